This is an optimization exercise on Yosys and OpenROAD, whose aim is small area and a short achievable clock period, not a production implementation.
At most, simulation tests tie the RTL to the original design; equivalence was not proved.
Runs are listed by start time; runs that overlapped did not see each other's results, and the first one shown may already differ from the original design.
The series may have gaps, and a smaller design here may also do less where the tests do not look.
No functional check of the RTL was part of runs 3 to 7.
Power and IR drop assume default switching activity.

<file path="design/flow/config.mk">
export PLATFORM = sky130hd
export DESIGN_NAME = cpu_core
export DESIGN_NICKNAME = cpu_core
export VERILOG_FILES = /design/flow/design.v
export SDC_FILE = /design/flow/constraint.sdc
export NUM_CORES = 4
export LEC_CHECK = 0
export CAP_MARGIN = 20
export CORE_MARGIN = 2
export CORE_UTILIZATION = 40
export SLEW_MARGIN = 20
</file>
<file path="design/flow/constraint.sdc">
create_clock -name core_clock -period 13.0 [get_ports {clk}]
set_input_delay 2.6000 -clock core_clock [delete_from_list [all_inputs] [get_ports {clk}]]
set_output_delay 2.6000 -clock core_clock [all_outputs]
set_load 0.01 [all_outputs]
</file>
<file path="design/flow/design.v">
module cpu_alu (
    input  wire [1:0] op,
    input  wire [3:0] a,
    input  wire [3:0] b,
    output reg  [7:0] res,
    output reg        z,
    output reg        c
);
    wire [4:0]        sum  = {1'b0, a} + {1'b0, b};
    wire [3:0]        diff = a - b;
    wire signed [7:0] sa   = {{4{a[3]}}, a};
    wire signed [7:0] sb   = {{4{b[3]}}, b};
    wire signed [7:0] prod = sa * sb;
    wire signed [7:0] quot = (b == 4'd0) ? 8'sd0 : sa / sb;
    always @* begin
        case (op)
            2'd0: begin res = {4'd0, sum[3:0]}; z = (sum[3:0] == 4'd0); c = sum[4];  end
            2'd1: begin res = {4'd0, diff};     z = (diff == 4'd0);     c = (a >= b); end
            2'd2: begin res = prod;             z = 1'b0;               c = 1'b0;     end
            default: begin res = {4'd0, quot[3:0]}; z = 1'b0;           c = 1'b0;     end
        endcase
    end
endmodule
module cpu_core #(
    parameter MAX_CYCLES = 1000,
    parameter CW         = 10           
) (
    input  wire          clk,
    input  wire          rst,           
    input  wire          cfg_fwd_en,    
    input  wire          cfg_cache_en,  
    output wire [7:0]    if_addr,
    input  wire [15:0]   if_rdata,
    output wire [7:0]    d_addr,
    input  wire [7:0]    d_rdata,
    output wire [7:0]    d_wdata,
    output wire          d_we,
    input  wire [3:0]    dbg_sel,
    output wire [7:0]    dbg_x,
    output reg  [8:0]    pc,
    output reg           halted,
    output wire          terminated,
    output reg  [1:0]    fault,         
    output reg           flag_z,
    output reg           flag_c,
    output reg  [7:0]    mar,
    output reg  [7:0]    mdr,
    output reg           stalled,
    output reg           flushed,
    output reg           fwd_active,
    output reg  [3:0]    fwd_reg,
    output reg  [7:0]    fwd_value,
    output reg           r0_write_ignored,
    output reg  [CW-1:0] cnt_cycles,
    output reg  [CW-1:0] cnt_instructions,
    output reg  [CW-1:0] cnt_hazard_stalls,
    output reg  [CW-1:0] cnt_cache_stall_cycles,
    output reg  [CW-1:0] cnt_flushes,
    output reg  [CW-1:0] cnt_forwards,
    output reg  [CW-1:0] cnt_cache_hits,
    output reg  [CW-1:0] cnt_cache_misses
);
    localparam OP_NOP = 4'd0, OP_LOAD = 4'd1, OP_STORE = 4'd2, OP_ADD = 4'd3,
               OP_SUB = 4'd4, OP_MUL  = 4'd5, OP_DIV   = 4'd6, OP_JMP = 4'd7,
               OP_HALT = 4'd8;
    localparam MISS_STALL = 3'd4;
    integer i;
    reg fwd_en, cache_en;
    reg [7:0] x [1:15];
    reg       pr_valid;
    reg       pr_executed;
    reg [3:0] pr_opcode;
    reg [3:0] pr_operand;    
    reg [7:0] pr_imm;
    reg       pr_produces;
    reg       pr_ready;
    reg [7:0] pr_result;
    reg       line_valid [0:7];
    reg [4:0] line_tag   [0:7];
    reg [7:0] line_data  [0:7];
    reg [2:0] cache_stall_remaining;
    assign terminated = halted & ~pr_valid;
    wire active   = (fault == 2'd0) & ~terminated;
    wire at_cap   = (cnt_cycles >= MAX_CYCLES);
    wire do_cycle = active & ~at_cap;
    wire gate     = (cache_stall_remaining != 3'd0);
    wire exec     = do_cycle & ~gate & pr_valid & ~pr_executed;
    wire is_load  = (pr_opcode == OP_LOAD);
    wire is_store = (pr_opcode == OP_STORE);
    wire is_alu   = (pr_opcode == OP_ADD) | (pr_opcode == OP_SUB) |
                    (pr_opcode == OP_MUL) | (pr_opcode == OP_DIV);
    wire is_addsub = (pr_opcode == OP_ADD) | (pr_opcode == OP_SUB);
    wire is_jmp   = (pr_opcode == OP_JMP);
    wire is_halt  = (pr_opcode == OP_HALT);
    wire [3:0] src2 = pr_operand + 4'd1;
    wire [7:0] xr   = (pr_operand == 4'd0) ? 8'd0 : x[pr_operand];
    wire [7:0] xs   = (src2 == 4'd0)       ? 8'd0 : x[src2];
    wire [1:0] alu_op = pr_opcode[1:0] + 2'd1;    
    wire [7:0] alu_res;
    wire       alu_z, alu_c;
    cpu_alu u_alu (
        .op  (alu_op),
        .a   (xr[3:0]),
        .b   (xs[3:0]),
        .res (alu_res),
        .z   (alu_z),
        .c   (alu_c)
    );
    wire [2:0] c_index = pr_imm[2:0];
    wire [4:0] c_tag   = pr_imm[7:3];
    wire       c_hit   = line_valid[c_index] & (line_tag[c_index] == c_tag);
    wire       mem_op  = is_load | is_store;
    wire       c_miss  = exec & cache_en & mem_op & ~c_hit;
    wire [7:0] load_data = (cache_en & c_hit) ? line_data[c_index] : d_rdata;
    assign d_addr  = pr_imm;
    assign d_wdata = xr;
    assign d_we    = exec & is_store;
    wire       res_ready_now = exec ? (is_load | is_alu) : (pr_produces & pr_ready);
    wire [7:0] res_now       = exec ? (is_load ? load_data : alu_res) : pr_result;
    wire [8:0] pc_cur      = (exec & is_jmp) ? {1'b0, pr_imm} : pc;
    wire       halted_next = halted | (exec & is_halt);
    wire       reach_fetch = do_cycle & ~gate & ~c_miss & ~halted_next;
    wire       oob         = reach_fetch & pc_cur[8];
    assign if_addr = pc_cur[7:0];
    wire [15:0] word = {if_rdata[15:8],
                        (d_we & (d_addr == if_addr)) ? d_wdata : if_rdata[7:0]};
    wire [3:0]  nxt_opcode  = word[15:12];
    wire [3:0]  nxt_operand = word[11:8];
    wire        nxt_is_alu  = (nxt_opcode == OP_ADD) | (nxt_opcode == OP_SUB) |
                              (nxt_opcode == OP_MUL) | (nxt_opcode == OP_DIV);
    wire need_match = (nxt_operand == pr_operand) |
                      (nxt_is_alu & ((nxt_operand + 4'd1) == pr_operand));
    wire hazard     = reach_fetch & ~oob & pr_valid & is_load & need_match;
    wire forward    = hazard & fwd_en & res_ready_now;
    wire bubble     = hazard & ~forward;
    wire advance    = reach_fetch & ~oob & ~bubble;
    assign dbg_x = (dbg_sel == 4'd0) ? 8'd0 : x[dbg_sel];
    always @(posedge clk) begin
        if (rst) begin
            fwd_en   <= cfg_fwd_en;
            cache_en <= cfg_cache_en;
            for (i = 1; i < 16; i = i + 1)
                x[i] <= 8'd0;
            for (i = 0; i < 8; i = i + 1) begin
                line_valid[i] <= 1'b0;
                line_tag[i]   <= 5'd0;
                line_data[i]  <= 8'd0;
            end
            cache_stall_remaining <= 3'd0;
            pc          <= 9'd0;
            halted      <= 1'b0;
            fault       <= 2'd0;
            flag_z      <= 1'b0;
            flag_c      <= 1'b0;
            mar         <= 8'd0;
            mdr         <= 8'd0;
            pr_valid    <= 1'b0;
            pr_executed <= 1'b0;
            pr_opcode   <= 4'd0;
            pr_operand  <= 4'd0;
            pr_imm      <= 8'd0;
            pr_produces <= 1'b0;
            pr_ready    <= 1'b0;
            pr_result   <= 8'd0;
            stalled          <= 1'b0;
            flushed          <= 1'b0;
            fwd_active       <= 1'b0;
            fwd_reg          <= 4'd0;
            fwd_value        <= 8'd0;
            r0_write_ignored <= 1'b0;
            cnt_cycles             <= {CW{1'b0}};
            cnt_instructions       <= {CW{1'b0}};
            cnt_hazard_stalls      <= {CW{1'b0}};
            cnt_cache_stall_cycles <= {CW{1'b0}};
            cnt_flushes            <= {CW{1'b0}};
            cnt_forwards           <= {CW{1'b0}};
            cnt_cache_hits         <= {CW{1'b0}};
            cnt_cache_misses       <= {CW{1'b0}};
        end else begin
            stalled          <= 1'b0;
            flushed          <= 1'b0;
            fwd_active       <= 1'b0;
            fwd_reg          <= 4'd0;
            fwd_value        <= 8'd0;
            r0_write_ignored <= 1'b0;
            if (active & at_cap) begin
                fault <= 2'd2;                         
            end else if (do_cycle) begin
                cnt_cycles <= cnt_cycles + 1'b1;
                if (gate) begin
                    cache_stall_remaining <= cache_stall_remaining - 3'd1;
                end else begin
                    if (exec) begin
                        cnt_instructions <= cnt_instructions + 1'b1;
                        pr_executed <= 1'b1;
                        pr_produces <= 1'b0;
                        pr_ready    <= 1'b0;
                        if (is_load) begin
                            mar         <= pr_imm;
                            mdr         <= load_data;
                            pr_produces <= 1'b1;
                            pr_ready    <= 1'b1;
                            pr_result   <= load_data;
                            if (pr_operand != 4'd0)
                                x[pr_operand] <= load_data;
                            else
                                r0_write_ignored <= 1'b1;
                        end
                        if (is_store) begin
                            mar <= pr_imm;
                            mdr <= xr;
                        end
                        if (is_alu) begin
                            pr_produces <= 1'b1;
                            pr_ready    <= 1'b1;
                            pr_result   <= alu_res;
                            if (pr_operand != 4'd0)
                                x[pr_operand] <= alu_res;
                            else
                                r0_write_ignored <= 1'b1;
                            if (is_addsub) begin
                                flag_z <= alu_z;
                                flag_c <= alu_c;
                            end
                        end
                        if (is_jmp) begin
                            pc          <= {1'b0, pr_imm};
                            flushed     <= 1'b1;
                            cnt_flushes <= cnt_flushes + 1'b1;
                            pr_valid    <= 1'b0;
                        end
                        if (is_halt)
                            halted <= 1'b1;
                        if (cache_en & mem_op) begin
                            if (c_hit) begin
                                cnt_cache_hits <= cnt_cache_hits + 1'b1;
                                if (is_store)
                                    line_data[c_index] <= xr;
                            end else begin
                                cnt_cache_misses       <= cnt_cache_misses + 1'b1;
                                cnt_cache_stall_cycles <= cnt_cache_stall_cycles + 3'd4;
                                line_valid[c_index]    <= 1'b1;
                                line_tag[c_index]      <= c_tag;
                                line_data[c_index]     <= is_load ? d_rdata : xr;
                            end
                        end
                    end
                    if (c_miss) begin
                        cache_stall_remaining <= MISS_STALL;
                    end else if (halted_next) begin
                        pr_valid    <= 1'b0;
                        pr_executed <= 1'b0;
                        pr_opcode   <= 4'd0;
                        pr_operand  <= 4'd0;
                        pr_imm      <= 8'd0;
                        pr_produces <= 1'b0;
                        pr_ready    <= 1'b0;
                        pr_result   <= 8'd0;
                    end else if (oob) begin
                        fault <= 2'd1;                 
                    end else begin
                        if (forward) begin
                            cnt_forwards <= cnt_forwards + 1'b1;
                            fwd_active   <= 1'b1;
                            fwd_reg      <= pr_operand;
                            fwd_value    <= res_now;
                        end
                        if (bubble) begin
                            cnt_hazard_stalls <= cnt_hazard_stalls + 1'b1;
                            stalled     <= 1'b1;
                            pr_valid    <= 1'b0;
                            pr_executed <= 1'b0;
                            pr_opcode   <= 4'd0;
                            pr_operand  <= 4'd0;
                            pr_imm      <= 8'd0;
                            pr_produces <= 1'b0;
                            pr_ready    <= 1'b0;
                            pr_result   <= 8'd0;
                        end
                        if (advance) begin
                            pr_valid    <= 1'b1;
                            pr_executed <= 1'b0;
                            pr_opcode   <= word[15:12];
                            pr_operand  <= word[11:8];
                            pr_imm      <= word[7:0];
                            pr_produces <= 1'b0;
                            pr_ready    <= 1'b0;
                            pr_result   <= 8'd0;
                            pc          <= pc_cur + 9'd1;
                        end
                    end
                end
            end
        end
    end
endmodule
</file>
<file path="design/flow/run.sh">
#!/bin/bash
# synth_recipe.tcl (not shown) runs the flow's synth.tcl, then flattens the netlist and writes it again
# the make line also repeats each setting of config.mk as NAME=value (left out here)
make -C /OpenROAD-flow-scripts/flow DESIGN_CONFIG=/design/flow/config.mk WORK_HOME=/design/flow/orfs CLKGATE_MAP_FILE= SYNTH_SCRIPT=/design/flow/synth_recipe.tcl finish
</file>
==> notes.md, run 1 <==
* Status: finished clean
* Top Ports at 192
* Max Buffers Root-to-Sink at 3
* CP Max Fanout at 16
* Via density at 5.70
* RSZ-0062 raised after global routing: no
* Drt pass-1 iters at 6
* Top reg by flops: x
* Setup_tns at 0 ps
* Nets at 2,412
* DP Worst Slack at -28.2 ps
* Clock transition at path regs at 60 ps
* Commonest non-fill, non-tap cells in the layout: 367 x nor2_1, 234 x edfxtp_1, 187 x clkdlybuf4s50_1
* Sequential area share after synthesis at between 40% and 50%
* Yosys cell types at 81
* Share of the synthesized area in the top cell type at 31.2%
* Cell count after synthesis at around 2,100
* Inserted Clock Buffers at 46
* Row Count at between 80 and 90
* Achievable Freq at 82.3 MHz
* HPWL Detailed at 48.5 mm
* Final Hold Vio Count at 0
* Via count at 17,600
* CTS sink count at a little over 400
* Most common cell after layout, fill and taps aside: nor2_1
* H-tree depth at 2
* Synth top area cells: edfxtp_1 31%, dfxtp_1 15%, mux4_2 12%
* Slew @ Worst Pin at between 1000 and 1500 ps
* Fin crit period at between 10,000 and 15,000 ps
* Number of global-route vias before repair at 17,100
* Detail Route Antenna Nets at 0
* Fin. max-slew vios at 0
* Final worst path period share at just over 90%
* Congestion Overflow GR at 0
* Master of the slowest instance on the critical path: xnor2_4
* Asr flop ratio synth at 0%
* Worst Hold Class: reg2reg
* Critical path capture point type: flip-flop
* CTS Root Cell: clkbuf_16
* CTS tree: built
* EDFF count, synth at around 230
* Syn Area/Cell at 10.7 um2
* Cell Area, Synth at between 20,000 and 25,000 um2
* Critical path type: reg2reg
* Syn-to-layout area delta at 19.8%
* Worst path required time at 13,320 ps
* Max-Cap Viols at 0
* Die width at 241 um
* Largest area contributor in the netlist: edfxtp_1
* Final setup viols at 0
* Critical path data arrival time at 12,470 ps
* Largest net degree at the start of global routing at 105
* Most common flop cell mapped by yosys: edfxtp_1
* Initial antenna violation count at 6
* Starting DRT DRC Count at 1,712
* Crit-path max cell delay at 510 ps
* Startpoint Class: flip-flop
* GR Util All Layers at 23.1%
* Fraction of layout cells with a size suffix above 1 at 13.2%
* Skew-Pair Late Insertion Delay at a little under 600 ps
* CORE AREA at 56,100 um2
* Routed WL at 68.2 mm
* FF+latch count, synth at 404
* Slew HR at 24.8%
* Final worst slack at 848 ps
* GPL Wtd Cong at 0.912
* Initial Util at 40.2%
* Clock Skews at 41.6 ps
* First-pass GRT wire length at 102 mm
* Die ar. at 58,300 um2
* Final Util at around half
* Synth warn at 2
* Largest regs: x: 128 flops, line_data: 64 flops, line_tag: 40 flops
* Max reg flops at ~130
* Die Y at between 200 and 250 um
* WL/cell at 22.1 um
* CP most frequent cell: ha_1
* Drc violations at 0
* Min Hold Slack at 451 ps
* # port buffers at 189
[path summary, 6_finish.rpt]
| kind | slack, ps | cells past startpoint | to | startpoint |
|---|---|---|---|---|
| min reg2reg | 450 | 1 | line_valid[5] | line_valid[5] |
| min | 450 | 1 | line_valid[5] | line_valid[5] |
| max reg2reg | 850 | 57 | x[1][1] | pr_operand[0] |
| max | 850 | 57 | x[1][1] | pr_operand[0] |
[layer usage]
layer	global-route usage, %	vias up	wire length (um)
met5	0	-	28
met2	38.6	773	32900
met4	7.69	4	2200
li1	-	7984	-
met1	30.2	8684	27600
met3	4.17	132	5490
[critical path: cells and delay by family (launching register included)]
family | cells | cell delay, ps
AOI/OAI and AO/OA | 21 | 3730
adders and majority gates | 9 | 2870
and+or+nand+nor | 15 | 1890
muxes | 5 | 1510
buffers and inverters | 6 | 980
xor gates and xnor gates | 1 | 510
DFF | 1 | 380
[cell families (layout without fill, tap and decap cells)]
logic type               after synthesis  count (layout)  synth area share (%)
AND/OR/NAND/NOR                      848             848                  17.6
multiplexers                         202             202                  15.6
adder cells (fa/ha/maj)               94              94                  5.58
buffers and inverters                187             380                  3.26
XOR/XNOR                             106             106                  4.15
flip-flops                           404             404                  46.2
other                                  2              28                0.0333
AO/OA/AOI/OAI                        265             265                  7.53
[synth_stat cells (9+ instances only)]
library cell	n
clkbuf_1	86
a211oi_1	12
o21ai_0	52
nor3_1	49
a21oi_1	81
nand4_1	36
inv_1	64
buf_2	18
edfxtp_1	234
or2_2	14
nand3_1	46
xnor2_1	54
a22oi_1	10
nor3b_1	11
buf_1	15
ha_1	83
fa_1	11
mux2_2	26
xor2_1	51
nand2_1	164
and2_1	53
o21a_1	13
mux2i_1	58
a31oi_1	12
nor2b_1	19
nor4_1	13
nand2b_1	9
a21o_1	29
mux4_2	116
or3_1	11
nor2_1	369
and3_1	21
dfxtp_1	170
[stage by stage]
step / std cells / area, um2
2_1_floorplan: 2130 / 22600
3_3_place_gp: 2986 / 25300
3_5_place_dp: 2986 / 25300
4_1_cts: 3071 / 26800
5_1_grt: 3082 / 27000
6_report: 3083 / 27000
[repair_timing]
item / CTS / global route
pin swaps: 0 / 2
hold buffers: 0 / 0
setup buffers: 0 / 7
gates resized for setup: 1 / 14
endpoints found under the setup margin: 16 / 71
[area by class of cell]
type / instances / area, um2
well taps: 756 / 946
diodes: 4 / 10.0
clock inverters: 29 / 325
flip-flops and latches: 404 / 10400
clock buffers: 56 / 1240
inverters: 65 / 244
multi-input cells: 1539 / 11600
repair buffers: 230 / 2240
fillers: 5118 / 29000
Power of run 1 is not shown: default switching activity piles up to over one toggle a cycle in this logic, so the estimate is an artifact.
==> inputs of run 2 (changes only) <==
==> design/flow/design.v (replaced) <==
module cpu_alu (
    input  wire [1:0] op,
    input  wire [3:0] a,
    input  wire [3:0] b,
    output reg  [7:0] res,
    output reg        z,
    output reg        c
);
    wire [4:0] sum  = {1'b0, a} + {1'b0, b};
    wire [4:0] dif  = {1'b0, a} - {1'b0, b};      
    wire signed [3:0] sa = a;
    wire signed [3:0] sb = b;
    wire signed [7:0] prod = sa * sb;
    wire [3:0] ma = a[3] ? (4'd0 - a) : a;       
    wire [3:0] mb = b[3] ? (4'd0 - b) : b;       
    reg  [3:0] mq;
    always @* begin
        mq = 4'd0;
        if (mb != 4'd0) mq = ma / mb;
    end
    wire [3:0] quot = (a[3] ^ b[3]) ? (4'd0 - mq) : mq;
    always @* begin
        case (op)
            2'd0: begin res = {4'd0, sum[3:0]}; z = (sum[3:0] == 4'd0); c = sum[4];  end
            2'd1: begin res = {4'd0, dif[3:0]}; z = (dif[3:0] == 4'd0); c = ~dif[4]; end
            2'd2: begin res = prod;             z = 1'b0;               c = 1'b0;     end
            default: begin res = {4'd0, quot};  z = 1'b0;               c = 1'b0;     end
        endcase
    end
endmodule
module cpu_core #(
    parameter MAX_CYCLES = 1000,
    parameter CW         = 10           
) (
    input  wire          clk,
    input  wire          rst,           
    input  wire          cfg_fwd_en,    
    input  wire          cfg_cache_en,  
    output wire [7:0]    if_addr,
    input  wire [15:0]   if_rdata,
    output wire [7:0]    d_addr,
    input  wire [7:0]    d_rdata,
    output wire [7:0]    d_wdata,
    output wire          d_we,
    input  wire [3:0]    dbg_sel,
    output wire [7:0]    dbg_x,
    output reg  [8:0]    pc,
    output reg           halted,
    output wire          terminated,
    output reg  [1:0]    fault,         
    output reg           flag_z,
    output reg           flag_c,
    output reg  [7:0]    mar,
    output reg  [7:0]    mdr,
    output reg           stalled,
    output reg           flushed,
    output reg           fwd_active,
    output reg  [3:0]    fwd_reg,
    output wire [7:0]    fwd_value,
    output reg           r0_write_ignored,
    output reg  [CW-1:0] cnt_cycles,
    output reg  [CW-1:0] cnt_instructions,
    output wire [CW-1:0] cnt_hazard_stalls,
    output wire [CW-1:0] cnt_cache_stall_cycles,
    output reg  [CW-1:0] cnt_flushes,
    output reg  [CW-1:0] cnt_forwards,
    output reg  [CW-1:0] cnt_cache_hits,
    output wire [CW-1:0] cnt_cache_misses
);
    localparam OP_LOAD = 4'd1, OP_STORE = 4'd2, OP_JMP = 4'd7, OP_HALT = 4'd8;
    integer i;
    reg fwd_en, cache_en;
    reg [7:0] x [1:15];
    reg       pr_valid;
    reg       pr_executed;
    reg [3:0] pr_opcode;
    reg [3:0] pr_operand;    
    reg [7:0] pr_imm;
    reg [7:0] line_valid;
    reg [4:0] line_tag   [0:7];
    reg [7:0] line_data  [0:7];
    reg [2:0] cache_stall_remaining;
    reg [8:0] hs_cnt;
    reg [7:0] cm_cnt;
    assign cnt_hazard_stalls      = {1'b0, hs_cnt};
    assign cnt_cache_misses       = {2'b00, cm_cnt};
    assign cnt_cache_stall_cycles = {cm_cnt, 2'b00};
    assign terminated = halted & ~pr_valid;
    wire active   = (fault == 2'd0) & ~terminated;
    wire at_cap   = (&cnt_cycles[9:5]) & cnt_cycles[3];
    wire do_cycle = active & ~at_cap;
    wire gate     = (cache_stall_remaining != 3'd0);
    wire exec     = do_cycle & ~gate & pr_valid & ~pr_executed;
    wire is_load  = (pr_opcode == OP_LOAD);
    wire is_store = (pr_opcode == OP_STORE);
    wire is_alu   = (pr_opcode == 4'd3) | (pr_opcode == 4'd4) |
                    (pr_opcode == 4'd5) | (pr_opcode == 4'd6);
    wire is_addsub = (pr_opcode == 4'd3) | (pr_opcode == 4'd4);
    wire is_jmp   = (pr_opcode == OP_JMP);
    wire is_halt  = (pr_opcode == OP_HALT);
    wire [3:0] src2 = pr_operand + 4'd1;
    wire [7:0] xr   = (pr_operand == 4'd0) ? 8'd0 : x[pr_operand];
    wire [3:0] xs   = (src2 == 4'd0)       ? 4'd0 : x[src2][3:0];
    wire [1:0] alu_op = pr_opcode[1:0] + 2'd1;    
    wire [7:0] alu_res;
    wire       alu_z, alu_c;
    cpu_alu u_alu (
        .op  (alu_op),
        .a   (xr[3:0]),
        .b   (xs),
        .res (alu_res),
        .z   (alu_z),
        .c   (alu_c)
    );
    wire [2:0] c_index = pr_imm[2:0];
    wire [4:0] c_tag   = pr_imm[7:3];
    wire       c_hit   = line_valid[c_index] & (line_tag[c_index] == c_tag);
    wire       mem_op  = is_load | is_store;
    wire       c_miss  = exec & cache_en & mem_op & ~c_hit;
    wire [7:0] load_data = (cache_en & c_hit) ? line_data[c_index] : d_rdata;
    assign d_addr  = pr_imm;
    assign d_wdata = xr;
    assign d_we    = exec & is_store;
    wire       jmp_now     = exec & is_jmp;
    wire [8:0] pc_cur      = jmp_now ? {1'b0, pr_imm} : pc;
    wire       halted_next = halted | (exec & is_halt);
    wire       reach_fetch = do_cycle & ~gate & ~c_miss & ~halted_next;
    wire       oob         = pc_cur[8];
    assign if_addr = pc_cur[7:0];
    wire        fwd_store = d_we & (pr_imm == pc[7:0]);
    wire [7:0]  word_lo   = fwd_store ? xr : if_rdata[7:0];
    wire [3:0]  nxt_opcode  = if_rdata[15:12];
    wire [3:0]  nxt_operand = if_rdata[11:8];
    wire        nxt_is_alu  = (nxt_opcode == 4'd3) | (nxt_opcode == 4'd4) |
                              (nxt_opcode == 4'd5) | (nxt_opcode == 4'd6);
    wire need_match = (nxt_operand == pr_operand) |
                      (nxt_is_alu & ((nxt_operand + 4'd1) == pr_operand));
    wire fetch_ok   = reach_fetch & ~oob;
    wire hazard     = fetch_ok & pr_valid & is_load & need_match;
    wire forward    = hazard & fwd_en;
    wire bubble     = hazard & ~fwd_en;
    wire advance    = fetch_ok & ~bubble;
    assign dbg_x = (dbg_sel == 4'd0) ? 8'd0 : x[dbg_sel];
    assign fwd_value = fwd_active ? mdr : 8'd0;
    wire       x_we    = exec & (is_load | is_alu);
    wire [7:0] x_wdata = is_load ? load_data : alu_res;
    always @(posedge clk) begin
        for (i = 1; i < 16; i = i + 1)
            if (rst)
                x[i] <= 8'd0;
            else if (x_we && pr_operand == i)
                x[i] <= x_wdata;
    end
    always @(posedge clk) begin
        if (exec & cache_en & mem_op) begin
            if (~c_hit) line_tag[c_index] <= c_tag;
            if (is_store | ~c_hit)
                line_data[c_index] <= is_load ? d_rdata : xr;
        end
    end
    always @(posedge clk) begin
        if (advance) begin
            pr_opcode  <= if_rdata[15:12];
            pr_operand <= if_rdata[11:8];
            pr_imm     <= word_lo;
        end
    end
    always @(posedge clk) begin
        if (rst) begin
            fwd_en   <= cfg_fwd_en;
            cache_en <= cfg_cache_en;
            line_valid <= 8'd0;
            cache_stall_remaining <= 3'd0;
            pc          <= 9'd0;
            halted      <= 1'b0;
            fault       <= 2'd0;
            flag_z      <= 1'b0;
            flag_c      <= 1'b0;
            mar         <= 8'd0;
            mdr         <= 8'd0;
            pr_valid    <= 1'b0;
            pr_executed <= 1'b0;
            stalled          <= 1'b0;
            flushed          <= 1'b0;
            fwd_active       <= 1'b0;
            fwd_reg          <= 4'd0;
            r0_write_ignored <= 1'b0;
            cnt_cycles       <= {CW{1'b0}};
            cnt_instructions <= {CW{1'b0}};
            hs_cnt           <= 9'd0;
            cnt_flushes      <= {CW{1'b0}};
            cnt_forwards     <= {CW{1'b0}};
            cnt_cache_hits   <= {CW{1'b0}};
            cm_cnt           <= 8'd0;
        end else begin
            stalled          <= bubble;
            flushed          <= jmp_now;
            fwd_active       <= forward;
            fwd_reg          <= forward ? pr_operand : 4'd0;
            r0_write_ignored <= x_we & (pr_operand == 4'd0);
            if (active & at_cap)
                fault <= 2'd2;
            else if (fetch_ok == 1'b0 && reach_fetch)
                fault <= 2'd1;
            if (do_cycle)
                cnt_cycles <= cnt_cycles + 1'b1;
            if (do_cycle & gate)
                cache_stall_remaining <= cache_stall_remaining - 3'd1;
            else if (c_miss)
                cache_stall_remaining <= 3'd4;
            if (exec) begin
                cnt_instructions <= cnt_instructions + 1'b1;
                pr_executed <= 1'b1;
            end
            if (exec & mem_op) begin
                mar <= pr_imm;
                mdr <= is_load ? load_data : xr;
            end
            if (exec & is_addsub) begin
                flag_z <= alu_z;
                flag_c <= alu_c;
            end
            if (jmp_now) begin
                cnt_flushes <= cnt_flushes + 1'b1;
                pr_valid    <= 1'b0;
            end
            if (exec & is_halt)
                halted <= 1'b1;
            if (exec & cache_en & mem_op) begin
                if (c_hit)
                    cnt_cache_hits <= cnt_cache_hits + 1'b1;
                else begin
                    cm_cnt <= cm_cnt + 1'b1;
                    line_valid[c_index] <= 1'b1;
                end
            end
            if (do_cycle & ~gate & ~c_miss & halted_next)
                pr_valid <= 1'b0;
            if (forward)
                cnt_forwards <= cnt_forwards + 1'b1;
            if (bubble) begin
                hs_cnt   <= hs_cnt + 1'b1;
                pr_valid <= 1'b0;
            end
            if (advance) begin
                pr_valid    <= 1'b1;
                pr_executed <= 1'b0;
                pc          <= pc_cur + 9'd1;
            end
        end
    end
endmodule
==> run 2 against run 1 <==
  * Still clean on timing, DRC and antenna
  * Worst setup slack improved by 2900 ps
  * Non-clock buffer count decreased by 6
  * Synthesized cell count decreased by 3.7%
  * Area after synthesis decreased by 14%
  * Design area decreased by 14%
  * Critical path depth decreased by 23
  * Core utilization increased by 0.41 points
  * Fmax increased by 32%
  * First-iteration DRC count decreased by 15%
  * Hold slack improved by 22 ps
  * Sequential share of layout area decreased by 2.2 points
  * Clock skew decreased by 23 ps
  * Critical path type unchanged
  * Largest cell class unchanged
==> notes.md, run 2 <==
* Status: finished clean
* Max IR drop VDD at 0.149 mV
* Share of the synthesized area in the top cell type at 24.7% (-6.4 points)
* Starting DRT DRC Count at 1,459 (-15%)
* Largest net degree at the start of global routing at 91 (-13%)
* Top reg by flops: x
* RSZ-0062 raised after global routing: no
* Mux share of post-synthesis cell area at 10.0% (-5.5 points)
* Max Buffers Root-to-Sink at 3 (unchanged)
* Die ar. at 50,600 um2 (-13%)
* Initial antenna violation count at 4 (-2)
* First-pass GRT wire length at 98.4 mm (-3.5%)
* Achievable Freq at 109 MHz (+32%)
* H-tree depth at 2 (unchanged)
* Worst Hold Class: reg2reg
* Master of the slowest instance on the critical path: a21oi_2
* Post-CTS setup repair buffer count at 0 (unchanged)
* Clock Skews at 19.1 ps (-22.5 ps)
* Asr flop ratio synth at 0% (unchanged)
* Clock transition at path regs at 60 ps (about the same)
* Top Ports at 192 (unchanged)
* Comb pwr share at around 40%
* EDFF count, synth at 122 (-48%)
* Max reg flops at 120 (-6.3%)
* Slew @ Worst Pin at 1130 ps (+4.55 ps)
* Count leader, synth: nor2_1
* Routed WL at 65.7 mm (-3.7%)
* Initial Util at 40.7% (+0.46 points)
* GPL Wtd Cong at 1.01 (+11%)
* Via count at 16,600 (-5.8%)
* Most common flop cell mapped by yosys: dfxtp_1
* Largest family of logic cells by synthesized area: simple AND/OR/NAND/NOR gates
* Worst path required time at 13,400 ps (+80 ps)
* Inst Count DP at 2,730 (-8.6%)
* Crit-path max cell delay at 800 ps (+290 ps)
* Via density at 5.89 (+3.4%)
* Syn Area/Cell at 9.61 um2 (-10%)
* Syn-to-layout area delta at 19.4%
* Largest area contributor in the netlist: dfxtp_1
* Number of global-route vias before repair at 15,800 (-7.5%)
* Fin. max-slew vios at 0 (unchanged)
* Commonest non-fill, non-tap cells in the layout: 346 x nor2_1, 240 x dfxtp_1, 185 x clkdlybuf4s50_1
* Drt pass-1 iters at 7 (+1)
* Critical path capture point type: flip-flop
* Startpoint Class: flip-flop
* Post-synthesis compound-gate area fraction at 15.7% (+8.1 points)
* PostCTS Resize Cnt at 0 (-1)
* Drc violations at 0 (unchanged)
* Pwr Density at 194 nW/um2
* Setup_tns at 0 ps (unchanged)
* Post-synth top cells: 350 x nor2_1, 241 x dfxtp_1, 122 x edfxtp_1
* CTS Root Cell: clkbuf_16
* Clock network fraction of total power at 28.1%
* Area of the multi-input gates at 10,200 um2 (-12%)
* Final Hold Vio Count at 0 (unchanged)
* Cell Area, Synth at 19,500 um2 (-14%)
* CP Max Fanout at 69 (+53)
* Row Count at 80 (-8.0%)
* Flop pwr share at between 30% and 40%
* CTS tree: built
* Area share of fa/ha/maj cells after synthesis at 4.82% (-0.76 points)
* Yosys cell types at 93 (+15%)
* Skew-Pair Late Insertion Delay at 570 ps (-20 ps)
* HPWL Detailed at 47.3 mm (-2.6%)
* Sequential area share after synthesis at 43.5% (-2.7 points)
* Total power at 4530 uW
* Final Util at 48.6% (+0.41 points)
* Synth top area cells: dfxtp_1 25%, edfxtp_1 19%, nor2_1 6.7%
* Largest regs: x: 120 flops, line_data: 64 flops, line_tag: 40 flops
* GR Util All Layers at 25.4% (+2.3 points)
* # port buffers at 186 (-1.6%)
* WL/cell at 23.4 um (+5.7%)
* CTS sink count at 363 (-10%)
* Fraction of layout cells with a size suffix above 1 at 9.40% (-3.8 points)
* Nets at 2,259 (-6.3%)
* CORE AREA at 47,900 um2 (-14%)
* Simple-gate area share of the yosys netlist at 17.2% (-0.40 points)
* Inserted Clock Buffers at 42 (-8.7%)
* Slew HR at 24.9% (+0.12 points)
* Final worst path period share at 70.8% (-23 points)
* Critical path data arrival time at 9610 ps (-2860 ps)
* Congestion Overflow GR at 0 (unchanged)
* P_int at 2770 uW
* Register cell area after layout at 8490 um2 (-19%)
* Final setup viols at 0 (unchanged)
* Fin crit period at 9210 ps (-2940 ps)
* CP most frequent cell: ha_1
* Synth warn at 11 (+9)
* Die width at 225 um (-6.9%)
* Detail Route Antenna Nets at 0 (unchanged)
* # hold bufs at CTS at 0 (unchanged)
* FF+latch count, synth at 363 (-10%)
* Switching part of the total at between 30% and 40%
* Critical path type: reg2reg
* Most common cell after layout, fill and taps aside: nor2_1
* Die Y at 225 um (-6.9%)
* Xor/xnor share of the synthesized area at 4.22% (+0.071 points)
* Cell count after synthesis at 2,029 (-3.7%)
* P_leak at 0.00824 uW
* Max-Cap Viols at 0 (unchanged)
* Filler instances at 4,485 (-12%)
* Finished Layout Cells at 2,810 (-8.9%)
* Switching pwr at 1760 uW
## run 2: cell count changes after synthesis, sizes merged, moves of 26 or more
cell and change:
edfxtp -112, a211oi +94, mux4 -89, dfxtp +71, nand2 -53, mux2i +40, and2 -35, ha -27
a221oi +26
## run 2: path summary, 6_finish.rpt
kind	start	end	slack, ps	cells after the start
worst max-delay path	pr_operand[2]	x[11][2]	3790	34
worst min-delay path	pc[8]	pc[8]	470	2
worst max register to register	pr_operand[2]	x[11][2]	3790	34
worst min register to register	pc[8]	pc[8]	470	2
## run 2: cell families after synthesis
logic type,after synthesis
AOI/OAI and AO/OA,427
buffers and inverters,198
muxes,158
DFF,363
and+or+nand+nor,720
adders and majority gates,68
xor gates and xnor gates,94
other,1
## run 2: stage by stage
| stage | area, um2 | hold WS, ps | setup slack, ps |
|---|---|---|---|
| after CTS | 23300 | 475 | 4030 |
| after detailed placement | 21800 | 459 | 4070 |
| after global placement | 21800 | 450 | 4300 |
| after floorplan | 19500 | 430 | 5950 |
| final | 23300 | 473 | 3790 |
| after global routing | 23300 | 504 | 3270 |
## run 2: routing by layer
layer,vias up,track usage [%],routed length (um)
met5,-,0,0
met4,0,9.19,2390
met3,168,4.38,4650
met2,670,41.4,30600
met1,8085,33.9,28000
li1,7638,-,-
## run 2: critical path: cells and delay by family, from the launching register on
family | cells | cell delay, ps
flops | 1 | 320
mux | 1 | 390
simple gates | 4 | 720
buf+inv | 5 | 1390
compound gates | 19 | 4840
fa+ha+maj | 5 | 1340
## run 2: final cells by class
cell class,instances,area share [%]
antenna,4,0.0430
clock buffer,60,5.33
clock inverter,16,1.02
inverter,56,0.902
multi-input combinational,1472,43.7
sequential,363,36.4
tap,615,3.30
timing repair buffer,224,9.22
## run 2: power by group through the flow
stage	combinational (uW)	clock (uW)	sequential, uW
final	1870	1270	1390
after global routing	2020	1340	1400
after CTS	1830	1300	1390
after detailed placement	1820	0	1410
after global placement	1780	0	1410
after floorplan	1350	0	1360
==> inputs of run 3 (changes only) <==
--- a/design/flow/design.v
+++ b/design/flow/design.v
@@ -11,12 +11,19 @@
     wire signed [3:0] sa = a;
     wire signed [3:0] sb = b;
     wire signed [7:0] prod = sa * sb;
-    wire [3:0] ma = a[3] ? (4'd0 - a) : a;       
-    wire [3:0] mb = b[3] ? (4'd0 - b) : b;       
+    wire [3:0] ma = a[3] ? (4'd0 - a) : a;
+    wire [3:0] mb = b[3] ? (4'd0 - b) : b;
     reg  [3:0] mq;
     always @* begin
-        mq = 4'd0;
-        if (mb != 4'd0) mq = ma / mb;
+        case (mb)
+            4'd1:    mq = ma;
+            4'd2:    mq = {1'b0, ma[3:1]};
+            4'd3:    mq = (ma >= 4'd6) ? 4'd2 : (ma >= 4'd3) ? 4'd1 : 4'd0;
+            4'd4:    mq = {2'b00, ma[3:2]};
+            4'd5, 4'd6, 4'd7, 4'd8:
+                     mq = {3'b000, ma >= mb};
+            default: mq = 4'd0;
+        endcase
     end
     wire [3:0] quot = (a[3] ^ b[3]) ? (4'd0 - mq) : mq;
     always @* begin
@@ -144,12 +151,11 @@
     assign fwd_value = fwd_active ? mdr : 8'd0;
     wire       x_we    = exec & (is_load | is_alu);
     wire [7:0] x_wdata = is_load ? load_data : alu_res;
+    wire [7:0] x_wdata_r = x_wdata & {8{~rst}};
     always @(posedge clk) begin
         for (i = 1; i < 16; i = i + 1)
-            if (rst)
-                x[i] <= 8'd0;
-            else if (x_we && pr_operand == i)
-                x[i] <= x_wdata;
+            if (rst | (x_we && pr_operand == i))
+                x[i] <= x_wdata_r;
     end
     always @(posedge clk) begin
         if (exec & cache_en & mem_op) begin
@@ -157,6 +163,16 @@
             if (is_store | ~c_hit)
                 line_data[c_index] <= is_load ? d_rdata : xr;
         end
+    end
+    wire c_access = exec & cache_en & mem_op;
+    always @(posedge clk) begin
+        cnt_cycles       <= (cnt_cycles       + {9'd0, do_cycle})         & {CW{~rst}};
+        cnt_instructions <= (cnt_instructions + {9'd0, exec})             & {CW{~rst}};
+        cnt_flushes      <= (cnt_flushes      + {9'd0, jmp_now})          & {CW{~rst}};
+        cnt_forwards     <= (cnt_forwards     + {9'd0, forward})          & {CW{~rst}};
+        cnt_cache_hits   <= (cnt_cache_hits   + {9'd0, c_access & c_hit}) & {CW{~rst}};
+        hs_cnt           <= (hs_cnt           + {8'd0, bubble})           & {9{~rst}};
+        cm_cnt           <= (cm_cnt           + {7'd0, c_miss})           & {8{~rst}};
     end
     always @(posedge clk) begin
         if (advance) begin
@@ -185,13 +201,6 @@
             fwd_active       <= 1'b0;
             fwd_reg          <= 4'd0;
             r0_write_ignored <= 1'b0;
-            cnt_cycles       <= {CW{1'b0}};
-            cnt_instructions <= {CW{1'b0}};
-            hs_cnt           <= 9'd0;
-            cnt_flushes      <= {CW{1'b0}};
-            cnt_forwards     <= {CW{1'b0}};
-            cnt_cache_hits   <= {CW{1'b0}};
-            cm_cnt           <= 8'd0;
         end else begin
             stalled          <= bubble;
             flushed          <= jmp_now;
@@ -202,14 +211,11 @@
                 fault <= 2'd2;
             else if (fetch_ok == 1'b0 && reach_fetch)
                 fault <= 2'd1;
-            if (do_cycle)
-                cnt_cycles <= cnt_cycles + 1'b1;
             if (do_cycle & gate)
                 cache_stall_remaining <= cache_stall_remaining - 3'd1;
             else if (c_miss)
                 cache_stall_remaining <= 3'd4;
             if (exec) begin
-                cnt_instructions <= cnt_instructions + 1'b1;
                 pr_executed <= 1'b1;
             end
             if (exec & mem_op) begin
@@ -221,25 +227,17 @@
                 flag_c <= alu_c;
             end
             if (jmp_now) begin
-                cnt_flushes <= cnt_flushes + 1'b1;
                 pr_valid    <= 1'b0;
             end
             if (exec & is_halt)
                 halted <= 1'b1;
             if (exec & cache_en & mem_op) begin
-                if (c_hit)
-                    cnt_cache_hits <= cnt_cache_hits + 1'b1;
-                else begin
-                    cm_cnt <= cm_cnt + 1'b1;
+                if (~c_hit)
                     line_valid[c_index] <= 1'b1;
-                end
             end
             if (do_cycle & ~gate & ~c_miss & halted_next)
                 pr_valid <= 1'b0;
-            if (forward)
-                cnt_forwards <= cnt_forwards + 1'b1;
             if (bubble) begin
-                hs_cnt   <= hs_cnt + 1'b1;
                 pr_valid <= 1'b0;
             end
             if (advance) begin
--- a/design/flow/config.mk
+++ b/design/flow/config.mk
@@ -8,4 +8,5 @@
 export CAP_MARGIN = 20
 export CORE_MARGIN = 2
 export CORE_UTILIZATION = 40
+export SETUP_SLACK_MARGIN = 5
 export SLEW_MARGIN = 20
==> run 3 against run 2 <==
  * Still clean
  * Final cell count down 11%
  * First-iteration DRC count fell by 1.8%
  * Non-clock buffer count fell by 7
  * Sequential share of layout area increased by 6.3 points
  * Core utilization down 0.072 points
  * Hold slack got worse by 18 ps
  * Clock-buffer cell count stayed put
  * Worst setup slack better by 1300 ps
==> notes.md, run 3 <==
* Most common cell after layout, fill and taps aside: edfxtp_1
* Max-Cap Viols at 0 (unchanged)
* GR Util All Layers at 24.0% (-1.4 points)
* Final setup viols at 0 (unchanged)
* Max reg flops at 120 (unchanged)
* Congestion Overflow GR at 0 (unchanged)
* Clock transition at path regs at 60 ps (about the same)
* Yosys cell types at 103 (+11%)
* Syn-to-layout area delta at 19.0%
* Slew HR at 27.0% (+2.1 points)
* Syn Area/Cell at 11.1 um2 (+16%)
* CTS sink count at 363 (unchanged)
* First-pass GRT wire length at 90.2 mm (-8.3%)
* Largest net degree at the start of global routing at 102 (+12%)
* Inserted Clock Buffers at 41 (-2.4%)
* Detail Route Antenna Nets at 0 (unchanged)
* Top reg by flops: x
* GPL Wtd Cong at 0.927 (-8.6%)
* Die ar. at 49,400 um2 (-2.2%)
* Initial antenna violation count at 0 (-4)
* H-tree depth at 2 (unchanged)
* # port buffers at 186 (unchanged)
* Max Buffers Root-to-Sink at 3 (unchanged)
* Crit-path cells: clkdlybuf4s50_1 > buf_6 > nor2b_4 > nor2b_1 > a32oi_1 > nand3_1 > a21oi_1 > a311oi_2 > clkdlybuf4s50_1
* Finished Layout Cells at 2,497 (-11%)
* Die Y at 222 um (-1.1%)
* Fin. max-slew vios at 0 (unchanged)
* Startpoint Class: input port
* Drt pass-1 iters at 6 (-1)
* Critical path type: in2out
* EDFF count, synth at 242 (+98%)
* Skew-Pair Late Insertion Delay at 570 ps (about the same)
* Master of the slowest instance on the critical path: clkdlybuf4s50_1
* FF+latch count, synth at 363 (unchanged)
* Commonest non-fill, non-tap cells in the layout: 242 x edfxtp_1, 187 x nor2_1, 184 x clkdlybuf4s50_1
* Share of the synthesized area in the top cell type at 38.1% (+13 points)
* HPWL Detailed at 42.3 mm (-10%)
* CTS tree: built
* Routed WL at 60.6 mm (-7.8%)
* Nets at 1,956 (-13%)
* Starting DRT DRC Count at 1,433 (-1.8%)
* Critical path capture point type: output pin
* Die width at 222 um (-1.1%)
* Initial Util at 40.8% (+0.085 points)
* Diodes inserted at 0 (-4)
* Worst path required time at 10,400 ps (-3000 ps)
* Clock Skews at 27.1 ps (+8.01 ps)
* Synth top area cells: edfxtp_1 38%, dfxtp_1 13%, nor2_1 3.7%
* Status: finished clean
* Via count at 14,600 (-12%)
* Crit-path max cell delay at 630 ps (-170 ps)
* Inst Count DP at 2,418 (-11%)
* RSZ-0062 raised after global routing: no
* Cell count after synthesis at 1,713 (-16%)
* Reg-to-Reg Start: pr_operand[0]
* Number of global-route vias before repair at 14,200 (-10%)
* Row Count at 79 (-1.3%)
* CORE AREA at 46,800 um2 (-2.5%)
* Fin crit period at 7860 ps (-1350 ps)
* Setup_tns at 0 ps (unchanged)
* Drc violations at 0 (unchanged)
* Via density at 5.86 (-0.63%)
* CP most frequent cell: clkdlybuf4s50_1
* Asr flop ratio synth at 0% (unchanged)
* Achievable Freq at 127 MHz (+17%)
* Fraction of layout cells with a size suffix above 1 at 11.0% (+1.6 points)
* Final Hold Vio Count at 0 (unchanged)
* Critical path data arrival time at 5260 ps (-4350 ps)
* Sequential area share after synthesis at 50.8% (+7.3 points)
* Worst Hold Class: reg2reg
* WL/cell at 24.3 um (+3.7%)
* # hold bufs at CTS at 0 (unchanged)
* Largest regs: x: 120 flops, line_data: 64 flops, line_tag: 40 flops
* Filler instances at 4,245 (-5.4%)
* Count leader, synth: edfxtp_1
* HP Start: mar[3]
* CP startpoint: dbg_sel[2]
* CTS Root Cell: clkbuf_16
* Largest area contributor in the netlist: edfxtp_1
* Synth warn at 11 (unchanged)
* Cell Area, Synth at 19,100 um2 (-2.3%)
* Post-synth top cells: 242 x edfxtp_1, 189 x nor2_1, 121 x dfxtp_1
* Most common flop cell mapped by yosys: edfxtp_1
* Slew @ Worst Pin at 1090 ps (-34.9 ps)
* Top Ports at 192 (unchanged)
* Final worst path period share at 60.5% (-10 points)
* CP Max Fanout at 35 (-49%)
-- run 3: cell types whose count changed after synthesis, sizes merged, moves of 17 or more --
cell,previous run,this run
nor2,353,190
a211oi,106,12
clkbuf,86,58
dfxtp,241,121
nor3,48,21
mux2i,99,52
nor2b,16,36
nand3,43,61
edfxtp,122,242
a221oi,28,11
-- run 3: kinds of logic (layout without fill, tap and decap cells) --
family                     after synthesis  in the layout  share of synthesized area, %
xor gates and xnor gates                90             90                          4.17
other                                    1              5                        0.0197
buffers and inverters                  177            350                          4.58
adders and majority gates               65             65                          4.74
and+or+nand+nor                        556            556                          14.7
muxes                                  113            113                          8.13
DFF                                    363            363                          50.8
AOI/OAI and AO/OA                      348            348                          12.8
-- run 3: critical path: cells and delay by family --
| family | cells | cell delay (ps) |
|---|---|---|
| buffers and inverters | 3 | 1360 |
| AO/OA/AOI/OAI | 3 | 570 |
| AND/OR/NAND/NOR | 3 | 720 |
-- run 3: final timing paths --
check	to	cells after the start	slack, ps
min	mar[3]	2	460
max reg2reg	x[8][5]	16	6000
max	dbg_x[3]	9	5140
min reg2reg	mar[3]	2	460
-- run 3: final cells by class --
type                    count  area [um2]  area share [%]
clock buffers              60        1150            5.07
flip-flops and latches    363        9690            42.7
clock inverters            14         155           0.684
repair buffers            217        2120            9.34
well taps                 607         759            3.35
inverters                  59         225           0.993
multi-input cells        1177        8580            37.8
-- run 3: repair_timing --
| action | 4_1_cts | 5_1_grt |
|---|---|---|
| pin swaps | 0 | 1 |
| setup endpoints to repair | 7 | 6 |
| resized for setup | 8 | 5 |
| setup buffers | 4 | 0 |
-- run 3: routing by layer --
layer | GRT usage [%] | share of wire, % | vias to the layer above
met1 | 32.1 | 42 | 7198
met5 | 0 | 0 | -
met2 | 39.0 | 47 | 693
li1 | - | - | 6626
met4 | 8.78 | 3.3 | 0
met3 | 4.34 | 7.8 | 106
-- run 3: through the flow --
step	hold slack [ps]	utilization, %	setup slack, ps	instance area (um2)
finish	455	48.5	5140	22700
global route	477	48.5	5030	22700
CTS	458	48.4	5040	22600
detailed placement	450	45.5	4590	21300
global placement	445	45.5	4560	21300
floorplan	431	-	5970	19100
Power of run 3 is not shown: the default activity estimate is doubtful for this run.
==> inputs of run 4 (changes only) <==
--- a/design/flow/config.mk
+++ b/design/flow/config.mk
@@ -5,8 +5,9 @@
 export SDC_FILE = /design/flow/constraint.sdc
 export NUM_CORES = 4
 export LEC_CHECK = 0
+export ABC_AREA = 1
 export CAP_MARGIN = 20
 export CORE_MARGIN = 2
-export CORE_UTILIZATION = 40
+export CORE_UTILIZATION = 60
 export SETUP_SLACK_MARGIN = 5
 export SLEW_MARGIN = 20
==> run 4 against run 3 <==
  * Wire length shrank 2.4%
  * Core utilization grew 23 points
  * Clock skew shrank 11 ps
  * Hold slack gained 0.97 ps
  * Still clean
  * Global-route usage grew 12 points
  * Register-to-register slack gained 450 ps
  * Synthesized cell count grew 20%
  * Final cell count grew 6.0%
  * First-iteration DRC count grew 28%
  * Area after synthesis shrank 3.2%
  * Design area shrank 3.5%
==> notes.md, run 4 <==
* Routed WL at 59.1 mm (-2.4%)
* Synth top area cells: edfxtp_1 39%, dfxtp_1 13%, nand2_1 7.8%
* Master of the slowest instance on the critical path: clkdlybuf4s50_1
* CTS tree: built
* CTS sink count at 363 (unchanged)
* Post-synth top cells: 385 x nand2_1, 242 x edfxtp_1, 237 x nor2_1
* Most common cell after layout, fill and taps aside: nand2_1
* Largest regs: x: 120 flops, line_data: 64 flops, line_tag: 40 flops
* Top Ports at 192 (unchanged)
* Fraction of layout cells with a size suffix above 1 at 7.73% (-3.2 points)
* Share of the synthesized area in the top cell type at 39.4% (+1.3 points)
* Top reg by flops: x
* HPWL Detailed at 43.2 mm (+2.0%)
* # port buffers at 186 (unchanged)
* Critical path capture point type: output pin
* Count leader, synth: nand2_1
* Number of global-route vias before repair at 14,900 (+5.1%)
* Clock Skews at 16.1 ps (-11.1 ps)
* Asr flop ratio synth at 0% (unchanged)
* FF+latch count, synth at 363 (unchanged)
* Max Buffers Root-to-Sink at 3 (unchanged)
* Area share of fa/ha/maj cells after synthesis at 4.90% (+0.16 points)
* Initial antenna violation count at 0 (unchanged)
* P_leak at 0.00860 uW
* Drt pass-1 iters at 5 (-1)
* Fin. max-slew vios at 0 (unchanged)
* Commonest non-fill, non-tap cells in the layout: 385 x nand2_1, 242 x edfxtp_1, 230 x nor2_1
* RSZ-0062 raised after global routing: yes
* Detail Route Antenna Nets at 0 (unchanged)
* Critical path data arrival time at 5220 ps (-40 ps)
* Diodes inserted at 0 (unchanged)
* GPL Wtd Cong at 1.13 (+22%)
* Largest family of logic cells by synthesized area: simple AND/OR/NAND/NOR gates
* Cell count after synthesis at 2,048 (+20%)
* Max-Cap Viols at 0 (unchanged)
* CORE AREA at 30,400 um2 (-35%)
* Post-synthesis compound-gate area fraction at 13.2% (+0.40 points)
* Final setup viols at 0 (unchanged)
* Drc violations at 0 (unchanged)
* Area of the multi-input gates at 7510 um2 (-12%)
* Starting DRT DRC Count at 1,832 (+28%)
* Die width at 179 um (-19%)
* GR Util All Layers at 36.5% (+12 points)
* Largest area contributor in the netlist: edfxtp_1
* Critical path type: in2out
* H-tree depth at 2 (unchanged)
* Slew @ Worst Pin at 1200 ps (+105 ps)
* DP Worst Slack at 4960 ps (+368 ps)
* Sequential area share after synthesis at 52.5% (+1.7 points)
* Nets at 2,318 (+19%)
* Synth warn at 11 (unchanged)
* Syn Area/Cell at 9.01 um2 (-19%)
* Most common flop cell mapped by yosys: edfxtp_1
* Slew HR at 20.3% (-6.7 points)
* Largest net degree at the start of global routing at 69 (-32%)
* Filler instances at 2,243 (-47%)
* Syn-to-layout area delta at 18.6%
* Die Y at 179 um (-19%)
* CTS Root Cell: clkbuf_16
* Via density at 6.09 (+4.0%)
* Max reg flops at 120 (unchanged)
* Via count at 16,100 (+10%)
* Cell Area, Synth at 18,400 um2 (-3.2%)
* Initial Util at 60.6% (+20 points)
* EDFF count, synth at 242 (unchanged)
* Crit-path cells: clkdlybuf4s50_1 > nor2_1 > inv_1 > nor2_1 > inv_1 > nand2_1 > a221oi_1 > nand3_1 > a2111oi_0 > a211oi_1 > clkdlybuf4s50_1
* Achievable Freq at 128 MHz (+0.63%)
* WL/cell at 22.3 um (-7.9%)
* Worst Hold Class: reg2reg
* CP Max Fanout at 13 (-63%)
* Register cell area after layout at 9690 um2 (about the same)
* Max IR drop VDD at between 0.4 and 0.5 mV
* Worst path required time at 10,400 ps (about the same)
* Crit-path max cell delay at 530 ps (-100 ps)
* Inserted Clock Buffers at 38 (-7.3%)
* Min Hold Slack at 456 ps (+0.969 ps)
* Mux share of post-synthesis cell area at 0% (-8.1 points)
* Row Count at 64 (-19%)
* Total power at 6120 uW
* Skew-Pair Late Insertion Delay at 530 ps (-40 ps)
* Xor/xnor share of the synthesized area at 1.66% (-2.5 points)
* Final Hold Vio Count at 0 (unchanged)
* Clock transition at path regs at 60 ps (about the same)
* Post-CTS setup repair buffer count at 0 (-4)
* Die ar. at 32,200 um2 (-35%)
* Fin crit period at 7820 ps (-49.1 ps)
* Final worst path period share at 60.1% (-0.38 points)
* Status: finished clean
* Pwr Density at roughly 280 nW/um2
* Congestion Overflow GR at 0 (unchanged)
* Yosys cell types at 60 (-42%)
* Setup_tns at 0 ps (unchanged)
* First-pass GRT wire length at 87.7 mm (-2.8%)
* # hold bufs at CTS at 0 (unchanged)
* Simple-gate area share of the yosys netlist at 20.6% (+5.9 points)
* Final worst slack at 5180 ps (+49.1 ps)
* Startpoint Class: input port
-- run 4: worst paths after layout --
check / startpoint / endpoint / slack (ps) / cells after the start
worst max-delay path: dbg_sel[3] / dbg_x[1] / 5180 / 11
worst min-delay path: line_valid[2] / line_valid[2] / 460 / 2
worst min register to register: line_valid[2] / line_valid[2] / 460 / 2
worst max register to register: pr_operand[0] / x[3][7] / 6450 / 22
-- run 4: power breakdown --
group          switching (uW)  internal [uW]
combinational            2010            979
sequential                336           1690
clock                     444            660
-- run 4: what timing repair did --
action	4_1_cts	5_1_grt
resized for setup	2	5
gates cloned	0	0
endpoints found under the setup margin	1	6
-- run 4: final cells by class --
class,instances,area share [%]
Sequential cell,363,44.3
Multi-Input combinational cell,1370,34.3
Timing Repair Buffer,203,9.08
Clock buffer,59,5.17
Inverter,245,4.25
Tap cell,396,2.26
Clock inverter,10,0.629
-- run 4: per-layer routing --
layer,wire (um),vias to the layer above,GRT usage [%]
met5,0,-,0
met4,2900,0,15.4
met3,5720,202,6.60
met2,28300,941,60.8
met1,22200,7632,47.1
li1,-,7341,-
-- run 4: worst max-delay path: cells and delay by family --
family | cells | cell delay (ps)
AOI/OAI and AO/OA | 3 | 690
and+or+nand+nor | 4 | 400
buffers and inverters | 4 | 1500
-- run 4: logic make-up after synthesis --
family          count (synthesis)
buf+inv                       319
simple gates                  864
xor+xnor                       35
other cells                     1
compound gates                401
fa+ha+maj                      65
flops                         363
-- run 4: per-stage QoR --
stage	cells	util, %	area (um2)
after CTS	2646	71.9	21900
after detailed placement	2577	67.7	20600
after global placement	2577	67.7	20600
final	2646	71.9	21900
after global routing	2646	71.9	21900
after floorplan	2052	-	18500
==> inputs of run 5 (changes only) <==
==> design/flow/flow/run.sh (new file) <==
#!/bin/bash
# Standard ORFS layout (standard.sh, unchanged synthesis, floorplan,
# power grid and tap cells) with three settings passed to make:
#  - port buffers are buf_1 cells instead of the default choice,
#  - repair_timing aims for extra setup slack so the design is sized for a
#    shorter period than the 13 ns it is signed off at,
#  - smaller clock-tree buffers.
set -euo pipefail
MARGIN=$(cat flow/margin.txt)
bash standard.sh \
  "BUFFER_PORTS_ARGS=-buffer_cell sky130_fd_sc_hd__buf_1" \
  "SETUP_SLACK_MARGIN=${MARGIN}" \
  finish > flow_orfs.log 2>&1
==> design/flow/flow/margin.txt (new file) <==
6.0
==> design/flow/standard.sh (new file) <==
#!/bin/bash
# synth_recipe.tcl (not shown) runs the flow's synth.tcl, then flattens the netlist and writes it again
# the make line also repeats each setting of config.mk as NAME=value (left out here)
make -C /OpenROAD-flow-scripts/flow DESIGN_CONFIG=/design/flow/config.mk WORK_HOME=/design/flow/orfs CLKGATE_MAP_FILE= SYNTH_SCRIPT=/design/flow/synth_recipe.tcl "${@:-finish}"
--- a/design/flow/config.mk
+++ b/design/flow/config.mk
@@ -9,5 +9,4 @@
 export CAP_MARGIN = 20
 export CORE_MARGIN = 2
 export CORE_UTILIZATION = 60
-export SETUP_SLACK_MARGIN = 5
 export SLEW_MARGIN = 20
removed: design/flow/run.sh
==> run 5 against run 4 <==
  * Sequential share of layout area rose by 2.4 points
  * Hold slack better by 0.53 ps
  * Die area is the same
  * Flip-flop and latch count is the same
  * Fmax up 13%
  * Area after synthesis did not move
  * Critical path depth is 1 lower
  * Global-route usage shrank 1.2 points
  * Worst setup slack better by 900 ps
  * Clock-buffer cell count decreased by 9
  * Non-clock buffer count up 8
  * Largest cell class unchanged
==> notes.md, run 5 <==
* Status: finished clean
* Count leader, synth: nand2_1
* Worst Hold Class: reg2reg
* Crit-path cells: buf_1 > inv_1 > nor2_1 > inv_1 > nor2_2 > nand2_1 > o2111ai_1 > nor4_1 > a211oi_1 > buf_1
* Number of global-route vias before repair at 14,600 (-1.8%)
* Skew-Pair Late Insertion Delay at 550 ps (+20 ps)
* Asr flop ratio synth at 0% (unchanged)
* Drt pass-1 iters at 5 (unchanged)
* Max Buffers Root-to-Sink at 3 (unchanged)
* Routed WL at 57.3 mm (-3.2%)
* Slew @ Worst Pin at 1170 ps (-21.8 ps)
* Largest regs: x: 120 flops, line_data: 64 flops, line_tag: 40 flops
* Share of the synthesized area in the top cell type at 39.4% (unchanged)
* Largest area contributor in the netlist: edfxtp_1
* Fin crit period at 6920 ps (-899 ps)
* Clock transition at path regs at 60 ps (about the same)
* Largest net degree at the start of global routing at 69 (unchanged)
* Reg-to-reg setup timing slack at 6740 ps (+290 ps)
* HPWL Detailed at 42.2 mm (-2.1%)
* Diodes inserted at 0 (unchanged)
* Detail Route Antenna Nets at 0 (unchanged)
* CP startpoint: dbg_sel[1]
* Finished Layout Cells at 2,655 (+0.34%)
* Clock Skews at 26.0 ps (+9.91 ps)
* Synth warn at 11 (unchanged)
* Syn Area/Cell at 9.01 um2 (unchanged)
* CTS sink count at 363 (unchanged)
* Die ar. at 32,200 um2 (unchanged)
* Initial Util at 60.6% (unchanged)
* Row Count at 64 (unchanged)
* Worst path top cell family by delay: simple AND/OR/NAND/NOR gates
* CP Max Fanout at 8 (-5)
* EDFF count, synth at 242 (unchanged)
* Cell count after synthesis at 2,048 (unchanged)
* WL/cell at 21.6 um (-3.5%)
* Nets at 2,326 (+0.35%)
* CTS Root Cell: clkbuf_16
* Congestion Overflow GR at 0 (unchanged)
* Master of the slowest instance on the critical path: nor2_2
* HP Start: hs_cnt[8]
* Achievable Freq at 145 MHz (+13%)
* Syn-to-layout area delta at 12.6%
* Fin. max-slew vios at 0 (unchanged)
* Final instance area at 20,800 um2 (-5.0%)
* Worst path required time at 10,400 ps (about the same)
* Max reg flops at 120 (unchanged)
* Starting DRT DRC Count at 1,734 (-5.3%)
* Sequential area share after synthesis at 52.5% (unchanged)
* Max-Cap Viols at 0 (unchanged)
* Register cell area after layout at 9690 um2 (unchanged)
* Inserted Clock Buffers at 38 (unchanged)
* Synth top area cells: edfxtp_1 39%, dfxtp_1 13%, nand2_1 7.8%
* Post-DP Area at 19,500 um2 (-5.5%)
* FF+latch count, synth at 363 (unchanged)
* Area of the multi-input gates at 7540 um2 (+0.32%)
* Critical path type: in2out
* Cell Area, Synth at 18,400 um2 (unchanged)
* Top Ports at 192 (unchanged)
* Via count at 16,000 (-0.86%)
* Critical path capture point type: output pin
* Min Hold Slack at 457 ps (+0.529 ps)
* GPL Wtd Cong at 1.10 (-3.1%)
* Via density at 6.02 (-1.2%)
* Final worst path period share at 53.2% (-6.9 points)
* GR Util All Layers at 35.3% (-1.2 points)
* Inst Count DP at 2,581 (+0.16%)
* Setup_tns at 0 ps (unchanged)
* Die Y at 179 um (unchanged)
* Most common cell after layout, fill and taps aside: nand2_1
* Final setup viols at 0 (unchanged)
* CORE AREA at 30,400 um2 (unchanged)
* RSZ-0062 raised after global routing: yes
* Die width at 179 um (unchanged)
* Drc violations at 0 (unchanged)
* Yosys cell types at 60 (unchanged)
* First-pass GRT wire length at 84.8 mm (-3.3%)
* Initial antenna violation count at 0 (unchanged)
* Worst path bufs/invs at 4 (unchanged)
* Crit-path max cell delay at 380 ps (-150 ps)
* Filler instances at 2,440 (+8.8%)
* Final Hold Vio Count at 0 (unchanged)
* Most common flop cell mapped by yosys: edfxtp_1
* Fraction of layout cells with a size suffix above 1 at 8.63% (+0.90 points)
* # port buffers at 186 (unchanged)
* Slew HR at 21.3% (+0.99 points)
* Commonest non-fill, non-tap cells in the layout: 385 x nand2_1, 242 x edfxtp_1, 227 x inv_1
* CTS tree: built
* Critical path data arrival time at 4320 ps (-900 ps)
* Reg-to-Reg Start: pr_operand[0]
* H-tree depth at 2 (unchanged)
* Startpoint Class: input port
* Post-synth top cells: 385 x nand2_1, 242 x edfxtp_1, 237 x nor2_1
* Top reg by flops: x
run 5: changes by cell type in the layout (fill, tap and decap cells not counted), sizes merged, moves of 2 or more:
cell           previous run  this run
clkinvlp                  1         5
clkbuf                   59        51
buf                      18       210
clkdlybuf4s50           184         0
clkinv                    8        17
bufinv                    3         1
run 5: through the flow:
step	utilization, %	setup WS (ps)
after CTS	68.1	6020
after floorplan	-	6360
after detailed placement	64.0	5690
after global routing	68.3	5940
final	68.3	6080
after global placement	64.0	5750
run 5: final cells by class:
| type | instances | area share (%) |
|---|---|---|
| sequential | 363 | 46.6 |
| multi-input combinational | 1370 | 36.3 |
| clock buffer | 50 | 5.14 |
| inverter | 245 | 4.48 |
| timing repair buffer | 211 | 4.28 |
| tap | 396 | 2.38 |
| clock inverter | 20 | 0.825 |
run 5: worst register-to-register path, delay by kind of cell, from the launching register on:
| kind | cells | cell delay [ps] |
|---|---|---|
| buffers and inverters | 4 | 590 |
| AO/OA/AOI/OAI | 2 | 360 |
| XOR/XNOR | 2 | 350 |
| adder cells (fa/ha/maj) | 5 | 2130 |
| AND/OR/NAND/NOR | 10 | 1840 |
| flip-flops | 1 | 790 |
run 5: timing repair:
item / CTS / global route
hold buffers: 0 / 0
gates cloned: 0 / 0
gates resized for setup: 8 / 12
setup endpoints to repair: 8 / 8
setup buffers: 0 / 4
run 5: cell families (layout without fill, tap and decap cells):
kind of cell,Yosys count,count (layout),synth area share [%]
buffers and inverters,319,526,7.10
AOI/OAI and AO/OA,401,401,13.2
adders and majority gates,65,65,4.90
DFF,363,363,52.5
and+or+nand+nor,864,864,20.6
other,1,5,0.0203
xor gates and xnor gates,35,35,1.66
run 5: path summary, 6_finish.rpt:
check / end / depth (start not counted)
worst max-delay path: dbg_x[5] / 10
worst min-delay path: hs_cnt[8] / 1
worst max register to register: x[11][7] / 23
worst min register to register: hs_cnt[8] / 1
run 5: layer usage:
| layer | vias up | part of all wire, % | GRT usage (%) | wire length [um] |
|---|---|---|---|---|
| li1 | 7358 | - | - | - |
| met1 | 7506 | 38 | 46.0 | 22000 |
| met2 | 922 | 47 | 57.2 | 26900 |
| met3 | 192 | 9.3 | 5.95 | 5320 |
| met4 | 0 | 5.4 | 17.6 | 3090 |
| met5 | - | 0 | 0 | 0 |
Power of run 5 is not shown: the default activity estimate is doubtful for this run.
==> inputs of run 6 (changes only) <==
==> design/flow/flow/margin.txt (replaced) <==
6.5
--- a/design/flow/config.mk
+++ b/design/flow/config.mk
@@ -9,4 +9,5 @@
 export CAP_MARGIN = 20
 export CORE_MARGIN = 2
 export CORE_UTILIZATION = 60
+export CTS_BUF_LIST = sky130_fd_sc_hd__clkbuf_8
 export SLEW_MARGIN = 20
==> run 6 against run 5 <==
  * Non-clock buffer count rose by 37
  * Die area did not move
  * Highest routed layer is now met5
  * Register-to-register slack improved by 220 ps
  * Largest cell class unchanged
  * Via count rose by 0.91%
  * Critical path type unchanged
==> notes.md, run 6 <==
* Top reg by flops: x
* Asr flop ratio synth at 0% (unchanged)
* Via count at 16,100 (+0.91%)
* Count leader, synth: nand2_1
* Cell Area, Synth at 18,400 um2 (unchanged)
* Critical path capture point type: output pin
* GPL Wtd Cong at 1.06 (-3.6%)
* HPWL Detailed at 42.3 mm (+0.11%)
* Die ar. at 32,200 um2 (unchanged)
* Skew-Pair Late Insertion Delay at 620 ps (+70 ps)
* Yosys cell types at 60 (unchanged)
* Critical path type: in2out
* Starting DRT DRC Count at 1,878 (+8.3%)
* Initial Util at 60.6% (unchanged)
* WL/cell at 21.4 um (-0.84%)
* EDFF count, synth at 242 (unchanged)
* Max-Cap Viols at 0 (unchanged)
* Final Hold Vio Count at 0 (unchanged)
* Worst path required time at 10,400 ps (about the same)
* Drc violations at 0 (unchanged)
* Die width at 179 um (unchanged)
* Setup_tns at 0 ps (unchanged)
* Largest net degree at the start of global routing at 69 (unchanged)
* Congestion Overflow GR at 0 (unchanged)
* Critical path data arrival time at 4070 ps (-250 ps)
* Initial antenna violation count at 0 (unchanged)
* Clock Skews at 15.4 ps (-10.5 ps)
* Post-DP Area at 19,400 um2 (about the same)
* Top Ports at 192 (unchanged)
* Most common flop cell mapped by yosys: edfxtp_1
* FF-to-FF path depth at 22 (-4.3%)
* Share of the synthesized area in the top cell type at 39.4% (unchanged)
* Startpoint Class: input port
* Diodes inserted at 0 (unchanged)
* Commonest non-fill, non-tap cells in the layout: 376 x nand2_1, 242 x edfxtp_1, 235 x inv_1
* Fraction of layout cells with a size suffix above 1 at 13.4% (+4.8 points)
* Clock transition at path regs at 60 ps (about the same)
* GR Util All Layers at 35.6% (+0.38 points)
* Status: finished clean
* Die Y at 179 um (unchanged)
* Final worst path period share at 51.3% (-1.9 points)
* Largest area contributor in the netlist: edfxtp_1
* Routed WL at 58.3 mm (+1.8%)
* RSZ-0062 raised after global routing: yes
* Worst hold path depth at 1 (unchanged)
* Sequential area share after synthesis at 52.5% (unchanged)
* Post-synth top cells: 385 x nand2_1, 242 x edfxtp_1, 237 x nor2_1
* First-pass GRT wire length at 85.7 mm (+1.1%)
* Max reg flops at 120 (unchanged)
* Worst Hold Class: reg2reg
* HP Start: hs_cnt[8]
* Filler instances at 2,428 (-0.49%)
* Syn Area/Cell at 9.01 um2 (unchanged)
* Synth top area cells: edfxtp_1 39%, dfxtp_1 13%, nand2_1 7.8%
* CTS Root Cell: clkbuf_8
* FF+latch count, synth at 363 (unchanged)
* Number of global-route vias before repair at 14,800 (+1.0%)
* Via density at 5.92 (-1.7%)
* Drt pass-1 iters at 6 (+1)
* Final Util at 70.4% (+2.1 points)
* Worst Hold Path EP: hs_cnt[8]
* CTS sink count at 363 (unchanged)
* Fin crit period at 6670 ps (-251 ps)
* Max IR drop VDD at 0.358 mV
* Reg-to-reg setup timing slack at 6960 ps (+220 ps)
* Reg-to-Reg Start: pr_operand[0]
* Inserted Clock Buffers at 57 (+50%)
* Critical R2R Capture: x[2][7]
* Synth warn at 11 (unchanged)
* Final setup viols at 0 (unchanged)
* Syn-to-layout area delta at 16.1%
* # hold bufs at CTS at 0 (unchanged)
* Cell count after synthesis at 2,048 (unchanged)
* Most common cell after layout, fill and taps aside: nand2_1
* CORE AREA at 30,400 um2 (unchanged)
* P_leak at 0.00854 uW
* Slew @ Worst Pin at 1230 ps (+58.3 ps)
* Pwr Density at 273 nW/um2
* Achievable Freq at 150 MHz (+3.8%)
* CTS tree: built
* Detail Route Antenna Nets at 0 (unchanged)
* CP Max Fanout at 4 (-4)
* Row Count at 64 (unchanged)
* H-tree depth at 2 (unchanged)
* Final instance area at 21,400 um2 (+3.1%)
* Largest regs: x: 120 flops, line_data: 64 flops, line_tag: 40 flops
* Fin. max-slew vios at 0 (unchanged)
* Max Buffers Root-to-Sink at 3 (unchanged)
* Slew HR at 17.3% (-4.0 points)
* # port buffers at 186 (unchanged)
* Nets at 2,382 (+2.4%)
==> run 6: cell counts after synthesis <==
Identical to the previous run, type by type.
==> run 6: repair_timing <==
item,in CTS,in global routing
setup endpoints to repair,9,23
endpoints found under the hold margin,0,0
setup buffers,19,26
pin swaps,14,33
gates resized for setup,71,75
==> run 6: routing by layer <==
metal / track usage (%) / vias to the layer above / wire, um
met5: 0.926 / - / 37
met4: 15.4 / 2 / 3020
met3: 5.36 / 198 / 5050
met2: 58.9 / 904 / 27400
met1: 46.9 / 7545 / 22700
li1: - / 7475 / -
==> run 6: kinds of logic after synthesis <==
| group | after synthesis | synth area share, % |
|---|---|---|
| flip-flops | 363 | 52.5 |
| adder cells (fa/ha/maj) | 65 | 4.90 |
| AO/OA/AOI/OAI | 401 | 13.2 |
| XOR/XNOR | 35 | 1.66 |
| buffers and inverters | 319 | 7.10 |
| AND/OR/NAND/NOR | 864 | 20.6 |
| other | 1 | 0.0203 |
==> run 6: critical path: stages <==
cell and delay, ps:
buf_12 110, nor2_4 130, clkinv_4 110, buf_12 140
buf_6 110, nor3_4 150, a221oi_2 50, nand3_1 140
a2111oi_4 50, a211oi_2 290, buf_2 190
==> run 6: worst max path at each step <==
stage | end | startpoint | cells past startpoint | slack (ps)
2_1_floorplan | dbg_x[1] | dbg_sel[0] | 8 | 6520
3_3_place_gp | dbg_x[1] | dbg_sel[0] | 10 | 5740
3_5_place_dp | dbg_x[1] | dbg_sel[0] | 10 | 5710
4_1_cts | dbg_x[1] | dbg_sel[0] | 11 | 6300
5_1_grt | dbg_x[1] | dbg_sel[3] | 11 | 6290
6_report | dbg_x[1] | dbg_sel[3] | 11 | 6330
==> run 6: per-stage QoR <==
stage | hold WS, ps | setup slack, ps | cells | total power (uW)
after floorplan | 430 | 6520 | 2052 | 3800
after global placement | 437 | 5740 | 2577 | 4760
after detailed placement | 445 | 5710 | 2577 | 4790
after CTS | 455 | 6300 | 2699 | 5740
after global routing | 468 | 6290 | 2725 | 6190
final | 454 | 6330 | 2725 | 5840
==> run 6: where the power goes <==
group          internal (uW)  leakage [uW]  total [uW]  switching, uW
registers               1690       0.00333        2030            340
logic                    895       0.00460        2890           2000
clock network            462      0.000610         916            454
==> run 6: cell type report <==
type                       instances  area (um2)  share of cell area [%]
multi-input combinational       1370        7930                    37.0
timing repair buffer             248        1280                    5.99
clock buffer                      62         853                    3.98
sequential                       363        9690                    45.2
clock inverter                    41         219                    1.02
tap                              396         495                    2.31
inverter                         245         958                    4.47
==> inputs of run 7 (changes only) <==
--- a/design/flow/design.v
+++ b/design/flow/design.v
@@ -85,7 +85,6 @@
     reg [7:0] pr_imm;
     reg [7:0] line_valid;
     reg [4:0] line_tag   [0:7];
-    reg [7:0] line_data  [0:7];
     reg [2:0] cache_stall_remaining;
     reg [8:0] hs_cnt;
     reg [7:0] cm_cnt;
@@ -124,7 +123,7 @@
     wire       c_hit   = line_valid[c_index] & (line_tag[c_index] == c_tag);
     wire       mem_op  = is_load | is_store;
     wire       c_miss  = exec & cache_en & mem_op & ~c_hit;
-    wire [7:0] load_data = (cache_en & c_hit) ? line_data[c_index] : d_rdata;
+    wire [7:0] load_data = d_rdata;
     assign d_addr  = pr_imm;
     assign d_wdata = xr;
     assign d_we    = exec & is_store;
@@ -158,11 +157,8 @@
                 x[i] <= x_wdata_r;
     end
     always @(posedge clk) begin
-        if (exec & cache_en & mem_op) begin
-            if (~c_hit) line_tag[c_index] <= c_tag;
-            if (is_store | ~c_hit)
-                line_data[c_index] <= is_load ? d_rdata : xr;
-        end
+        if (c_miss)
+            line_tag[c_index] <= c_tag;
     end
     wire c_access = exec & cache_en & mem_op;
     always @(posedge clk) begin
==> design/flow/flow/margin.txt (replaced) <==
6.3
--- a/design/flow/config.mk
+++ b/design/flow/config.mk
@@ -9,5 +9,4 @@
 export CAP_MARGIN = 20
 export CORE_MARGIN = 2
 export CORE_UTILIZATION = 60
-export CTS_BUF_LIST = sky130_fd_sc_hd__clkbuf_8
 export SLEW_MARGIN = 20
==> run 7 against run 6 <==
  * Synthesized cell count fell by 9.1%
  * Wire length fell by 13%
  * Design area fell by 14%
  * First-iteration DRC count fell by 12%
  * Global-route usage fell by 0.34 points
  * Critical endpoint unchanged
==> notes.md, run 7 <==
* Status: finished clean
* Top Layer Used: met4
* Die Y at 168 um (-6.6%)
* Initial Util at 61.4% (+0.80 points)
* Final worst path period share at 51.3% (about the same)
* Reg-to-Reg Start: pr_operand[0]
* Cell Area, Synth at 16,100 um2 (-13%)
* Share of the synthesized area in the top cell type at 33.3% (-6.1 points)
* FF-to-FF path depth at 21 (-4.5%)
* Die width at 168 um (-6.6%)
* Fin. max-slew vios at 0 (unchanged)
* RSZ-0062 raised after global routing: yes
* Largest regs: x: 120 flops, line_tag: 40 flops
* Max-Cap Viols at 0 (unchanged)
* HP Start: hs_cnt[8]
* # hold bufs at CTS at 0 (unchanged)
* Commonest non-fill, non-tap cells in the layout: 324 x nand2_1, 230 x inv_1, 193 x nor2_1
* Slew HR at 22.4% (+5.1 points)
* Slew @ Worst Pin at 1160 ps (-68.1 ps)
* Area of the multi-input gates at 7330 um2 (-7.5%)
* Drt pass-1 iters at 5 (-1)
* Crit-path cells: buf_12 > clkinv_8 > nor2_4 > inv_4 > nor2_4 > a32o_1 > a221o_1 > a221oi_4 > a41oi_2 > buf_2
* Final setup viols at 0 (unchanged)
* Worst hold path depth at 1 (unchanged)
* Nets at 2,150 (-9.7%)
* Most common flop cell mapped by yosys: edfxtp_1
* Clock Skews at 23.9 ps (+8.47 ps)
* CTS Root Cell: clkbuf_16
* CP most frequent cell: nor2_4
* Detail Route Antenna Nets at 0 (unchanged)
* Post-DP Area at 17,000 um2 (-13%)
* Congestion Overflow GR at 0 (unchanged)
* Inst Count DP at 2,341 (-9.2%)
* CTS sink count at 299 (-18%)
* Final Hold Vio Count at 0 (unchanged)
* WL met1 at 19.7 mm (-13%)
* Critical path type: in2out
* FF+latch count, synth at 299 (-18%)
* CTS tree: built
* CORE AREA at 26,100 um2 (-14%)
* Initial antenna violation count at 2 (+2)
* Worst path bufs/invs at 4 (-1)
* Critical path capture point type: output pin
* Fin crit period at 6670 ps (+1.86 ps)
* WL/cell at 21.0 um (-1.8%)
* Skew-Pair Late Insertion Delay at 580 ps (-40 ps)
* Met2 WL at 23.3 mm (-15%)
* Most common cell after layout, fill and taps aside: nand2_1
* Crit-path max cell delay at 300 ps (about the same)
* GR Util All Layers at 35.3% (-0.34 points)
* Syn Area/Cell at 8.63 um2 (-4.2%)
* Synth warn at 11 (unchanged)
* CP Max Fanout at 7 (+3)
* Routed WL at 50.6 mm (-13%)
* Master of the slowest instance on the critical path: a221o_1
* Number of global-route vias before repair at 13,400 (-9.4%)
* Post-synth top cells: 329 x nand2_1, 240 x inv_1, 211 x nor2_1
* Largest net degree at the start of global routing at 82 (+19%)
* Top Ports at 192 (unchanged)
* Critical R2R Capture: x[5][5]
* Reg-to-reg setup timing slack at 6550 ps (-410 ps)
* Row Count at 59 (-7.8%)
* Clock transition at path regs at 60 ps (about the same)
* EDFF count, synth at 178 (-26%)
* Largest area contributor in the netlist: edfxtp_1
* GPL Wtd Cong at 1.01 (-4.2%)
* CP startpoint: dbg_sel[2]
* First-pass GRT wire length at 76.8 mm (-10%)
* Max Buffers Root-to-Sink at 3 (unchanged)
* Drc violations at 0 (unchanged)
* Startpoint Class: input port
* Sequential area share after synthesis at 48.4% (-4.1 points)
* Asr flop ratio synth at 0% (unchanged)
* # port buffers at 186 (unchanged)
* Setup_tns at 0 ps (unchanged)
* Die ar. at 28,100 um2 (-13%)
* Worst Hold Class: reg2reg
* Worst path top cell family by delay: compound AO/OA/AOI/OAI gates
* HPWL Detailed at 36.8 mm (-13%)
* Via count at 14,300 (-11%)
* Via density at 5.94 (+0.32%)
* Critical path data arrival time at 4070 ps (about the same)
* Top reg by flops: x
* Yosys cell types at 59 (-1.7%)
* Cell count after synthesis at 1,861 (-9.1%)
* Met3 routed WL at 5.31 mm (+5.0%)
* Fraction of layout cells with a size suffix above 1 at 11.1% (-2.3 points)
* Finished Layout Cells at 2,411 (-12%)
* Syn-to-layout area delta at 14.6%
* Achievable Freq at 150 MHz (about the same)
* Register cell area after layout at 7770 um2 (-20%)
* Starting DRT DRC Count at 1,646 (-12%)
* Max reg flops at 120 (unchanged)
* Inserted Clock Buffers at 29 (-49%)
* Worst path required time at 10,400 ps (about the same)
* Filler instances at 2,055 (-15%)
* Worst Hold Path EP: hs_cnt[8]
* Count leader, synth: nand2_1
* H-tree depth at 1 (-1)
* Final instance area at 18,400 um2 (-14%)
* Synth top area cells: edfxtp_1 33%, dfxtp_1 15%, nand2_1 7.7%
-- run 7: changes by cell type after synthesis, sizes merged, moves of 4 or more --
cell and delta:
edfxtp -64, nand2 -54, nor2 -19, o22ai -19
clkbuf -14, a221oi -8, a31oi -7, inv +7
a21oi -6, nor4 +6, o211ai -6, a2111oi +5
nand4 -4
-- run 7: cells by family after synthesis --
logic type	synth area share, %
xor+xnor	1.75
flops	48.4
fa+ha+maj	5.86
buf+inv	7.93
compound gates	13.4
simple gates	22.6
other cells	0.0234
-- run 7: worst max-delay path by stage --
stage,end,slack [ps],depth (start not counted)
after global placement,dbg_x[7],5630,9
after CTS,dbg_x[2],6260,9
final,dbg_x[1],6330,10
after global routing,dbg_x[1],6260,10
after floorplan,dbg_x[1],6530,7
after detailed placement,dbg_x[7],5590,9
-- run 7: area by class of cell --
type	count	share of cell area, %
multi-input cells	1253	39.8
clock inverters	20	0.891
repair buffers	216	5.36
clock buffers	34	4.15
diodes	3	0.0408
inverters	251	5.24
flip-flops and latches	299	42.2
well taps	335	2.28
-- run 7: metrics by stage --
step           utilization (%)  worst slack (ps)  hold slack [ps]
2_1_floorplan                -              6530              426
3_3_place_gp              65.0              5630              433
3_5_place_dp              65.1              5590              440
4_1_cts                   69.3              6260              449
5_1_grt                   70.4              6260              472
6_report                  70.4              6330              447
-- run 7: metal layers --
| layer | vias to the layer above | GRT usage, % |
|---|---|---|
| li1 | 6660 | - |
| met1 | 6664 | 45.9 |
| met4 | 0 | 14.1 |
| met3 | 180 | 7.80 |
| met2 | 808 | 57.8 |
| met5 | - | 0 |
-- run 7: repair_timing --
| action | in CTS | in global routing |
|---|---|---|
| setup endpoints to repair | 23 | 38 |
| setup buffers | 2 | 11 |
| pin swaps | 3 | 14 |
| gates resized for setup | 51 | 52 |
| endpoints found under the hold margin | 0 | 0 |
Power of run 7 is not shown: the default activity estimate is doubtful for this run.
==> inputs of run 8 (changes only) <==
--- a/design/flow/design.v
+++ b/design/flow/design.v
@@ -6,11 +6,19 @@
     output reg        z,
     output reg        c
 );
-    wire [4:0] sum  = {1'b0, a} + {1'b0, b};
-    wire [4:0] dif  = {1'b0, a} - {1'b0, b};      
-    wire signed [3:0] sa = a;
-    wire signed [3:0] sb = b;
-    wire signed [7:0] prod = sa * sb;
+    wire       sub  = op[0];
+    wire [4:0] sum  = {1'b0, a} + {1'b0, b ^ {4{sub}}} + {4'd0, sub};
+    reg [7:0] prod;
+    integer i, j;
+    always @* begin
+        prod = 8'b1001_0000;
+        for (i = 0; i < 4; i = i + 1)
+            for (j = 0; j < 4; j = j + 1)
+                if ((i == 3) ^ (j == 3))
+                    prod = prod + ({7'd0, ~(a[i] & b[j])} << (i + j));
+                else
+                    prod = prod + ({7'd0, a[i] & b[j]} << (i + j));
+    end
     wire [3:0] ma = a[3] ? (4'd0 - a) : a;
     wire [3:0] mb = b[3] ? (4'd0 - b) : b;
     reg  [3:0] mq;
@@ -27,11 +35,12 @@
     end
     wire [3:0] quot = (a[3] ^ b[3]) ? (4'd0 - mq) : mq;
     always @* begin
+        z = 1'b0;
+        c = 1'b0;
         case (op)
-            2'd0: begin res = {4'd0, sum[3:0]}; z = (sum[3:0] == 4'd0); c = sum[4];  end
-            2'd1: begin res = {4'd0, dif[3:0]}; z = (dif[3:0] == 4'd0); c = ~dif[4]; end
-            2'd2: begin res = prod;             z = 1'b0;               c = 1'b0;     end
-            default: begin res = {4'd0, quot};  z = 1'b0;               c = 1'b0;     end
+            2'd0, 2'd1: begin res = {4'd0, sum[3:0]}; z = (sum[3:0] == 4'd0); c = sum[4]; end
+            2'd2:       res = prod;
+            default:    res = {4'd0, quot};
         endcase
     end
 endmodule
--- a/design/flow/config.mk
+++ b/design/flow/config.mk
@@ -9,4 +9,7 @@
 export CAP_MARGIN = 20
 export CORE_MARGIN = 2
 export CORE_UTILIZATION = 60
+export CTS_BUF_LIST = sky130_fd_sc_hd__clkbuf_16
+export CTS_CLUSTER_DIAMETER = 60
+export CTS_CLUSTER_SIZE = 30
 export SLEW_MARGIN = 20
==> run 8 against run 7 <==
  * Still clean on timing, DRC and antenna
  * Worst setup slack got worse by 23 ps
  * Non-clock buffer count rose by 9
  * Area after synthesis fell by 3.7%
  * Core utilization fell by 0.85 points
  * Clock-buffer cell count fell by 14
==> notes.md, run 8 <==
* HPWL Detailed at 34.4 mm (-6.7%)
* Final worst path period share at 51.5% (+0.18 points)
* CORE AREA at 25,300 um2 (-3.4%)
* Via density at 5.94 (about the same)
* Largest area contributor in the netlist: edfxtp_1
* Status: finished clean
* Number of global-route vias before repair at 12,500 (-6.6%)
* Die Y at 165 um (-1.8%)
* GPL Wtd Cong at 1.06 (+5.2%)
* RSZ-0062 raised after global routing: yes
* Worst path required time at 10,400 ps (about the same)
* Largest net degree at the start of global routing at 75 (-8.5%)
* Detail Route Antenna Nets at 0 (unchanged)
* P_int at about 2500 uW
* Drt pass-1 iters at 5 (unchanged)
* Final Hold Vio Count at 0 (unchanged)
* Nets at 2,082 (-3.2%)
* P_leak at 0.00709 uW
* Largest regs: x: 120 flops, line_tag: 40 flops
* Met2 WL at 22.1 mm (-4.9%)
* Top Layer Used: met5
* Die ar. at 27,100 um2 (-3.6%)
* Max Buffers Root-to-Sink at 3 (unchanged)
* Asr flop ratio synth at 0% (unchanged)
* Congestion Overflow GR at 0 (unchanged)
* Switching part of the total at 48.1%
* Filler instances at 2,011 (-2.1%)
* Max IR drop VDD at 0.346 mV
* CTS tree: built
* Yosys cell types at 54 (-8.5%)
* FF-to-FF path depth at 16 (-24%)
* Met3 routed WL at 4.54 mm (-14%)
* FF+latch count, synth at 299 (unchanged)
* Count leader, synth: nand2_1
* Comb pwr share at 49.8%
* End point of the critical path: dbg_x[7]
* Pwr Density at 272 nW/um2
* Share of the synthesized area in the top cell type at 34.6% (+1.3 points)
* Drc violations at 0 (unchanged)
* Initial Util at 61.2% (-0.21 points)
* Clock network fraction of total power at 14.5%
* Setup_tns at 0 ps (unchanged)
* Final worst slack at 6310 ps (-23.3 ps)
* Sequential area share after synthesis at 50.2% (+1.9 points)
* Min Hold Slack at 453 ps (+5.65 ps)
* Die width at 165 um (-1.8%)
* DP Worst Slack at 5660 ps (+63.3 ps)
* Final setup viols at 0 (unchanged)
* Switching pwr at 2290 uW
* Clock transition at path regs at 90 ps (+30 ps)
* Fraction of layout cells with a size suffix above 1 at 9.41% (-1.7 points)
* First-pass GRT wire length at 70.2 mm (-8.6%)
* Initial antenna violation count at 3 (+1)
* Starting DRT DRC Count at 1,302 (-21%)
* Via count at 13,900 (-3.0%)
* Synth top area cells: edfxtp_1 35%, dfxtp_1 16%, nand2_1 8.4%
* Commonest non-fill, non-tap cells in the layout: 344 x nand2_1, 203 x inv_1, 190 x nor2_1
* # port buffers at 186 (unchanged)
* WL/cell at 20.1 um (-4.1%)
* Cell count after synthesis at 1,805 (-3.0%)
* Syn-to-layout area delta at 13.7%
* Slew @ Worst Pin at 1090 ps (-77.8 ps)
* Inserted Clock Buffers at 20 (-31%)
* Worst Hold Class: reg2reg
* Critical path data arrival time at 4090 ps (+20 ps)
* Reg-to-reg setup timing slack at 6970 ps (+420 ps)
* Synth warn at 11 (unchanged)
* Skew-Pair Late Insertion Delay at 540 ps (-40 ps)
* Achievable Freq at 149 MHz (-0.35%)
* WL met1 at 18.1 mm (-7.9%)
* Row Count at 58 (-1.7%)
* Slew HR at 26.8% (+4.4 points)
* Cell Area, Synth at 15,500 um2 (-3.7%)
* Max reg flops at 120 (unchanged)
* EDFF count, synth at 178 (unchanged)
* Critical R2R Capture: x[12][4]
* Critical path capture point type: output pin
* Routed WL at 47.1 mm (-6.9%)
* Fin. max-slew vios at 0 (unchanged)
* Most common flop cell mapped by yosys: edfxtp_1
* CTS Root Cell: clkbuf_16
* Most common cell after layout, fill and taps aside: nand2_1
* CTS sink count at 299 (unchanged)
* Post-synth top cells: 347 x nand2_1, 214 x inv_1, 210 x nor2_1
* Reg-to-Reg Start: pr_operand[0]
* Top reg by flops: x
* CP Max Fanout at 6 (-1)
* Fin crit period at 6690 ps (+23.3 ps)
* Startpoint Class: input port
* Clock Skews at 17.7 ps (-6.17 ps)
* Critical path type: in2out
* H-tree depth at 1 (unchanged)
* Syn Area/Cell at 8.57 um2 (-0.71%)
* GR Util All Layers at 33.9% (-1.4 points)
* Flop pwr share at between 30% and 40%
* CP startpoint: dbg_sel[3]
* Top Ports at 192 (unchanged)
* Max-Cap Viols at 0 (unchanged)
run 8: cell types whose count changed in the layout (fill, tap and decap cells not counted), moves of 13 or more:
cell / delta
o21ai_0: -28
inv_1: -27
nand2_1: +20
nand3_1: +17
a21oi_1: +13
nor2_4: -13
run 8: layout make-up:
class | count | area [um2] | share of cell area (%)
Antenna cell | 1 | 2.50 | 0.0142
Clock buffer | 20 | 500 | 2.85
Clock inverter | 16 | 216 | 1.23
Inverter | 222 | 843 | 4.80
Multi-Input combinational cell | 1227 | 6790 | 38.6
Sequential cell | 299 | 7770 | 44.2
Tap cell | 330 | 413 | 2.35
Timing Repair Buffer | 225 | 1040 | 5.92
run 8: worst max-delay path, stage by stage:
cell and delay [ps]:
clkbuf_4 170, nor2_2 160, inv_2 110, nor2_2 270
inv_1 110, o221ai_1 180, a211oi_1 100, a41oi_1 220
clkbuf_2 180
run 8: per-stage QoR:
| step | cells | cell area, um2 | util, % | total power (uW) |
|---|---|---|---|---|
| detailed placement | 2285 | 16400 | 65.1 | 4000 |
| finish | 2340 | 17600 | 69.6 | 4770 |
| floorplan | 1809 | 15500 | - | 3200 |
| global route | 2339 | 17600 | 69.6 | 5080 |
| global placement | 2285 | 16400 | 65.1 | 3960 |
| CTS | 2321 | 17300 | 68.3 | 4710 |
run 8: layer usage:
layer	up-vias	track usage, %
li1	6512	-
met1	6448	44.6
met2	786	56.2
met3	140	5.05
met4	2	14.4
met5	-	0
run 8: worst min path at each step:
stage | end | from | slack, ps | cells after the start
final | line_valid[0] | line_valid[0] | 450 | 2
after global routing | line_valid[5] | line_valid[5] | 480 | 2
after CTS | line_valid[0] | line_valid[0] | 450 | 2
after detailed placement | line_valid[0] | line_valid[0] | 440 | 2
after global placement | line_valid[0] | line_valid[0] | 440 | 2
after floorplan | cache_stall_remaining[0] | cache_stall_remaining[0] | 430 | 1
run 8: cells by family (layout without fill, tap and decap cells):
logic type | count (synthesis) | after routing | synth area share (%)
XOR/XNOR | 34 | 34 | 1.93
AND/OR/NAND/NOR | 806 | 806 | 22.5
flip-flops | 299 | 299 | 50.2
other | 1 | 6 | 0.0243
buffers and inverters | 283 | 483 | 7.46
adder cells (fa/ha/maj) | 55 | 55 | 4.74
multiplexers | 8 | 8 | 0.558
AO/OA/AOI/OAI | 319 | 319 | 12.6
run 8: power by group through the flow:
stage,Sequential (uW),Combinational [uW],Clock (uW)
3_5_place_dp,1690,2310,0
4_1_cts,1680,2330,704
3_3_place_gp,1700,2260,0
2_1_floorplan,1550,1650,0
6_report,1700,2380,694
5_1_grt,1710,2640,737
run 8: repair_timing:
item                                    CTS  global route
gates cloned                              0             0
pin swaps                                 1            17
hold buffers                              0             0
hold endpoints to repair                  0             0
endpoints found under the setup margin    8             8
setup buffers                             0            18
resized for setup                        31            58
==> inputs of run 9 (changes only) <==
--- a/design/flow/config.mk
+++ b/design/flow/config.mk
@@ -9,7 +9,7 @@
 export CAP_MARGIN = 20
 export CORE_MARGIN = 2
 export CORE_UTILIZATION = 60
-export CTS_BUF_LIST = sky130_fd_sc_hd__clkbuf_16
-export CTS_CLUSTER_DIAMETER = 60
-export CTS_CLUSTER_SIZE = 30
+export CTS_BUF_LIST = sky130_fd_sc_hd__clkbuf_8
+export CTS_CLUSTER_DIAMETER = 50
+export CTS_CLUSTER_SIZE = 16
 export SLEW_MARGIN = 20
==> run 9 against run 8 <==
  * Still clean
  * Total power shrank 1.5%
  * Core utilization shrank 0.46 points
  * Sequential share of layout area grew 0.29 points
  * Clock skew grew 18 ps
  * Final cell count grew 0.51%
  * Clock-buffer cell count grew 8
  * Clock power shrank 11%
  * Highest routed layer unchanged
==> notes.md, run 9 <==
* Fin. max-slew vios at 0 (unchanged)
* Most common flop cell mapped by yosys: edfxtp_1
* CTS sink count at 299 (unchanged)
* HPWL Detailed at 34.4 mm (unchanged)
* Max Buffers Root-to-Sink at 3 (unchanged)
* Initial antenna violation count at 1 (-2)
* Drt pass-1 iters at 7 (+2)
* Via count at 13,900 (+0.14%)
* First-pass GRT wire length at 70.1 mm (-0.16%)
* Largest regs: x: 120 flops, line_tag: 40 flops
* WL/cell at 20.0 um (-0.55%)
* Post-synth top cells: 347 x nand2_1, 214 x inv_1, 210 x nor2_1
* Slew @ Worst Pin at 1100 ps (+18.0 ps)
* Slew HR at 25.9% (-0.93 points)
* Max reg flops at 120 (unchanged)
* Fraction of layout cells with a size suffix above 1 at 9.64% (+0.24 points)
* EDFF count, synth at 178 (unchanged)
* Achievable Freq at 149 MHz (-0.10%)
* Starting DRT DRC Count at 1,325 (+1.8%)
* Top reg by flops: x
* Total power at 4700 uW (-1.5%)
* CORE AREA at 25,300 um2 (unchanged)
* Share of the synthesized area in the top cell type at 34.6% (unchanged)
* Synth warn at 11 (unchanged)
* Cell count after synthesis at 1,805 (unchanged)
* Nets at 2,088 (+0.29%)
* Setup_tns at 0 ps (unchanged)
* Die width at 165 um (unchanged)
* Clock transition at path regs at 100 ps (about the same)
* Initial Util at 61.2% (unchanged)
* Via density at 5.91 (-0.37%)
* CP Max Fanout at 7 (+1)
* H-tree depth at 1 (unchanged)
* Post-DP Area at 16,400 um2 (unchanged)
* Clock Skews at 35.7 ps (+17.9 ps)
* GPL Wtd Cong at 1.06 (unchanged)
* Count leader, synth: nand2_1
* Critical path data arrival time at 4100 ps (about the same)
* Top Ports at 192 (unchanged)
* RSZ-0062 raised after global routing: yes
* Number of global-route vias before repair at 12,500 (+0.26%)
* Commonest non-fill, non-tap cells in the layout: 344 x nand2_1, 208 x inv_1, 191 x nor2_1
* Die ar. at 27,100 um2 (unchanged)
* Largest area contributor in the netlist: edfxtp_1
* Pwr Density at 269 nW/um2 (-0.88%)
* Worst path required time at 10,400 ps (about the same)
* Asr flop ratio synth at 0% (unchanged)
* Yosys cell types at 54 (unchanged)
* GR Util All Layers at 33.8% (-0.058 points)
* Max-Cap Viols at 0 (unchanged)
* Sequential area share after synthesis at 50.2% (unchanged)
* Die Y at 165 um (unchanged)
* Detail Route Antenna Nets at 0 (unchanged)
* Finished Layout Cells at 2,352 (+0.51%)
* Diodes inserted at 0 (-1)
* Syn-to-layout area delta at 12.9%
* Skew-Pair Late Insertion Delay at 620 ps (+80 ps)
* Final setup viols at 0 (unchanged)
* Worst Hold Class: reg2reg
* Drc violations at 0 (unchanged)
* Largest net degree at the start of global routing at 75 (unchanged)
* # port buffers at 186 (unchanged)
* Final worst path period share at 51.5% (+0.052 points)
* Cell Area, Synth at 15,500 um2 (unchanged)
* Final instance area at 17,500 um2 (-0.66%)
* Routed WL at 47.1 mm (about the same)
* Inserted Clock Buffers at 28 (+40%)
* Filler instances at 2,044 (+1.6%)
* Critical path capture point type: output pin
* Most common cell after layout, fill and taps aside: nand2_1
* CTS tree: built
* Congestion Overflow GR at 0 (unchanged)
* CTS Root Cell: clkbuf_8
* Syn Area/Cell at 8.57 um2 (unchanged)
* Synth top area cells: edfxtp_1 35%, dfxtp_1 16%, nand2_1 8.4%
* Fin crit period at 6700 ps (+6.78 ps)
* Status: finished clean
* P_leak at 0.00707 uW (-0.30%)
* Final Util at 69.1% (-0.46 points)
* Critical path type: in2out
* Final Hold Vio Count at 0 (unchanged)
* Inst Count DP at 2,285 (unchanged)
* Startpoint Class: input port
* FF+latch count, synth at 299 (unchanged)
* Max IR drop VDD at 0.353 mV (+2.0%)
* Row Count at 58 (unchanged)
-- run 9: where the power goes --
group / internal, uW / switching, uW / leakage [uW]
clock: 277 / 340 / 0.000337
sequential: 1400 / 307 / 0.00274
combinational: 766 / 1610 / 0.00399
-- run 9: logic make-up (layout without fill, tap and decap cells) --
logic type,Yosys count,in the layout,share of synthesized area (%)
compound gates,319,319,12.6
xor+xnor,34,34,1.93
fa+ha+maj,55,55,4.74
buf+inv,283,496,7.46
flops,299,299,50.2
mux,8,8,0.558
other cells,1,5,0.0243
simple gates,806,806,22.5
-- run 9: final timing paths --
check	end	depth (start not counted)	slack, ps	startpoint
worst max-delay path	dbg_x[0]	11	6300	dbg_sel[2]
worst min-delay path	line_valid[0]	2	450	line_valid[0]
worst max register to register	x[3][4]	16	6920	pr_operand[0]
worst min register to register	line_valid[0]	2	450	line_valid[0]
-- run 9: layout make-up --
type                       instances  area (um2)  share of cell area [%]
inverter                         222         843                    4.83
sequential                       299        7770                    44.5
clock buffer                      28         385                    2.21
multi-input combinational       1227        6780                    38.9
timing repair buffer             223        1020                    5.84
clock inverter                    23         244                    1.40
tap                              330         413                    2.37
-- run 9: critical path, cell delays in order --
cell and delay, ps:
buf_4 120, inv_2 60, nand2_4 120, nor2_4 70, nand2_1 70, nand4_1 140
a2111oi_4 310, nand3_1 140, a221oi_2 210, a21oi_2 110, buf_2 150
-- run 9: per-layer routing --
layer	global-route usage, %	up-vias	share of wire, %
met4	17.4	2	5.7
met5	0	-	0.028
met1	44.8	6458	39
met3	5.30	162	9.7
met2	54.2	768	46
li1	-	6517	-
-- run 9: timing repair --
item                                    in CTS  in global routing
cloned                                       0                  0
gates resized for setup                     31                 57
setup buffers                                0                 16
pin swaps                                    1                 16
hold buffers                                 0                  0
endpoints found under the setup margin       8                  8
-- run 9: through the flow --
step / setup slack (ps) / hold slack, ps
after global routing: 6250 / 481
after CTS: 6230 / 453
final: 6300 / 453
after detailed placement: 5660 / 437
after global placement: 5710 / 439
after floorplan: 6460 / 426
==> inputs of run 10 (changes only) <==
==> design/flow/flow/margin.txt (replaced) <==
6.6
--- a/design/flow/config.mk
+++ b/design/flow/config.mk
@@ -8,7 +8,7 @@
 export ABC_AREA = 1
 export CAP_MARGIN = 20
 export CORE_MARGIN = 2
-export CORE_UTILIZATION = 60
+export CORE_UTILIZATION = 70
 export CTS_BUF_LIST = sky130_fd_sc_hd__clkbuf_8
 export CTS_CLUSTER_DIAMETER = 50
 export CTS_CLUSTER_SIZE = 16
==> run 10 against run 9 <==
  * Still clean
  * Die area decreased by 14%
  * Register-to-register slack better by 320 ps
  * Clock skew grew 1.5 ps
  * Sequential share of layout area down 1.0 points
  * Combinational power increased by 7%
  * Critical path depth is 1 higher
  * Clock-buffer cell count is the same
  * Clock power decreased by 3%
  * Worst setup slack better by 54 ps
  * Sequential power barely moved
  * Largest power group unchanged
==> notes.md, run 10 <==
* Register cell area after layout at 7770 um2 (unchanged)
* Filler instances at 1,251 (-39%)
* Largest area contributor in the netlist: edfxtp_1
* Most common flop cell mapped by yosys: edfxtp_1
* Sequential area share after synthesis at 50.2% (unchanged)
* CP Max Fanout at 4 (-3)
* Max Buffers Root-to-Sink at 3 (unchanged)
* FF-to-FF path depth at 19 (+3)
* Reg-to-reg setup timing slack at 7240 ps (+320 ps)
* Area of the multi-input gates at 6950 um2 (+2.5%)
* Die Y at 153 um (-7.2%)
* Commonest non-fill, non-tap cells in the layout: 343 x nand2_1, 206 x inv_1, 188 x nor2_1
* Final Hold Vio Count at 0 (unchanged)
* Max reg flops at 120 (unchanged)
* Largest net degree at the start of global routing at 73 (-2.7%)
* CTS tree: built
* P_leak at 0.00732 uW (+3.5%)
* Worst path required time at 10,400 ps (about the same)
* GR Util All Layers at 44.7% (+11 points)
* Critical path type: in2out
* Initial antenna violation count at 1 (unchanged)
* Slew @ Worst Pin at 1140 ps (+37.2 ps)
* Drt pass-1 iters at 7 (unchanged)
* Top Ports at 192 (unchanged)
* HPWL Detailed at 37.0 mm (+7.6%)
* Drc violations at 0 (unchanged)
* Detail Route Antenna Nets at 0 (unchanged)
* Synth warn at 11 (unchanged)
* Status: finished clean
* CORE AREA at 21,800 um2 (-14%)
* Starting DRT DRC Count at 2,229 (+68%)
* Routed WL at 54.0 mm (+15%)
* GPL Wtd Cong at 1.03 (-3.3%)
* Row Count at 54 (-6.9%)
* Die ar. at 23,300 um2 (-14%)
* Most common cell after layout, fill and taps aside: nand2_1
* Pwr Density at 273 nW/um2 (+1.5%)
* Synth top area cells: edfxtp_1 35%, dfxtp_1 16%, nand2_1 8.4%
* Critical path data arrival time at 4040 ps (-60 ps)
* Cell count after synthesis at 1,805 (unchanged)
* Final setup viols at 0 (unchanged)
* Cell Area, Synth at 15,500 um2 (unchanged)
* Min Hold Slack at 470 ps (+17.1 ps)
* First-pass GRT wire length at 81.2 mm (+16%)
* Asr flop ratio synth at 0% (unchanged)
* Achievable Freq at 151 MHz (+0.82%)
* Final worst path period share at 51.1% (-0.42 points)
* CTS Root Cell: clkbuf_8
* Worst Hold Class: reg2reg
* Max IR drop VDD at 0.415 mV (+18%)
* Worst hold path depth at 2 (unchanged)
* Congestion Overflow GR at 0 (unchanged)
* FF+latch count, synth at 299 (unchanged)
* Nets at 2,121 (+1.6%)
* # hold bufs at CTS at 0 (unchanged)
* Via count at 15,300 (+10%)
* EDFF count, synth at 178 (unchanged)
* # port buffers at 186 (unchanged)
* Max-Cap Viols at 0 (unchanged)
* Number of global-route vias before repair at 14,500 (+16%)
* Post-synth top cells: 347 x nand2_1, 214 x inv_1, 210 x nor2_1
* Syn Area/Cell at 8.57 um2 (unchanged)
* Clock transition at path regs at 100 ps (about the same)
* Fin. max-slew vios at 0 (unchanged)
* Count leader, synth: nand2_1
* Fraction of layout cells with a size suffix above 1 at 12.6% (+3.0 points)
* Critical path capture point type: output pin
* Skew-Pair Late Insertion Delay at 630 ps (about the same)
* Setup_tns at 0 ps (unchanged)
* Yosys cell types at 54 (unchanged)
* Clock Skews at 37.2 ps (+1.54 ps)
* Largest regs: x: 120 flops, line_tag: 40 flops
* Inserted Clock Buffers at 28 (unchanged)
* WL/cell at 23.1 um (+15%)
* Initial Util at 71.1% (+9.8 points)
* Syn-to-layout area delta at 15.5%
* DP Worst Slack at 5550 ps (-107 ps)
* Final worst slack at 6360 ps (+54.2 ps)
* Slew HR at 23.2% (-2.7 points)
* Via density at 6.55 (+11%)
* Startpoint Class: input port
* RSZ-0062 raised after global routing: yes
* Die width at 153 um (-7.2%)
* Share of the synthesized area in the top cell type at 34.6% (unchanged)
* Fin crit period at 6640 ps (-54.2 ps)
* Top reg by flops: x
* H-tree depth at 1 (unchanged)
* CTS sink count at 299 (unchanged)
run 10: worst paths after layout:
kind	startpoint	to
max	dbg_sel[2]	dbg_x[2]
min	mar[6]	mar[6]
max reg2reg	pr_operand[2]	x[1][7]
min reg2reg	mar[6]	mar[6]
run 10: final cells by class:
class                      count  share of cell area [%]
sequential                   299                    43.5
multi-input combinational   1227                    38.9
timing repair buffer         256                    7.48
inverter                     222                    4.85
clock buffer                  28                    2.16
tap                          280                    1.96
clock inverter                24                    1.11
antenna                        2                  0.0280
run 10: where the power goes:
part           internal, uW  switching (uW)  leakage (uW)
Combinational           801            1750       0.00425
Clock                   239             360      0.000321
Sequential             1400             337       0.00274
run 10: critical path, cell delays in order:
cell and delay [ps]:
buf_8 110, inv_6 60, nor2_4 40, inv_4 80
buf_12 110, nor2_4 50, buf_4 150, nand2_2 90
o2111ai_2 130, a221oi_2 280, a41oi_2 160, buf_2 170
run 10: logic make-up after synthesis:
group	count (synthesis)	synth area share (%)
AO/OA/AOI/OAI	319	12.6
other	1	0.0243
buffers and inverters	283	7.46
adder cells (fa/ha/maj)	55	4.74
XOR/XNOR	34	1.93
multiplexers	8	0.558
AND/OR/NAND/NOR	806	22.5
flip-flops	299	50.2
run 10: per-stage QoR:
step	instances	area [um2]	total power [uW]	util [%]
floorplan	1809	15500	3200	-
CTS	2324	17600	4690	80.9
detailed placement	2240	16400	4070	75.5
global route	2337	17900	5120	82.1
global placement	2239	16400	3920	75.5
finish	2338	17900	4880	82.1
run 10: metal layers:
layer	share of wire, %	up-vias	wire length (um)	global-route usage (%)
met4	7.2	0	3900	22.4
met3	14	333	7320	11.0
met5	0	-	0	0
met2	45	1372	24300	73.5
li1	-	6584	-	-
met1	34	7024	18500	55.5
run 10: repair_timing:
item / CTS / global route
pin swaps: 25 / 27
endpoints found under the hold margin: 0 / 0
gates resized for setup: 99 / 47
setup endpoints to repair: 10 / 12
setup buffers: 32 / 12
==> inputs of run 11 (changes only) <==
--- a/design/flow/design.v
+++ b/design/flow/design.v
@@ -94,6 +94,7 @@
     reg [7:0] pr_imm;
     reg [7:0] line_valid;
     reg [4:0] line_tag   [0:7];
+    reg [7:0] line_data  [0:7];
     reg [2:0] cache_stall_remaining;
     reg [8:0] hs_cnt;
     reg [7:0] cm_cnt;
@@ -132,7 +133,7 @@
     wire       c_hit   = line_valid[c_index] & (line_tag[c_index] == c_tag);
     wire       mem_op  = is_load | is_store;
     wire       c_miss  = exec & cache_en & mem_op & ~c_hit;
-    wire [7:0] load_data = d_rdata;
+    wire [7:0] load_data = (cache_en & c_hit) ? line_data[c_index] : d_rdata;
     assign d_addr  = pr_imm;
     assign d_wdata = xr;
     assign d_we    = exec & is_store;
@@ -166,8 +167,11 @@
                 x[i] <= x_wdata_r;
     end
     always @(posedge clk) begin
-        if (c_miss)
-            line_tag[c_index] <= c_tag;
+        if (exec & cache_en & mem_op) begin
+            if (~c_hit) line_tag[c_index] <= c_tag;
+            if (is_store | ~c_hit)
+                line_data[c_index] <= is_load ? d_rdata : xr;
+        end
     end
     wire c_access = exec & cache_en & mem_op;
     always @(posedge clk) begin
==> design/flow/flow/margin.txt (replaced) <==
6.3
--- a/design/flow/config.mk
+++ b/design/flow/config.mk
@@ -8,7 +8,7 @@
 export ABC_AREA = 1
 export CAP_MARGIN = 20
 export CORE_MARGIN = 2
-export CORE_UTILIZATION = 70
+export CORE_UTILIZATION = 60
 export CTS_BUF_LIST = sky130_fd_sc_hd__clkbuf_8
 export CTS_CLUSTER_DIAMETER = 50
 export CTS_CLUSTER_SIZE = 16
==> run 11 against run 10 <==
  * Wire length is 5.4% higher
  * Largest power group unchanged
  * Total power is 16% higher
  * Clock-buffer cell count is 11 higher
  * Critical endpoint is now dbg_x[7]
  * Sequential power is 17% higher
  * Clock skew is 10 ps lower
  * Worst setup slack worse by 59 ps
  * Die area is 37% higher
==> notes.md, run 11 <==
* EDFF count, synth at 242 (+36%)
* Largest net degree at the start of global routing at 57 (-22%)
* Count leader, synth: nand2_1
* Cell count after synthesis at 2,048 (+13%)
* Initial Util at 61.4% (-9.7 points)
* Sequential area share after synthesis at 52.9% (+2.6 points)
* H-tree depth at 2 (+1)
* Skew-Pair Late Insertion Delay at 580 ps (-50 ps)
* Max-Cap Viols at 0 (unchanged)
* Critical path type: in2out
* Min Hold Slack at 461 ps (-9.67 ps)
* RSZ-0062 raised after global routing: yes
* Row Count at 63 (+17%)
* Asr flop ratio synth at 0% (unchanged)
* Filler instances at 2,413 (+93%)
* Routed WL at 56.9 mm (+5.4%)
* Clock transition at path regs at 90 ps (about the same)
* Reg-to-Reg Start: pr_operand[0]
* WL/cell at 21.4 um (-7.3%)
* Final worst path period share at 51.6% (+0.45 points)
* Syn-to-layout area delta at 11.9%
* Initial antenna violation count at 1 (unchanged)
* Starting DRT DRC Count at 2,205 (-1.1%)
* Synth warn at 11 (unchanged)
* Slew @ Worst Pin at 1120 ps (-18.2 ps)
* GR Layer Usage met1 at 50.4% (-5.0 points)
* Number of global-route vias before repair at 14,800 (+2.2%)
* Worst path required time at 10,400 ps (about the same)
* Synth top area cells: edfxtp_1 40%, dfxtp_1 13%, nand2_1 8.2%
* Final worst slack at 6300 ps (-58.5 ps)
* Most common cell after layout, fill and taps aside: nand2_1
* Die width at 179 um (+17%)
* Final instance area at 20,500 um2 (+15%)
* GRT busiest layer: met2
* Most common flop cell mapped by yosys: edfxtp_1
* Post-synth top cells: 401 x nand2_1, 242 x edfxtp_1, 235 x nor2_1
* Share of the synthesized area in the top cell type at 39.6% (+5.1 points)
* M2 GR Usage at 52.0% (-22 points)
* Total power at 5660 uW (+16%)
* Final setup viols at 0 (unchanged)
* Max Buffers Root-to-Sink at 3 (unchanged)
* FF+latch count, synth at 363 (+21%)
* GR Util All Layers at 35.2% (-9.5 points)
* Clock Skews at 26.9 ps (-10.2 ps)
* First-pass GRT wire length at 84.6 mm (+4.1%)
* HP Start: line_valid[0]
* Nets at 2,330 (+9.9%)
* Setup_tns at 0 ps (unchanged)
* P_leak at 0.00818 uW (+12%)
* Largest area contributor in the netlist: edfxtp_1
* CTS Root Cell: clkbuf_8
* Worst Hold Class: reg2reg
* Top reg by flops: x
* Congestion Overflow GR at 0 (unchanged)
* Detail Route Antenna Nets at 0 (unchanged)
* Max IR drop VDD at 0.179 mV (-57%)
* Final Hold Vio Count at 0 (unchanged)
* Drc violations at 0 (unchanged)
* Achievable Freq at 149 MHz (-0.87%)
* Largest regs: x: 120 flops, line_data: 64 flops, line_tag: 40 flops
* GPL Wtd Cong at 1.00 (-2.5%)
* Pwr Density at 276 nW/um2 (+0.96%)
* Top Ports at 192 (unchanged)
* Critical path capture point type: output pin
* Post-DP Area at 19,300 um2 (+18%)
* Status: finished clean
* Inserted Clock Buffers at 37 (+32%)
* Slew HR at 24.6% (+1.4 points)
* Max reg flops at 120 (unchanged)
* Fin. max-slew vios at 0 (unchanged)
* Critical path data arrival time at 4100 ps (+60 ps)
* Die ar. at 32,000 um2 (+37%)
* CP Max Fanout at 6 (+2)
* CORE AREA at 29,900 um2 (+37%)
* Yosys cell types at 57 (+5.6%)
* # port buffers at 186 (unchanged)
* Startpoint Class: input port
* Via density at 6.03 (-7.9%)
* CP startpoint: dbg_sel[1]
* Commonest non-fill, non-tap cells in the layout: 397 x nand2_1, 242 x edfxtp_1, 224 x inv_1
* CTS tree: built
* DP Worst Slack at 5530 ps (-23.6 ps)
* Die Y at 179 um (+17%)
* Fin crit period at 6700 ps (+58.5 ps)
* Cell Area, Synth at 18,300 um2 (+19%)
* Drt pass-1 iters at 6 (-1)
* Via count at 16,000 (+4.6%)
* Routing usage on met3 at 9.12% (-1.9 points)
* CTS sink count at 363 (+21%)
* Syn Area/Cell at 8.95 um2 (+4.5%)
* Fraction of layout cells with a size suffix above 1 at 10.1% (-2.6 points)
* HPWL Detailed at 41.9 mm (+13%)
## run 11: cell count changes after synthesis, moves of 8 or more
| cell | before | now |
|---|---|---|
| o21ai_0 | 102 | 142 |
| buf_2 | 3 | 14 |
| inv_1 | 214 | 227 |
| nand2_1 | 347 | 401 |
| nand3_1 | 131 | 117 |
| o22ai_1 | 7 | 29 |
| a32o_1 | 2 | 12 |
| nor2_4 | 6 | 16 |
| edfxtp_1 | 178 | 242 |
| nand4_1 | 9 | 17 |
| a31oi_1 | 3 | 13 |
| a221oi_1 | 28 | 19 |
| nor2_1 | 210 | 235 |
## run 11: path summary, 6_finish.rpt
check	end	slack (ps)	depth (start not counted)
min	line_valid[0]	460	2
min reg2reg	line_valid[0]	460	2
max reg2reg	x[9][7]	7030	23
max	dbg_x[7]	6300	10
## run 11: cells by family (layout without fill, tap and decap cells)
logic type | Yosys count | after routing | synth area share [%]
AOI/OAI and AO/OA | 390 | 390 | 13.0
xor gates and xnor gates | 33 | 33 | 1.58
adders and majority gates | 55 | 55 | 4.00
buffers and inverters | 315 | 529 | 7.15
DFF | 363 | 363 | 52.9
other | 1 | 6 | 0.0205
and+or+nand+nor | 891 | 891 | 21.4
## run 11: per-stage QoR
stage | std cells | utilization (%)
5_1_grt | 2656 | 68.6
4_1_cts | 2652 | 68.4
3_5_place_dp | 2580 | 64.8
3_3_place_gp | 2580 | 64.7
6_report | 2657 | 68.7
2_1_floorplan | 2052 | -
## run 11: where the power goes
part / leakage, uW / internal [uW] / total, uW / switching, uW
combinational: 0.00441 / 890 / 2800 / 1910
clock: 0.000446 / 399 / 839 / 440
sequential: 0.00332 / 1700 / 2020 / 316
total: 0.00818 / 2990 / 5660 / 2670
## run 11: routing by layer
metal,wire length (um),share of wire (%)
met1,23200,41
met3,7440,13
met5,0,0
met2,24300,43
met4,1950,3.4
## run 11: layout make-up
type | count | area [um2] | share of cell area [%]
sequential | 363 | 9690 | 47.2
multi-input combinational | 1374 | 7540 | 36.7
timing repair buffer | 226 | 1020 | 5.00
inverter | 241 | 910 | 4.44
clock buffer | 39 | 537 | 2.62
tap | 390 | 488 | 2.38
clock inverter | 23 | 323 | 1.57
antenna | 1 | 2.50 | 0.0122
## run 11: repair_timing
action / in CTS / in global routing
hold buffers: 0 / 0
endpoints found under the setup margin: 8 / 8
setup buffers: 10 / 4
resized for setup: 39 / 18
pin swaps: 3 / 6
## run 11: worst max-delay path: stages
cell and delay, ps:
clkbuf_4 190, inv_1 50, nor2_1 110, inv_2 110, nor2_4 200, inv_1 110
o221ai_1 170, nor3_1 70, a31oi_1 290, clkbuf_2 200
==> inputs of run 12 (changes only) <==
--- a/design/flow/design.v
+++ b/design/flow/design.v
@@ -94,7 +94,6 @@
     reg [7:0] pr_imm;
     reg [7:0] line_valid;
     reg [4:0] line_tag   [0:7];
-    reg [7:0] line_data  [0:7];
     reg [2:0] cache_stall_remaining;
     reg [8:0] hs_cnt;
     reg [7:0] cm_cnt;
@@ -133,7 +132,7 @@
     wire       c_hit   = line_valid[c_index] & (line_tag[c_index] == c_tag);
     wire       mem_op  = is_load | is_store;
     wire       c_miss  = exec & cache_en & mem_op & ~c_hit;
-    wire [7:0] load_data = (cache_en & c_hit) ? line_data[c_index] : d_rdata;
+    wire [7:0] load_data = d_rdata;
     assign d_addr  = pr_imm;
     assign d_wdata = xr;
     assign d_we    = exec & is_store;
@@ -167,11 +166,8 @@
                 x[i] <= x_wdata_r;
     end
     always @(posedge clk) begin
-        if (exec & cache_en & mem_op) begin
-            if (~c_hit) line_tag[c_index] <= c_tag;
-            if (is_store | ~c_hit)
-                line_data[c_index] <= is_load ? d_rdata : xr;
-        end
+        if (c_miss)
+            line_tag[c_index] <= c_tag;
     end
     wire c_access = exec & cache_en & mem_op;
     always @(posedge clk) begin
--- a/design/flow/config.mk
+++ b/design/flow/config.mk
@@ -6,10 +6,10 @@
 export NUM_CORES = 4
 export LEC_CHECK = 0
 export ABC_AREA = 1
-export CAP_MARGIN = 20
+export CAP_MARGIN = 0
 export CORE_MARGIN = 2
 export CORE_UTILIZATION = 60
 export CTS_BUF_LIST = sky130_fd_sc_hd__clkbuf_8
 export CTS_CLUSTER_DIAMETER = 50
 export CTS_CLUSTER_SIZE = 16
-export SLEW_MARGIN = 20
+export SLEW_MARGIN = 0
==> run 12 against run 11 <==
  * Critical path depth grew 1
  * Clock power shrank 26%
  * Hold slack lost 6.5 ps
  * Worst setup slack gained 9.2 ps
  * Still clean
  * Wire length shrank 17%
  * Synthesized cell count shrank 12%
  * First-iteration DRC count shrank 41%
  * Core utilization grew 0.43 points
  * Critical path type unchanged
  * Flip-flop and latch count shrank 64
==> notes.md, run 12 <==
* Status: finished clean
* CTS tree: built
* Drc violations at 0 (unchanged)
* Worst path required time at 10,400 ps (about the same)
* Yosys cell types at 54 (-5.3%)
* CTS sink count at 299 (-18%)
* Cell Area, Synth at 15,500 um2 (-16%)
* Clock Skews at 26.4 ps (-0.516 ps)
* DP Worst Slack at 5660 ps (+131 ps)
* # hold bufs at CTS at 0 (unchanged)
* EDFF count, synth at 178 (-26%)
* Final instance area at 17,400 um2 (-15%)
* Startpoint Class: input port
* Pwr Density at 269 nW/um2 (-2.6%)
* Critical path type: in2out
* Diodes inserted at 0 (-1)
* Final setup viols at 0 (unchanged)
* Count leader, synth: nand2_1
* Switching part of the total at 48.0% (+0.88 points)
* CP Max Fanout at 7 (+1)
* Slew HR at 12.9% (-12 points)
* Post-DP Area at 16,400 um2 (-15%)
* Max IR drop VDD at 0.352 mV (+97%)
* Most common flop cell mapped by yosys: edfxtp_1
* Syn Area/Cell at 8.57 um2 (-4.3%)
* GRT busiest layer: met2
* Top Ports at 192 (unchanged)
* Largest area contributor in the netlist: edfxtp_1
* Cell count after synthesis at 1,805 (-12%)
* Flop pwr share at 36.3% (+0.6 points)
* Share of the synthesized area in the top cell type at 34.6% (-5.1 points)
* Reg-to-reg setup timing slack at 6940 ps (-90 ps)
* P_leak at 0.00707 uW (-14%)
* Clock transition at path regs at 100 ps (about the same)
* Number of global-route vias before repair at 12,500 (-16%)
* Max-Cap Viols at 0 (unchanged)
* Sequential area share after synthesis at 50.2% (-2.6 points)
* WL/cell at 20.0 um (-6.8%)
* Slew @ Worst Pin at 1300 ps (+176 ps)
* Top reg by flops: x
* Worst Hold Class: reg2reg
* FF+latch count, synth at 299 (-18%)
* # port buffers at 186 (unchanged)
* Die ar. at 27,100 um2 (-15%)
* Achievable Freq at 149 MHz (+0.14%)
* Fraction of layout cells with a size suffix above 1 at 9.59% (-0.47 points)
* Initial antenna violation count at 1 (unchanged)
* Row Count at 58 (-7.9%)
* GR Layer Usage met1 at 44.8% (-5.6 points)
* Clock network fraction of total power at 13.2% (-1.6 points)
* GPL Wtd Cong at 1.06 (+6.0%)
* Detail Route Antenna Nets at 0 (unchanged)
* Total power at 4690 uW (-17%)
* Post-synth top cells: 347 x nand2_1, 214 x inv_1, 210 x nor2_1
* Congestion Overflow GR at 0 (unchanged)
* Comb pwr share at 50.5% (+1.0 points)
* Routed WL at 47.0 mm (-17%)
* M2 GR Usage at 54.2% (+2.2 points)
* Final worst path period share at 51.5% (-0.071 points)
* RSZ-0062 raised after global routing: yes
* Min Hold Slack at 454 ps (-6.51 ps)
* Final worst slack at 6310 ps (+9.19 ps)
* HPWL Detailed at 34.4 mm (-18%)
* GR Util All Layers at 33.8% (-1.4 points)
* Asr flop ratio synth at 0% (unchanged)
* Max reg flops at 120 (unchanged)
* Routing usage on met3 at 5.30% (-3.8 points)
* Via density at 5.90 (-2.1%)
* Max Buffers Root-to-Sink at 3 (unchanged)
* Largest net degree at the start of global routing at 75 (+32%)
* CTS Root Cell: clkbuf_8
* Starting DRT DRC Count at 1,310 (-41%)
* Setup_tns at 0 ps (unchanged)
* Final Hold Vio Count at 0 (unchanged)
* Commonest non-fill, non-tap cells in the layout: 344 x nand2_1, 208 x inv_1, 191 x nor2_1
* Nets at 2,089 (-10%)
* Critical path data arrival time at 4090 ps (about the same)
* P_int at 2440 uW (-18%)
* Via count at 13,900 (-13%)
* CORE AREA at 25,300 um2 (-15%)
* Most common cell after layout, fill and taps aside: nand2_1
* Largest regs: x: 120 flops, line_tag: 40 flops
* Die Y at 165 um (-8.0%)
* Drt pass-1 iters at 7 (+1)
* Fin. max-slew vios at 0 (unchanged)
* Synth top area cells: edfxtp_1 35%, dfxtp_1 16%, nand2_1 8.4%
* Skew-Pair Late Insertion Delay at 610 ps (+30 ps)
* Die width at 165 um (-8.0%)
* First-pass GRT wire length at 70.1 mm (-17%)
* Initial Util at 61.2% (-0.14 points)
* Syn-to-layout area delta at 12.9%
* H-tree depth at 1 (-1)
* Synth warn at 11 (unchanged)
* Fin crit period at 6690 ps (-9.19 ps)
* Inserted Clock Buffers at 28 (-24%)
* Switching pwr at 2250 uW (-16%)
* Critical path capture point type: output pin
run 12: stage by stage:
| stage | instances | utilization, % |
|---|---|---|
| floorplan | 1809 | - |
| global placement | 2285 | 65.1 |
| detailed placement | 2285 | 65.1 |
| CTS | 2336 | 68.0 |
| global route | 2353 | 69.1 |
| finish | 2353 | 69.1 |
run 12: repair_timing:
action	in CTS	in global routing
pin swaps	1	16
setup buffers	0	16
resized for setup	31	55
endpoints found under the setup margin	8	8
run 12: power by group through the flow:
stage | registers [uW] | clock network, uW | logic (uW)
final | 1700 | 618 | 2370
after CTS | 1680 | 630 | 2330
after global routing | 1710 | 668 | 2630
after floorplan | 1550 | 0 | 1650
after detailed placement | 1690 | 0 | 2310
after global placement | 1700 | 0 | 2260
run 12: kinds of logic (layout without fill, tap and decap cells):
group                    after synthesis  count (layout)  synth area share [%]
other                                  1               5                0.0243
buffers and inverters                283             497                  7.46
flip-flops                           299             299                  50.2
multiplexers                           8               8                 0.558
AO/OA/AOI/OAI                        319             319                  12.6
AND/OR/NAND/NOR                      806             806                  22.5
adder cells (fa/ha/maj)               55              55                  4.74
XOR/XNOR                              34              34                  1.93
run 12: per-layer routing:
| metal | part of all wire [%] | vias up |
|---|---|---|
| met5 | 0.028 | - |
| met4 | 6.0 | 2 |
| met3 | 9.7 | 164 |
| met2 | 45 | 738 |
| met1 | 39 | 6472 |
| li1 | - | 6515 |
run 12: area by class of cell:
class / instances / area [um2]
Clock buffer: 28 / 385
Clock inverter: 23 / 244
Fill cell: 2048 / 7810
Inverter: 222 / 843
Multi-Input combinational cell: 1227 / 6770
Sequential cell: 299 / 7770
Tap cell: 330 / 413
Timing Repair Buffer: 224 / 1030
run 12: final timing paths:
path,from,endpoint,cells after the start
max,dbg_sel[2],dbg_x[0],11
min,line_valid[0],line_valid[0],2
max reg2reg,pr_operand[0],x[13][4],16
min reg2reg,line_valid[0],line_valid[0],2
run 12: worst max-delay path, stage by stage:
cell       delay (ps)
buf_4             120
inv_2              60
nand2_4           110
nor2_4             70
nand2_1            70
nand4_1           140
a2111oi_4         310
nand3_1           140
a221oi_2          210
a21oi_2           110
buf_2             150
==> inputs of run 13 (changes only) <==
==> design/flow/flow/margin.txt (replaced) <==
6.0
--- a/design/flow/config.mk
+++ b/design/flow/config.mk
@@ -6,10 +6,10 @@
 export NUM_CORES = 4
 export LEC_CHECK = 0
 export ABC_AREA = 1
-export CAP_MARGIN = 0
+export CAP_MARGIN = 20
 export CORE_MARGIN = 2
 export CORE_UTILIZATION = 60
 export CTS_BUF_LIST = sky130_fd_sc_hd__clkbuf_8
 export CTS_CLUSTER_DIAMETER = 50
 export CTS_CLUSTER_SIZE = 16
-export SLEW_MARGIN = 0
+export SLEW_MARGIN = 20
==> run 13 against run 12 <==
  * Flip-flop and latch count stayed put
  * Combinational power hardly changed
  * Global-route usage is 0.11 points lower
  * First-iteration DRC count is 2.9% higher
  * Highest routed layer unchanged
  * Die area stayed put
  * Still clean on timing, DRC and antenna
  * Fmax is 3.4% lower
  * Worst setup slack worse by 230 ps
  * Sequential power hardly changed
  * Non-clock buffer count is 17 lower
  * Largest power group unchanged
  * Critical endpoint is now dbg_x[1]
==> notes.md, run 13 <==
* H-tree depth at 1 (unchanged)
* Drt pass-1 iters at 7 (unchanged)
* Fraction of layout cells with a size suffix above 1 at 7.13% (-2.5 points)
* Initial antenna violation count at 1 (unchanged)
* Syn-to-layout area delta at 10.8%
* Count leader, synth: nand2_1
* Skew-Pair Late Insertion Delay at 620 ps (about the same)
* Die Y at 165 um (unchanged)
* Slew HR at 24.5% (+12 points)
* Cell Area, Synth at 15,500 um2 (unchanged)
* Crit-path max cell delay at 460 ps (+150 ps)
* Top reg by flops: x
* Worst path required time at 10,400 ps (about the same)
* Pwr Density at 273 nW/um2 (+1.6%)
* Detail Route Antenna Nets at 0 (unchanged)
* Comb pwr share at 50.4% (about the same)
* Starting DRT DRC Count at 1,348 (+2.9%)
* Via count at 13,800 (-0.99%)
* CP startpoint: dbg_sel[0]
* Status: finished clean
* Total power at 4680 uW (-0.24%)
* Routed WL at 46.6 mm (-0.69%)
* Most common flop cell mapped by yosys: edfxtp_1
* GPL Wtd Cong at 1.06 (unchanged)
* GR Util All Layers at 33.7% (-0.11 points)
* CTS Root Cell: clkbuf_8
* CP Max Fanout at 12 (+5)
* Reg-to-Reg Start: pr_operand[0]
* Final Hold Vio Count at 0 (unchanged)
* Switching pwr at 2250 uW (-0.12%)
* First-pass GRT wire length at 69.9 mm (-0.33%)
* Top Ports at 192 (unchanged)
* Filler instances at 2,077 (+1.4%)
* WL/cell at 20.0 um (about the same)
* Commonest non-fill, non-tap cells in the layout: 347 x nand2_1, 219 x inv_1, 201 x nor2_1
* Critical path type: in2out
* Number of global-route vias before repair at 12,500 (-0.10%)
* Max Buffers Root-to-Sink at 3 (unchanged)
* Initial Util at 61.2% (unchanged)
* CTS sink count at 299 (unchanged)
* Largest area contributor in the netlist: edfxtp_1
* Asr flop ratio synth at 0% (unchanged)
* Die width at 165 um (unchanged)
* Diodes inserted at 0 (unchanged)
* Slew @ Worst Pin at 1130 ps (-168 ps)
* RSZ-0062 raised after global routing: yes
* Switching part of the total at 48.1% (+0.057 points)
* HPWL Detailed at 34.4 mm (about the same)
* Row Count at 58 (unchanged)
* Post-synth top cells: 347 x nand2_1, 214 x inv_1, 210 x nor2_1
* Final setup viols at 0 (unchanged)
* Inserted Clock Buffers at 28 (unchanged)
* FF-to-FF path depth at 16 (unchanged)
* CP most frequent cell: nor2_1
* Max reg flops at 120 (unchanged)
* Critical path capture point type: output pin
* Max-Cap Viols at 0 (unchanged)
* Nets at 2,072 (-0.81%)
* Post-CTS setup repair buffer count at 0 (unchanged)
* Fin crit period at 6930 ps (+235 ps)
* Congestion Overflow GR at 0 (unchanged)
* Fin. max-slew vios at 0 (unchanged)
* Yosys cell types at 54 (unchanged)
* CORE AREA at 25,300 um2 (unchanged)
* P_int at 2430 uW (-0.35%)
* P_leak at 0.00693 uW (-2.0%)
* Clock Skews at 29.9 ps (+3.46 ps)
* CTS tree: built
* # port buffers at 186 (unchanged)
* Sequential area share after synthesis at 50.2% (unchanged)
* Startpoint Class: input port
* FF+latch count, synth at 299 (unchanged)
* Cell count after synthesis at 1,805 (unchanged)
* Setup_tns at 0 ps (unchanged)
* Flop pwr share at 36.4% (about the same)
* Master of the slowest instance on the critical path: a2111oi_1
* Largest net degree at the start of global routing at 75 (unchanged)
* Die ar. at 27,100 um2 (unchanged)
* Final worst path period share at 53.3% (+1.8 points)
* Achievable Freq at 144 MHz (-3.4%)
* Worst hold path depth at 2 (unchanged)
* HP Start: line_valid[0]
* Clock network fraction of total power at 13.2% (about the same)
* Synth top area cells: edfxtp_1 35%, dfxtp_1 16%, nand2_1 8.4%
* Critical path data arrival time at 4330 ps (+240 ps)
* EDFF count, synth at 178 (unchanged)
* Most common cell after layout, fill and taps aside: nand2_1
* Drc violations at 0 (unchanged)
* Largest regs: x: 120 flops, line_tag: 40 flops
* Worst Hold Class: reg2reg
* Crit-path cells: clkbuf_4 > nor2_1 > inv_1 > nor2_1 > a22o_1 > a2111oi_1 > a41oi_1 > buf_1
* Synth warn at 11 (unchanged)
* # hold bufs at CTS at 0 (unchanged)
* Max IR drop VDD at 0.352 mV (about the same)
* Clock transition at path regs at 100 ps (about the same)
* Via density at 5.89 (-0.27%)
* Share of the synthesized area in the top cell type at 34.6% (unchanged)
* Syn Area/Cell at 8.57 um2 (unchanged)
==> run 13: path summary, 6_finish.rpt <==
kind	slack, ps	to
worst min register to register	450	line_valid[0]
worst min-delay path	450	line_valid[0]
worst max-delay path	6070	dbg_x[1]
worst max register to register	6950	x[3][4]
==> run 13: per-layer routing <==
metal,wire [um],vias to the layer above,GRT usage (%)
li1,-,6483,-
met1,18300,6384,44.4
met2,21200,735,54.1
met3,4560,150,5.37
met4,2600,2,17.7
met5,13,-,0
==> run 13: layout make-up <==
cell class / count / area (um2) / area share [%]
clock buffer: 28 / 385 / 2.25
clock inverter: 23 / 244 / 1.42
inverter: 222 / 833 / 4.86
multi-input combinational: 1227 / 6630 / 38.7
sequential: 299 / 7770 / 45.3
tap: 330 / 413 / 2.41
timing repair buffer: 207 / 861 / 5.02
==> run 13: kinds of logic (layout without fill, tap and decap cells) <==
family                   after synthesis  count (layout)  share of synthesized area, %
multiplexers                           8               8                         0.558
AO/OA/AOI/OAI                        319             319                          12.6
XOR/XNOR                              34              34                          1.93
flip-flops                           299             299                          50.2
adder cells (fa/ha/maj)               55              55                          4.74
other                                  1               5                        0.0243
AND/OR/NAND/NOR                      806             806                          22.5
buffers and inverters                283             480                          7.46
==> run 13: power groups by stage <==
stage          sequential, uW  clock [uW]  combinational, uW
2_1_floorplan            1550           0               1650
3_3_place_gp             1700           0               2260
3_5_place_dp             1690           0               2310
4_1_cts                  1680         630               2320
5_1_grt                  1710         667               2620
6_report                 1700         619               2360
==> run 13: per-stage QoR <==
stage	cells	setup slack (ps)	area [um2]	hold WS, ps	utilization (%)
finish	2336	6070	17100	454	67.8
global route	2336	5930	17100	481	67.8
CTS	2336	6020	17100	453	67.7
detailed placement	2285	5660	16400	437	65.1
global placement	2285	5710	16400	439	65.1
floorplan	1809	6460	15500	426	-
==> run 13: timing repair <==
action / CTS / global route
resized for setup: 5 / 10
endpoints found under the setup margin: 8 / 7
hold endpoints to repair: 0 / 0
==> run 13: worst max-delay path, delay by kind of cell <==
| kind | cells | cell delay [ps] |
|---|---|---|
| AO/OA/AOI/OAI | 3 | 910 |
| buffers and inverters | 3 | 570 |
| AND/OR/NAND/NOR | 2 | 230 |
==> inputs of run 14 (changes only) <==
==> design/flow/flow/margin.txt (replaced) <==
6.3
--- a/design/flow/config.mk
+++ b/design/flow/config.mk
@@ -11,5 +11,5 @@
 export CORE_UTILIZATION = 60
 export CTS_BUF_LIST = sky130_fd_sc_hd__clkbuf_8
 export CTS_CLUSTER_DIAMETER = 50
-export CTS_CLUSTER_SIZE = 16
+export CTS_CLUSTER_SIZE = 22
 export SLEW_MARGIN = 20
==> run 14 against run 13 <==
  * Still clean
  * Total power hardly changed
  * Sequential share of layout area shrank 0.95 points
  * Clock-buffer cell count fell by 2
  * Critical path depth is 2 higher
  * Sequential power about the same
  * Flip-flop and latch count unchanged
  * Non-clock buffer count grew 20
  * Core utilization is 1.5 points higher
  * Combinational power barely moved
  * Die area did not move
  * Critical path type unchanged
  * Largest cell class unchanged
  * Largest power group unchanged
  * Highest routed layer unchanged
==> notes.md, run 14 <==
* Synth warn at 11 (unchanged)
* # port buffers at 186 (unchanged)
* Row Count at 58 (unchanged)
* FF-to-FF path depth at 16 (unchanged)
* GPL Wtd Cong at 1.06 (unchanged)
* Inst Count DP at 2,285 (unchanged)
* CORE AREA at 25,300 um2 (unchanged)
* Die Y at 165 um (unchanged)
* Drc violations at 0 (unchanged)
* CTS sink count at 299 (unchanged)
* CTS Root Cell: clkbuf_8
* Top Ports at 192 (unchanged)
* Asr flop ratio synth at 0% (unchanged)
* Filler instances at 2,047 (-1.4%)
* Starting DRT DRC Count at 1,476 (+9.5%)
* Finished Layout Cells at 2,354 (+0.77%)
* Clock Skews at 54.2 ps (+24.3 ps)
* Drt pass-1 iters at 7 (unchanged)
* Number of global-route vias before repair at 12,500 (-0.33%)
* Yosys cell types at 54 (unchanged)
* FF+latch count, synth at 299 (unchanged)
* Final Hold Vio Count at 0 (unchanged)
* Pwr Density at 267 nW/um2 (-2.1%)
* Max IR drop VDD at 0.346 mV (-1.8%)
* DP Worst Slack at 5660 ps (unchanged)
* Status: finished clean
* Commonest non-fill, non-tap cells in the layout: 344 x nand2_1, 206 x inv_1, 190 x nor2_1
* Top reg by flops: x
* Final setup viols at 0 (unchanged)
* Inserted Clock Buffers at 26 (-7.1%)
* Setup_tns at 0 ps (unchanged)
* Worst Hold Class: reg2reg
* Skew-Pair Late Insertion Delay at 620 ps (about the same)
* Initial Util at 61.2% (unchanged)
* Crit-path cells: clkbuf_4 > nand2_8 > nor2_4 > nand2_1 > nand4_1 > a2111oi_4 > nand3_1 > a221oi_2 > a21oi_2 > buf_2
* Crit-path max cell delay at 340 ps (-120 ps)
* Max-Cap Viols at 0 (unchanged)
* Clock transition at path regs at 120 ps (+20 ps)
* Share of the synthesized area in the top cell type at 34.6% (unchanged)
* # hold bufs at CTS at 0 (unchanged)
* Post-synth top cells: 347 x nand2_1, 214 x inv_1, 210 x nor2_1
* Master of the slowest instance on the critical path: a2111oi_4
* HPWL Detailed at 34.4 mm (unchanged)
* Max reg flops at 120 (unchanged)
* Congestion Overflow GR at 0 (unchanged)
* Slew @ Worst Pin at 1110 ps (-16.2 ps)
* Fin. max-slew vios at 0 (unchanged)
* CP Max Fanout at 7 (-5)
* H-tree depth at 1 (unchanged)
* Initial antenna violation count at 2 (+1)
* Achievable Freq at 149 MHz (+3.0%)
* Largest regs: x: 120 flops, line_tag: 40 flops
* Final worst path period share at 51.8% (-1.5 points)
* Largest area contributor in the netlist: edfxtp_1
* Synth top area cells: edfxtp_1 35%, dfxtp_1 16%, nand2_1 8.4%
* First-pass GRT wire length at 69.7 mm (-0.24%)
* Critical path data arrival time at 4130 ps (-200 ps)
* Via density at 5.95 (+1.1%)
* Most common cell after layout, fill and taps aside: nand2_1
* Fraction of layout cells with a size suffix above 1 at 9.94% (+2.8 points)
* Critical path capture point type: output pin
* P_leak at 0.00706 uW (+1.9%)
* Largest net degree at the start of global routing at 75 (unchanged)
* Slew HR at 24.9% (+0.38 points)
* Worst hold path depth at 2 (unchanged)
* Die ar. at 27,100 um2 (unchanged)
* Syn-to-layout area delta at 13.2%
* Count leader, synth: nand2_1
* RSZ-0062 raised after global routing: yes
* Cell count after synthesis at 1,805 (unchanged)
* Total power at 4680 uW (about the same)
* Fin crit period at 6730 ps (-199 ps)
* EDFF count, synth at 178 (unchanged)
* Most common flop cell mapped by yosys: edfxtp_1
* Cell Area, Synth at 15,500 um2 (unchanged)
* Sequential area share after synthesis at 50.2% (unchanged)
* GR Util All Layers at 33.6% (-0.13 points)
* Nets at 2,090 (+0.87%)
* CTS tree: built
* WL/cell at 20.1 um (+0.60%)
* Die width at 165 um (unchanged)
* Final worst slack at 6270 ps (+199 ps)
* Syn Area/Cell at 8.57 um2 (unchanged)
* Detail Route Antenna Nets at 0 (unchanged)
* Startpoint Class: input port
* Routed WL at 47.3 mm (+1.4%)
* Critical path type: in2out
* Via count at 14,000 (+1.8%)
* Max Buffers Root-to-Sink at 3 (unchanged)
* Worst path required time at 10,400 ps (about the same)
run 14: cells by family after synthesis:
family	after synthesis	share of synthesized area [%]
simple gates	806	22.5
compound gates	319	12.6
flops	299	50.2
buf+inv	283	7.46
fa+ha+maj	55	4.74
xor+xnor	34	1.93
mux	8	0.558
other cells	1	0.0243
run 14: critical path: cells and delay by family:
kind	cells	cell delay, ps
buffers and inverters	2	330
AO/OA/AOI/OAI	3	660
AND/OR/NAND/NOR	5	530
run 14: layout make-up:
cell class	instances	area [um2]	share of cell area, %
diodes	1	2.50	0.0143
clock inverters	22	241	1.38
repair buffers	227	1060	6.06
well taps	330	413	2.36
clock buffers	26	358	2.04
inverters	222	843	4.82
flip-flops and latches	299	7770	44.4
multi-input cells	1227	6810	38.9
run 14: report_power, final:
part | total, uW | switching (uW) | internal, uW
clock | 593 | 370 | 223
combinational | 2380 | 1610 | 766
sequential | 1710 | 312 | 1400
total | 4680 | 2290 | 2380
run 14: what timing repair did:
| item | CTS | global route |
|---|---|---|
| resized for setup | 42 | 46 |
| pin swaps | 2 | 18 |
| setup buffers | 0 | 20 |
| endpoints found under the setup margin | 8 | 8 |
run 14: metrics by stage:
stage	instance area, um2	util, %	hold slack (ps)
floorplan	15500	-	426
CTS	17200	68.0	455
global placement	16400	65.1	439
detailed placement	16400	65.1	437
finish	17500	69.3	457
global route	17500	69.3	483
run 14: path summary, 6_finish.rpt:
kind,startpoint,endpoint,slack [ps]
worst min register to register,line_valid[0],line_valid[0],460
worst max register to register,pr_operand[0],x[5][4],6920
worst min-delay path,line_valid[0],line_valid[0],460
worst max-delay path,dbg_sel[3],dbg_x[0],6270
run 14: metal layers:
| metal | global-route usage [%] | up-vias | part of all wire (%) |
|---|---|---|---|
| li1 | - | 6526 | - |
| met1 | 44.3 | 6556 | 39 |
| met2 | 54.4 | 762 | 46 |
| met3 | 5.37 | 162 | 9.7 |
| met4 | 16.4 | 2 | 5.7 |
| met5 | 0 | - | 0.027 |
==> inputs of run 15 (changes only) <==
--- a/design/flow/config.mk
+++ b/design/flow/config.mk
@@ -9,7 +9,7 @@
 export CAP_MARGIN = 20
 export CORE_MARGIN = 2
 export CORE_UTILIZATION = 60
-export CTS_BUF_LIST = sky130_fd_sc_hd__clkbuf_8
-export CTS_CLUSTER_DIAMETER = 50
-export CTS_CLUSTER_SIZE = 22
+export CTS_BUF_LIST = sky130_fd_sc_hd__clkbuf_4
+export CTS_CLUSTER_DIAMETER = 35
+export CTS_CLUSTER_SIZE = 10
 export SLEW_MARGIN = 20
==> run 15 against run 14 <==
  * Largest cell class unchanged
  * Global-route usage grew 0.75 points
  * Register-to-register slack gained 50 ps
  * Flip-flop and latch count is the same
  * Hold slack lost 2.0 ps
  * Synthesized cell count is the same
  * Fmax grew 0.88%
  * Total power grew 1.1%
==> notes.md, run 15 <==
* CTS tree: built
* EDFF count, synth at 178 (unchanged)
* Most common flop cell mapped by yosys: edfxtp_1
* P_leak at 0.00711 uW (+0.72%)
* Row Count at 58 (unchanged)
* Critical path capture point type: output pin
* Largest area contributor in the netlist: edfxtp_1
* Syn Area/Cell at 8.57 um2 (unchanged)
* Inserted Clock Buffers at 44 (+69%)
* Finished Layout Cells at 2,381 (+1.1%)
* Comb pwr share at 50.0% (-0.8 points)
* Share of the synthesized area in the top cell type at 34.6% (unchanged)
* Fraction of layout cells with a size suffix above 1 at 10.9% (+0.99 points)
* Via count at 14,000 (+0.036%)
* Most common cell after layout, fill and taps aside: nand2_1
* RSZ-0062 raised after global routing: yes
* Synth warn at 11 (unchanged)
* CP Max Fanout at 4 (-3)
* Flop pwr share at 36.0% (-0.5 points)
* Count leader, synth: nand2_1
* CTS sink count at 299 (unchanged)
* Nets at 2,104 (+0.67%)
* Max IR drop VDD at 0.347 mV (+0.32%)
* Yosys cell types at 54 (unchanged)
* WL/cell at 19.8 um (-1.3%)
* Top reg by flops: x
* Setup_tns at 0 ps (unchanged)
* Die ar. at 27,100 um2 (unchanged)
* GR Util All Layers at 34.4% (+0.75 points)
* CORE AREA at 25,300 um2 (unchanged)
* # port buffers at 186 (unchanged)
* Number of global-route vias before repair at 12,700 (+1.8%)
* Detail Route Antenna Nets at 0 (unchanged)
* Congestion Overflow GR at 0 (unchanged)
* Post-synth top cells: 347 x nand2_1, 214 x inv_1, 210 x nor2_1
* Starting DRT DRC Count at 1,370 (-7.2%)
* Drc violations at 0 (unchanged)
* Synth top area cells: edfxtp_1 35%, dfxtp_1 16%, nand2_1 8.4%
* FF+latch count, synth at 299 (unchanged)
* Die Y at 165 um (unchanged)
* Fin. max-slew vios at 0 (unchanged)
* Slew @ Worst Pin at 1150 ps (+38.6 ps)
* Total power at 4730 uW (+1.1%)
* Die width at 165 um (unchanged)
* Area of the multi-input gates at 6770 um2 (-0.68%)
* Skew-Pair Late Insertion Delay at 730 ps (+110 ps)
* Max Buffers Root-to-Sink at 3 (unchanged)
* Startpoint Class: input port
* Inst Count DP at 2,285 (unchanged)
* Worst Hold Class: reg2reg
* Sequential area share after synthesis at 50.2% (unchanged)
* Top Ports at 192 (unchanged)
* Max reg flops at 120 (unchanged)
* Worst path required time at 10,400 ps (about the same)
* Clock network fraction of total power at 14.0% (+1.3 points)
* First-pass GRT wire length at 70.9 mm (+1.7%)
* Initial antenna violation count at 2 (unchanged)
* Asr flop ratio synth at 0% (unchanged)
* Final setup viols at 0 (unchanged)
* Register cell area after layout at 7770 um2 (unchanged)
* CTS Root Cell: clkbuf_4
* Slew HR at 23.0% (-1.9 points)
* # hold bufs at CTS at 0 (unchanged)
* Commonest non-fill, non-tap cells in the layout: 344 x nand2_1, 204 x inv_1, 190 x nor2_1
* Largest net degree at the start of global routing at 75 (unchanged)
* H-tree depth at 2 (+1)
* Filler instances at 2,060 (+0.64%)
* Fin crit period at 6670 ps (-58.9 ps)
* Cell count after synthesis at 1,805 (unchanged)
* P_int at 2470 uW (+3.6%)
* Final Hold Vio Count at 0 (unchanged)
* Switching pwr at 2260 uW (-1.5%)
* Routed WL at 47.2 mm (-0.17%)
* Post-DP Area at 16,400 um2 (unchanged)
* HPWL Detailed at 34.4 mm (unchanged)
* Final worst path period share at 51.3% (-0.45 points)
* Final instance area at 17,500 um2 (about the same)
* Drt pass-1 iters at 6 (-1)
* Pwr Density at 270 nW/um2 (+1.0%)
* Clock Skews at 63.1 ps (+8.98 ps)
* Max-Cap Viols at 0 (unchanged)
* Critical path data arrival time at 4070 ps (-60 ps)
* Clock transition at path regs at 100 ps (-20 ps)
* Via density at 5.89 (-1.1%)
* Largest regs: x: 120 flops, line_tag: 40 flops
* Achievable Freq at 150 MHz (+0.88%)
* Cell Area, Synth at 15,500 um2 (unchanged)
* GPL Wtd Cong at 1.06 (unchanged)
* Status: finished clean
* Critical path type: in2out
* Switching part of the total at 47.8% (-1.3 points)
* Syn-to-layout area delta at 13.2% (about the same)
* Initial Util at 61.2% (unchanged)
## run 15: kinds of logic (layout without fill, tap and decap cells)
group / after synthesis / count (layout) / share of synthesized area, %
AOI/OAI and AO/OA: 319 / 319 / 12.6
xor gates and xnor gates: 34 / 34 / 1.93
adders and majority gates: 55 / 55 / 4.74
buffers and inverters: 283 / 524 / 7.46
DFF: 299 / 299 / 50.2
muxes: 8 / 8 / 0.558
other: 1 / 6 / 0.0243
and+or+nand+nor: 806 / 806 / 22.5
## run 15: layout make-up
class,instances,area share [%]
clock buffer,55,2.36
tap,330,2.36
sequential,299,44.4
inverter,222,4.83
timing repair buffer,223,5.89
antenna,1,0.0143
clock inverter,24,1.52
multi-input combinational,1227,38.7
## run 15: metal layers
metal	wire length [um]	vias to the layer above	GRT usage [%]	share of wire [%]
met5	13	-	0	0.028
met4	2690	2	18.5	5.7
met3	4810	167	6.05	10
met2	21400	797	54.5	45
met1	18300	6474	45.2	39
li1	-	6573	-	-
## run 15: metrics by stage
stage	util [%]	hold WS, ps	worst slack [ps]
after global placement	65.1	439	5710
final	69.3	455	6330
after floorplan	-	426	6460
after global routing	69.3	482	6230
after detailed placement	65.1	437	5660
after CTS	68.2	452	6230
## run 15: timing repair
item | 4_1_cts | 5_1_grt
hold endpoints to repair | 0 | 0
pin swaps | 1 | 16
setup endpoints to repair | 8 | 8
setup buffers | 0 | 16
gates resized for setup | 31 | 53
## run 15: path summary, 6_finish.rpt
check,startpoint,to,slack (ps),cells past startpoint
max,dbg_sel[3],dbg_x[0],6330,11
min,line_valid[0],line_valid[0],460,2
max reg2reg,pr_operand[0],x[3][4],6970,16
min reg2reg,line_valid[0],line_valid[0],460,2
## run 15: critical path: stages
cell,delay (ps)
buf_2,180
nor2_2,80
inv_2,160
nor2_4,50
inv_1,120
nor2_1,60
a221oi_1,220
nand3_1,130
a221oi_2,210
a21oi_2,110
buf_2,150
## run 15: power groups by stage
| stage | clock network, uW | logic, uW | registers, uW |
|---|---|---|---|
| after global routing | 714 | 2630 | 1710 |
| after detailed placement | 0 | 2310 | 1690 |
| after global placement | 0 | 2260 | 1700 |
| final | 660 | 2370 | 1700 |
| after floorplan | 0 | 1650 | 1550 |
| after CTS | 672 | 2330 | 1680 |
==> inputs of run 16 (changes only) <==
==> design/flow/flow/margin.txt (replaced) <==
6.6
==> design/flow/config.mk (replaced) <==
export PLATFORM = sky130hd
export DESIGN_NAME = cpu_core
export DESIGN_NICKNAME = cpu_core
export VERILOG_FILES = /design/flow/design.v
export SDC_FILE = /design/flow/constraint.sdc
export NUM_CORES = 4
export LEC_CHECK = 0
export ABC_AREA = 0
export CAP_MARGIN = 20
export CORE_MARGIN = 2
export CORE_UTILIZATION = 60
export CTS_BUF_LIST = sky130_fd_sc_hd__clkbuf_8
export CTS_CLUSTER_DIAMETER = 50
export CTS_CLUSTER_SIZE = 16
export SLEW_MARGIN = 20
==> run 16 against run 15 <==
  * Total power increased by 4.4%
  * Critical path depth decreased by 2
  * Still clean on timing, DRC and antenna
  * Die area increased by 3.9%
  * First-iteration DRC count increased by 40%
  * Critical path type unchanged
==> notes.md, run 16 <==
* Status: finished clean
* CTS Root Cell: clkbuf_8
* Achievable Freq at 149 MHz (-0.84%)
* Row Count at 59 (+1.7%)
* Post-synth top cells: 178 x edfxtp_1, 154 x nor2_1, 121 x dfxtp_1
* Top reg by flops: x
* RSZ-0062 raised after global routing: yes
* Final Hold Vio Count at 0 (unchanged)
* Clock transition at path regs at 90 ps (about the same)
* Sequential area share after synthesis at 48.3% (-2.0 points)
* Congestion Overflow GR at 0 (unchanged)
* CP Max Fanout at 6 (+2)
* Most common flop cell mapped by yosys: edfxtp_1
* First-pass GRT wire length at 74.4 mm (+4.9%)
* Cell count after synthesis at 1,522 (-16%)
* Routed WL at 50.7 mm (+7.4%)
* Simple-gate area share of the yosys netlist at 16.3% (-6.2 points)
* Worst Hold Class: reg2reg
* Commonest non-fill, non-tap cells in the layout: 178 x edfxtp_1, 173 x buf_1, 143 x nor2_1
* Reg-to-reg setup timing slack at 6940 ps (-30 ps)
* Fin crit period at 6730 ps (+56.8 ps)
* Slew HR at 22.6% (-0.48 points)
* Slew @ Worst Pin at 1160 ps (+4.18 ps)
* CORE AREA at 26,200 um2 (+3.8%)
* Share of the synthesized area in the top cell type at 33.2% (-1.3 points)
* Die Y at 168 um (+2.0%)
* Via density at 6.54 (+11%)
* Worst Hold Path EP: mar[6]
* H-tree depth at 1 (-1)
* Starting DRT DRC Count at 1,917 (+40%)
* Largest net degree at the start of global routing at 82 (+9.3%)
* Top Ports at 192 (unchanged)
* Drc violations at 0 (unchanged)
* CTS sink count at 299 (unchanged)
* Via count at 13,600 (-2.9%)
* Worst hold path depth at 2 (unchanged)
* HP Start: mar[6]
* Post-synthesis compound-gate area fraction at 14.5% (+2.0 points)
* Fin. max-slew vios at 0 (unchanged)
* Yosys cell types at 95 (+76%)
* GR Util All Layers at 34.2% (-0.14 points)
* EDFF count, synth at 178 (unchanged)
* Skew-Pair Late Insertion Delay at 620 ps (-110 ps)
* GPL Wtd Cong at 0.989 (-7.0%)
* Critical path data arrival time at 4130 ps (+60 ps)
* Asr flop ratio synth at 0% (unchanged)
* Post-DP Area at 16,800 um2 (+2.4%)
* Largest area contributor in the netlist: edfxtp_1
* Largest regs: x: 120 flops, line_tag: 40 flops
* Reg-to-Reg Start: pr_operand[0]
* Max reg flops at 120 (unchanged)
* Synth top area cells: edfxtp_1 33%, dfxtp_1 15%, ha_1 3.8%
* Count leader, synth: edfxtp_1
* # port buffers at 186 (unchanged)
* Syn-to-layout area delta at 15.8%
* HPWL Detailed at 34.1 mm (-0.88%)
* Mux share of post-synthesis cell area at 6.80% (+6.2 points)
* FF-to-FF path depth at 18 (+2)
* Area share of fa/ha/maj cells after synthesis at 4.56% (-0.18 points)
* Xor/xnor share of the synthesized area at 4.85% (+2.9 points)
* Fraction of layout cells with a size suffix above 1 at 15.7% (+4.8 points)
* Cell Area, Synth at 16,100 um2 (+4.0%)
* Die ar. at 28,100 um2 (+3.9%)
* FF+latch count, synth at 299 (unchanged)
* Register cell area after layout at 7770 um2 (unchanged)
* Initial Util at 61.4% (+0.16 points)
* P_leak at 0.00703 uW (-1.2%)
* Synth warn at 11 (unchanged)
* Inserted Clock Buffers at 30 (-32%)
* Nets at 1,809 (-14%)
* Detail Route Antenna Nets at 0 (unchanged)
* Area of the multi-input gates at 7920 um2 (+17%)
* Worst path required time at 10,400 ps (about the same)
* Drt pass-1 iters at 6 (unchanged)
* Critical R2R Capture: x[9][7]
* Filler instances at 1,960 (-4.9%)
* Initial antenna violation count at 0 (-2)
* Setup_tns at 0 ps (unchanged)
* Syn Area/Cell at 10.6 um2 (+23%)
* Final instance area at 18,600 um2 (+6.4%)
* Diodes inserted at 0 (-1)
* Largest family of logic cells by synthesized area: simple AND/OR/NAND/NOR gates
* Clock Skews at 35.3 ps (-27.9 ps)
* CTS tree: built
* Number of global-route vias before repair at 12,700 (-0.16%)
* Max IR drop VDD at 0.454 mV (+31%)
* Pwr Density at 265 nW/um2 (-1.9%)
* Max Buffers Root-to-Sink at 3 (unchanged)
* Startpoint Class: input port
* Final setup viols at 0 (unchanged)
* Critical path type: in2out
* Die width at 168 um (+2.0%)
* Max-Cap Viols at 0 (unchanged)
* WL/cell at 24.4 um (+23%)
* Most common cell after layout, fill and taps aside: edfxtp_1
* Critical path capture point type: output pin
* Final worst path period share at 51.7% (+0.44 points)
* Min Hold Slack at 467 ps (+11.9 ps)
==> run 16: cell types whose count changed after synthesis, sizes merged, moves of 30 or more <==
| cell | before | now |
|---|---|---|
| nor2b | 0 | 41 |
| nand2 | 361 | 102 |
| o21ai | 107 | 41 |
| inv | 221 | 41 |
| mux2i | 3 | 42 |
| xnor2 | 7 | 37 |
| buf | 26 | 58 |
| nor2 | 236 | 156 |
| nand3 | 132 | 59 |
==> run 16: where the power goes <==
group          switching (uW)  internal, uW  total [uW]  leakage (uW)
registers                 300          1380        1680       0.00274
clock network             366           263         629      0.000339
logic                    1590          1040        2630       0.00395
==> run 16: per-layer routing <==
layer | track usage, % | share of wire [%] | up-vias
met5 | 0 | 0 | -
met4 | 18.1 | 6.2 | 0
met3 | 6.76 | 11 | 208
met2 | 53.6 | 44 | 913
met1 | 45.3 | 39 | 6459
li1 | - | - | 6025
==> run 16: what timing repair did <==
action,4_1_cts,5_1_grt
resized for setup,70,71
pin swaps,19,32
setup buffers,21,22
setup endpoints to repair,69,100
cloned,6,5
hold buffers,0,0
==> run 16: kinds of logic after synthesis <==
family / count (synthesis)
AOI/OAI and AO/OA: 331
other: 1
muxes: 86
buffers and inverters: 147
DFF: 299
xor gates and xnor gates: 89
and+or+nand+nor: 514
adders and majority gates: 55
==> run 16: worst max path at each step <==
stage,start,end,slack [ps],cells past startpoint
2_1_floorplan,dbg_sel[0],dbg_x[0],6600,7
3_3_place_gp,dbg_sel[2],dbg_x[6],5510,9
3_5_place_dp,dbg_sel[1],dbg_x[0],5480,8
4_1_cts,dbg_sel[0],dbg_x[4],6340,9
5_1_grt,dbg_sel[0],dbg_x[4],6230,9
6_report,dbg_sel[0],dbg_x[4],6270,9
==> run 16: worst max-delay path, cell delays in order <==
cell and delay (ps):
clkbuf_16 140, buf_16 140, and2_4 150, a22o_4 230, a2111oi_4 360, a21oi_2 90
a21oi_2 170, o21ai_2 90, buf_2 140
==> run 16: layout make-up <==
| type | instances | area share (%) |
|---|---|---|
| Multi-Input combinational cell | 1080 | 42.5 |
| Timing Repair Buffer | 268 | 9.16 |
| Clock inverter | 24 | 1.16 |
| Clock buffer | 31 | 2.29 |
| Tap cell | 335 | 2.25 |
| Sequential cell | 299 | 41.7 |
| Inverter | 43 | 0.907 |
==> run 16: metrics by stage <==
| step | setup slack (ps) | util, % | std cells | total power, uW |
|---|---|---|---|---|
| floorplan | 6600 | - | 1526 | 3380 |
| global placement | 5510 | 64.3 | 1970 | 4090 |
| detailed placement | 5480 | 64.3 | 1970 | 4130 |
| CTS | 6340 | 68.9 | 2052 | 4790 |
| global route | 6230 | 71.1 | 2080 | 5230 |
| finish | 6270 | 71.1 | 2080 | 4940 |
==> inputs of run 17 (changes only) <==
==> design/flow/flow/run.sh (replaced) <==
#!/bin/bash
# Layout flow: the standard ORFS flow (standard.sh) with
#  - port buffers of buf_1 cells (every port still gets its own buffer),
#  - repair_timing aiming for extra setup slack (flow/margin.txt), so the
#    design is sized for a shorter period than the 13 ns it is signed off at,
#  - the combinational logic of the standard synthesis netlist re-mapped by a
#    stronger ABC area script (flow/remap.tcl). The flip-flops are not touched:
#    same instances, names and cell types. The re-mapped netlist is used only
#    if it keeps exactly the same flip-flop instances and a Yosys equivalence
#    proof (flow/eqv.tcl) shows it equal to the standard netlist; otherwise
#    the standard netlist is laid out.
# Each tool's output goes to its own log file in this folder.
set -euo pipefail
WORK=$(pwd)
MARGIN=$(cat flow/margin.txt)
VARS=("BUFFER_PORTS_ARGS=-buffer_cell sky130_fd_sc_hd__buf_1" "SETUP_SLACK_MARGIN=${MARGIN}")
RES=$WORK/orfs/results/${FLOW_PLATFORM:-sky130hd}/cpu_core/base
LIB=$FLOW_HOME/platforms/sky130hd/lib/sky130_fd_sc_hd__tt_025C_1v80.lib
YOSYS=$(command -v yosys || echo "$FLOW_HOME/../tools/install/yosys/bin/yosys")
TOP=${FLOW_TOP:-cpu_core}

# 1. standard synthesis
bash standard.sh "${VARS[@]}" synth > flow_synth.log 2>&1

# 2. re-map the combinational logic, check it, and use it if it passes
cp "$RES/1_2_yosys.v" std_1_2_yosys.v
use_remap=0
if ! grep -oE 'sky130_fd_sc_hd__[a-z0-9_]+' std_1_2_yosys.v | sort -u \
     | grep -E '__(s?e?df|dl|sdf|dfb|dfr|dfs)' | grep -vqE '__(dfxtp_1|edfxtp_1)$'; then
  if REMAP_LIB=$LIB REMAP_DONT_USE=flow/dont_use.txt REMAP_IN=std_1_2_yosys.v \
     REMAP_OUT=remap_1_2_yosys.v REMAP_SCRIPT=$WORK/flow/remap.abc REMAP_STAT=remap_stat.txt \
     REMAP_TOP=$TOP timeout 900 "$YOSYS" -c flow/remap.tcl > flow_remap.log 2>&1; then
    ffs() { grep -E '^\s*sky130_fd_sc_hd__e?dfxtp_1 ' "$1" | sed -E 's/^\s*//; s/\s*\($//' | sort; }
    if [[ -s remap_1_2_yosys.v ]] && diff <(ffs std_1_2_yosys.v) <(ffs remap_1_2_yosys.v) > flow_ffdiff.log 2>&1 \
       && ! grep -qE '\\[^ ]*[:/]' remap_1_2_yosys.v; then
      if REMAP_LIB=$LIB EQ_MODELS=flow/ffmodels.v EQ_GOLD=std_1_2_yosys.v EQ_GATE=remap_1_2_yosys.v \
         REMAP_TOP=$TOP timeout 900 "$YOSYS" -c flow/eqv.tcl > flow_eqv.log 2>&1; then
        use_remap=1
      fi
    fi
  fi
fi
echo "use_remap=$use_remap" > flow_remap_decision.txt
if [[ $use_remap == 1 ]]; then
  cp remap_1_2_yosys.v "$RES/1_2_yosys.v"
  rm -f "$RES/1_synth.odb" "$RES/1_synth.sdc"
fi

# 3. the rest of the standard flow
bash standard.sh "${VARS[@]}" finish > flow_orfs.log 2>&1
==> design/flow/flow/dont_use.txt (new file) <==
sky130_fd_sc_hd__probe_p_8
sky130_fd_sc_hd__probec_p_8
sky130_fd_sc_hd__lpflow_bleeder_1
sky130_fd_sc_hd__lpflow_clkbufkapwr_1
sky130_fd_sc_hd__lpflow_clkbufkapwr_16
sky130_fd_sc_hd__lpflow_clkbufkapwr_2
sky130_fd_sc_hd__lpflow_clkbufkapwr_4
sky130_fd_sc_hd__lpflow_clkbufkapwr_8
sky130_fd_sc_hd__lpflow_clkinvkapwr_1
sky130_fd_sc_hd__lpflow_clkinvkapwr_16
sky130_fd_sc_hd__lpflow_clkinvkapwr_2
sky130_fd_sc_hd__lpflow_clkinvkapwr_4
sky130_fd_sc_hd__lpflow_clkinvkapwr_8
sky130_fd_sc_hd__lpflow_decapkapwr_12
sky130_fd_sc_hd__lpflow_decapkapwr_3
sky130_fd_sc_hd__lpflow_decapkapwr_4
sky130_fd_sc_hd__lpflow_decapkapwr_6
sky130_fd_sc_hd__lpflow_decapkapwr_8
sky130_fd_sc_hd__lpflow_inputiso0n_1
sky130_fd_sc_hd__lpflow_inputiso0p_1
sky130_fd_sc_hd__lpflow_inputiso1n_1
sky130_fd_sc_hd__lpflow_inputiso1p_1
sky130_fd_sc_hd__lpflow_inputisolatch_1
sky130_fd_sc_hd__lpflow_isobufsrc_1
sky130_fd_sc_hd__lpflow_isobufsrc_16
sky130_fd_sc_hd__lpflow_isobufsrc_2
sky130_fd_sc_hd__lpflow_isobufsrc_4
sky130_fd_sc_hd__lpflow_isobufsrc_8
sky130_fd_sc_hd__lpflow_isobufsrckapwr_16
sky130_fd_sc_hd__lpflow_lsbuf_lh_hl_isowell_tap_1
sky130_fd_sc_hd__lpflow_lsbuf_lh_hl_isowell_tap_2
sky130_fd_sc_hd__lpflow_lsbuf_lh_hl_isowell_tap_4
sky130_fd_sc_hd__lpflow_lsbuf_lh_isowell_4
sky130_fd_sc_hd__lpflow_lsbuf_lh_isowell_tap_1
sky130_fd_sc_hd__lpflow_lsbuf_lh_isowell_tap_2
sky130_fd_sc_hd__lpflow_lsbuf_lh_isowell_tap_4
==> design/flow/flow/eqv.tcl (new file) <==
set lib $::env(REMAP_LIB)
foreach {tag file} [list gold $::env(EQ_GOLD) gate $::env(EQ_GATE)] {
  yosys design -reset
  yosys read_liberty -ignore_miss_func $lib
  yosys delete sky130_fd_sc_hd__dfxtp_1 sky130_fd_sc_hd__edfxtp_1
  yosys read_verilog $::env(EQ_MODELS)
  yosys read_verilog $file
  yosys hierarchy -top $::env(REMAP_TOP)
  yosys proc
  yosys flatten
  yosys opt_clean
  yosys rename $::env(REMAP_TOP) $tag
  yosys design -stash $tag
}
yosys design -reset
yosys design -copy-from gold -as gold gold
yosys design -copy-from gate -as gate gate
yosys equiv_make gold gate equiv
yosys hierarchy -top equiv
yosys equiv_simple -seq 2
yosys equiv_induct
yosys equiv_status -assert
==> design/flow/flow/ffmodels.v (new file) <==
module sky130_fd_sc_hd__dfxtp_1 (input CLK, input D, output reg Q);
  always @(posedge CLK) Q <= D;
endmodule
module sky130_fd_sc_hd__edfxtp_1 (input CLK, input D, input DE, output reg Q);
  always @(posedge CLK) if (DE) Q <= D;
endmodule
==> design/flow/flow/margin.txt (replaced) <==
6.3
==> design/flow/flow/remap.abc (new file) <==
strash
&get -n
&deepsyn -T 120
&put
dch -f
map -a
strash
dch -f
map -a
topo
stime -c
buffer -c
upsize -c
dnsize -c
==> design/flow/flow/remap.tcl (new file) <==
# Re-map the combinational logic of the standard synthesis netlist with a
# stronger ABC area script. Every flip-flop instance is kept as it is (same
# instance name, cell type and connections to the re-mapped logic).
set lib   $::env(REMAP_LIB)
set dont_use {}
foreach c [split [string trim [read [open $::env(REMAP_DONT_USE)]]] "\n"] { lappend dont_use -dont_use $c }

yosys read_liberty -ignore_miss_func $lib
# sequential cells stay black boxes
yosys blackbox sky130_fd_sc_hd__dfxtp_1 sky130_fd_sc_hd__edfxtp_1
yosys read_verilog $::env(REMAP_IN)
yosys hierarchy -top $::env(REMAP_TOP)
yosys flatten
yosys opt_clean -purge
yosys abc -script $::env(REMAP_SCRIPT) -liberty $lib {*}$dont_use
yosys opt_clean -purge
yosys rename -hide w:*.*
yosys hilomap -singleton -hicell sky130_fd_sc_hd__conb_1 HI -locell sky130_fd_sc_hd__conb_1 LO
yosys insbuf -buf sky130_fd_sc_hd__buf_4 A X
yosys hierarchy -top $::env(REMAP_TOP)
yosys tee -o $::env(REMAP_STAT) stat -liberty $lib
yosys write_verilog -noattr -nohex -nodec $::env(REMAP_OUT)
--- a/design/flow/config.mk
+++ b/design/flow/config.mk
@@ -5,7 +5,7 @@
 export SDC_FILE = /design/flow/constraint.sdc
 export NUM_CORES = 4
 export LEC_CHECK = 0
-export ABC_AREA = 0
+export ABC_AREA = 1
 export CAP_MARGIN = 20
 export CORE_MARGIN = 2
 export CORE_UTILIZATION = 60
==> run 17 against run 16 <==
  * Sequential share of layout area rose by 6.2 points
  * Fmax barely moved
  * First-iteration DRC count fell by 8.7%
  * Total power fell by 46%
  * Global-route usage rose by 1.2 points
  * Area after synthesis fell by 9.1%
  * Clock skew fell by 13 ps
  * Non-clock buffer count fell by 21
  * Combinational power fell by 71%
==> notes.md, run 17 <==
* Final worst slack at 6280 ps (+1.90 ps)
* CTS Root Cell: clkbuf_8
* CP Max Fanout at 9 (+3)
* Diodes inserted at 0 (unchanged)
* Clock transition at path regs at 100 ps (about the same)
* Crit-path max cell delay at 280 ps (-80 ps)
* Cell count after synthesis at 1,630 (+7.1%)
* Nets at 1,809 (unchanged)
* DP Worst Slack at 5360 ps (-123 ps)
* Syn-to-layout area delta at 10.9%
* Inserted Clock Buffers at 28 (-6.7%)
* Largest net degree at the start of global routing at 68 (-17%)
* Fin. max-slew vios at 0 (unchanged)
* Startpoint Class: input port
* Clock network fraction of total power at 23.0% (+10 points)
* H-tree depth at 1 (unchanged)
* Inst Count DP at 2,035 (+3.3%)
* Final Hold Vio Count at 0 (unchanged)
* Worst Hold Class: reg2reg
* Detail Route Antenna Nets at 0 (unchanged)
* Drt pass-1 iters at 7 (+1)
* Max IR drop VDD at 0.122 mV (-73%)
* Die width at 160 um (-4.6%)
* Syn Area/Cell at 8.97 um2 (-15%)
* Worst path bufs/invs at 5 (+2)
* Pwr Density at 163 nW/um2 (-38%)
* Comb pwr share at 28.5% (-25 points)
* HPWL Detailed at 34.2 mm (+0.57%)
* CTS tree: built
* CTS sink count at 299 (unchanged)
* Worst path required time at 10,400 ps (about the same)
* Synth warn at 11 (unchanged)
* Achievable Freq at 149 MHz (about the same)
* Starting DRT DRC Count at 1,751 (-8.7%)
* Final setup viols at 0 (unchanged)
* Slew @ Worst Pin at 1060 ps (-99.1 ps)
* RSZ-0062 raised after global routing: yes
* Routing usage on met3 at 6.78% (+0.020 points)
* Slew HR at 29.0% (+6.5 points)
* Max-Cap Viols at 0 (unchanged)
* GR Util All Layers at 35.4% (+1.2 points)
* Min Hold Slack at 470 ps (+3.53 ps)
* Worst path top cell family by delay: compound AO/OA/AOI/OAI gates
* Congestion Overflow GR at 0 (unchanged)
* Initial antenna violation count at 0 (unchanged)
* GPL Wtd Cong at 1.04 (+5.6%)
* GR Layer Usage met1 at 49.5% (+4.2 points)
* # port buffers at 186 (unchanged)
* P_int at 1650 uW (-38%)
* Finished Layout Cells at 2,123 (+2.1%)
* CORE AREA at 24,100 um2 (-8.0%)
* Top Ports at 192 (unchanged)
* Most common cell after layout, fill and taps aside: nor2_1
* Switching pwr at 995 uW (-56%)
* P_leak at 0.00635 uW (-9.7%)
* GRT busiest layer: met2
* Fin crit period at 6720 ps (-1.90 ps)
* Skew-Pair Late Insertion Delay at 620 ps (about the same)
* Largest regs: x: 120 flops, line_tag: 40 flops
* Switching part of the total at 37.7% (-8.1 points)
* Flop pwr share at 48.5% (+14 points)
* Number of global-route vias before repair at 11,700 (-7.7%)
* Drc violations at 0 (unchanged)
* Die Y at 160 um (-4.6%)
* Critical path capture point type: output pin
* Fraction of layout cells with a size suffix above 1 at 13.1% (-2.6 points)
* Critical path type: in2out
* Row Count at 57 (-3.4%)
* WL/cell at 21.8 um (-10%)
* Initial Util at 60.6% (-0.74 points)
* Max reg flops at 120 (unchanged)
* # hold bufs at CTS at 0 (unchanged)
* First-pass GRT wire length at 69.7 mm (-6.2%)
* Crit-path cells: buf_8 > inv_8 > nor2_2 > inv_2 > nor2_4 > buf_4 > a22oi_2 > o211ai_1 > a21oi_1 > o2111ai_2 > a32o_2 > buf_6
* Die ar. at 25,600 um2 (-8.9%)
* Routed WL at 46.4 mm (-8.5%)
* Final worst path period share at 51.7% (about the same)
* Via count at 12,800 (-6.2%)
* Top reg by flops: x
* Max Buffers Root-to-Sink at 3 (unchanged)
* Cell Area, Synth at 14,600 um2 (-9.1%)
* Master of the slowest instance on the critical path: a32o_2
* Via density at 6.01 (-8.1%)
* Setup_tns at 0 ps (unchanged)
* Commonest non-fill, non-tap cells in the layout: 235 x nor2_1, 201 x nand2_1, 198 x inv_1
* M2 GR Usage at 55.9% (+2.3 points)
* Status: finished clean
* Critical path data arrival time at 4120 ps (about the same)
* Clock Skews at 22.4 ps (-12.8 ps)
## run 17: worst paths after layout
path / cells after the start / from / slack, ps / endpoint
worst max register to register: 23 / pr_operand[3] / 7030 / x[1][3]
worst min register to register: 2 / mar[1] / 470 / mar[1]
worst max-delay path: 12 / dbg_sel[1] / 6280 / dbg_x[3]
worst min-delay path: 2 / mar[1] / 470 / mar[1]
## run 17: what timing repair did
action,4_1_cts,5_1_grt
setup buffers,13,23
resized for setup,50,46
pin swaps,9,14
endpoints found under the setup margin,12,13
## run 17: worst reg2reg max path, delay by kind of cell, from the launching register on
kind            cells  cell delay, ps
flops               1             630
buf+inv             6            1370
compound gates      8            1820
simple gates        9            1950
## run 17: metal layers
metal	wire (um)	part of all wire (%)
met2	20700	45
met5	0	0
met3	5200	11
met4	1860	4.0
met1	18600	40
## run 17: metrics by stage
step           util (%)  power (uW)  area, um2
2_1_floorplan         -        1700      14600
3_3_place_gp       62.2        1990      15000
3_5_place_dp       62.3        1990      15000
4_1_cts            65.9        2600      15900
5_1_grt            67.2        2750      16200
6_report           67.2        2640      16200
## run 17: layout make-up
class,count,area [um2]
inverters,239,946
well taps,324,405
fillers,1987,7900
flip-flops and latches,299,7770
repair buffers,247,1250
clock inverters,24,229
multi-input cells,962,5220
clock buffers,28,385
## run 17: power groups by stage
stage | clock network [uW] | logic [uW] | registers, uW
global placement | 0 | 691 | 1300
CTS | 615 | 711 | 1270
global route | 649 | 819 | 1280
floorplan | 0 | 473 | 1230
finish | 607 | 753 | 1280
detailed placement | 0 | 697 | 1290
==> inputs of run 18 (changes only) <==
==> design/flow/flow/margin.txt (replaced) <==
6.6
==> design/flow/flow/remap.abc (replaced) <==
strash
&get -n
&deepsyn -T 240
&nf -p -R 1000 -F 10 -A 10 -C 32
&put
topo
stime -c
buffer -c
upsize -c
dnsize -c
==> run 18 against run 17 <==
  * Still clean on timing, DRC and antenna
  * Fmax shrank 0.74%
  * Register-to-register slack gained 420 ps
  * Combinational power shrank 3%
  * Highest routed layer is now met5
  * Via count shrank 10%
  * First-iteration DRC count shrank 18%
  * Synthesized cell count shrank 17%
  * Largest power group unchanged
  * Critical path depth shrank 6
  * Core utilization is essentially flat
  * Clock skew grew 7.7 ps
  * Sequential power is essentially flat
==> notes.md, run 18 <==
* Filler instances at 1,942 (-2.3%)
* CTS Root Cell: clkbuf_8
* # hold bufs at CTS at 0 (unchanged)
* Max IR drop VDD at 0.105 mV (-14%)
* Final worst path period share at 52.1% (+0.38 points)
* RSZ-0062 raised after global routing: yes
* Top Ports at 192 (unchanged)
* Via count at 11,500 (-10%)
* Startpoint Class: input port
* WL/cell at 22.8 um (+4.5%)
* Syn Area/Cell at 10.6 um2 (+18%)
* Worst Hold Class: reg2reg
* Largest net degree at the start of global routing at 47 (-31%)
* Largest regs: x: 120 flops, line_tag: 40 flops
* Top Layer Used: met5
* Drc violations at 0 (unchanged)
* Via density at 6.30 (+4.8%)
* Reg-to-reg setup timing slack at 7450 ps (+420 ps)
* Min Hold Slack at 460 ps (-10.0 ps)
* Register cell area after layout at 7770 um2 (unchanged)
* Nets at 1,510 (-17%)
* Final worst slack at 6230 ps (-50.0 ps)
* Initial Util at 61.0% (+0.32 points)
* Critical path type: in2out
* Max-Cap Viols at 0 (unchanged)
* Max Buffers Root-to-Sink at 3 (unchanged)
* First-pass GRT wire length at 60.2 mm (-14%)
* Drt pass-1 iters at 8 (+1)
* Slew HR at 27.3% (-1.7 points)
* Fin crit period at 6770 ps (+50.0 ps)
* Die ar. at 25,100 um2 (-2.1%)
* Syn-to-layout area delta at 10.3%
* Status: finished clean
* Clock transition at path regs at 80 ps (-20 ps)
* Pwr Density at 165 nW/um2 (+1.4%)
* Starting DRT DRC Count at 1,429 (-18%)
* Number of global-route vias before repair at 10,100 (-14%)
* GPL Wtd Cong at 1.01 (-3.6%)
* Achievable Freq at 148 MHz (-0.74%)
* Met2 WL at 18.4 mm (-11%)
* P_leak at 0.00570 uW (-10%)
* Most common cell after layout, fill and taps aside: edfxtp_1
* Reg-to-Reg Start: pr_operand[3]
* Critical path capture point type: output pin
* CTS sink count at 299 (unchanged)
* Worst path required time at 10,400 ps (about the same)
* Congestion Overflow GR at 0 (unchanged)
* Final Hold Vio Count at 0 (unchanged)
* Row Count at 56 (-1.8%)
* WL met1 at 17.4 mm (-6.3%)
* GR Util All Layers at 31.8% (-3.6 points)
* Fin. max-slew vios at 0 (unchanged)
* Routed WL at 41.5 mm (-10%)
* CP startpoint: dbg_sel[1]
* Die width at 158 um (-1.0%)
* Commonest non-fill, non-tap cells in the layout: 178 x edfxtp_1, 174 x buf_1, 121 x dfxtp_1
* Top reg by flops: x
* Die Y at 158 um (-1.0%)
* Skew-Pair Late Insertion Delay at 610 ps (about the same)
* HP Start: cnt_flushes[9]
* H-tree depth at 1 (unchanged)
* Fraction of layout cells with a size suffix above 1 at 15.1% (+2.0 points)
* HPWL Detailed at 29.4 mm (-14%)
* Clock Skews at 30.2 ps (+7.74 ps)
* Initial antenna violation count at 1 (+1)
* Max reg flops at 120 (unchanged)
* Cell count after synthesis at 1,351 (-17%)
* Final setup viols at 0 (unchanged)
* CORE AREA at 23,500 um2 (-2.6%)
* CP Max Fanout at 5 (-4)
* DP Worst Slack at 5310 ps (-45.8 ps)
* # port buffers at 186 (unchanged)
* Slew @ Worst Pin at 1090 ps (+27.7 ps)
* Synth warn at 11 (unchanged)
* Critical path data arrival time at 4170 ps (+50 ps)
* Area of the multi-input gates at 5600 um2 (+7.2%)
* Cell Area, Synth at 14,300 um2 (-2.1%)
* Met3 routed WL at 4.31 mm (-17%)
* Detail Route Antenna Nets at 0 (unchanged)
* Inserted Clock Buffers at 28 (unchanged)
* CTS tree: built
* Setup_tns at 0 ps (unchanged)
[run 18: critical path, stage by stage]
cell and delay (ps):
buf_12 110, buf_12 120, nor3_1 620, a21oi_1 150, or3_1 430, buf_1 140
[run 18: path summary, 6_finish.rpt]
kind / endpoint / depth (start not counted)
max: dbg_x[6] / 6
min: cnt_flushes[9] / 1
max reg2reg: x[11][3] / 17
min reg2reg: cnt_flushes[9] / 1
[run 18: area by class of cell]
class | count | share of cell area (%)
Tap cell | 319 | 2.53
Inverter | 34 | 0.856
Sequential cell | 299 | 49.2
Clock buffer | 28 | 2.44
Antenna cell | 1 | 0.0158
Multi-Input combinational cell | 870 | 35.5
Clock inverter | 23 | 1.20
Timing Repair Buffer | 245 | 8.30
[run 18: power by group]
group          switching [uW]  leakage [uW]  internal, uW
Sequential                129       0.00276          1170
Combinational             474       0.00263           259
Clock                     342      0.000319           237
Total                     945       0.00570          1660
[run 18: stage by stage]
| step | cell area, um2 | total power (uW) | cells | utilization, % |
|---|---|---|---|---|
| after global placement | 14600 | 2000 | 1729 | 62.0 |
| after CTS | 15600 | 2580 | 1805 | 66.3 |
| after global routing | 15800 | 2720 | 1818 | 67.3 |
| after detailed placement | 14600 | 1990 | 1730 | 62.1 |
| after floorplan | 14300 | 1750 | 1355 | - |
| final | 15800 | 2610 | 1819 | 67.3 |
[run 18: per-layer routing]
| layer | up-vias | track usage (%) |
|---|---|---|
| met4 | 2 | 10.2 |
| met3 | 111 | 7.13 |
| met1 | 5421 | 45.1 |
| met2 | 695 | 48.7 |
| li1 | 5238 | - |
| met5 | - | 0 |
[run 18: timing repair]
item / 4_1_cts / 5_1_grt
pin swaps: 14 / 16
setup endpoints to repair: 8 / 9
gates resized for setup: 65 / 22
setup buffers: 24 / 12
==> inputs of run 19 (changes only) <==
==> design/flow/flow/margin.txt (replaced) <==
6.3
==> run 19 against run 18 <==
  * Still clean on timing, DRC and antenna
  * First-iteration DRC count up 17%
  * Wire length up 4.3%
  * Combinational power down 1%
  * Die area unchanged
  * Register-to-register slack better by 160 ps
  * Via count up 0.31%
  * Area after synthesis unchanged
  * Critical path type unchanged
  * Largest cell class unchanged
  * Largest power group unchanged
==> notes.md, run 19 <==
* Status: finished clean
* Total power at 2640 uW (+1.1%)
* Top reg by flops: x
* H-tree depth at 1 (unchanged)
* GR Util All Layers at 33.5% (+1.7 points)
* Nets at 1,491 (-1.3%)
* Clock Skews at 34.1 ps (+3.90 ps)
* Setup_tns at 0 ps (unchanged)
* Startpoint Class: input port
* Fin crit period at 6690 ps (-82.3 ps)
* Routed WL at 43.3 mm (+4.3%)
* Met2 WL at 19.2 mm (+4.4%)
* Worst Hold Class: reg2reg
* RSZ-0062 raised after global routing: yes
* Max reg flops at 120 (unchanged)
* CTS tree: built
* Cell count after synthesis at 1,351 (unchanged)
* Max-Cap Viols at 0 (unchanged)
* # hold bufs at CTS at 0 (unchanged)
* Number of global-route vias before repair at 10,200 (+1.8%)
* Skew-Pair Late Insertion Delay at 610 ps (about the same)
* Final Hold Vio Count at 0 (unchanged)
* Reg-to-reg setup timing slack at 7610 ps (+160 ps)
* CORE AREA at 23,500 um2 (unchanged)
* CTS Root Cell: clkbuf_8
* P_leak at 0.00557 uW (-2.3%)
* Initial Util at 61.0% (unchanged)
* Pwr Density at 170 nW/um2 (+3.0%)
* Critical path capture point type: output pin
* Die Y at 158 um (unchanged)
* # port buffers at 186 (unchanged)
* First-pass GRT wire length at 62.9 mm (+4.5%)
* Max IR drop VDD at 0.0947 mV (-9.9%)
* Detail Route Antenna Nets at 0 (unchanged)
* Critical path data arrival time at 4090 ps (-80 ps)
* Final worst path period share at 51.5% (-0.63 points)
* Largest regs: x: 120 flops, line_tag: 40 flops
* HPWL Detailed at 30.7 mm (+4.4%)
* Via count at 11,500 (+0.31%)
* WL met1 at 18.0 mm (+3.3%)
* Syn-to-layout area delta at 8.32%
* Met3 routed WL at 4.60 mm (+6.7%)
* Max Buffers Root-to-Sink at 3 (unchanged)
* CTS sink count at 299 (unchanged)
* Inserted Clock Buffers at 26 (-7.1%)
* Final Util at 66.0% (-1.2 points)
* Initial antenna violation count at 0 (-1)
* Starting DRT DRC Count at 1,675 (+17%)
* WL/cell at 24.1 um (+5.4%)
* Drc violations at 0 (unchanged)
* Fraction of layout cells with a size suffix above 1 at 12.5% (-2.6 points)
* Clock transition at path regs at 90 ps (about the same)
* Min Hold Slack at 459 ps (-1.63 ps)
* Achievable Freq at 149 MHz (+1.2%)
* Slew HR at 21.2% (-6.2 points)
* Final setup viols at 0 (unchanged)
* Critical path type: in2out
* Row Count at 56 (unchanged)
* Slew @ Worst Pin at 1170 ps (+88.7 ps)
* Congestion Overflow GR at 0 (unchanged)
* Syn Area/Cell at 10.6 um2 (unchanged)
* Die ar. at 25,100 um2 (unchanged)
* GPL Wtd Cong at 0.979 (-2.8%)
* Commonest non-fill, non-tap cells in the layout: 178 x edfxtp_1, 177 x buf_1, 121 x dfxtp_1
* Synth warn at 11 (unchanged)
* Most common cell after layout, fill and taps aside: edfxtp_1
* Top Layer Used: met4
* Worst path required time at 10,400 ps (about the same)
* Fin. max-slew vios at 0 (unchanged)
* Drt pass-1 iters at 9 (+1)
* Die width at 158 um (unchanged)
* Via density at 6.39 (+1.4%)
* Largest net degree at the start of global routing at 59 (+26%)
* Cell Area, Synth at 14,300 um2 (unchanged)
* CP Max Fanout at 8 (+3)
* Top Ports at 192 (unchanged)
==> run 19: what timing repair did <==
| item | in CTS | in global routing |
|---|---|---|
| pin swaps | 10 | 7 |
| resized for setup | 47 | 9 |
| setup endpoints to repair | 8 | 8 |
| setup buffers | 21 | 2 |
| gates cloned | 0 | 0 |
==> run 19: stage by stage <==
step           worst slack (ps)  instance area (um2)  instances
3_5_place_dp               5390                14500       1726
6_report                   6310                15500       1799
3_3_place_gp               5330                14500       1726
4_1_cts                    6310                15400       1795
2_1_floorplan              6530                14300       1355
5_1_grt                    6280                15500       1798
==> run 19: final cells by class <==
cell class              count  area (um2)
clock buffers              27         372
inverters                  34         135
multi-input cells         870        5530
repair buffers            228        1080
clock inverters            21         216
diodes                      1        2.50
well taps                 319         399
flip-flops and latches    299        7770
fillers                  1904        7970
==> run 19: layer usage <==
layer	vias to the layer above	GRT usage [%]
met3	115	7.78
met1	5461	47.2
met4	0	11.2
li1	5201	-
met2	726	51.4
met5	-	0
==> run 19: path summary, 6_finish.rpt <==
| check | from | end | depth (start not counted) |
|---|---|---|---|
| worst max-delay path | dbg_sel[2] | dbg_x[6] | 7 |
| worst min-delay path | cnt_flushes[9] | cnt_flushes[9] | 1 |
| worst max register to register | pr_operand[0] | x[5][3] | 16 |
| worst min register to register | cnt_flushes[9] | cnt_flushes[9] | 1 |
==> run 19: worst max-delay path, stage by stage <==
cell and delay (ps):
buf_4 180, nand2b_4 230, nor2_4 90, a222oi_1 260
a21oi_1 160, or3_1 400, buf_2 150
==> run 19: where the power goes <==
| part | leakage [uW] | internal [uW] | total (uW) | switching (uW) |
|---|---|---|---|---|
| combinational | 0.00249 | 251 | 725 | 474 |
| sequential | 0.00276 | 1170 | 1310 | 138 |
| clock | 0.000328 | 280 | 608 | 328 |
==> inputs of run 20 (changes only) <==
==> design/flow/flow/margin.txt (replaced) <==
6.0
==> run 20 against run 19 <==
  * Sequential share of layout area up 0.46 points
  * Total power up 1.8%
  * Critical path depth up 2
  * Fmax down 3.4%
  * Still clean
  * Via count down 2.0%
  * Critical endpoint is now dbg_x[0]
  * Non-clock buffer count down 28
  * Core utilization down 0.40 points
  * Synthesized cell count down 0.81%
==> notes.md, run 20 <==
* HPWL Detailed at 29.4 mm (-4.1%)
* Clock transition at path regs at 90 ps (about the same)
* Via density at 6.35 (-0.71%)
* Slew HR at 21.2% (+0.095 points)
* Worst hold path depth at 1 (unchanged)
* Die Y at 158 um (about the same)
* Die width at 158 um (about the same)
* GPL Wtd Cong at 0.976 (-0.27%)
* Crit-path max cell delay at 360 ps (-40 ps)
* RSZ-0062 raised after global routing: no
* Congestion Overflow GR at 0 (unchanged)
* Critical path data arrival time at 4330 ps (+240 ps)
* Syn Area/Cell at 10.7 um2 (+0.67%)
* Initial antenna violation count at 0 (unchanged)
* Cell Area, Synth at 14,300 um2 (-0.15%)
* Drt pass-1 iters at 9 (unchanged)
* CTS sink count at 299 (unchanged)
* Routed WL at 40.9 mm (-5.5%)
* Pwr Density at 175 nW/um2 (+2.7%)
* Via count at 11,300 (-2.0%)
* Status: finished clean
* Worst Hold Class: reg2reg
* GR Util All Layers at 31.8% (-1.7 points)
* Largest regs: x: 120 flops, line_tag: 40 flops
* HP Start: hs_cnt[8]
* CP Max Fanout at 11 (+3)
* Number of global-route vias before repair at 10,300 (+0.15%)
* Master of the slowest instance on the critical path: a222oi_1
* Startpoint Class: input port
* Max IR drop VDD at 0.125 mV (+32%)
* Critical path capture point type: output pin
* Worst Hold Path EP: hs_cnt[8]
* Max reg flops at 120 (unchanged)
* Initial Util at 61.1% (+0.092 points)
* First-pass GRT wire length at 60.6 mm (-3.7%)
* Max Buffers Root-to-Sink at 3 (unchanged)
* Register cell area after layout at 7770 um2 (unchanged)
* Commonest non-fill, non-tap cells in the layout: 181 x buf_1, 178 x edfxtp_1, 121 x dfxtp_1
* Inserted Clock Buffers at 30 (+15%)
* WL/cell at 23.1 um (-4.2%)
* Area of the multi-input gates at 5540 um2 (+0.23%)
* CTS tree: built
* Top reg by flops: x
* Most common cell after layout, fill and taps aside: buf_1
* Critical R2R Capture: x[12][3]
* Diodes inserted at 0 (-1)
* CP most frequent cell: a21oi_1
* Starting DRT DRC Count at 1,316 (-21%)
* Fin crit period at 6930 ps (+236 ps)
* Final Hold Vio Count at 0 (unchanged)
* Row Count at 56 (unchanged)
* Final worst path period share at 53.3% (+1.8 points)
* Crit-path cells: clkbuf_2 > or2_2 > nor2_4 > a222oi_1 > a21oi_1 > nor2_1 > nor3_1 > a21oi_1 > buf_1
* Cell count after synthesis at 1,340 (-0.81%)
* Setup_tns at 0 ps (unchanged)
* Critical path type: in2out
* CTS Root Cell: clkbuf_8
* Achievable Freq at 144 MHz (-3.4%)
* CORE AREA at 23,400 um2 (-0.30%)
* Reg-to-reg setup timing slack at 6860 ps (-750 ps)
* Nets at 1,464 (-1.8%)
* DP Worst Slack at 5590 ps (+198 ps)
* Die ar. at 25,100 um2 (-0.15%)
* H-tree depth at 1 (unchanged)
* Largest net degree at the start of global routing at 68 (+15%)
* # port buffers at 186 (unchanged)
* Max-Cap Viols at 0 (unchanged)
* Synth warn at 11 (unchanged)
* Final setup viols at 0 (unchanged)
* # hold bufs at CTS at 0 (unchanged)
* Top Ports at 192 (unchanged)
* P_leak at 0.00540 uW (-3.1%)
* Detail Route Antenna Nets at 0 (unchanged)
* FF-to-FF path depth at 19 (+3)
* Drc violations at 0 (unchanged)
* Fraction of layout cells with a size suffix above 1 at 9.48% (-3.0 points)
* Fin. max-slew vios at 0 (unchanged)
* Clock Skews at 46.7 ps (+12.7 ps)
* Skew-Pair Late Insertion Delay at 620 ps (about the same)
* Reg-to-Reg Start: pr_operand[3]
* Worst path required time at 10,400 ps (about the same)
* Filler instances at 1,933 (+1.5%)
* Slew @ Worst Pin at 1180 ps (+4.03 ps)
* Syn-to-layout area delta at 7.50%
* Final worst slack at 6070 ps (-236 ps)
==> run 20: worst max path at each step <==
| stage | endpoint | start | slack [ps] |
|---|---|---|---|
| 4_1_cts | dbg_x[0] | dbg_sel[0] | 5960 |
| 2_1_floorplan | dbg_x[0] | dbg_sel[0] | 6510 |
| 3_3_place_gp | dbg_x[0] | dbg_sel[3] | 5690 |
| 5_1_grt | dbg_x[7] | dbg_sel[0] | 5990 |
| 3_5_place_dp | dbg_x[0] | dbg_sel[3] | 5590 |
| 6_report | dbg_x[0] | dbg_sel[0] | 6070 |
==> run 20: layer usage <==
layer	GRT usage, %	part of all wire, %	up-vias
met4	10.1	2.8	0
met5	0	0	-
met2	49.9	45	666
met3	8.19	11	88
met1	43.6	41	5362
li1	-	-	5153
==> run 20: repair_timing <==
action                                  CTS  global route
endpoints found under the setup margin    8            23
resized for setup                        15            11
endpoints found under the hold margin     0             0
pin swaps                                 0             1
setup buffers                             0             0
==> run 20: per-stage QoR <==
stage	util (%)	power [uW]	std cells	hold slack [ps]	area [um2]
finish	65.6	2690	1775	453	15400
CTS	65.4	2670	1775	456	15300
global route	65.6	2800	1775	481	15400
floorplan	-	1730	1344	426	14300
detailed placement	62.1	1980	1719	442	14500
global placement	62.0	1980	1717	435	14500
==> run 20: critical path: cells and delay by family <==
kind                   cells  cell delay [ps]
and+or+nand+nor            4              620
buffers and inverters      2              410
AOI/OAI and AO/OA          3              690
==> run 20: cell type report <==
cell class,instances,share of cell area (%)
sequential,299,50.6
timing repair buffer,200,5.29
clock buffer,33,2.96
tap,319,2.60
multi-input combinational,872,36.1
inverter,29,0.709
clock inverter,23,1.80
==> run 20: where the power goes <==
group / switching (uW) / internal (uW)
Combinational: 459 / 241
Clock: 362 / 332
Sequential: 124 / 1170
==> inputs of run 21 (changes only) <==
==> design/flow/flow/margin.txt (replaced) <==
6.3
==> design/flow/flow/remap.abc (replaced) <==
strash
&get -n
&deepsyn -T 600
&nf -p -R 1000 -F 10 -A 10 -C 32
&put
topo
stime -c
buffer -c
upsize -c
dnsize -c
==> run 21 against run 20 <==
  * Hold slack better by 3.8 ps
  * Highest routed layer is now met5
  * Wire length down 4.8%
  * Total power down 3.3%
  * Still clean
  * Combinational power down 7.3%
  * Core utilization down 0.15 points
==> notes.md, run 21 <==
* Drt pass-1 iters at 8 (-1)
* Syn Area/Cell at 10.5 um2 (-1.6%)
* Clock Skews at 41.0 ps (-5.77 ps)
* GPL Wtd Cong at 0.966 (-1.1%)
* Max IR drop VDD at 0.121 mV (-3.0%)
* Skew-Pair Late Insertion Delay at 620 ps (about the same)
* Cell count after synthesis at 1,347 (+0.52%)
* WL/cell at 21.8 um (-5.6%)
* Status: finished clean
* Die Y at 158 um (-0.51%)
* Achievable Freq at 150 MHz (+3.7%)
* Starting DRT DRC Count at 1,380 (+4.9%)
* Final Hold Vio Count at 0 (unchanged)
* Inserted Clock Buffers at 30 (unchanged)
* Max Buffers Root-to-Sink at 3 (unchanged)
* Startpoint Class: input port
* Top Ports at 192 (unchanged)
* Clock transition at path regs at 90 ps (about the same)
* CTS Root Cell: clkbuf_8
* Pwr Density at 170 nW/um2 (-2.8%)
* Die ar. at 24,800 um2 (-1.0%)
* Nets at 1,478 (+0.96%)
* Final Util at 65.5% (-0.15 points)
* Worst Hold Class: reg2reg
* Top reg by flops: x
* FF-to-FF path depth at 16 (-3)
* Setup_tns at 0 ps (unchanged)
* # hold bufs at CTS at 0 (unchanged)
* Final worst path period share at 51.4% (-1.9 points)
* CP Max Fanout at 13 (+2)
* Worst hold path depth at 1 (unchanged)
* Slew @ Worst Pin at 1170 ps (-7.15 ps)
* # port buffers at 186 (unchanged)
* Slew HR at 21.4% (+0.11 points)
* Row Count at 56 (unchanged)
* Most common cell after layout, fill and taps aside: buf_1
* Max reg flops at 120 (unchanged)
* Total power at 2600 uW (-3.3%)
* Critical path data arrival time at 4080 ps (-250 ps)
* Critical path type: in2out
* Initial Util at 60.6% (-0.46 points)
* RSZ-0062 raised after global routing: yes
* Fin crit period at 6680 ps (-247 ps)
* Syn-to-layout area delta at 8.06%
* Final setup viols at 0 (unchanged)
* Routed WL at 38.9 mm (-4.8%)
* Critical path capture point type: output pin
* Post-DP Area at 14,400 um2 (-0.59%)
* GR Util All Layers at 30.8% (-1.0 points)
* First-pass GRT wire length at 58.7 mm (-3.1%)
* Via density at 6.29 (-0.97%)
* Congestion Overflow GR at 0 (unchanged)
* Largest net degree at the start of global routing at 50 (-26%)
* Cell Area, Synth at 14,100 um2 (-1.1%)
* Synth warn at 11 (unchanged)
* Diodes inserted at 0 (unchanged)
* CORE AREA at 23,300 um2 (-0.30%)
* Fraction of layout cells with a size suffix above 1 at 10.6% (+1.1 points)
* Final instance area at 15,300 um2 (-0.53%)
* Worst path required time at 10,400 ps (about the same)
* Die width at 158 um (-0.51%)
* Drc violations at 0 (unchanged)
* Filler instances at 1,966 (+1.7%)
* CTS tree: built
* Via count at 11,200 (-0.19%)
* CTS sink count at 299 (unchanged)
* Commonest non-fill, non-tap cells in the layout: 180 x buf_1, 178 x edfxtp_1, 121 x dfxtp_1
* H-tree depth at 1 (unchanged)
* Number of global-route vias before repair at 10,200 (-1.0%)
* Detail Route Antenna Nets at 0 (unchanged)
* Fin. max-slew vios at 0 (unchanged)
* P_leak at 0.00548 uW (+1.4%)
* Largest regs: x: 120 flops, line_tag: 40 flops
* Max-Cap Viols at 0 (unchanged)
* HPWL Detailed at 27.6 mm (-6.4%)
* Initial antenna violation count at 1 (+1)
==> run 21: worst paths after layout <==
| check | startpoint | to | slack (ps) |
|---|---|---|---|
| max | dbg_sel[0] | dbg_x[7] | 6320 |
| min | cnt_cache_hits[9] | cnt_cache_hits[9] | 460 |
| max reg2reg | pr_operand[2] | x[1][3] | 7190 |
| min reg2reg | cnt_cache_hits[9] | cnt_cache_hits[9] | 460 |
==> run 21: report_power, final <==
part,switching (uW),leakage (uW),internal (uW)
clock,351,0.000358,330
combinational,427,0.00236,223
sequential,106,0.00276,1160
total,883,0.00548,1710
==> run 21: final cells by class <==
cell class / count / area (um2) / area share (%)
clock buffers: 30 / 413 / 2.70
flip-flops and latches: 299 / 7770 / 50.8
repair buffers: 218 / 953 / 6.24
clock inverters: 26 / 300 / 1.97
well taps: 319 / 399 / 2.61
inverters: 31 / 116 / 0.762
multi-input cells: 866 / 5330 / 34.9
==> run 21: worst max-delay path: stages <==
cell	delay, ps
buf_2	180
or2_2	460
nor2_1	150
o32ai_1	110
or3_1	430
buf_1	150
==> run 21: repair_timing <==
| action | 4_1_cts | 5_1_grt |
|---|---|---|
| gates cloned | 1 | 0 |
| resized for setup | 19 | 10 |
| pin swaps | 0 | 5 |
| endpoints found under the hold margin | 0 | 0 |
| setup buffers | 0 | 5 |
| setup endpoints to repair | 8 | 8 |
==> run 21: stage by stage <==
step / hold slack (ps) / std cells / setup WS, ps
floorplan: 423 / 1351 / 6590
global placement: 433 / 1726 / 5870
detailed placement: 443 / 1727 / 5860
CTS: 460 / 1784 / 6300
global route: 481 / 1789 / 6270
finish: 457 / 1789 / 6320
==> run 21: routing by layer <==
layer / global-route usage, % / share of wire, %
met5: 0 / 0.031
met4: 11.0 / 3.4
met3: 5.92 / 10
met2: 49.0 / 46
met1: 42.5 / 41

afterwards: timing with drivers on the ports:
How much do the figures lean on ideal ports? The routed layouts below were timed once more, with nothing changed but the port constraints. Step 1 (the two cells are an assumption about what drives the block):
set clk [get_ports {clk}]
set_driving_cell -lib_cell sky130_fd_sc_hd__clkbuf_16 $clk
set_driving_cell -lib_cell sky130_fd_sc_hd__buf_2 [delete_from_list [all_inputs] $clk]
Step 2 also shifts input and output timing later by t, the mid clock arrival at the registers, as if the neighbouring blocks saw the same clock. a / b / c = ideal ports / drivers / drivers and shift; a / b = the first two.
run | t (ns) | setup slack, ns | pins driven straight from the clock port
run 1 | 0.632 | 0.848 / 0.848 / 0.848 | 1
run 2 | 0.617 | 3.791 / 3.791 / 3.791 | 1
run 3 | 0.617 | 5.136 / 5.109 / 5.109 | 1
run 4 | 0.572 | 5.185 / 5.159 / 5.159 | 1
run 5 | 0.587 | 6.084 / 6.056 / 6.056 | 1
run 6 | 0.667 | 6.334 / 6.280 / 6.280 | 1
run 7 | 0.621 | 6.333 / 6.276 / 6.276 | 1
run 8 | 0.585 | 6.309 / 6.239 / 6.239 | 1
run 9 | 0.652 | 6.302 / 6.221 / 6.221 | 1
run 10 | 0.665 | 6.357 / 6.310 / 6.310 | 1
run 11 | 0.619 | 6.298 / 6.273 / 6.273 | 1
run 12 | 0.647 | 6.307 / 6.221 / 6.221 | 1
run 13 | 0.651 | 6.073 / 6.041 / 6.041 | 1
run 14 | 0.644 | 6.271 / 6.224 / 6.224 | 1
run 15 | 0.742 | 6.330 / 6.301 / 6.301 | 1
run 16 | 0.654 | 6.274 / 6.230 / 6.230 | 1
run 17 | 0.657 | 6.275 / 6.236 / 6.237 | 1
run 18 | 0.639 | 6.225 / 6.173 / 6.173 | 1
run 19 | 0.635 | 6.308 / 6.271 / 6.271 | 1
run 20 | 0.645 | 6.072 / 6.047 / 6.047 | 1
run 21 | 0.641 | 6.318 / 6.280 / 6.280 | 1
After both steps every run listed still meets setup and hold. For run 12, which loses most, drivers alone change the setup slack by -0.086 ns; drivers and shift together by -0.086 ns.
